This design comes from an exercise in tuning for small area, a short achievable clock period and few clock cycles per item on the open sky130 flow, not from production work.
RTL that was checked went through simulation tests only; none was proved equivalent to the original.
The runs stand in the order in which they began. Some may have run side by side, so a run need not build on the results above it, and the first need not be the original design.
The series may have gaps, and a smaller design here may also do less where the tests do not look.
Only the layout flow was run in run 1; the RTL was not checked for function there.

File: flow/run.sh
#!/bin/bash
# synth_recipe.tcl (not shown) runs the flow's synth.tcl, then flattens the netlist and writes it again
# the make line also repeats each setting of config.mk as NAME=value (left out here)
make -C /OpenROAD-flow-scripts/flow DESIGN_CONFIG=/design/flow/config.mk WORK_HOME=/design/flow/orfs CLKGATE_MAP_FILE= SYNTH_SCRIPT=/design/flow/synth_recipe.tcl finish
File: flow/config.mk
export PLATFORM = sky130hd
export DESIGN_NAME = rg_sweep
export DESIGN_NICKNAME = rg_sweep
export VERILOG_FILES = /design/flow/design.v
export SDC_FILE = /design/flow/constraint.sdc
export NUM_CORES = 4
export LEC_CHECK = 0
export CAP_MARGIN = 20
export CORE_MARGIN = 2
export CORE_UTILIZATION = 40
export PLACE_DENSITY = 0.6
export SLEW_MARGIN = 20
File: flow/constraint.sdc
create_clock -name core_clock -period 20.0 [get_ports {clk}]
set_input_delay 4.0000 -clock core_clock [delete_from_list [all_inputs] [get_ports {clk}]]
set_output_delay 4.0000 -clock core_clock [all_outputs]
set_load 0.01 [all_outputs]
File: flow/design.v
module rg_fmul (
    input  wire [31:0] a,
    input  wire [31:0] b,
    output reg  [31:0] y
);
    localparam [31:0] QNAN = 32'h7FC00000;
    wire        sa = a[31];
    wire        sb = b[31];
    wire [7:0]  ea = a[30:23];
    wire [7:0]  eb = b[30:23];
    wire [22:0] fa = a[22:0];
    wire [22:0] fb = b[22:0];
    wire a_nan  = (ea == 8'hFF) && (fa != 0);
    wire b_nan  = (eb == 8'hFF) && (fb != 0);
    wire a_inf  = (ea == 8'hFF) && (fa == 0);
    wire b_inf  = (eb == 8'hFF) && (fb == 0);
    wire a_zero = (ea == 8'h00) && (fa == 0);
    wire b_zero = (eb == 8'h00) && (fb == 0);
    wire sy = sa ^ sb;
    wire [23:0] ma = {(ea != 0), fa};
    wire [23:0] mb = {(eb != 0), fb};
    wire [9:0]  xa = (ea == 0) ? 10'd1 : {2'b00, ea};
    wire [9:0]  xb = (eb == 0) ? 10'd1 : {2'b00, eb};
    wire [47:0] prod = ma * mb;
    reg [5:0] lz;
    integer i;
    always @(*) begin
        lz = 6'd48;
        for (i = 0; i < 48; i = i + 1)
            if (prod[i]) lz = 6'd47 - i[5:0];
    end
    wire [47:0] pn = prod << lz;
    wire signed [10:0] e_norm = $signed({1'b0, xa}) + $signed({1'b0, xb})
                              - 11'sd126 - $signed({5'b0, lz});
    wire signed [10:0] rsh_s = 11'sd1 - e_norm;
    wire        sub   = (e_norm < 11'sd1);
    wire [5:0]  rsh   = (rsh_s > 11'sd49) ? 6'd49 : rsh_s[5:0];
    reg  [47:0] ps;
    reg  [47:0] ps_lost;    
    reg         ps_sticky;
    always @(*) begin
        ps_lost = 48'd0;
        if (!sub || rsh == 6'd0) begin
            ps        = pn;
            ps_sticky = 1'b0;
        end else if (rsh >= 6'd48) begin
            ps        = 48'd0;
            ps_sticky = (pn != 0);
        end else begin
            ps        = pn >> rsh;
            ps_lost   = pn << (6'd48 - rsh);
            ps_sticky = (ps_lost != 0);
        end
    end
    wire [7:0]  e_field = sub ? 8'd0 : e_norm[7:0];
    wire        guard   = ps[23];
    wire        sticky  = (ps[22:0] != 0) || ps_sticky;
    wire        lsb     = ps[24];
    wire        inc     = guard && (sticky || lsb);
    wire [30:0] mag     = {e_field, ps[46:24]} + {30'd0, inc};
    wire        ovf     = !sub && (e_norm > 11'sd254);
    always @(*) begin
        if (a_nan || b_nan || (a_inf && b_zero) || (b_inf && a_zero))
            y = QNAN;
        else if (a_inf || b_inf)
            y = {sy, 8'hFF, 23'd0};
        else if (a_zero || b_zero)
            y = {sy, 31'd0};
        else if (ovf || (mag[30:23] == 8'hFF))
            y = {sy, 8'hFF, 23'd0};
        else
            y = {sy, mag};
    end
endmodule
module rg_fadd (
    input  wire [31:0] a,
    input  wire [31:0] b,
    output reg  [31:0] y
);
    localparam [31:0] QNAN = 32'h7FC00000;
    wire a_nan = (a[30:23] == 8'hFF) && (a[22:0] != 0);
    wire b_nan = (b[30:23] == 8'hFF) && (b[22:0] != 0);
    wire a_inf = (a[30:23] == 8'hFF) && (a[22:0] == 0);
    wire b_inf = (b[30:23] == 8'hFF) && (b[22:0] == 0);
    wire        swap = (b[30:0] > a[30:0]);
    wire [31:0] p = swap ? b : a;
    wire [31:0] q = swap ? a : b;
    wire        sp = p[31];
    wire        sq = q[31];
    wire [7:0]  ep = (p[30:23] == 0) ? 8'd1 : p[30:23];
    wire [7:0]  eq = (q[30:23] == 0) ? 8'd1 : q[30:23];
    wire [23:0] mp = {(p[30:23] != 0), p[22:0]};
    wire [23:0] mq = {(q[30:23] != 0), q[22:0]};
    wire [7:0]  d = ep - eq;
    wire [26:0] q_ext = {mq, 3'b000};
    reg  [26:0] q_al;
    reg  [26:0] q_lost;     
    always @(*) begin
        if (d >= 8'd27) begin
            q_lost = 27'd0;
            q_al   = {26'd0, (mq != 0)};
        end else begin
            q_lost = q_ext << (8'd27 - d);
            q_al   = q_ext >> d;
            q_al[0] = q_al[0] | (q_lost != 0);
        end
    end
    wire [26:0] p_ext = {mp, 3'b000};
    wire        sub_op = sp ^ sq;
    wire [27:0] sum = sub_op ? ({1'b0, p_ext} - {1'b0, q_al})
                             : ({1'b0, p_ext} + {1'b0, q_al});
    reg [4:0] lz;
    integer i;
    always @(*) begin
        lz = 5'd27;
        for (i = 0; i < 27; i = i + 1)
            if (sum[i]) lz = 5'd26 - i[4:0];
    end
    reg [26:0] n;       
    reg [8:0]  e;       
    always @(*) begin
        if (sum[27]) begin
            n = sum[27:1] | {26'd0, sum[0]};
            e = {1'b0, ep} + 9'd1;
        end else if ({4'd0, lz} < ({1'b0, ep} - 9'd1)) begin
            n = sum[26:0] << lz;
            e = {1'b0, ep} - {4'd0, lz};
        end else begin
            n = sum[26:0] << (ep - 8'd1);
            e = 9'd1;
        end
    end
    wire [7:0]  e_field = n[26] ? e[7:0] : 8'd0;
    wire        guard   = n[2];
    wire        sticky  = n[1] | n[0];
    wire        lsb     = n[3];
    wire        inc     = guard && (sticky || lsb);
    wire [30:0] mag     = {e_field, n[25:3]} + {30'd0, inc};
    always @(*) begin
        if (a_nan || b_nan || (a_inf && b_inf && (a[31] != b[31])))
            y = QNAN;
        else if (a_inf)
            y = a;
        else if (b_inf)
            y = b;
        else if (sum == 0)
            y = {a[31] & b[31], 31'd0};
        else if (e >= 9'd255 || mag[30:23] == 8'hFF)
            y = {sp, 8'hFF, 23'd0};
        else
            y = {sp, mag};
    end
endmodule
module rg_sweep (
    input  wire        clk,
    input  wire        rst,
    input  wire [31:0] cfg_b,
    input  wire [31:0] cfg_b1,
    input  wire [31:0] cfg_b2,
    input  wire [31:0] cfg_b3,
    input  wire        cfg_pass,
    input  wire        in_valid,
    input  wire        in_first,
    input  wire [31:0] in_data,
    output wire        in_ready,
    output reg         out_valid,
    output reg  [31:0] out_data
);
    localparam [2:0] S_IDLE = 3'd0,
                     S_M0   = 3'd1,
                     S_M1   = 3'd2,
                     S_A1   = 3'd3,
                     S_A2   = 3'd4,
                     S_A3   = 3'd5;
    reg [2:0]  state;
    reg [31:0] b, b1, b2, b3;      
    reg [31:0] x;                  
    reg [31:0] h1, h2, h3;         
    reg        first_q;            
    reg [31:0] prod;
    reg [31:0] acc;
    assign in_ready = (state == S_IDLE);
    wire accept = in_valid && in_ready;
    reg [31:0] mul_a, mul_b;
    wire [31:0] mul_y;
    always @(*) begin
        case (state)
            S_M0:    begin mul_a = b;  mul_b = x;  end
            S_M1:    begin mul_a = b1; mul_b = h1; end
            S_A1:    begin mul_a = b2; mul_b = h2; end
            default: begin mul_a = b3; mul_b = h3; end
        endcase
    end
    rg_fmul u_mul (.a(mul_a), .b(mul_b), .y(mul_y));
    wire [31:0] add_y;
    rg_fadd u_add (.a(acc), .b(prod), .y(add_y));
    always @(posedge clk) begin
        if (rst) begin
            state     <= S_IDLE;
            out_valid <= 1'b0;
        end else begin
            out_valid <= 1'b0;
            case (state)
                S_IDLE: begin
                    if (accept) begin
                        x       <= in_data;
                        first_q <= in_first;
                        if (in_first) begin
                            b  <= cfg_b;
                            b1 <= cfg_b1;
                            b2 <= cfg_b2;
                            b3 <= cfg_b3;
                            h1 <= in_data;
                            h2 <= in_data;
                            h3 <= in_data;
                        end
                        if (in_first && cfg_pass) begin
                            out_data  <= in_data;
                            out_valid <= 1'b1;
                        end else begin
                            state <= S_M0;
                        end
                    end
                end
                S_M0: begin
                    prod  <= mul_y;
                    state <= S_M1;
                end
                S_M1: begin
                    acc   <= prod;
                    prod  <= mul_y;
                    state <= S_A1;
                end
                S_A1: begin
                    acc   <= add_y;
                    prod  <= mul_y;
                    state <= S_A2;
                end
                S_A2: begin
                    acc   <= add_y;
                    prod  <= mul_y;
                    state <= S_A3;
                end
                S_A3: begin
                    out_data  <= add_y;
                    out_valid <= 1'b1;
                    if (first_q) begin
                        h1 <= add_y;
                        h2 <= add_y;
                        h3 <= add_y;
                    end else begin
                        h1 <= add_y;
                        h2 <= h1;
                        h3 <= h2;
                    end
                    state <= S_IDLE;
                end
                default: state <= S_IDLE;
            endcase
        end
    end
endmodule
==> impl_results.md, run 1 <==
- Bufs on Longest Clock Path: 3
- Total track usage: 0.315
- Vias in the first global route: 55400
- Largest family of logic cells by synthesized area: adder cells
- Post-synthesis adder-cell area fraction: 0.234
- Seq cells post-synth: 357
- Min Tclk post-route: 18.97 ns
- Multi-input gate area: 43400 sq um
- Final Cycle Share: 0.948
- Met3 usage: 0.0465
- Sequential area share after synthesis: 0.184
- CP Data Required Time: 20.27 ns
- Vias per inst: 6.38
- Setup tns final: 0 ns
- Number of detailed-route iterations in the first pass: 9
- Status: complete, no violations
- Top FF cell, synth: edfxtp_1
- FILL cells: 14200
- Mux share of post-synthesis cell area: 0.0615
- Synth async-reset ratio: 0
- Area fraction in compound gates after synthesis: 0.222
- P&R area growth vs syn: 10.3%
- Grt ovf: 0
- Post-synthesis xor/xnor area fraction: 0.0224
- Synth cell types: 132
- Register area: 10700 sq um
- Clock Sinks: 357
- Post-CTS repair timing setup buffer count: 0
- IO Port Bufs: 198
- Iter 0 DRT Violations: 7197
- Grt met1 use: 0.457
- Top Usage Layer GRT: met2
- Gpl congestion: 1.01
- Post-synthesis simple-gate area fraction: 0.199
- CP endpoint: h1[22]
- YS warnings: 3
- Die X: 385 um
- RR Endpoint: h1[22]
- Reg2reg path depth: 70
- Vias: 57700
- Worst Setup Start Kind: register
- Setup Skew: 0.0554 ns
- RSZ-0062 raised after global routing: no
- Final wirelength: 239 mm
- Post-synth EDFFs: 353
- Largest net degree at the start of global routing: 82
- CTS root buffer: clkbuf_16
- Max Cap Viol: 0
- R2R Path Start: prod[29]
- Worst-path clk slew: 0.06 ns
- Drt wl/cell: 26.4 um
- Min-Delay Path Class: reg -> reg
- Drt drc: 0
- Area contributors post-synth: edfxtp_1, fa_1, ha_1
- Share of layout cells above drive strength 1: 0.0855
- Chip height: 385 um
- Area leader, netlist: edfxtp_1
- Max frequency: 0.0527 GHz
- CP Class: reg -> reg
- M2 GR Usage: 0.478
- Final ANT Viol Nets: 0
- Rows: 139
- Max-slew violations: 0
- Mean post-synth cell area: 8.22 sq um
- Worst-skew pair later-pin latency: 0.62 ns
- I/O pin count: 199
- Crit end category: register
- Worst slew pin tran: 1.17 ns
- Initial antenna violation count: 5
- Crit-path slowest cell: o21ai_0
- Cell Area, Synth: 58200 sq um
- CTS HTree Levels: 2
- Starting Density: 0.404
- Arr. time, crit path: 19.24 ns
- Hpwl dp: 187 mm
- Cts bufs inserted: 40
- Crit path largest cell delay: 0.69 ns
- CP max FO: 19
- Cells after Synth: 7081
- Die Area: 149000 sq um
- Final Hold Fails: 0
- Crit-path most repeated cell: o21ai_0
- Worst slew margin: 0.210
- Top-area cell type share of the netlist area: 0.182
- Final net count: 8061
- Core ar.: 144000 sq um
- First-pass GRT wire length: 359 mm
- FF-to-FF setup slack: 1.03 ns
- Crit path from: prod[29]
- CTS tree: built
- Setup-failing EPs final: 0
layout by cell type (no fill, tap or decap), types with 79 or more instances in the layout:
cell / count
nand2_1: 894
inv_1: 664
nor2_1: 644
fa_1: 491
a21oi_1: 426
edfxtp_1: 353
ha_1: 297
o21ai_0: 275
buf_4: 237
clkdlybuf4s50_1: 198
mux2i_1: 174
nand3_1: 157
nor3_1: 149
o31ai_1: 119
a211oi_1: 111
nor2b_1: 104
xnor2_1: 104
mux2_2: 104
and2_1: 85
o211ai_1: 79
stage by stage:
stage	area (sq um)	hold slack (ns)	worst slack [ns]	util	cells
after floorplan	58200	0.539	2.83	-	7081
after detailed placement	62700	0.561	1.17	0.436	8964
after global routing	64200	0.605	0.0125	0.446	9041
after global placement	62700	0.566	1.05	0.436	8963
final	64200	0.573	1.03	0.446	9042
after CTS	64100	0.569	1.11	0.445	9037
area by class of cell:
cell class              count  share of cell area
diodes                      3            0.000117
clock buffers              48              0.0161
clock inverters            25             0.00476
inverters                 672              0.0394
multi-input cells        5595               0.676
flip-flops and latches    357               0.167
well taps                1903              0.0371
repair buffers            439              0.0596
Yosys cell counts (all sizes together) (92+ instances only):
master  count
a211oi    115
a21oi     435
and2       92
buf       146
clkbuf    312
edfxtp    353
fa        492
ha        299
inv       671
mux2      107
mux2i     175
nand2     896
nand3     159
nor2      651
nor2b     106
nor3      155
o21ai     321
o31ai     121
xnor2     104
what timing repair did:
action                     in CTS  in global routing
hold buffers                    0                  0
setup endpoints to repair       0                177
gates resized for setup         0                 10
logic make-up (layout without fill, tap and decap cells):
| logic type | Yosys count | in the layout |
|---|---|---|
| and+or+nand+nor | 2486 | 2487 |
| AOI/OAI and AO/OA | 1859 | 1859 |
| buffers and inverters | 1130 | 1184 |
| adders and majority gates | 791 | 791 |
| DFF | 357 | 357 |
| muxes | 309 | 309 |
| xor gates and xnor gates | 149 | 149 |
| other | 0 | 3 |
sequential cells by signal (all words and copies together), names as in the netlist:
| register | count |
|---|---|
| state | 3 |
| out_valid | 1 |
| acc | 32 |
| h2 | 32 |
| b1 | 32 |
| b3 | 32 |
| x | 32 |
| h3 | 32 |
| first_q | 1 |
| out_data | 32 |
| b | 32 |
| b2 | 32 |
| h1 | 32 |
| prod | 32 |
worst max-delay path: cells and delay by family (launching register included):
kind                     cells  cell delay, ns
AND/OR/NAND/NOR             22            4.86
adder cells (fa/ha/maj)      7            2.22
buffers and inverters        5            1.24
flip-flops                   1            0.56
multiplexers                 1            0.29
AO/OA/AOI/OAI               34            9.10
XOR/XNOR                     1            0.33
worst min path at each step:
stage            from  endpoint  slack (ns)  cells past startpoint
6_report       h2[18]    h3[18]        0.57                      2
3_3_place_gp   h2[19]    h3[19]        0.57                      2
5_1_grt         h2[4]     h3[4]        0.60                      2
2_1_floorplan  h2[15]    h3[15]        0.54                      2
3_5_place_dp   h2[18]    h3[18]        0.56                      2
4_1_cts         h2[4]     h3[4]        0.57                      2
per-layer routing:
metal / part of all wire / up-vias
li1: - / 25400
met1: 0.43 / 28500
met2: 0.43 / 3267
met3: 0.098 / 498
met4: 0.038 / 0
met5: 0 / -
Power of run 1 is not shown: default switching activity piles up to over one toggle a cycle in this logic, so the estimate is an artifact.
==> run 2: changes to the inputs <==
--- a/flow/design.v
+++ b/flow/design.v
@@ -162,100 +162,136 @@
     input  wire        in_valid,
     input  wire        in_first,
     input  wire [31:0] in_data,
-    output wire        in_ready,
+    output reg         in_ready,
     output reg         out_valid,
     output reg  [31:0] out_data
 );
     localparam [2:0] S_IDLE = 3'd0,
-                     S_M0   = 3'd1,
-                     S_M1   = 3'd2,
-                     S_A1   = 3'd3,
-                     S_A2   = 3'd4,
-                     S_A3   = 3'd5;
+                     S_PASS = 3'd1,
+                     S_MX   = 3'd2,
+                     S_C0   = 3'd3,
+                     S_C1   = 3'd4,
+                     S_C2   = 3'd5,
+                     S_C3   = 3'd6;
     reg [2:0]  state;
     reg [31:0] b, b1, b2, b3;      
     reg [31:0] x;                  
-    reg [31:0] h1, h2, h3;         
+    reg        x_full;             
+    reg        x_first;            
+    reg        x_pass;             
+    reg [31:0] h2, h3;             
     reg        first_q;            
     reg [31:0] prod;
     reg [31:0] acc;
-    assign in_ready = (state == S_IDLE);
     wire accept = in_valid && in_ready;
     reg [31:0] mul_a, mul_b;
     wire [31:0] mul_y;
     always @(*) begin
         case (state)
-            S_M0:    begin mul_a = b;  mul_b = x;  end
-            S_M1:    begin mul_a = b1; mul_b = h1; end
-            S_A1:    begin mul_a = b2; mul_b = h2; end
-            default: begin mul_a = b3; mul_b = h3; end
+            S_C0:    begin mul_a = b1; mul_b = first_q ? h2 : out_data; end
+            S_C1:    begin mul_a = b2; mul_b = h2; end
+            S_C2:    begin mul_a = b3; mul_b = h3; end
+            default: begin mul_a = b;  mul_b = x;  end
         endcase
     end
     rg_fmul u_mul (.a(mul_a), .b(mul_b), .y(mul_y));
     wire [31:0] add_y;
     rg_fadd u_add (.a(acc), .b(prod), .y(add_y));
+    reg [2:0] nstate;
+    always @(*) begin
+        nstate = state;
+        case (state)
+            S_IDLE, S_PASS: begin
+                if (accept)
+                    nstate = (in_first && cfg_pass) ? S_PASS : S_MX;
+                else
+                    nstate = S_IDLE;
+            end
+            S_MX:  nstate = S_C0;
+            S_C0:  nstate = S_C1;
+            S_C1:  nstate = S_C2;
+            S_C2:  nstate = S_C3;
+            S_C3: begin
+                if (!x_full)
+                    nstate = S_IDLE;
+                else if (x_pass)
+                    nstate = S_PASS;
+                else
+                    nstate = S_C0;
+            end
+            default: nstate = S_IDLE;
+        endcase
+    end
     always @(posedge clk) begin
         if (rst) begin
             state     <= S_IDLE;
             out_valid <= 1'b0;
-        end else begin
+            in_ready  <= 1'b1;
+            x_full    <= 1'b0;
+        end else begin
+            state     <= nstate;
             out_valid <= 1'b0;
+            in_ready  <= (nstate == S_IDLE) || (nstate == S_PASS) || (nstate == S_C2);
+            if (accept) begin
+                x       <= in_data;
+                x_first <= in_first;
+                x_pass  <= in_first && cfg_pass;
+                if (in_first) begin
+                    b  <= cfg_b;
+                    b1 <= cfg_b1;
+                    b2 <= cfg_b2;
+                    b3 <= cfg_b3;
+                end
+            end
             case (state)
-                S_IDLE: begin
-                    if (accept) begin
-                        x       <= in_data;
-                        first_q <= in_first;
-                        if (in_first) begin
-                            b  <= cfg_b;
-                            b1 <= cfg_b1;
-                            b2 <= cfg_b2;
-                            b3 <= cfg_b3;
-                            h1 <= in_data;
-                            h2 <= in_data;
-                            h3 <= in_data;
-                        end
-                        if (in_first && cfg_pass) begin
-                            out_data  <= in_data;
-                            out_valid <= 1'b1;
-                        end else begin
-                            state <= S_M0;
-                        end
+                S_IDLE, S_PASS: begin
+                    if (state == S_PASS) begin
+                        out_data  <= x;
+                        out_valid <= 1'b1;
+                        h2        <= x;
+                        h3        <= x;
                     end
-                end
-                S_M0: begin
-                    prod  <= mul_y;
-                    state <= S_M1;
-                end
-                S_M1: begin
-                    acc   <= prod;
-                    prod  <= mul_y;
-                    state <= S_A1;
-                end
-                S_A1: begin
-                    acc   <= add_y;
-                    prod  <= mul_y;
-                    state <= S_A2;
-                end
-                S_A2: begin
-                    acc   <= add_y;
-                    prod  <= mul_y;
-                    state <= S_A3;
-                end
-                S_A3: begin
+                    x_full <= accept;
+                    if (accept && in_first) begin
+                        h2 <= in_data;
+                        h3 <= in_data;
+                    end
+                end
+                S_MX: begin
+                    acc     <= mul_y;
+                    first_q <= x_first;
+                    x_full  <= 1'b0;
+                end
+                S_C0: begin
+                    prod <= mul_y;
+                end
+                S_C1: begin
+                    acc  <= add_y;
+                    prod <= mul_y;
+                end
+                S_C2: begin
+                    acc    <= add_y;
+                    prod   <= mul_y;
+                    x_full <= accept;
+                end
+                S_C3: begin
                     out_data  <= add_y;
                     out_valid <= 1'b1;
-                    if (first_q) begin
-                        h1 <= add_y;
+                    acc       <= mul_y;
+                    first_q   <= x_first;
+                    if (x_full && x_first) begin
+                        h2 <= x;
+                        h3 <= x;
+                    end else if (first_q) begin
                         h2 <= add_y;
                         h3 <= add_y;
                     end else begin
-                        h1 <= add_y;
-                        h2 <= h1;
+                        h2 <= out_data;
                         h3 <= h2;
                     end
-                    state <= S_IDLE;
-                end
-                default: state <= S_IDLE;
+                    if (!x_pass) x_full <= 1'b0;
+                end
+                default: ;
             endcase
         end
     end
==> impl_results.md, run 2 <==
- Setup tns final: 0 ns
- CTS resizes: 0
- Min-delay src: x_first
- Crit path from: state[2]
- Core ar.: 141000 sq um
- Final Cycle Share: 0.950
- Hpwl dp: 215 mm
- Drt drc: 0
- Vias in the first global route: 58500
- Die X: 381 um
- Placed Cells: 9240
- CP Class: reg -> reg
- Mean post-synth cell area: 7.95 sq um
- I/O pin count: 199
- Number of detailed-route iterations in the first pass: 6
- Min Tclk post-route: 19.01 ns
- Max Cap Viol: 0
- Starting Density: 0.402
- Vias: 60500
- Commonest non-fill, non-tap cell in the layout: nor2_1
- Max-slew violations: 0
- Cts bufs inserted: 38
- Area leader, netlist: fa_1
- Non-filler cells, final: 9312
- Crit end category: register
- Crit-path slowest cell: fa_1
- Worst Setup Start Kind: register
- Max frequency: 0.0526 GHz
- Bufs on Longest Clock Path: 3
- Final ANT Viol Nets: 0
- Crit-path most repeated cell: fa_1
- YS warnings: 3
- Largest net degree at the start of global routing: 92
- Drt wl/cell: 29.0 um
- Worst slew pin tran: 1.28 ns
- Gpl congestion: 1.04
- FILL cells: 14300
- Synth cell types: 124
- Die Area: 145000 sq um
- First-pass GRT wire length: 397 mm
- Top FF cell, synth: edfxtp_1
- Chip height: 381 um
- Final Hold Fails: 0
- CTS root buffer: clkbuf_16
- Sequential area share after synthesis: 0.173
- Final wirelength: 270 mm
- Arr. time, crit path: 19.39 ns
- Status: complete, no violations
- Total track usage: 0.361
- Cell Area, Synth: 56800 sq um
- Share of layout cells above drive strength 1: 0.102
- Worst-skew pair later-pin latency: 0.67 ns
- Synth async-reset ratio: 0
- Cts hold-fix bufs: 0
- Most frequent cell after synthesis: nor2_1
- Area contributors post-synth: fa_1, edfxtp_1, ha_1
- Vias per inst: 6.50
- CP max FO: 34
- IO Port Bufs: 198
- Crit path largest cell delay: 0.57 ns
- Top-area cell type share of the netlist area: 0.173
- Grt ovf: 0
- Seq cells post-synth: 329
- Commonest cells post-synth: nor2_1, inv_1, nand2_1
- Rows: 138
- Cells after Synth: 7149
- Worst-path clk slew: 0.06 ns
- R2R Path Start: state[2]
- Post-synth EDFFs: 323
- CTS tree: built
- Commonest non-fill, non-tap cells in the layout: nor2_1, inv_1, nand2_1, fa_1, buf_4
- Setup-failing EPs final: 0
- FF-to-FF setup slack: 0.99 ns
- Clock Sinks: 329
- Min-Delay Path Class: reg -> reg
- Post-CTS repair timing setup buffer count: 0
- RSZ-0062 raised after global routing: no
- Initial antenna violation count: 6
- P&R area growth vs syn: 13.6%
- CP Data Required Time: 20.38 ns
- Setup Skew: 0.109 ns
- Iter 0 DRT Violations: 8004
- CTS HTree Levels: 2
- Final net count: 8347
- Worst slew margin: 0.140
## run 2: changes by cell type after synthesis, moves of 41 or more
cell	previous run	this run
nand2_1	895	628
mux2_2	104	28
o22ai_1	51	101
nor2_1	648	977
nor2b_1	106	65
o31ai_1	119	34
a221oi_1	75	26
mux2i_1	174	128
## run 2: layout make-up
cell class	count	area [sq um]	area share
inverter	698	2620	0.0406
timing repair buffer	640	5440	0.0842
clock buffer	41	962	0.0149
clock inverter	26	305	0.00473
antenna	4	10.0	0.000155
tap	1890	2360	0.0366
sequential	329	9820	0.152
multi-input combinational	5684	43000	0.667
## run 2: worst max-delay path, delay by kind of cell, from the launching register on
kind	cells	cell delay (ns)
AOI/OAI and AO/OA	18	4.68
and+or+nand+nor	17	3.78
DFF	1	0.31
xor gates and xnor gates	3	1.02
buffers and inverters	14	2.47
adders and majority gates	13	5.63
muxes	3	0.86
## run 2: cells by family after synthesis
logic type	synth area share
simple gates	0.212
xor+xnor	0.0216
flops	0.173
buf+inv	0.0770
compound gates	0.245
mux	0.0327
fa+ha+maj	0.239
## run 2: path summary, 6_finish.rpt
path | to | cells after the start
setup / recovery | acc[0] | 68
hold / removal | first_q | 0
setup reg to reg | acc[0] | 68
hold reg to reg | first_q | 0
## run 2: metal layers
layer,global-route usage,vias to the layer above,part of all wire
met2,0.549,3801,0.43
met5,0,-,0.000085
met4,0.130,4,0.043
met1,0.508,29900,0.42
met3,0.0693,661,0.11
li1,-,26200,-
## run 2: stage by stage
| step | cell area, sq um | worst slack (ns) | util | hold WS, ns |
|---|---|---|---|---|
| finish | 64600 | 0.993 | 0.457 | 0.516 |
| global route | 64500 | 0.0128 | 0.457 | 0.528 |
| CTS | 64400 | 0.604 | 0.456 | 0.500 |
| detailed placement | 63100 | 0.662 | 0.447 | 0.482 |
| global placement | 63100 | 1.08 | 0.447 | 0.475 |
| floorplan | 56800 | 1.20 | - | 0.451 |
Testbench counts for the RTL of run 2, summed over its fixed seeds: cycles 30,984, items 7,775.
Power of run 2 is left out for the same reason.
==> run 3: changes to the inputs <==
==> flow/design.v (replaced) <==
module rg_fmul (
    input  wire [31:0] a,
    input  wire [31:0] b,
    output reg  [31:0] y
);
    localparam [31:0] QNAN = 32'h7FC00000;
    wire [7:0]  ea = a[30:23];
    wire [7:0]  eb = b[30:23];
    wire        a_den = (ea == 8'd0);
    wire        b_den = (eb == 8'd0);
    wire        a_max = (ea == 8'hFF);
    wire        b_max = (eb == 8'hFF);
    wire        a_fz  = (a[22:0] == 23'd0);
    wire        b_fz  = (b[22:0] == 23'd0);
    wire        a_nan = a_max && !a_fz;
    wire        b_nan = b_max && !b_fz;
    wire        a_inf = a_max && a_fz;
    wire        b_inf = b_max && b_fz;
    wire        a_zero = a_den && a_fz;
    wire        b_zero = b_den && b_fz;
    wire        sy = a[31] ^ b[31];
    wire [23:0] ma = {!a_den, a[22:0]};
    wire [23:0] mb = {!b_den, b[22:0]};
    wire [9:0]  xa = {2'b00, ea[7:1], ea[0] | a_den};
    wire [9:0]  xb = {2'b00, eb[7:1], eb[0] | b_den};
    function [4:0] lz24(input [23:0] m);
        integer k;
        begin
            lz24 = 5'd24;
            for (k = 0; k < 24; k = k + 1)
                if (m[k]) lz24 = 5'd23 - k[4:0];
        end
    endfunction
    function [4:0] tz24(input [23:0] m);
        integer k;
        begin
            tz24 = 5'd24;
            for (k = 23; k >= 0; k = k - 1)
                if (m[k]) tz24 = k[4:0];
        end
    endfunction
    wire [47:0] prod;
    rg_mul24 u_m (.a(ma), .b(mb), .p(prod));
    wire [5:0]         lzs = {1'b0, lz24(ma)} + {1'b0, lz24(mb)};
    wire signed [10:0] xs  = $signed({1'b0, xa}) + $signed({1'b0, xb}) - 11'sd128;
    wire signed [10:0] sh  = ($signed({5'd0, lzs}) < xs) ? $signed({5'd0, lzs}) : xs;
    wire [9:0]         eref1 = xs[9:0] - sh[9:0];
    wire signed [10:0] amt_s = 11'sd23 - sh;
    wire [5:0]  amt = (amt_s > 11'sd63) ? 6'd63 : amt_s[5:0];
    wire [48:0] v0  = {prod, 1'b0};                        
    wire [56:0] v1  = amt[5] ? {32'd0, v0[48:32]} : {8'd0, v0};
    wire [40:0] v2  = amt[4] ? v1[56:16] : v1[40:0];
    wire [32:0] v3  = amt[3] ? v2[40:8]  : v2[32:0];
    wire [28:0] v4  = amt[2] ? v3[32:4]  : v3[28:0];
    wire [26:0] v5  = amt[1] ? v4[28:2]  : v4[26:0];
    wire [25:0] pn  = amt[0] ? v5[26:1]  : v5[25:0];      
    wire [5:0]         tzp  = {1'b0, tz24(ma)} + {1'b0, tz24(mb)};
    wire signed [10:0] tzsh = $signed({5'd0, tzp}) + sh;
    wire        st23 = (tzsh < 11'sd23);
    wire        st22 = (tzsh < 11'sd22);
    wire        top    = pn[25];
    wire [24:0] sig    = top ? {2'b10, pn[24:2]} : {1'b0, pn[24:1]};
    wire        guard  = top ? pn[1] : pn[0];
    wire        sticky = top ? st23 : st22;
    wire        inc    = guard && (sticky || sig[0]);
    wire [23:0] low    = {1'b0, sig[22:0]} + {23'd0, inc};
    wire [1:0]  eadd   = sig[24:23] + {1'b0, low[23]};
    wire [9:0]  e0 = eref1;
    wire [9:0]  e1 = eref1 + 10'd1;
    wire [9:0]  e2 = eref1 + 10'd2;
    wire [9:0]  e3 = eref1 + 10'd3;
    wire [9:0]  ef = (eadd == 2'd0) ? e0 : (eadd == 2'd1) ? e1 : (eadd == 2'd2) ? e2 : e3;
    wire        ovf = (ef >= 10'd255);
    always @(*) begin
        if (a_nan || b_nan || (a_inf && b_zero) || (b_inf && a_zero))
            y = QNAN;
        else if (a_inf || b_inf)
            y = {sy, 8'hFF, 23'd0};
        else if (a_zero || b_zero)
            y = {sy, 31'd0};
        else if (ovf)
            y = {sy, 8'hFF, 23'd0};
        else
            y = {sy, ef[7:0], low[22:0]};
    end
endmodule
module rg_mul24 (
    input  wire [23:0] a,
    input  wire [23:0] b,
    output wire [47:0] p
);
    wire t1 = a[0] & b[0];
    wire t2 = a[0] & b[1];
    wire t3 = a[0] & b[2];
    wire t4 = a[0] & b[3];
    wire t5 = a[0] & b[4];
    wire t6 = a[0] & b[5];
    wire t7 = a[0] & b[6];
    wire t8 = a[0] & b[7];
    wire t9 = a[0] & b[8];
    wire t10 = a[0] & b[9];
    wire t11 = a[0] & b[10];
    wire t12 = a[0] & b[11];
    wire t13 = a[0] & b[12];
    wire t14 = a[0] & b[13];
    wire t15 = a[0] & b[14];
    wire t16 = a[0] & b[15];
    wire t17 = a[0] & b[16];
    wire t18 = a[0] & b[17];
    wire t19 = a[0] & b[18];
    wire t20 = a[0] & b[19];
    wire t21 = a[0] & b[20];
    wire t22 = a[0] & b[21];
    wire t23 = a[0] & b[22];
    wire t24 = a[0] & b[23];
    wire t25 = a[1] & b[0];
    wire t26 = a[1] & b[1];
    wire t27 = a[1] & b[2];
    wire t28 = a[1] & b[3];
    wire t29 = a[1] & b[4];
    wire t30 = a[1] & b[5];
    wire t31 = a[1] & b[6];
    wire t32 = a[1] & b[7];
    wire t33 = a[1] & b[8];
    wire t34 = a[1] & b[9];
    wire t35 = a[1] & b[10];
    wire t36 = a[1] & b[11];
    wire t37 = a[1] & b[12];
    wire t38 = a[1] & b[13];
    wire t39 = a[1] & b[14];
    wire t40 = a[1] & b[15];
    wire t41 = a[1] & b[16];
    wire t42 = a[1] & b[17];
    wire t43 = a[1] & b[18];
    wire t44 = a[1] & b[19];
    wire t45 = a[1] & b[20];
    wire t46 = a[1] & b[21];
    wire t47 = a[1] & b[22];
    wire t48 = a[1] & b[23];
    wire t49 = a[2] & b[0];
    wire t50 = a[2] & b[1];
    wire t51 = a[2] & b[2];
    wire t52 = a[2] & b[3];
    wire t53 = a[2] & b[4];
    wire t54 = a[2] & b[5];
    wire t55 = a[2] & b[6];
    wire t56 = a[2] & b[7];
    wire t57 = a[2] & b[8];
    wire t58 = a[2] & b[9];
    wire t59 = a[2] & b[10];
    wire t60 = a[2] & b[11];
    wire t61 = a[2] & b[12];
    wire t62 = a[2] & b[13];
    wire t63 = a[2] & b[14];
    wire t64 = a[2] & b[15];
    wire t65 = a[2] & b[16];
    wire t66 = a[2] & b[17];
    wire t67 = a[2] & b[18];
    wire t68 = a[2] & b[19];
    wire t69 = a[2] & b[20];
    wire t70 = a[2] & b[21];
    wire t71 = a[2] & b[22];
    wire t72 = a[2] & b[23];
    wire t73 = a[3] & b[0];
    wire t74 = a[3] & b[1];
    wire t75 = a[3] & b[2];
    wire t76 = a[3] & b[3];
    wire t77 = a[3] & b[4];
    wire t78 = a[3] & b[5];
    wire t79 = a[3] & b[6];
    wire t80 = a[3] & b[7];
    wire t81 = a[3] & b[8];
    wire t82 = a[3] & b[9];
    wire t83 = a[3] & b[10];
    wire t84 = a[3] & b[11];
    wire t85 = a[3] & b[12];
    wire t86 = a[3] & b[13];
    wire t87 = a[3] & b[14];
    wire t88 = a[3] & b[15];
    wire t89 = a[3] & b[16];
    wire t90 = a[3] & b[17];
    wire t91 = a[3] & b[18];
    wire t92 = a[3] & b[19];
    wire t93 = a[3] & b[20];
    wire t94 = a[3] & b[21];
    wire t95 = a[3] & b[22];
    wire t96 = a[3] & b[23];
    wire t97 = a[4] & b[0];
    wire t98 = a[4] & b[1];
    wire t99 = a[4] & b[2];
    wire t100 = a[4] & b[3];
    wire t101 = a[4] & b[4];
    wire t102 = a[4] & b[5];
    wire t103 = a[4] & b[6];
    wire t104 = a[4] & b[7];
    wire t105 = a[4] & b[8];
    wire t106 = a[4] & b[9];
    wire t107 = a[4] & b[10];
    wire t108 = a[4] & b[11];
    wire t109 = a[4] & b[12];
    wire t110 = a[4] & b[13];
    wire t111 = a[4] & b[14];
    wire t112 = a[4] & b[15];
    wire t113 = a[4] & b[16];
    wire t114 = a[4] & b[17];
    wire t115 = a[4] & b[18];
    wire t116 = a[4] & b[19];
    wire t117 = a[4] & b[20];
    wire t118 = a[4] & b[21];
    wire t119 = a[4] & b[22];
    wire t120 = a[4] & b[23];
    wire t121 = a[5] & b[0];
    wire t122 = a[5] & b[1];
    wire t123 = a[5] & b[2];
    wire t124 = a[5] & b[3];
    wire t125 = a[5] & b[4];
    wire t126 = a[5] & b[5];
    wire t127 = a[5] & b[6];
    wire t128 = a[5] & b[7];
    wire t129 = a[5] & b[8];
    wire t130 = a[5] & b[9];
    wire t131 = a[5] & b[10];
    wire t132 = a[5] & b[11];
    wire t133 = a[5] & b[12];
    wire t134 = a[5] & b[13];
    wire t135 = a[5] & b[14];
    wire t136 = a[5] & b[15];
    wire t137 = a[5] & b[16];
    wire t138 = a[5] & b[17];
    wire t139 = a[5] & b[18];
    wire t140 = a[5] & b[19];
    wire t141 = a[5] & b[20];
    wire t142 = a[5] & b[21];
    wire t143 = a[5] & b[22];
    wire t144 = a[5] & b[23];
    wire t145 = a[6] & b[0];
    wire t146 = a[6] & b[1];
    wire t147 = a[6] & b[2];
    wire t148 = a[6] & b[3];
    wire t149 = a[6] & b[4];
    wire t150 = a[6] & b[5];
    wire t151 = a[6] & b[6];
    wire t152 = a[6] & b[7];
    wire t153 = a[6] & b[8];
    wire t154 = a[6] & b[9];
    wire t155 = a[6] & b[10];
    wire t156 = a[6] & b[11];
    wire t157 = a[6] & b[12];
    wire t158 = a[6] & b[13];
    wire t159 = a[6] & b[14];
    wire t160 = a[6] & b[15];
    wire t161 = a[6] & b[16];
    wire t162 = a[6] & b[17];
    wire t163 = a[6] & b[18];
    wire t164 = a[6] & b[19];
    wire t165 = a[6] & b[20];
    wire t166 = a[6] & b[21];
    wire t167 = a[6] & b[22];
    wire t168 = a[6] & b[23];
    wire t169 = a[7] & b[0];
    wire t170 = a[7] & b[1];
    wire t171 = a[7] & b[2];
    wire t172 = a[7] & b[3];
    wire t173 = a[7] & b[4];
    wire t174 = a[7] & b[5];
    wire t175 = a[7] & b[6];
    wire t176 = a[7] & b[7];
    wire t177 = a[7] & b[8];
    wire t178 = a[7] & b[9];
    wire t179 = a[7] & b[10];
    wire t180 = a[7] & b[11];
    wire t181 = a[7] & b[12];
    wire t182 = a[7] & b[13];
    wire t183 = a[7] & b[14];
    wire t184 = a[7] & b[15];
    wire t185 = a[7] & b[16];
    wire t186 = a[7] & b[17];
    wire t187 = a[7] & b[18];
    wire t188 = a[7] & b[19];
    wire t189 = a[7] & b[20];
    wire t190 = a[7] & b[21];
    wire t191 = a[7] & b[22];
    wire t192 = a[7] & b[23];
    wire t193 = a[8] & b[0];
    wire t194 = a[8] & b[1];
    wire t195 = a[8] & b[2];
    wire t196 = a[8] & b[3];
    wire t197 = a[8] & b[4];
    wire t198 = a[8] & b[5];
    wire t199 = a[8] & b[6];
    wire t200 = a[8] & b[7];
    wire t201 = a[8] & b[8];
    wire t202 = a[8] & b[9];
    wire t203 = a[8] & b[10];
    wire t204 = a[8] & b[11];
    wire t205 = a[8] & b[12];
    wire t206 = a[8] & b[13];
    wire t207 = a[8] & b[14];
    wire t208 = a[8] & b[15];
    wire t209 = a[8] & b[16];
    wire t210 = a[8] & b[17];
    wire t211 = a[8] & b[18];
    wire t212 = a[8] & b[19];
    wire t213 = a[8] & b[20];
    wire t214 = a[8] & b[21];
    wire t215 = a[8] & b[22];
    wire t216 = a[8] & b[23];
    wire t217 = a[9] & b[0];
    wire t218 = a[9] & b[1];
    wire t219 = a[9] & b[2];
    wire t220 = a[9] & b[3];
    wire t221 = a[9] & b[4];
    wire t222 = a[9] & b[5];
    wire t223 = a[9] & b[6];
    wire t224 = a[9] & b[7];
    wire t225 = a[9] & b[8];
    wire t226 = a[9] & b[9];
    wire t227 = a[9] & b[10];
    wire t228 = a[9] & b[11];
    wire t229 = a[9] & b[12];
    wire t230 = a[9] & b[13];
    wire t231 = a[9] & b[14];
    wire t232 = a[9] & b[15];
    wire t233 = a[9] & b[16];
    wire t234 = a[9] & b[17];
    wire t235 = a[9] & b[18];
    wire t236 = a[9] & b[19];
    wire t237 = a[9] & b[20];
    wire t238 = a[9] & b[21];
    wire t239 = a[9] & b[22];
    wire t240 = a[9] & b[23];
    wire t241 = a[10] & b[0];
    wire t242 = a[10] & b[1];
    wire t243 = a[10] & b[2];
    wire t244 = a[10] & b[3];
    wire t245 = a[10] & b[4];
    wire t246 = a[10] & b[5];
    wire t247 = a[10] & b[6];
    wire t248 = a[10] & b[7];
    wire t249 = a[10] & b[8];
    wire t250 = a[10] & b[9];
    wire t251 = a[10] & b[10];
    wire t252 = a[10] & b[11];
    wire t253 = a[10] & b[12];
    wire t254 = a[10] & b[13];
    wire t255 = a[10] & b[14];
    wire t256 = a[10] & b[15];
    wire t257 = a[10] & b[16];
    wire t258 = a[10] & b[17];
    wire t259 = a[10] & b[18];
    wire t260 = a[10] & b[19];
    wire t261 = a[10] & b[20];
    wire t262 = a[10] & b[21];
    wire t263 = a[10] & b[22];
    wire t264 = a[10] & b[23];
    wire t265 = a[11] & b[0];
    wire t266 = a[11] & b[1];
    wire t267 = a[11] & b[2];
    wire t268 = a[11] & b[3];
    wire t269 = a[11] & b[4];
    wire t270 = a[11] & b[5];
    wire t271 = a[11] & b[6];
    wire t272 = a[11] & b[7];
    wire t273 = a[11] & b[8];
    wire t274 = a[11] & b[9];
    wire t275 = a[11] & b[10];
    wire t276 = a[11] & b[11];
    wire t277 = a[11] & b[12];
    wire t278 = a[11] & b[13];
    wire t279 = a[11] & b[14];
    wire t280 = a[11] & b[15];
    wire t281 = a[11] & b[16];
    wire t282 = a[11] & b[17];
    wire t283 = a[11] & b[18];
    wire t284 = a[11] & b[19];
    wire t285 = a[11] & b[20];
    wire t286 = a[11] & b[21];
    wire t287 = a[11] & b[22];
    wire t288 = a[11] & b[23];
    wire t289 = a[12] & b[0];
    wire t290 = a[12] & b[1];
    wire t291 = a[12] & b[2];
    wire t292 = a[12] & b[3];
    wire t293 = a[12] & b[4];
    wire t294 = a[12] & b[5];
    wire t295 = a[12] & b[6];
    wire t296 = a[12] & b[7];
    wire t297 = a[12] & b[8];
    wire t298 = a[12] & b[9];
    wire t299 = a[12] & b[10];
    wire t300 = a[12] & b[11];
    wire t301 = a[12] & b[12];
    wire t302 = a[12] & b[13];
    wire t303 = a[12] & b[14];
    wire t304 = a[12] & b[15];
    wire t305 = a[12] & b[16];
    wire t306 = a[12] & b[17];
    wire t307 = a[12] & b[18];
    wire t308 = a[12] & b[19];
    wire t309 = a[12] & b[20];
    wire t310 = a[12] & b[21];
    wire t311 = a[12] & b[22];
    wire t312 = a[12] & b[23];
    wire t313 = a[13] & b[0];
    wire t314 = a[13] & b[1];
    wire t315 = a[13] & b[2];
    wire t316 = a[13] & b[3];
    wire t317 = a[13] & b[4];
    wire t318 = a[13] & b[5];
    wire t319 = a[13] & b[6];
    wire t320 = a[13] & b[7];
    wire t321 = a[13] & b[8];
    wire t322 = a[13] & b[9];
    wire t323 = a[13] & b[10];
    wire t324 = a[13] & b[11];
    wire t325 = a[13] & b[12];
    wire t326 = a[13] & b[13];
    wire t327 = a[13] & b[14];
    wire t328 = a[13] & b[15];
    wire t329 = a[13] & b[16];
    wire t330 = a[13] & b[17];
    wire t331 = a[13] & b[18];
    wire t332 = a[13] & b[19];
    wire t333 = a[13] & b[20];
    wire t334 = a[13] & b[21];
    wire t335 = a[13] & b[22];
    wire t336 = a[13] & b[23];
    wire t337 = a[14] & b[0];
    wire t338 = a[14] & b[1];
    wire t339 = a[14] & b[2];
    wire t340 = a[14] & b[3];
    wire t341 = a[14] & b[4];
    wire t342 = a[14] & b[5];
    wire t343 = a[14] & b[6];
    wire t344 = a[14] & b[7];
    wire t345 = a[14] & b[8];
    wire t346 = a[14] & b[9];
    wire t347 = a[14] & b[10];
    wire t348 = a[14] & b[11];
    wire t349 = a[14] & b[12];
    wire t350 = a[14] & b[13];
    wire t351 = a[14] & b[14];
    wire t352 = a[14] & b[15];
    wire t353 = a[14] & b[16];
    wire t354 = a[14] & b[17];
    wire t355 = a[14] & b[18];
    wire t356 = a[14] & b[19];
    wire t357 = a[14] & b[20];
    wire t358 = a[14] & b[21];
    wire t359 = a[14] & b[22];
    wire t360 = a[14] & b[23];
    wire t361 = a[15] & b[0];
    wire t362 = a[15] & b[1];
    wire t363 = a[15] & b[2];
    wire t364 = a[15] & b[3];
    wire t365 = a[15] & b[4];
    wire t366 = a[15] & b[5];
    wire t367 = a[15] & b[6];
    wire t368 = a[15] & b[7];
    wire t369 = a[15] & b[8];
    wire t370 = a[15] & b[9];
    wire t371 = a[15] & b[10];
    wire t372 = a[15] & b[11];
    wire t373 = a[15] & b[12];
    wire t374 = a[15] & b[13];
    wire t375 = a[15] & b[14];
    wire t376 = a[15] & b[15];
    wire t377 = a[15] & b[16];
    wire t378 = a[15] & b[17];
    wire t379 = a[15] & b[18];
    wire t380 = a[15] & b[19];
    wire t381 = a[15] & b[20];
    wire t382 = a[15] & b[21];
    wire t383 = a[15] & b[22];
    wire t384 = a[15] & b[23];
    wire t385 = a[16] & b[0];
    wire t386 = a[16] & b[1];
    wire t387 = a[16] & b[2];
    wire t388 = a[16] & b[3];
    wire t389 = a[16] & b[4];
    wire t390 = a[16] & b[5];
    wire t391 = a[16] & b[6];
    wire t392 = a[16] & b[7];
    wire t393 = a[16] & b[8];
    wire t394 = a[16] & b[9];
    wire t395 = a[16] & b[10];
    wire t396 = a[16] & b[11];
    wire t397 = a[16] & b[12];
    wire t398 = a[16] & b[13];
    wire t399 = a[16] & b[14];
    wire t400 = a[16] & b[15];
    wire t401 = a[16] & b[16];
    wire t402 = a[16] & b[17];
    wire t403 = a[16] & b[18];
    wire t404 = a[16] & b[19];
    wire t405 = a[16] & b[20];
    wire t406 = a[16] & b[21];
    wire t407 = a[16] & b[22];
    wire t408 = a[16] & b[23];
    wire t409 = a[17] & b[0];
    wire t410 = a[17] & b[1];
    wire t411 = a[17] & b[2];
    wire t412 = a[17] & b[3];
    wire t413 = a[17] & b[4];
    wire t414 = a[17] & b[5];
    wire t415 = a[17] & b[6];
    wire t416 = a[17] & b[7];
    wire t417 = a[17] & b[8];
    wire t418 = a[17] & b[9];
    wire t419 = a[17] & b[10];
    wire t420 = a[17] & b[11];
    wire t421 = a[17] & b[12];
    wire t422 = a[17] & b[13];
    wire t423 = a[17] & b[14];
    wire t424 = a[17] & b[15];
    wire t425 = a[17] & b[16];
    wire t426 = a[17] & b[17];
    wire t427 = a[17] & b[18];
    wire t428 = a[17] & b[19];
    wire t429 = a[17] & b[20];
    wire t430 = a[17] & b[21];
    wire t431 = a[17] & b[22];
    wire t432 = a[17] & b[23];
    wire t433 = a[18] & b[0];
    wire t434 = a[18] & b[1];
    wire t435 = a[18] & b[2];
    wire t436 = a[18] & b[3];
    wire t437 = a[18] & b[4];
    wire t438 = a[18] & b[5];
    wire t439 = a[18] & b[6];
    wire t440 = a[18] & b[7];
    wire t441 = a[18] & b[8];
    wire t442 = a[18] & b[9];
    wire t443 = a[18] & b[10];
    wire t444 = a[18] & b[11];
    wire t445 = a[18] & b[12];
    wire t446 = a[18] & b[13];
    wire t447 = a[18] & b[14];
    wire t448 = a[18] & b[15];
    wire t449 = a[18] & b[16];
    wire t450 = a[18] & b[17];
    wire t451 = a[18] & b[18];
    wire t452 = a[18] & b[19];
    wire t453 = a[18] & b[20];
    wire t454 = a[18] & b[21];
    wire t455 = a[18] & b[22];
    wire t456 = a[18] & b[23];
    wire t457 = a[19] & b[0];
    wire t458 = a[19] & b[1];
    wire t459 = a[19] & b[2];
    wire t460 = a[19] & b[3];
    wire t461 = a[19] & b[4];
    wire t462 = a[19] & b[5];
    wire t463 = a[19] & b[6];
    wire t464 = a[19] & b[7];
    wire t465 = a[19] & b[8];
    wire t466 = a[19] & b[9];
    wire t467 = a[19] & b[10];
    wire t468 = a[19] & b[11];
    wire t469 = a[19] & b[12];
    wire t470 = a[19] & b[13];
    wire t471 = a[19] & b[14];
    wire t472 = a[19] & b[15];
    wire t473 = a[19] & b[16];
    wire t474 = a[19] & b[17];
    wire t475 = a[19] & b[18];
    wire t476 = a[19] & b[19];
    wire t477 = a[19] & b[20];
    wire t478 = a[19] & b[21];
    wire t479 = a[19] & b[22];
    wire t480 = a[19] & b[23];
    wire t481 = a[20] & b[0];
    wire t482 = a[20] & b[1];
    wire t483 = a[20] & b[2];
    wire t484 = a[20] & b[3];
    wire t485 = a[20] & b[4];
    wire t486 = a[20] & b[5];
    wire t487 = a[20] & b[6];
    wire t488 = a[20] & b[7];
    wire t489 = a[20] & b[8];
    wire t490 = a[20] & b[9];
    wire t491 = a[20] & b[10];
    wire t492 = a[20] & b[11];
    wire t493 = a[20] & b[12];
    wire t494 = a[20] & b[13];
    wire t495 = a[20] & b[14];
    wire t496 = a[20] & b[15];
    wire t497 = a[20] & b[16];
    wire t498 = a[20] & b[17];
    wire t499 = a[20] & b[18];
    wire t500 = a[20] & b[19];
    wire t501 = a[20] & b[20];
    wire t502 = a[20] & b[21];
    wire t503 = a[20] & b[22];
    wire t504 = a[20] & b[23];
    wire t505 = a[21] & b[0];
    wire t506 = a[21] & b[1];
    wire t507 = a[21] & b[2];
    wire t508 = a[21] & b[3];
    wire t509 = a[21] & b[4];
    wire t510 = a[21] & b[5];
    wire t511 = a[21] & b[6];
    wire t512 = a[21] & b[7];
    wire t513 = a[21] & b[8];
    wire t514 = a[21] & b[9];
    wire t515 = a[21] & b[10];
    wire t516 = a[21] & b[11];
    wire t517 = a[21] & b[12];
    wire t518 = a[21] & b[13];
    wire t519 = a[21] & b[14];
    wire t520 = a[21] & b[15];
    wire t521 = a[21] & b[16];
    wire t522 = a[21] & b[17];
    wire t523 = a[21] & b[18];
    wire t524 = a[21] & b[19];
    wire t525 = a[21] & b[20];
    wire t526 = a[21] & b[21];
    wire t527 = a[21] & b[22];
    wire t528 = a[21] & b[23];
    wire t529 = a[22] & b[0];
    wire t530 = a[22] & b[1];
    wire t531 = a[22] & b[2];
    wire t532 = a[22] & b[3];
    wire t533 = a[22] & b[4];
    wire t534 = a[22] & b[5];
    wire t535 = a[22] & b[6];
    wire t536 = a[22] & b[7];
    wire t537 = a[22] & b[8];
    wire t538 = a[22] & b[9];
    wire t539 = a[22] & b[10];
    wire t540 = a[22] & b[11];
    wire t541 = a[22] & b[12];
    wire t542 = a[22] & b[13];
    wire t543 = a[22] & b[14];
    wire t544 = a[22] & b[15];
    wire t545 = a[22] & b[16];
    wire t546 = a[22] & b[17];
    wire t547 = a[22] & b[18];
    wire t548 = a[22] & b[19];
    wire t549 = a[22] & b[20];
    wire t550 = a[22] & b[21];
    wire t551 = a[22] & b[22];
    wire t552 = a[22] & b[23];
    wire t553 = a[23] & b[0];
    wire t554 = a[23] & b[1];
    wire t555 = a[23] & b[2];
    wire t556 = a[23] & b[3];
    wire t557 = a[23] & b[4];
    wire t558 = a[23] & b[5];
    wire t559 = a[23] & b[6];
    wire t560 = a[23] & b[7];
    wire t561 = a[23] & b[8];
    wire t562 = a[23] & b[9];
    wire t563 = a[23] & b[10];
    wire t564 = a[23] & b[11];
    wire t565 = a[23] & b[12];
    wire t566 = a[23] & b[13];
    wire t567 = a[23] & b[14];
    wire t568 = a[23] & b[15];
    wire t569 = a[23] & b[16];
    wire t570 = a[23] & b[17];
    wire t571 = a[23] & b[18];
    wire t572 = a[23] & b[19];
    wire t573 = a[23] & b[20];
    wire t574 = a[23] & b[21];
    wire t575 = a[23] & b[22];
    wire t576 = a[23] & b[23];
    wire t577 = t26 ^ t3;
    wire t578 = t26 & t3;
    wire t579 = t27 ^ t4 ^ t50;
    wire t580 = (t27 & t4) | (t27 & t50) | (t4 & t50);
    wire t581 = t73 ^ t578;
    wire t582 = t73 & t578;
    wire t583 = t28 ^ t5 ^ t51;
    wire t584 = (t28 & t5) | (t28 & t51) | (t5 & t51);
    wire t585 = t74 ^ t97 ^ t580;
    wire t586 = (t74 & t97) | (t74 & t580) | (t97 & t580);
    wire t587 = t582 ^ t583;
    wire t588 = t582 & t583;
    wire t589 = t121 ^ t29 ^ t52;
    wire t590 = (t121 & t29) | (t121 & t52) | (t29 & t52);
    wire t591 = t6 ^ t75 ^ t98;
    wire t592 = (t6 & t75) | (t6 & t98) | (t75 & t98);
    wire t593 = t584 ^ t589 ^ t591;
    wire t594 = (t584 & t589) | (t584 & t591) | (t589 & t591);
    wire t595 = t588 ^ t586;
    wire t596 = t588 & t586;
    wire t597 = t122 ^ t145 ^ t30;
    wire t598 = (t122 & t145) | (t122 & t30) | (t145 & t30);
    wire t599 = t53 ^ t7 ^ t76;
    wire t600 = (t53 & t7) | (t53 & t76) | (t7 & t76);
    wire t601 = t99 ^ t590 ^ t592;
    wire t602 = (t99 & t590) | (t99 & t592) | (t590 & t592);
    wire t603 = t597 ^ t599 ^ t594;
    wire t604 = (t597 & t599) | (t597 & t594) | (t599 & t594);
    wire t605 = t601 ^ t596;
    wire t606 = t601 & t596;
    wire t607 = t100 ^ t123 ^ t146;
    wire t608 = (t100 & t123) | (t100 & t146) | (t123 & t146);
    wire t609 = t169 ^ t31 ^ t54;
    wire t610 = (t169 & t31) | (t169 & t54) | (t31 & t54);
    wire t611 = t77 ^ t8 ^ t598;
    wire t612 = (t77 & t8) | (t77 & t598) | (t8 & t598);
    wire t613 = t600 ^ t607 ^ t609;
    wire t614 = (t600 & t607) | (t600 & t609) | (t607 & t609);
    wire t615 = t602 ^ t611 ^ t613;
    wire t616 = (t602 & t611) | (t602 & t613) | (t611 & t613);
    wire t617 = t604 ^ t606;
    wire t618 = t604 & t606;
    wire t619 = t101 ^ t124 ^ t147;
    wire t620 = (t101 & t124) | (t101 & t147) | (t124 & t147);
    wire t621 = t170 ^ t193 ^ t32;
    wire t622 = (t170 & t193) | (t170 & t32) | (t193 & t32);
    wire t623 = t55 ^ t78 ^ t9;
    wire t624 = (t55 & t78) | (t55 & t9) | (t78 & t9);
    wire t625 = t608 ^ t610 ^ t619;
    wire t626 = (t608 & t610) | (t608 & t619) | (t610 & t619);
    wire t627 = t621 ^ t623 ^ t612;
    wire t628 = (t621 & t623) | (t621 & t612) | (t623 & t612);
    wire t629 = t614 ^ t625 ^ t627;
    wire t630 = (t614 & t625) | (t614 & t627) | (t625 & t627);
    wire t631 = t616 ^ t618;
    wire t632 = t616 & t618;
    wire t633 = t10 ^ t102 ^ t125;
    wire t634 = (t10 & t102) | (t10 & t125) | (t102 & t125);
    wire t635 = t148 ^ t171 ^ t194;
    wire t636 = (t148 & t171) | (t148 & t194) | (t171 & t194);
    wire t637 = t217 ^ t33 ^ t56;
    wire t638 = (t217 & t33) | (t217 & t56) | (t33 & t56);
    wire t639 = t79 ^ t620 ^ t622;
    wire t640 = (t79 & t620) | (t79 & t622) | (t620 & t622);
    wire t641 = t624 ^ t633 ^ t635;
    wire t642 = (t624 & t633) | (t624 & t635) | (t633 & t635);
    wire t643 = t637 ^ t626 ^ t639;
    wire t644 = (t637 & t626) | (t637 & t639) | (t626 & t639);
    wire t645 = t641 ^ t628 ^ t643;
    wire t646 = (t641 & t628) | (t641 & t643) | (t628 & t643);
    wire t647 = t630 ^ t632;
    wire t648 = t630 & t632;
    wire t649 = t103 ^ t11 ^ t126;
    wire t650 = (t103 & t11) | (t103 & t126) | (t11 & t126);
    wire t651 = t149 ^ t172 ^ t195;
    wire t652 = (t149 & t172) | (t149 & t195) | (t172 & t195);
    wire t653 = t218 ^ t241 ^ t34;
    wire t654 = (t218 & t241) | (t218 & t34) | (t241 & t34);
    wire t655 = t57 ^ t80 ^ t634;
    wire t656 = (t57 & t80) | (t57 & t634) | (t80 & t634);
    wire t657 = t636 ^ t638 ^ t649;
    wire t658 = (t636 & t638) | (t636 & t649) | (t638 & t649);
    wire t659 = t651 ^ t653 ^ t640;
    wire t660 = (t651 & t653) | (t651 & t640) | (t653 & t640);
    wire t661 = t642 ^ t655 ^ t657;
    wire t662 = (t642 & t655) | (t642 & t657) | (t655 & t657);
    wire t663 = t644 ^ t659 ^ t661;
    wire t664 = (t644 & t659) | (t644 & t661) | (t659 & t661);
    wire t665 = t646 ^ t663;
    wire t666 = t646 & t663;
    wire t667 = t104 ^ t12 ^ t127;
    wire t668 = (t104 & t12) | (t104 & t127) | (t12 & t127);
    wire t669 = t150 ^ t173 ^ t196;
    wire t670 = (t150 & t173) | (t150 & t196) | (t173 & t196);
    wire t671 = t219 ^ t242 ^ t265;
    wire t672 = (t219 & t242) | (t219 & t265) | (t242 & t265);
    wire t673 = t35 ^ t58 ^ t81;
    wire t674 = (t35 & t58) | (t35 & t81) | (t58 & t81);
    wire t675 = t650 ^ t652 ^ t654;
    wire t676 = (t650 & t652) | (t650 & t654) | (t652 & t654);
    wire t677 = t667 ^ t669 ^ t671;
    wire t678 = (t667 & t669) | (t667 & t671) | (t669 & t671);
    wire t679 = t673 ^ t656 ^ t658;
    wire t680 = (t673 & t656) | (t673 & t658) | (t656 & t658);
    wire t681 = t675 ^ t677 ^ t660;
    wire t682 = (t675 & t677) | (t675 & t660) | (t677 & t660);
    wire t683 = t662 ^ t679 ^ t681;
    wire t684 = (t662 & t679) | (t662 & t681) | (t679 & t681);
    wire t685 = t664 ^ t683;
    wire t686 = t664 & t683;
    wire t687 = t105 ^ t128 ^ t13;
    wire t688 = (t105 & t128) | (t105 & t13) | (t128 & t13);
    wire t689 = t151 ^ t174 ^ t197;
    wire t690 = (t151 & t174) | (t151 & t197) | (t174 & t197);
    wire t691 = t220 ^ t243 ^ t266;
    wire t692 = (t220 & t243) | (t220 & t266) | (t243 & t266);
    wire t693 = t289 ^ t36 ^ t59;
    wire t694 = (t289 & t36) | (t289 & t59) | (t36 & t59);
    wire t695 = t82 ^ t668 ^ t670;
    wire t696 = (t82 & t668) | (t82 & t670) | (t668 & t670);
    wire t697 = t672 ^ t674 ^ t687;
    wire t698 = (t672 & t674) | (t672 & t687) | (t674 & t687);
    wire t699 = t689 ^ t691 ^ t693;
    wire t700 = (t689 & t691) | (t689 & t693) | (t691 & t693);
    wire t701 = t676 ^ t678 ^ t695;
    wire t702 = (t676 & t678) | (t676 & t695) | (t678 & t695);
    wire t703 = t697 ^ t699 ^ t680;
    wire t704 = (t697 & t699) | (t697 & t680) | (t699 & t680);
    wire t705 = t701 ^ t682 ^ t703;
    wire t706 = (t701 & t682) | (t701 & t703) | (t682 & t703);
    wire t707 = t684 ^ t705;
    wire t708 = t684 & t705;
    wire t709 = t106 ^ t129 ^ t14;
    wire t710 = (t106 & t129) | (t106 & t14) | (t129 & t14);
    wire t711 = t152 ^ t175 ^ t198;
    wire t712 = (t152 & t175) | (t152 & t198) | (t175 & t198);
    wire t713 = t221 ^ t244 ^ t267;
    wire t714 = (t221 & t244) | (t221 & t267) | (t244 & t267);
    wire t715 = t290 ^ t313 ^ t37;
    wire t716 = (t290 & t313) | (t290 & t37) | (t313 & t37);
    wire t717 = t60 ^ t83 ^ t688;
    wire t718 = (t60 & t83) | (t60 & t688) | (t83 & t688);
    wire t719 = t690 ^ t692 ^ t694;
    wire t720 = (t690 & t692) | (t690 & t694) | (t692 & t694);
    wire t721 = t709 ^ t711 ^ t713;
    wire t722 = (t709 & t711) | (t709 & t713) | (t711 & t713);
    wire t723 = t715 ^ t696 ^ t698;
    wire t724 = (t715 & t696) | (t715 & t698) | (t696 & t698);
    wire t725 = t700 ^ t717 ^ t719;
    wire t726 = (t700 & t717) | (t700 & t719) | (t717 & t719);
    wire t727 = t721 ^ t702 ^ t723;
    wire t728 = (t721 & t702) | (t721 & t723) | (t702 & t723);
    wire t729 = t725 ^ t704 ^ t727;
    wire t730 = (t725 & t704) | (t725 & t727) | (t704 & t727);
    wire t731 = t706 ^ t729;
    wire t732 = t706 & t729;
    wire t733 = t107 ^ t130 ^ t15;
    wire t734 = (t107 & t130) | (t107 & t15) | (t130 & t15);
    wire t735 = t153 ^ t176 ^ t199;
    wire t736 = (t153 & t176) | (t153 & t199) | (t176 & t199);
    wire t737 = t222 ^ t245 ^ t268;
    wire t738 = (t222 & t245) | (t222 & t268) | (t245 & t268);
    wire t739 = t291 ^ t314 ^ t337;
    wire t740 = (t291 & t314) | (t291 & t337) | (t314 & t337);
    wire t741 = t38 ^ t61 ^ t84;
    wire t742 = (t38 & t61) | (t38 & t84) | (t61 & t84);
    wire t743 = t710 ^ t712 ^ t714;
    wire t744 = (t710 & t712) | (t710 & t714) | (t712 & t714);
    wire t745 = t716 ^ t733 ^ t735;
    wire t746 = (t716 & t733) | (t716 & t735) | (t733 & t735);
    wire t747 = t737 ^ t739 ^ t741;
    wire t748 = (t737 & t739) | (t737 & t741) | (t739 & t741);
    wire t749 = t718 ^ t720 ^ t722;
    wire t750 = (t718 & t720) | (t718 & t722) | (t720 & t722);
    wire t751 = t743 ^ t745 ^ t747;
    wire t752 = (t743 & t745) | (t743 & t747) | (t745 & t747);
    wire t753 = t724 ^ t726 ^ t749;
    wire t754 = (t724 & t726) | (t724 & t749) | (t726 & t749);
    wire t755 = t751 ^ t728 ^ t753;
    wire t756 = (t751 & t728) | (t751 & t753) | (t728 & t753);
    wire t757 = t730 ^ t755;
    wire t758 = t730 & t755;
    wire t759 = t108 ^ t131 ^ t154;
    wire t760 = (t108 & t131) | (t108 & t154) | (t131 & t154);
    wire t761 = t16 ^ t177 ^ t200;
    wire t762 = (t16 & t177) | (t16 & t200) | (t177 & t200);
    wire t763 = t223 ^ t246 ^ t269;
    wire t764 = (t223 & t246) | (t223 & t269) | (t246 & t269);
    wire t765 = t292 ^ t315 ^ t338;
    wire t766 = (t292 & t315) | (t292 & t338) | (t315 & t338);
    wire t767 = t361 ^ t39 ^ t62;
    wire t768 = (t361 & t39) | (t361 & t62) | (t39 & t62);
    wire t769 = t85 ^ t734 ^ t736;
    wire t770 = (t85 & t734) | (t85 & t736) | (t734 & t736);
    wire t771 = t738 ^ t740 ^ t742;
    wire t772 = (t738 & t740) | (t738 & t742) | (t740 & t742);
    wire t773 = t759 ^ t761 ^ t763;
    wire t774 = (t759 & t761) | (t759 & t763) | (t761 & t763);
    wire t775 = t765 ^ t767 ^ t744;
    wire t776 = (t765 & t767) | (t765 & t744) | (t767 & t744);
    wire t777 = t746 ^ t748 ^ t769;
    wire t778 = (t746 & t748) | (t746 & t769) | (t748 & t769);
    wire t779 = t771 ^ t773 ^ t750;
    wire t780 = (t771 & t773) | (t771 & t750) | (t773 & t750);
    wire t781 = t775 ^ t752 ^ t777;
    wire t782 = (t775 & t752) | (t775 & t777) | (t752 & t777);
    wire t783 = t754 ^ t779 ^ t781;
    wire t784 = (t754 & t779) | (t754 & t781) | (t779 & t781);
    wire t785 = t756 ^ t783;
    wire t786 = t756 & t783;
    wire t787 = t109 ^ t132 ^ t155;
    wire t788 = (t109 & t132) | (t109 & t155) | (t132 & t155);
    wire t789 = t17 ^ t178 ^ t201;
    wire t790 = (t17 & t178) | (t17 & t201) | (t178 & t201);
    wire t791 = t224 ^ t247 ^ t270;
    wire t792 = (t224 & t247) | (t224 & t270) | (t247 & t270);
    wire t793 = t293 ^ t316 ^ t339;
    wire t794 = (t293 & t316) | (t293 & t339) | (t316 & t339);
    wire t795 = t362 ^ t385 ^ t40;
    wire t796 = (t362 & t385) | (t362 & t40) | (t385 & t40);
    wire t797 = t63 ^ t86 ^ t760;
    wire t798 = (t63 & t86) | (t63 & t760) | (t86 & t760);
    wire t799 = t762 ^ t764 ^ t766;
    wire t800 = (t762 & t764) | (t762 & t766) | (t764 & t766);
    wire t801 = t768 ^ t787 ^ t789;
    wire t802 = (t768 & t787) | (t768 & t789) | (t787 & t789);
    wire t803 = t791 ^ t793 ^ t795;
    wire t804 = (t791 & t793) | (t791 & t795) | (t793 & t795);
    wire t805 = t770 ^ t772 ^ t774;
    wire t806 = (t770 & t772) | (t770 & t774) | (t772 & t774);
    wire t807 = t797 ^ t799 ^ t801;
    wire t808 = (t797 & t799) | (t797 & t801) | (t799 & t801);
    wire t809 = t803 ^ t776 ^ t778;
    wire t810 = (t803 & t776) | (t803 & t778) | (t776 & t778);
    wire t811 = t805 ^ t807 ^ t780;
    wire t812 = (t805 & t807) | (t805 & t780) | (t807 & t780);
    wire t813 = t782 ^ t809 ^ t811;
    wire t814 = (t782 & t809) | (t782 & t811) | (t809 & t811);
    wire t815 = t784 ^ t786;
    wire t816 = t784 & t786;
    wire t817 = t110 ^ t133 ^ t156;
    wire t818 = (t110 & t133) | (t110 & t156) | (t133 & t156);
    wire t819 = t179 ^ t18 ^ t202;
    wire t820 = (t179 & t18) | (t179 & t202) | (t18 & t202);
    wire t821 = t225 ^ t248 ^ t271;
    wire t822 = (t225 & t248) | (t225 & t271) | (t248 & t271);
    wire t823 = t294 ^ t317 ^ t340;
    wire t824 = (t294 & t317) | (t294 & t340) | (t317 & t340);
    wire t825 = t363 ^ t386 ^ t409;
    wire t826 = (t363 & t386) | (t363 & t409) | (t386 & t409);
    wire t827 = t41 ^ t64 ^ t87;
    wire t828 = (t41 & t64) | (t41 & t87) | (t64 & t87);
    wire t829 = t788 ^ t790 ^ t792;
    wire t830 = (t788 & t790) | (t788 & t792) | (t790 & t792);
    wire t831 = t794 ^ t796 ^ t817;
    wire t832 = (t794 & t796) | (t794 & t817) | (t796 & t817);
    wire t833 = t819 ^ t821 ^ t823;
    wire t834 = (t819 & t821) | (t819 & t823) | (t821 & t823);
    wire t835 = t825 ^ t827 ^ t798;
    wire t836 = (t825 & t827) | (t825 & t798) | (t827 & t798);
    wire t837 = t800 ^ t802 ^ t804;
    wire t838 = (t800 & t802) | (t800 & t804) | (t802 & t804);
    wire t839 = t829 ^ t831 ^ t833;
    wire t840 = (t829 & t831) | (t829 & t833) | (t831 & t833);
    wire t841 = t806 ^ t835 ^ t808;
    wire t842 = (t806 & t835) | (t806 & t808) | (t835 & t808);
    wire t843 = t837 ^ t839 ^ t810;
    wire t844 = (t837 & t839) | (t837 & t810) | (t839 & t810);
    wire t845 = t841 ^ t812 ^ t843;
    wire t846 = (t841 & t812) | (t841 & t843) | (t812 & t843);
    wire t847 = t814 ^ t845;
    wire t848 = t814 & t845;
    wire t849 = t111 ^ t134 ^ t157;
    wire t850 = (t111 & t134) | (t111 & t157) | (t134 & t157);
    wire t851 = t180 ^ t19 ^ t203;
    wire t852 = (t180 & t19) | (t180 & t203) | (t19 & t203);
    wire t853 = t226 ^ t249 ^ t272;
    wire t854 = (t226 & t249) | (t226 & t272) | (t249 & t272);
    wire t855 = t295 ^ t318 ^ t341;
    wire t856 = (t295 & t318) | (t295 & t341) | (t318 & t341);
    wire t857 = t364 ^ t387 ^ t410;
    wire t858 = (t364 & t387) | (t364 & t410) | (t387 & t410);
    wire t859 = t42 ^ t433 ^ t65;
    wire t860 = (t42 & t433) | (t42 & t65) | (t433 & t65);
    wire t861 = t88 ^ t818 ^ t820;
    wire t862 = (t88 & t818) | (t88 & t820) | (t818 & t820);
    wire t863 = t822 ^ t824 ^ t826;
    wire t864 = (t822 & t824) | (t822 & t826) | (t824 & t826);
    wire t865 = t828 ^ t849 ^ t851;
    wire t866 = (t828 & t849) | (t828 & t851) | (t849 & t851);
    wire t867 = t853 ^ t855 ^ t857;
    wire t868 = (t853 & t855) | (t853 & t857) | (t855 & t857);
    wire t869 = t859 ^ t830 ^ t832;
    wire t870 = (t859 & t830) | (t859 & t832) | (t830 & t832);
    wire t871 = t834 ^ t861 ^ t863;
    wire t872 = (t834 & t861) | (t834 & t863) | (t861 & t863);
    wire t873 = t865 ^ t867 ^ t836;
    wire t874 = (t865 & t867) | (t865 & t836) | (t867 & t836);
    wire t875 = t838 ^ t840 ^ t869;
    wire t876 = (t838 & t840) | (t838 & t869) | (t840 & t869);
    wire t877 = t871 ^ t873 ^ t842;
    wire t878 = (t871 & t873) | (t871 & t842) | (t873 & t842);
    wire t879 = t875 ^ t844 ^ t877;
    wire t880 = (t875 & t844) | (t875 & t877) | (t844 & t877);
    wire t881 = t846 ^ t879;
    wire t882 = t846 & t879;
    wire t883 = t112 ^ t135 ^ t158;
    wire t884 = (t112 & t135) | (t112 & t158) | (t135 & t158);
    wire t885 = t181 ^ t20 ^ t204;
    wire t886 = (t181 & t20) | (t181 & t204) | (t20 & t204);
    wire t887 = t227 ^ t250 ^ t273;
    wire t888 = (t227 & t250) | (t227 & t273) | (t250 & t273);
    wire t889 = t296 ^ t319 ^ t342;
    wire t890 = (t296 & t319) | (t296 & t342) | (t319 & t342);
    wire t891 = t365 ^ t388 ^ t411;
    wire t892 = (t365 & t388) | (t365 & t411) | (t388 & t411);
    wire t893 = t43 ^ t434 ^ t457;
    wire t894 = (t43 & t434) | (t43 & t457) | (t434 & t457);
    wire t895 = t66 ^ t89 ^ t850;
    wire t896 = (t66 & t89) | (t66 & t850) | (t89 & t850);
    wire t897 = t852 ^ t854 ^ t856;
    wire t898 = (t852 & t854) | (t852 & t856) | (t854 & t856);
    wire t899 = t858 ^ t860 ^ t883;
    wire t900 = (t858 & t860) | (t858 & t883) | (t860 & t883);
    wire t901 = t885 ^ t887 ^ t889;
    wire t902 = (t885 & t887) | (t885 & t889) | (t887 & t889);
    wire t903 = t891 ^ t893 ^ t862;
    wire t904 = (t891 & t893) | (t891 & t862) | (t893 & t862);
    wire t905 = t864 ^ t866 ^ t868;
    wire t906 = (t864 & t866) | (t864 & t868) | (t866 & t868);
    wire t907 = t895 ^ t897 ^ t899;
    wire t908 = (t895 & t897) | (t895 & t899) | (t897 & t899);
    wire t909 = t901 ^ t870 ^ t872;
    wire t910 = (t901 & t870) | (t901 & t872) | (t870 & t872);
    wire t911 = t903 ^ t905 ^ t907;
    wire t912 = (t903 & t905) | (t903 & t907) | (t905 & t907);
    wire t913 = t874 ^ t876 ^ t909;
    wire t914 = (t874 & t876) | (t874 & t909) | (t876 & t909);
    wire t915 = t911 ^ t878 ^ t913;
    wire t916 = (t911 & t878) | (t911 & t913) | (t878 & t913);
    wire t917 = t880 ^ t915;
    wire t918 = t880 & t915;
    wire t919 = t113 ^ t136 ^ t159;
    wire t920 = (t113 & t136) | (t113 & t159) | (t136 & t159);
    wire t921 = t182 ^ t205 ^ t21;
    wire t922 = (t182 & t205) | (t182 & t21) | (t205 & t21);
    wire t923 = t228 ^ t251 ^ t274;
    wire t924 = (t228 & t251) | (t228 & t274) | (t251 & t274);
    wire t925 = t297 ^ t320 ^ t343;
    wire t926 = (t297 & t320) | (t297 & t343) | (t320 & t343);
    wire t927 = t366 ^ t389 ^ t412;
    wire t928 = (t366 & t389) | (t366 & t412) | (t389 & t412);
    wire t929 = t435 ^ t44 ^ t458;
    wire t930 = (t435 & t44) | (t435 & t458) | (t44 & t458);
    wire t931 = t481 ^ t67 ^ t90;
    wire t932 = (t481 & t67) | (t481 & t90) | (t67 & t90);
    wire t933 = t884 ^ t886 ^ t888;
    wire t934 = (t884 & t886) | (t884 & t888) | (t886 & t888);
    wire t935 = t890 ^ t892 ^ t894;
    wire t936 = (t890 & t892) | (t890 & t894) | (t892 & t894);
    wire t937 = t919 ^ t921 ^ t923;
    wire t938 = (t919 & t921) | (t919 & t923) | (t921 & t923);
    wire t939 = t925 ^ t927 ^ t929;
    wire t940 = (t925 & t927) | (t925 & t929) | (t927 & t929);
    wire t941 = t931 ^ t896 ^ t898;
    wire t942 = (t931 & t896) | (t931 & t898) | (t896 & t898);
    wire t943 = t900 ^ t902 ^ t933;
    wire t944 = (t900 & t902) | (t900 & t933) | (t902 & t933);
    wire t945 = t935 ^ t937 ^ t939;
    wire t946 = (t935 & t937) | (t935 & t939) | (t937 & t939);
    wire t947 = t904 ^ t906 ^ t941;
    wire t948 = (t904 & t906) | (t904 & t941) | (t906 & t941);
    wire t949 = t908 ^ t943 ^ t945;
    wire t950 = (t908 & t943) | (t908 & t945) | (t943 & t945);
    wire t951 = t910 ^ t947 ^ t912;
    wire t952 = (t910 & t947) | (t910 & t912) | (t947 & t912);
    wire t953 = t949 ^ t914 ^ t951;
    wire t954 = (t949 & t914) | (t949 & t951) | (t914 & t951);
    wire t955 = t916 ^ t953;
    wire t956 = t916 & t953;
    wire t957 = t114 ^ t137 ^ t160;
    wire t958 = (t114 & t137) | (t114 & t160) | (t137 & t160);
    wire t959 = t183 ^ t206 ^ t22;
    wire t960 = (t183 & t206) | (t183 & t22) | (t206 & t22);
    wire t961 = t229 ^ t252 ^ t275;
    wire t962 = (t229 & t252) | (t229 & t275) | (t252 & t275);
    wire t963 = t298 ^ t321 ^ t344;
    wire t964 = (t298 & t321) | (t298 & t344) | (t321 & t344);
    wire t965 = t367 ^ t390 ^ t413;
    wire t966 = (t367 & t390) | (t367 & t413) | (t390 & t413);
    wire t967 = t436 ^ t45 ^ t459;
    wire t968 = (t436 & t45) | (t436 & t459) | (t45 & t459);
    wire t969 = t482 ^ t505 ^ t68;
    wire t970 = (t482 & t505) | (t482 & t68) | (t505 & t68);
    wire t971 = t91 ^ t920 ^ t922;
    wire t972 = (t91 & t920) | (t91 & t922) | (t920 & t922);
    wire t973 = t924 ^ t926 ^ t928;
    wire t974 = (t924 & t926) | (t924 & t928) | (t926 & t928);
    wire t975 = t930 ^ t932 ^ t957;
    wire t976 = (t930 & t932) | (t930 & t957) | (t932 & t957);
    wire t977 = t959 ^ t961 ^ t963;
    wire t978 = (t959 & t961) | (t959 & t963) | (t961 & t963);
    wire t979 = t965 ^ t967 ^ t969;
    wire t980 = (t965 & t967) | (t965 & t969) | (t967 & t969);
    wire t981 = t934 ^ t936 ^ t938;
    wire t982 = (t934 & t936) | (t934 & t938) | (t936 & t938);
    wire t983 = t940 ^ t971 ^ t973;
    wire t984 = (t940 & t971) | (t940 & t973) | (t971 & t973);
    wire t985 = t975 ^ t977 ^ t979;
    wire t986 = (t975 & t977) | (t975 & t979) | (t977 & t979);
    wire t987 = t942 ^ t944 ^ t946;
    wire t988 = (t942 & t944) | (t942 & t946) | (t944 & t946);
    wire t989 = t981 ^ t983 ^ t985;
    wire t990 = (t981 & t983) | (t981 & t985) | (t983 & t985);
    wire t991 = t948 ^ t950 ^ t987;
    wire t992 = (t948 & t950) | (t948 & t987) | (t950 & t987);
    wire t993 = t989 ^ t952 ^ t991;
    wire t994 = (t989 & t952) | (t989 & t991) | (t952 & t991);
    wire t995 = t954 ^ t993;
    wire t996 = t954 & t993;
    wire t997 = t115 ^ t138 ^ t161;
    wire t998 = (t115 & t138) | (t115 & t161) | (t138 & t161);
    wire t999 = t184 ^ t207 ^ t23;
    wire t1000 = (t184 & t207) | (t184 & t23) | (t207 & t23);
    wire t1001 = t230 ^ t253 ^ t276;
    wire t1002 = (t230 & t253) | (t230 & t276) | (t253 & t276);
    wire t1003 = t299 ^ t322 ^ t345;
    wire t1004 = (t299 & t322) | (t299 & t345) | (t322 & t345);
    wire t1005 = t368 ^ t391 ^ t414;
    wire t1006 = (t368 & t391) | (t368 & t414) | (t391 & t414);
    wire t1007 = t437 ^ t46 ^ t460;
    wire t1008 = (t437 & t46) | (t437 & t460) | (t46 & t460);
    wire t1009 = t483 ^ t506 ^ t529;
    wire t1010 = (t483 & t506) | (t483 & t529) | (t506 & t529);
    wire t1011 = t69 ^ t92 ^ t958;
    wire t1012 = (t69 & t92) | (t69 & t958) | (t92 & t958);
    wire t1013 = t960 ^ t962 ^ t964;
    wire t1014 = (t960 & t962) | (t960 & t964) | (t962 & t964);
    wire t1015 = t966 ^ t968 ^ t970;
    wire t1016 = (t966 & t968) | (t966 & t970) | (t968 & t970);
    wire t1017 = t1001 ^ t1003 ^ t1005;
    wire t1018 = (t1001 & t1003) | (t1001 & t1005) | (t1003 & t1005);
    wire t1019 = t1007 ^ t1009 ^ t997;
    wire t1020 = (t1007 & t1009) | (t1007 & t997) | (t1009 & t997);
    wire t1021 = t999 ^ t972 ^ t974;
    wire t1022 = (t999 & t972) | (t999 & t974) | (t972 & t974);
    wire t1023 = t1011 ^ t1013 ^ t1015;
    wire t1024 = (t1011 & t1013) | (t1011 & t1015) | (t1013 & t1015);
    wire t1025 = t976 ^ t978 ^ t980;
    wire t1026 = (t976 & t978) | (t976 & t980) | (t978 & t980);
    wire t1027 = t1017 ^ t1019 ^ t1021;
    wire t1028 = (t1017 & t1019) | (t1017 & t1021) | (t1019 & t1021);
    wire t1029 = t982 ^ t984 ^ t1023;
    wire t1030 = (t982 & t984) | (t982 & t1023) | (t984 & t1023);
    wire t1031 = t1025 ^ t986 ^ t988;
    wire t1032 = (t1025 & t986) | (t1025 & t988) | (t986 & t988);
    wire t1033 = t1027 ^ t1029 ^ t990;
    wire t1034 = (t1027 & t1029) | (t1027 & t990) | (t1029 & t990);
    wire t1035 = t1031 ^ t992 ^ t1033;
    wire t1036 = (t1031 & t992) | (t1031 & t1033) | (t992 & t1033);
    wire t1037 = t994 ^ t1035;
    wire t1038 = t994 & t1035;
    wire t1039 = t116 ^ t139 ^ t162;
    wire t1040 = (t116 & t139) | (t116 & t162) | (t139 & t162);
    wire t1041 = t185 ^ t208 ^ t231;
    wire t1042 = (t185 & t208) | (t185 & t231) | (t208 & t231);
    wire t1043 = t24 ^ t254 ^ t277;
    wire t1044 = (t24 & t254) | (t24 & t277) | (t254 & t277);
    wire t1045 = t300 ^ t323 ^ t346;
    wire t1046 = (t300 & t323) | (t300 & t346) | (t323 & t346);
    wire t1047 = t369 ^ t392 ^ t415;
    wire t1048 = (t369 & t392) | (t369 & t415) | (t392 & t415);
    wire t1049 = t438 ^ t461 ^ t47;
    wire t1050 = (t438 & t461) | (t438 & t47) | (t461 & t47);
    wire t1051 = t484 ^ t507 ^ t530;
    wire t1052 = (t484 & t507) | (t484 & t530) | (t507 & t530);
    wire t1053 = t553 ^ t70 ^ t93;
    wire t1054 = (t553 & t70) | (t553 & t93) | (t70 & t93);
    wire t1055 = t1000 ^ t1002 ^ t1004;
    wire t1056 = (t1000 & t1002) | (t1000 & t1004) | (t1002 & t1004);
    wire t1057 = t1006 ^ t1008 ^ t1010;
    wire t1058 = (t1006 & t1008) | (t1006 & t1010) | (t1008 & t1010);
    wire t1059 = t998 ^ t1039 ^ t1041;
    wire t1060 = (t998 & t1039) | (t998 & t1041) | (t1039 & t1041);
    wire t1061 = t1043 ^ t1045 ^ t1047;
    wire t1062 = (t1043 & t1045) | (t1043 & t1047) | (t1045 & t1047);
    wire t1063 = t1049 ^ t1051 ^ t1053;
    wire t1064 = (t1049 & t1051) | (t1049 & t1053) | (t1051 & t1053);
    wire t1065 = t1012 ^ t1014 ^ t1016;
    wire t1066 = (t1012 & t1014) | (t1012 & t1016) | (t1014 & t1016);
    wire t1067 = t1018 ^ t1020 ^ t1055;
    wire t1068 = (t1018 & t1020) | (t1018 & t1055) | (t1020 & t1055);
    wire t1069 = t1057 ^ t1059 ^ t1061;
    wire t1070 = (t1057 & t1059) | (t1057 & t1061) | (t1059 & t1061);
    wire t1071 = t1063 ^ t1022 ^ t1024;
    wire t1072 = (t1063 & t1022) | (t1063 & t1024) | (t1022 & t1024);
    wire t1073 = t1026 ^ t1065 ^ t1067;
    wire t1074 = (t1026 & t1065) | (t1026 & t1067) | (t1065 & t1067);
    wire t1075 = t1069 ^ t1028 ^ t1030;
    wire t1076 = (t1069 & t1028) | (t1069 & t1030) | (t1028 & t1030);
    wire t1077 = t1071 ^ t1073 ^ t1032;
    wire t1078 = (t1071 & t1073) | (t1071 & t1032) | (t1073 & t1032);
    wire t1079 = t1034 ^ t1075 ^ t1077;
    wire t1080 = (t1034 & t1075) | (t1034 & t1077) | (t1075 & t1077);
    wire t1081 = t1036 ^ t1038;
    wire t1082 = t1036 & t1038;
    wire t1083 = t117 ^ t140 ^ t163;
    wire t1084 = (t117 & t140) | (t117 & t163) | (t140 & t163);
    wire t1085 = t186 ^ t209 ^ t232;
    wire t1086 = (t186 & t209) | (t186 & t232) | (t209 & t232);
    wire t1087 = t255 ^ t278 ^ t301;
    wire t1088 = (t255 & t278) | (t255 & t301) | (t278 & t301);
    wire t1089 = t324 ^ t347 ^ t370;
    wire t1090 = (t324 & t347) | (t324 & t370) | (t347 & t370);
    wire t1091 = t393 ^ t416 ^ t439;
    wire t1092 = (t393 & t416) | (t393 & t439) | (t416 & t439);
    wire t1093 = t462 ^ t48 ^ t485;
    wire t1094 = (t462 & t48) | (t462 & t485) | (t48 & t485);
    wire t1095 = t508 ^ t531 ^ t554;
    wire t1096 = (t508 & t531) | (t508 & t554) | (t531 & t554);
    wire t1097 = t71 ^ t94 ^ t1040;
    wire t1098 = (t71 & t94) | (t71 & t1040) | (t94 & t1040);
    wire t1099 = t1042 ^ t1044 ^ t1046;
    wire t1100 = (t1042 & t1044) | (t1042 & t1046) | (t1044 & t1046);
    wire t1101 = t1048 ^ t1050 ^ t1052;
    wire t1102 = (t1048 & t1050) | (t1048 & t1052) | (t1050 & t1052);
    wire t1103 = t1054 ^ t1083 ^ t1085;
    wire t1104 = (t1054 & t1083) | (t1054 & t1085) | (t1083 & t1085);
    wire t1105 = t1087 ^ t1089 ^ t1091;
    wire t1106 = (t1087 & t1089) | (t1087 & t1091) | (t1089 & t1091);
    wire t1107 = t1093 ^ t1095 ^ t1056;
    wire t1108 = (t1093 & t1095) | (t1093 & t1056) | (t1095 & t1056);
    wire t1109 = t1058 ^ t1060 ^ t1062;
    wire t1110 = (t1058 & t1060) | (t1058 & t1062) | (t1060 & t1062);
    wire t1111 = t1064 ^ t1097 ^ t1099;
    wire t1112 = (t1064 & t1097) | (t1064 & t1099) | (t1097 & t1099);
    wire t1113 = t1101 ^ t1103 ^ t1105;
    wire t1114 = (t1101 & t1103) | (t1101 & t1105) | (t1103 & t1105);
    wire t1115 = t1066 ^ t1068 ^ t1107;
    wire t1116 = (t1066 & t1068) | (t1066 & t1107) | (t1068 & t1107);
    wire t1117 = t1070 ^ t1109 ^ t1111;
    wire t1118 = (t1070 & t1109) | (t1070 & t1111) | (t1109 & t1111);
    wire t1119 = t1113 ^ t1072 ^ t1074;
    wire t1120 = (t1113 & t1072) | (t1113 & t1074) | (t1072 & t1074);
    wire t1121 = t1115 ^ t1117 ^ t1076;
    wire t1122 = (t1115 & t1117) | (t1115 & t1076) | (t1117 & t1076);
    wire t1123 = t1119 ^ t1078 ^ t1121;
    wire t1124 = (t1119 & t1078) | (t1119 & t1121) | (t1078 & t1121);
    wire t1125 = t1080 ^ t1123;
    wire t1126 = t1080 & t1123;
    wire t1127 = t118 ^ t141 ^ t164;
    wire t1128 = (t118 & t141) | (t118 & t164) | (t141 & t164);
    wire t1129 = t187 ^ t210 ^ t233;
    wire t1130 = (t187 & t210) | (t187 & t233) | (t210 & t233);
    wire t1131 = t256 ^ t279 ^ t302;
    wire t1132 = (t256 & t279) | (t256 & t302) | (t279 & t302);
    wire t1133 = t325 ^ t348 ^ t371;
    wire t1134 = (t325 & t348) | (t325 & t371) | (t348 & t371);
    wire t1135 = t394 ^ t417 ^ t440;
    wire t1136 = (t394 & t417) | (t394 & t440) | (t417 & t440);
    wire t1137 = t463 ^ t486 ^ t509;
    wire t1138 = (t463 & t486) | (t463 & t509) | (t486 & t509);
    wire t1139 = t532 ^ t555 ^ t72;
    wire t1140 = (t532 & t555) | (t532 & t72) | (t555 & t72);
    wire t1141 = t95 ^ t1084 ^ t1086;
    wire t1142 = (t95 & t1084) | (t95 & t1086) | (t1084 & t1086);
    wire t1143 = t1088 ^ t1090 ^ t1092;
    wire t1144 = (t1088 & t1090) | (t1088 & t1092) | (t1090 & t1092);
    wire t1145 = t1094 ^ t1096 ^ t1127;
    wire t1146 = (t1094 & t1096) | (t1094 & t1127) | (t1096 & t1127);
    wire t1147 = t1129 ^ t1131 ^ t1133;
    wire t1148 = (t1129 & t1131) | (t1129 & t1133) | (t1131 & t1133);
    wire t1149 = t1135 ^ t1137 ^ t1139;
    wire t1150 = (t1135 & t1137) | (t1135 & t1139) | (t1137 & t1139);
    wire t1151 = t1098 ^ t1100 ^ t1102;
    wire t1152 = (t1098 & t1100) | (t1098 & t1102) | (t1100 & t1102);
    wire t1153 = t1104 ^ t1106 ^ t1141;
    wire t1154 = (t1104 & t1106) | (t1104 & t1141) | (t1106 & t1141);
    wire t1155 = t1143 ^ t1145 ^ t1147;
    wire t1156 = (t1143 & t1145) | (t1143 & t1147) | (t1145 & t1147);
    wire t1157 = t1149 ^ t1108 ^ t1110;
    wire t1158 = (t1149 & t1108) | (t1149 & t1110) | (t1108 & t1110);
    wire t1159 = t1112 ^ t1151 ^ t1114;
    wire t1160 = (t1112 & t1151) | (t1112 & t1114) | (t1151 & t1114);
    wire t1161 = t1153 ^ t1155 ^ t1116;
    wire t1162 = (t1153 & t1155) | (t1153 & t1116) | (t1155 & t1116);
    wire t1163 = t1118 ^ t1157 ^ t1159;
    wire t1164 = (t1118 & t1157) | (t1118 & t1159) | (t1157 & t1159);
    wire t1165 = t1120 ^ t1161 ^ t1163;
    wire t1166 = (t1120 & t1161) | (t1120 & t1163) | (t1161 & t1163);
    wire t1167 = t1122 ^ t1165 ^ t1124;
    wire t1168 = (t1122 & t1165) | (t1122 & t1124) | (t1165 & t1124);
    wire t1169 = t119 ^ t142 ^ t165;
    wire t1170 = (t119 & t142) | (t119 & t165) | (t142 & t165);
    wire t1171 = t188 ^ t211 ^ t234;
    wire t1172 = (t188 & t211) | (t188 & t234) | (t211 & t234);
    wire t1173 = t257 ^ t280 ^ t303;
    wire t1174 = (t257 & t280) | (t257 & t303) | (t280 & t303);
    wire t1175 = t326 ^ t349 ^ t372;
    wire t1176 = (t326 & t349) | (t326 & t372) | (t349 & t372);
    wire t1177 = t395 ^ t418 ^ t441;
    wire t1178 = (t395 & t418) | (t395 & t441) | (t418 & t441);
    wire t1179 = t464 ^ t487 ^ t510;
    wire t1180 = (t464 & t487) | (t464 & t510) | (t487 & t510);
    wire t1181 = t533 ^ t556 ^ t96;
    wire t1182 = (t533 & t556) | (t533 & t96) | (t556 & t96);
    wire t1183 = t1128 ^ t1130 ^ t1132;
    wire t1184 = (t1128 & t1130) | (t1128 & t1132) | (t1130 & t1132);
    wire t1185 = t1134 ^ t1136 ^ t1138;
    wire t1186 = (t1134 & t1136) | (t1134 & t1138) | (t1136 & t1138);
    wire t1187 = t1140 ^ t1169 ^ t1171;
    wire t1188 = (t1140 & t1169) | (t1140 & t1171) | (t1169 & t1171);
    wire t1189 = t1173 ^ t1175 ^ t1177;
    wire t1190 = (t1173 & t1175) | (t1173 & t1177) | (t1175 & t1177);
    wire t1191 = t1179 ^ t1181 ^ t1142;
    wire t1192 = (t1179 & t1181) | (t1179 & t1142) | (t1181 & t1142);
    wire t1193 = t1144 ^ t1146 ^ t1148;
    wire t1194 = (t1144 & t1146) | (t1144 & t1148) | (t1146 & t1148);
    wire t1195 = t1150 ^ t1183 ^ t1185;
    wire t1196 = (t1150 & t1183) | (t1150 & t1185) | (t1183 & t1185);
    wire t1197 = t1187 ^ t1189 ^ t1152;
    wire t1198 = (t1187 & t1189) | (t1187 & t1152) | (t1189 & t1152);
    wire t1199 = t1154 ^ t1191 ^ t1156;
    wire t1200 = (t1154 & t1191) | (t1154 & t1156) | (t1191 & t1156);
    wire t1201 = t1193 ^ t1195 ^ t1158;
    wire t1202 = (t1193 & t1195) | (t1193 & t1158) | (t1195 & t1158);
    wire t1203 = t1197 ^ t1160 ^ t1199;
    wire t1204 = (t1197 & t1160) | (t1197 & t1199) | (t1160 & t1199);
    wire t1205 = t1162 ^ t1201 ^ t1164;
    wire t1206 = (t1162 & t1201) | (t1162 & t1164) | (t1201 & t1164);
    wire t1207 = t1203 ^ t1166 ^ t1205;
    wire t1208 = (t1203 & t1166) | (t1203 & t1205) | (t1166 & t1205);
    wire t1209 = t120 ^ t143 ^ t166;
    wire t1210 = (t120 & t143) | (t120 & t166) | (t143 & t166);
    wire t1211 = t189 ^ t212 ^ t235;
    wire t1212 = (t189 & t212) | (t189 & t235) | (t212 & t235);
    wire t1213 = t258 ^ t281 ^ t304;
    wire t1214 = (t258 & t281) | (t258 & t304) | (t281 & t304);
    wire t1215 = t327 ^ t350 ^ t373;
    wire t1216 = (t327 & t350) | (t327 & t373) | (t350 & t373);
    wire t1217 = t396 ^ t419 ^ t442;
    wire t1218 = (t396 & t419) | (t396 & t442) | (t419 & t442);
    wire t1219 = t465 ^ t488 ^ t511;
    wire t1220 = (t465 & t488) | (t465 & t511) | (t488 & t511);
    wire t1221 = t534 ^ t557 ^ t1170;
    wire t1222 = (t534 & t557) | (t534 & t1170) | (t557 & t1170);
    wire t1223 = t1172 ^ t1174 ^ t1176;
    wire t1224 = (t1172 & t1174) | (t1172 & t1176) | (t1174 & t1176);
    wire t1225 = t1178 ^ t1180 ^ t1182;
    wire t1226 = (t1178 & t1180) | (t1178 & t1182) | (t1180 & t1182);
    wire t1227 = t1209 ^ t1211 ^ t1213;
    wire t1228 = (t1209 & t1211) | (t1209 & t1213) | (t1211 & t1213);
    wire t1229 = t1215 ^ t1217 ^ t1219;
    wire t1230 = (t1215 & t1217) | (t1215 & t1219) | (t1217 & t1219);
    wire t1231 = t1184 ^ t1186 ^ t1188;
    wire t1232 = (t1184 & t1186) | (t1184 & t1188) | (t1186 & t1188);
    wire t1233 = t1190 ^ t1221 ^ t1223;
    wire t1234 = (t1190 & t1221) | (t1190 & t1223) | (t1221 & t1223);
    wire t1235 = t1225 ^ t1227 ^ t1229;
    wire t1236 = (t1225 & t1227) | (t1225 & t1229) | (t1227 & t1229);
    wire t1237 = t1192 ^ t1194 ^ t1196;
    wire t1238 = (t1192 & t1194) | (t1192 & t1196) | (t1194 & t1196);
    wire t1239 = t1231 ^ t1233 ^ t1235;
    wire t1240 = (t1231 & t1233) | (t1231 & t1235) | (t1233 & t1235);
    wire t1241 = t1198 ^ t1200 ^ t1237;
    wire t1242 = (t1198 & t1200) | (t1198 & t1237) | (t1200 & t1237);
    wire t1243 = t1239 ^ t1202 ^ t1204;
    wire t1244 = (t1239 & t1202) | (t1239 & t1204) | (t1202 & t1204);
    wire t1245 = t1241 ^ t1206 ^ t1243;
    wire t1246 = (t1241 & t1206) | (t1241 & t1243) | (t1206 & t1243);
    wire t1247 = t144 ^ t167 ^ t190;
    wire t1248 = (t144 & t167) | (t144 & t190) | (t167 & t190);
    wire t1249 = t213 ^ t236 ^ t259;
    wire t1250 = (t213 & t236) | (t213 & t259) | (t236 & t259);
    wire t1251 = t282 ^ t305 ^ t328;
    wire t1252 = (t282 & t305) | (t282 & t328) | (t305 & t328);
    wire t1253 = t351 ^ t374 ^ t397;
    wire t1254 = (t351 & t374) | (t351 & t397) | (t374 & t397);
    wire t1255 = t420 ^ t443 ^ t466;
    wire t1256 = (t420 & t443) | (t420 & t466) | (t443 & t466);
    wire t1257 = t489 ^ t512 ^ t535;
    wire t1258 = (t489 & t512) | (t489 & t535) | (t512 & t535);
    wire t1259 = t558 ^ t1210 ^ t1212;
    wire t1260 = (t558 & t1210) | (t558 & t1212) | (t1210 & t1212);
    wire t1261 = t1214 ^ t1216 ^ t1218;
    wire t1262 = (t1214 & t1216) | (t1214 & t1218) | (t1216 & t1218);
    wire t1263 = t1220 ^ t1247 ^ t1249;
    wire t1264 = (t1220 & t1247) | (t1220 & t1249) | (t1247 & t1249);
    wire t1265 = t1251 ^ t1253 ^ t1255;
    wire t1266 = (t1251 & t1253) | (t1251 & t1255) | (t1253 & t1255);
    wire t1267 = t1257 ^ t1222 ^ t1224;
    wire t1268 = (t1257 & t1222) | (t1257 & t1224) | (t1222 & t1224);
    wire t1269 = t1226 ^ t1228 ^ t1230;
    wire t1270 = (t1226 & t1228) | (t1226 & t1230) | (t1228 & t1230);
    wire t1271 = t1259 ^ t1261 ^ t1263;
    wire t1272 = (t1259 & t1261) | (t1259 & t1263) | (t1261 & t1263);
    wire t1273 = t1265 ^ t1232 ^ t1234;
    wire t1274 = (t1265 & t1232) | (t1265 & t1234) | (t1232 & t1234);
    wire t1275 = t1267 ^ t1236 ^ t1269;
    wire t1276 = (t1267 & t1236) | (t1267 & t1269) | (t1236 & t1269);
    wire t1277 = t1271 ^ t1238 ^ t1273;
    wire t1278 = (t1271 & t1238) | (t1271 & t1273) | (t1238 & t1273);
    wire t1279 = t1240 ^ t1275 ^ t1242;
    wire t1280 = (t1240 & t1275) | (t1240 & t1242) | (t1275 & t1242);
    wire t1281 = t1277 ^ t1244 ^ t1279;
    wire t1282 = (t1277 & t1244) | (t1277 & t1279) | (t1244 & t1279);
    wire t1283 = t168 ^ t191 ^ t214;
    wire t1284 = (t168 & t191) | (t168 & t214) | (t191 & t214);
    wire t1285 = t237 ^ t260 ^ t283;
    wire t1286 = (t237 & t260) | (t237 & t283) | (t260 & t283);
    wire t1287 = t306 ^ t329 ^ t352;
    wire t1288 = (t306 & t329) | (t306 & t352) | (t329 & t352);
    wire t1289 = t375 ^ t398 ^ t421;
    wire t1290 = (t375 & t398) | (t375 & t421) | (t398 & t421);
    wire t1291 = t444 ^ t467 ^ t490;
    wire t1292 = (t444 & t467) | (t444 & t490) | (t467 & t490);
    wire t1293 = t513 ^ t536 ^ t559;
    wire t1294 = (t513 & t536) | (t513 & t559) | (t536 & t559);
    wire t1295 = t1248 ^ t1250 ^ t1252;
    wire t1296 = (t1248 & t1250) | (t1248 & t1252) | (t1250 & t1252);
    wire t1297 = t1254 ^ t1256 ^ t1258;
    wire t1298 = (t1254 & t1256) | (t1254 & t1258) | (t1256 & t1258);
    wire t1299 = t1283 ^ t1285 ^ t1287;
    wire t1300 = (t1283 & t1285) | (t1283 & t1287) | (t1285 & t1287);
    wire t1301 = t1289 ^ t1291 ^ t1293;
    wire t1302 = (t1289 & t1291) | (t1289 & t1293) | (t1291 & t1293);
    wire t1303 = t1260 ^ t1262 ^ t1264;
    wire t1304 = (t1260 & t1262) | (t1260 & t1264) | (t1262 & t1264);
    wire t1305 = t1266 ^ t1295 ^ t1297;
    wire t1306 = (t1266 & t1295) | (t1266 & t1297) | (t1295 & t1297);
    wire t1307 = t1299 ^ t1301 ^ t1268;
    wire t1308 = (t1299 & t1301) | (t1299 & t1268) | (t1301 & t1268);
    wire t1309 = t1270 ^ t1272 ^ t1303;
    wire t1310 = (t1270 & t1272) | (t1270 & t1303) | (t1272 & t1303);
    wire t1311 = t1305 ^ t1274 ^ t1307;
    wire t1312 = (t1305 & t1274) | (t1305 & t1307) | (t1274 & t1307);
    wire t1313 = t1276 ^ t1309 ^ t1278;
    wire t1314 = (t1276 & t1309) | (t1276 & t1278) | (t1309 & t1278);
    wire t1315 = t1311 ^ t1280 ^ t1313;
    wire t1316 = (t1311 & t1280) | (t1311 & t1313) | (t1280 & t1313);
    wire t1317 = t192 ^ t215 ^ t238;
    wire t1318 = (t192 & t215) | (t192 & t238) | (t215 & t238);
    wire t1319 = t261 ^ t284 ^ t307;
    wire t1320 = (t261 & t284) | (t261 & t307) | (t284 & t307);
    wire t1321 = t330 ^ t353 ^ t376;
    wire t1322 = (t330 & t353) | (t330 & t376) | (t353 & t376);
    wire t1323 = t399 ^ t422 ^ t445;
    wire t1324 = (t399 & t422) | (t399 & t445) | (t422 & t445);
    wire t1325 = t468 ^ t491 ^ t514;
    wire t1326 = (t468 & t491) | (t468 & t514) | (t491 & t514);
    wire t1327 = t537 ^ t560 ^ t1284;
    wire t1328 = (t537 & t560) | (t537 & t1284) | (t560 & t1284);
    wire t1329 = t1286 ^ t1288 ^ t1290;
    wire t1330 = (t1286 & t1288) | (t1286 & t1290) | (t1288 & t1290);
    wire t1331 = t1292 ^ t1294 ^ t1317;
    wire t1332 = (t1292 & t1294) | (t1292 & t1317) | (t1294 & t1317);
    wire t1333 = t1319 ^ t1321 ^ t1323;
    wire t1334 = (t1319 & t1321) | (t1319 & t1323) | (t1321 & t1323);
    wire t1335 = t1325 ^ t1296 ^ t1298;
    wire t1336 = (t1325 & t1296) | (t1325 & t1298) | (t1296 & t1298);
    wire t1337 = t1300 ^ t1302 ^ t1327;
    wire t1338 = (t1300 & t1302) | (t1300 & t1327) | (t1302 & t1327);
    wire t1339 = t1329 ^ t1331 ^ t1333;
    wire t1340 = (t1329 & t1331) | (t1329 & t1333) | (t1331 & t1333);
    wire t1341 = t1304 ^ t1306 ^ t1335;
    wire t1342 = (t1304 & t1306) | (t1304 & t1335) | (t1306 & t1335);
    wire t1343 = t1337 ^ t1339 ^ t1308;
    wire t1344 = (t1337 & t1339) | (t1337 & t1308) | (t1339 & t1308);
    wire t1345 = t1310 ^ t1341 ^ t1312;
    wire t1346 = (t1310 & t1341) | (t1310 & t1312) | (t1341 & t1312);
    wire t1347 = t1343 ^ t1314 ^ t1345;
    wire t1348 = (t1343 & t1314) | (t1343 & t1345) | (t1314 & t1345);
    wire t1349 = t216 ^ t239 ^ t262;
    wire t1350 = (t216 & t239) | (t216 & t262) | (t239 & t262);
    wire t1351 = t285 ^ t308 ^ t331;
    wire t1352 = (t285 & t308) | (t285 & t331) | (t308 & t331);
    wire t1353 = t354 ^ t377 ^ t400;
    wire t1354 = (t354 & t377) | (t354 & t400) | (t377 & t400);
    wire t1355 = t423 ^ t446 ^ t469;
    wire t1356 = (t423 & t446) | (t423 & t469) | (t446 & t469);
    wire t1357 = t492 ^ t515 ^ t538;
    wire t1358 = (t492 & t515) | (t492 & t538) | (t515 & t538);
    wire t1359 = t561 ^ t1318 ^ t1320;
    wire t1360 = (t561 & t1318) | (t561 & t1320) | (t1318 & t1320);
    wire t1361 = t1322 ^ t1324 ^ t1326;
    wire t1362 = (t1322 & t1324) | (t1322 & t1326) | (t1324 & t1326);
    wire t1363 = t1349 ^ t1351 ^ t1353;
    wire t1364 = (t1349 & t1351) | (t1349 & t1353) | (t1351 & t1353);
    wire t1365 = t1355 ^ t1357 ^ t1328;
    wire t1366 = (t1355 & t1357) | (t1355 & t1328) | (t1357 & t1328);
    wire t1367 = t1330 ^ t1332 ^ t1334;
    wire t1368 = (t1330 & t1332) | (t1330 & t1334) | (t1332 & t1334);
    wire t1369 = t1359 ^ t1361 ^ t1363;
    wire t1370 = (t1359 & t1361) | (t1359 & t1363) | (t1361 & t1363);
    wire t1371 = t1336 ^ t1338 ^ t1365;
    wire t1372 = (t1336 & t1338) | (t1336 & t1365) | (t1338 & t1365);
    wire t1373 = t1340 ^ t1367 ^ t1369;
    wire t1374 = (t1340 & t1367) | (t1340 & t1369) | (t1367 & t1369);
    wire t1375 = t1342 ^ t1371 ^ t1344;
    wire t1376 = (t1342 & t1371) | (t1342 & t1344) | (t1371 & t1344);
    wire t1377 = t1373 ^ t1346 ^ t1375;
    wire t1378 = (t1373 & t1346) | (t1373 & t1375) | (t1346 & t1375);
    wire t1379 = t240 ^ t263 ^ t286;
    wire t1380 = (t240 & t263) | (t240 & t286) | (t263 & t286);
    wire t1381 = t309 ^ t332 ^ t355;
    wire t1382 = (t309 & t332) | (t309 & t355) | (t332 & t355);
    wire t1383 = t378 ^ t401 ^ t424;
    wire t1384 = (t378 & t401) | (t378 & t424) | (t401 & t424);
    wire t1385 = t447 ^ t470 ^ t493;
    wire t1386 = (t447 & t470) | (t447 & t493) | (t470 & t493);
    wire t1387 = t516 ^ t539 ^ t562;
    wire t1388 = (t516 & t539) | (t516 & t562) | (t539 & t562);
    wire t1389 = t1350 ^ t1352 ^ t1354;
    wire t1390 = (t1350 & t1352) | (t1350 & t1354) | (t1352 & t1354);
    wire t1391 = t1356 ^ t1358 ^ t1379;
    wire t1392 = (t1356 & t1358) | (t1356 & t1379) | (t1358 & t1379);
    wire t1393 = t1381 ^ t1383 ^ t1385;
    wire t1394 = (t1381 & t1383) | (t1381 & t1385) | (t1383 & t1385);
    wire t1395 = t1387 ^ t1360 ^ t1362;
    wire t1396 = (t1387 & t1360) | (t1387 & t1362) | (t1360 & t1362);
    wire t1397 = t1364 ^ t1389 ^ t1391;
    wire t1398 = (t1364 & t1389) | (t1364 & t1391) | (t1389 & t1391);
    wire t1399 = t1393 ^ t1366 ^ t1368;
    wire t1400 = (t1393 & t1366) | (t1393 & t1368) | (t1366 & t1368);
    wire t1401 = t1395 ^ t1370 ^ t1397;
    wire t1402 = (t1395 & t1370) | (t1395 & t1397) | (t1370 & t1397);
    wire t1403 = t1372 ^ t1399 ^ t1374;
    wire t1404 = (t1372 & t1399) | (t1372 & t1374) | (t1399 & t1374);
    wire t1405 = t1401 ^ t1376 ^ t1403;
    wire t1406 = (t1401 & t1376) | (t1401 & t1403) | (t1376 & t1403);
    wire t1407 = t264 ^ t287 ^ t310;
    wire t1408 = (t264 & t287) | (t264 & t310) | (t287 & t310);
    wire t1409 = t333 ^ t356 ^ t379;
    wire t1410 = (t333 & t356) | (t333 & t379) | (t356 & t379);
    wire t1411 = t402 ^ t425 ^ t448;
    wire t1412 = (t402 & t425) | (t402 & t448) | (t425 & t448);
    wire t1413 = t471 ^ t494 ^ t517;
    wire t1414 = (t471 & t494) | (t471 & t517) | (t494 & t517);
    wire t1415 = t540 ^ t563 ^ t1380;
    wire t1416 = (t540 & t563) | (t540 & t1380) | (t563 & t1380);
    wire t1417 = t1382 ^ t1384 ^ t1386;
    wire t1418 = (t1382 & t1384) | (t1382 & t1386) | (t1384 & t1386);
    wire t1419 = t1388 ^ t1407 ^ t1409;
    wire t1420 = (t1388 & t1407) | (t1388 & t1409) | (t1407 & t1409);
    wire t1421 = t1411 ^ t1413 ^ t1390;
    wire t1422 = (t1411 & t1413) | (t1411 & t1390) | (t1413 & t1390);
    wire t1423 = t1392 ^ t1394 ^ t1415;
    wire t1424 = (t1392 & t1394) | (t1392 & t1415) | (t1394 & t1415);
    wire t1425 = t1417 ^ t1419 ^ t1396;
    wire t1426 = (t1417 & t1419) | (t1417 & t1396) | (t1419 & t1396);
    wire t1427 = t1421 ^ t1398 ^ t1423;
    wire t1428 = (t1421 & t1398) | (t1421 & t1423) | (t1398 & t1423);
    wire t1429 = t1400 ^ t1425 ^ t1402;
    wire t1430 = (t1400 & t1425) | (t1400 & t1402) | (t1425 & t1402);
    wire t1431 = t1427 ^ t1404 ^ t1429;
    wire t1432 = (t1427 & t1404) | (t1427 & t1429) | (t1404 & t1429);
    wire t1433 = t288 ^ t311 ^ t334;
    wire t1434 = (t288 & t311) | (t288 & t334) | (t311 & t334);
    wire t1435 = t357 ^ t380 ^ t403;
    wire t1436 = (t357 & t380) | (t357 & t403) | (t380 & t403);
    wire t1437 = t426 ^ t449 ^ t472;
    wire t1438 = (t426 & t449) | (t426 & t472) | (t449 & t472);
    wire t1439 = t495 ^ t518 ^ t541;
    wire t1440 = (t495 & t518) | (t495 & t541) | (t518 & t541);
    wire t1441 = t564 ^ t1408 ^ t1410;
    wire t1442 = (t564 & t1408) | (t564 & t1410) | (t1408 & t1410);
    wire t1443 = t1412 ^ t1414 ^ t1433;
    wire t1444 = (t1412 & t1414) | (t1412 & t1433) | (t1414 & t1433);
    wire t1445 = t1435 ^ t1437 ^ t1439;
    wire t1446 = (t1435 & t1437) | (t1435 & t1439) | (t1437 & t1439);
    wire t1447 = t1416 ^ t1418 ^ t1420;
    wire t1448 = (t1416 & t1418) | (t1416 & t1420) | (t1418 & t1420);
    wire t1449 = t1441 ^ t1443 ^ t1445;
    wire t1450 = (t1441 & t1443) | (t1441 & t1445) | (t1443 & t1445);
    wire t1451 = t1422 ^ t1424 ^ t1447;
    wire t1452 = (t1422 & t1424) | (t1422 & t1447) | (t1424 & t1447);
    wire t1453 = t1449 ^ t1426 ^ t1428;
    wire t1454 = (t1449 & t1426) | (t1449 & t1428) | (t1426 & t1428);
    wire t1455 = t1451 ^ t1430 ^ t1453;
    wire t1456 = (t1451 & t1430) | (t1451 & t1453) | (t1430 & t1453);
    wire t1457 = t312 ^ t335 ^ t358;
    wire t1458 = (t312 & t335) | (t312 & t358) | (t335 & t358);
    wire t1459 = t381 ^ t404 ^ t427;
    wire t1460 = (t381 & t404) | (t381 & t427) | (t404 & t427);
    wire t1461 = t450 ^ t473 ^ t496;
    wire t1462 = (t450 & t473) | (t450 & t496) | (t473 & t496);
    wire t1463 = t519 ^ t542 ^ t565;
    wire t1464 = (t519 & t542) | (t519 & t565) | (t542 & t565);
    wire t1465 = t1434 ^ t1436 ^ t1438;
    wire t1466 = (t1434 & t1436) | (t1434 & t1438) | (t1436 & t1438);
    wire t1467 = t1440 ^ t1457 ^ t1459;
    wire t1468 = (t1440 & t1457) | (t1440 & t1459) | (t1457 & t1459);
    wire t1469 = t1461 ^ t1463 ^ t1442;
    wire t1470 = (t1461 & t1463) | (t1461 & t1442) | (t1463 & t1442);
    wire t1471 = t1444 ^ t1446 ^ t1465;
    wire t1472 = (t1444 & t1446) | (t1444 & t1465) | (t1446 & t1465);
    wire t1473 = t1467 ^ t1448 ^ t1469;
    wire t1474 = (t1467 & t1448) | (t1467 & t1469) | (t1448 & t1469);
    wire t1475 = t1450 ^ t1471 ^ t1452;
    wire t1476 = (t1450 & t1471) | (t1450 & t1452) | (t1471 & t1452);
    wire t1477 = t1473 ^ t1454 ^ t1475;
    wire t1478 = (t1473 & t1454) | (t1473 & t1475) | (t1454 & t1475);
    wire t1479 = t336 ^ t359 ^ t382;
    wire t1480 = (t336 & t359) | (t336 & t382) | (t359 & t382);
    wire t1481 = t405 ^ t428 ^ t451;
    wire t1482 = (t405 & t428) | (t405 & t451) | (t428 & t451);
    wire t1483 = t474 ^ t497 ^ t520;
    wire t1484 = (t474 & t497) | (t474 & t520) | (t497 & t520);
    wire t1485 = t543 ^ t566 ^ t1458;
    wire t1486 = (t543 & t566) | (t543 & t1458) | (t566 & t1458);
    wire t1487 = t1460 ^ t1462 ^ t1464;
    wire t1488 = (t1460 & t1462) | (t1460 & t1464) | (t1462 & t1464);
    wire t1489 = t1479 ^ t1481 ^ t1483;
    wire t1490 = (t1479 & t1481) | (t1479 & t1483) | (t1481 & t1483);
    wire t1491 = t1466 ^ t1468 ^ t1485;
    wire t1492 = (t1466 & t1468) | (t1466 & t1485) | (t1468 & t1485);
    wire t1493 = t1487 ^ t1489 ^ t1470;
    wire t1494 = (t1487 & t1489) | (t1487 & t1470) | (t1489 & t1470);
    wire t1495 = t1472 ^ t1491 ^ t1474;
    wire t1496 = (t1472 & t1491) | (t1472 & t1474) | (t1491 & t1474);
    wire t1497 = t1493 ^ t1476 ^ t1495;
    wire t1498 = (t1493 & t1476) | (t1493 & t1495) | (t1476 & t1495);
    wire t1499 = t360 ^ t383 ^ t406;
    wire t1500 = (t360 & t383) | (t360 & t406) | (t383 & t406);
    wire t1501 = t429 ^ t452 ^ t475;
    wire t1502 = (t429 & t452) | (t429 & t475) | (t452 & t475);
    wire t1503 = t498 ^ t521 ^ t544;
    wire t1504 = (t498 & t521) | (t498 & t544) | (t521 & t544);
    wire t1505 = t567 ^ t1480 ^ t1482;
    wire t1506 = (t567 & t1480) | (t567 & t1482) | (t1480 & t1482);
    wire t1507 = t1484 ^ t1499 ^ t1501;
    wire t1508 = (t1484 & t1499) | (t1484 & t1501) | (t1499 & t1501);
    wire t1509 = t1503 ^ t1486 ^ t1488;
    wire t1510 = (t1503 & t1486) | (t1503 & t1488) | (t1486 & t1488);
    wire t1511 = t1490 ^ t1505 ^ t1507;
    wire t1512 = (t1490 & t1505) | (t1490 & t1507) | (t1505 & t1507);
    wire t1513 = t1492 ^ t1509 ^ t1511;
    wire t1514 = (t1492 & t1509) | (t1492 & t1511) | (t1509 & t1511);
    wire t1515 = t1494 ^ t1513 ^ t1496;
    wire t1516 = (t1494 & t1513) | (t1494 & t1496) | (t1513 & t1496);
    wire t1517 = t384 ^ t407 ^ t430;
    wire t1518 = (t384 & t407) | (t384 & t430) | (t407 & t430);
    wire t1519 = t453 ^ t476 ^ t499;
    wire t1520 = (t453 & t476) | (t453 & t499) | (t476 & t499);
    wire t1521 = t522 ^ t545 ^ t568;
    wire t1522 = (t522 & t545) | (t522 & t568) | (t545 & t568);
    wire t1523 = t1500 ^ t1502 ^ t1504;
    wire t1524 = (t1500 & t1502) | (t1500 & t1504) | (t1502 & t1504);
    wire t1525 = t1517 ^ t1519 ^ t1521;
    wire t1526 = (t1517 & t1519) | (t1517 & t1521) | (t1519 & t1521);
    wire t1527 = t1506 ^ t1508 ^ t1523;
    wire t1528 = (t1506 & t1508) | (t1506 & t1523) | (t1508 & t1523);
    wire t1529 = t1525 ^ t1510 ^ t1512;
    wire t1530 = (t1525 & t1510) | (t1525 & t1512) | (t1510 & t1512);
    wire t1531 = t1527 ^ t1514 ^ t1529;
    wire t1532 = (t1527 & t1514) | (t1527 & t1529) | (t1514 & t1529);
    wire t1533 = t408 ^ t431 ^ t454;
    wire t1534 = (t408 & t431) | (t408 & t454) | (t431 & t454);
    wire t1535 = t477 ^ t500 ^ t523;
    wire t1536 = (t477 & t500) | (t477 & t523) | (t500 & t523);
    wire t1537 = t546 ^ t569 ^ t1518;
    wire t1538 = (t546 & t569) | (t546 & t1518) | (t569 & t1518);
    wire t1539 = t1520 ^ t1522 ^ t1533;
    wire t1540 = (t1520 & t1522) | (t1520 & t1533) | (t1522 & t1533);
    wire t1541 = t1535 ^ t1524 ^ t1526;
    wire t1542 = (t1535 & t1524) | (t1535 & t1526) | (t1524 & t1526);
    wire t1543 = t1537 ^ t1539 ^ t1528;
    wire t1544 = (t1537 & t1539) | (t1537 & t1528) | (t1539 & t1528);
    wire t1545 = t1541 ^ t1530 ^ t1543;
    wire t1546 = (t1541 & t1530) | (t1541 & t1543) | (t1530 & t1543);
    wire t1547 = t432 ^ t455 ^ t478;
    wire t1548 = (t432 & t455) | (t432 & t478) | (t455 & t478);
    wire t1549 = t501 ^ t524 ^ t547;
    wire t1550 = (t501 & t524) | (t501 & t547) | (t524 & t547);
    wire t1551 = t570 ^ t1534 ^ t1536;
    wire t1552 = (t570 & t1534) | (t570 & t1536) | (t1534 & t1536);
    wire t1553 = t1547 ^ t1549 ^ t1538;
    wire t1554 = (t1547 & t1549) | (t1547 & t1538) | (t1549 & t1538);
    wire t1555 = t1540 ^ t1551 ^ t1542;
    wire t1556 = (t1540 & t1551) | (t1540 & t1542) | (t1551 & t1542);
    wire t1557 = t1553 ^ t1544 ^ t1555;
    wire t1558 = (t1553 & t1544) | (t1553 & t1555) | (t1544 & t1555);
    wire t1559 = t456 ^ t479 ^ t502;
    wire t1560 = (t456 & t479) | (t456 & t502) | (t479 & t502);
    wire t1561 = t525 ^ t548 ^ t571;
    wire t1562 = (t525 & t548) | (t525 & t571) | (t548 & t571);
    wire t1563 = t1548 ^ t1550 ^ t1559;
    wire t1564 = (t1548 & t1550) | (t1548 & t1559) | (t1550 & t1559);
    wire t1565 = t1561 ^ t1552 ^ t1563;
    wire t1566 = (t1561 & t1552) | (t1561 & t1563) | (t1552 & t1563);
    wire t1567 = t1554 ^ t1565 ^ t1556;
    wire t1568 = (t1554 & t1565) | (t1554 & t1556) | (t1565 & t1556);
    wire t1569 = t480 ^ t503 ^ t526;
    wire t1570 = (t480 & t503) | (t480 & t526) | (t503 & t526);
    wire t1571 = t549 ^ t572 ^ t1560;
    wire t1572 = (t549 & t572) | (t549 & t1560) | (t572 & t1560);
    wire t1573 = t1562 ^ t1569 ^ t1564;
    wire t1574 = (t1562 & t1569) | (t1562 & t1564) | (t1569 & t1564);
    wire t1575 = t1571 ^ t1566 ^ t1573;
    wire t1576 = (t1571 & t1566) | (t1571 & t1573) | (t1566 & t1573);
    wire t1577 = t504 ^ t527 ^ t550;
    wire t1578 = (t504 & t527) | (t504 & t550) | (t527 & t550);
    wire t1579 = t573 ^ t1570 ^ t1577;
    wire t1580 = (t573 & t1570) | (t573 & t1577) | (t1570 & t1577);
    wire t1581 = t1572 ^ t1579 ^ t1574;
    wire t1582 = (t1572 & t1579) | (t1572 & t1574) | (t1579 & t1574);
    wire t1583 = t528 ^ t551 ^ t574;
    wire t1584 = (t528 & t551) | (t528 & t574) | (t551 & t574);
    wire t1585 = t1578 ^ t1583 ^ t1580;
    wire t1586 = (t1578 & t1583) | (t1578 & t1580) | (t1583 & t1580);
    wire t1587 = t552 ^ t575 ^ t1584;
    wire t1588 = (t552 & t575) | (t552 & t1584) | (t575 & t1584);
    wire [47:0] ra = {1'b0, t576, t1586, t1582, t1576, t1568, t1558, t1546, t1532, t1516, t1498, t1478, t1456, t1432, t1406, t1378, t1348, t1316, t1282, t1246, t1208, t1168, t1126, t1082, t1079, t996, t956, t918, t882, t848, t816, t813, t758, t732, t708, t686, t666, t648, t645, t629, t615, t603, t593, t585, t579, t49, t2, t1};
    wire [47:0] rb = {1'b0, t1588, t1587, t1585, t1581, t1575, t1567, t1557, t1545, t1531, t1515, t1497, t1477, t1455, t1431, t1405, t1377, t1347, t1315, t1281, t1245, t1207, t1167, t1125, t1081, t1037, t995, t955, t917, t881, t847, t815, t785, t757, t731, t707, t685, t665, t647, t631, t617, t605, t595, t587, t581, t577, t25, 1'b0};
    assign p = ra + rb;
endmodule
module rg_fadd (
    input  wire [31:0] a,
    input  wire [31:0] b,
    output reg  [31:0] y
);
    localparam [31:0] QNAN = 32'h7FC00000;
    wire [7:0]  ea = a[30:23];
    wire [7:0]  eb = b[30:23];
    wire        a_den = (ea == 8'd0);
    wire        b_den = (eb == 8'd0);
    wire        a_max = (ea == 8'hFF);
    wire        b_max = (eb == 8'hFF);
    wire        a_fz  = (a[22:0] == 23'd0);
    wire        b_fz  = (b[22:0] == 23'd0);
    wire        a_nan = a_max && !a_fz;
    wire        b_nan = b_max && !b_fz;
    wire        a_inf = a_max && a_fz;
    wire        b_inf = b_max && b_fz;
    wire [7:0]  xa = {ea[7:1], ea[0] | a_den};
    wire [7:0]  xb = {eb[7:1], eb[0] | b_den};
    wire [23:0] ma = {!a_den, a[22:0]};
    wire [23:0] mb = {!b_den, b[22:0]};
    function [4:0] tz24(input [23:0] m);
        integer k;
        begin
            tz24 = 5'd24;
            for (k = 23; k >= 0; k = k - 1)
                if (m[k]) tz24 = k[4:0];
        end
    endfunction
    wire [4:0] tza = tz24(ma);
    wire [4:0] tzb = tz24(mb);
    wire        swap = (b[30:0] > a[30:0]);
    wire [7:0]  dab  = xa - xb;
    wire [7:0]  dba  = xb - xa;
    wire        st_ab = ({3'd0, tzb} + 8'd3) < dab;
    wire        st_ba = ({3'd0, tza} + 8'd3) < dba;
    wire [7:0]  d      = swap ? dba : dab;
    wire        sticky_al = swap ? st_ba : st_ab;
    wire [7:0]  ep     = swap ? xb : xa;
    wire [23:0] mp     = swap ? mb : ma;
    wire [23:0] mq     = swap ? ma : mb;
    wire        sp     = swap ? b[31] : a[31];
    wire        sub_op = a[31] ^ b[31];
    wire [26:0] q_sh = (d[7:5] != 3'd0) ? 27'd0 : ({mq, 3'b000} >> d[4:0]);
    wire [26:0] q_al = {q_sh[26:1], q_sh[0] | sticky_al};
    wire [27:0] p_ext = {1'b0, mp, 3'b000};
    wire [27:0] q_ext = {1'b0, q_al} ^ {28{sub_op}};
    wire [27:0] sum   = p_ext + q_ext + {27'd0, sub_op};
    reg  [27:0] marker;
    always @(*) begin
        marker = 28'd0;
        if (ep < 8'd28) marker[27 - ep[4:0]] = 1'b1;
    end
    wire [27:0] lzin = sum | marker;
    wire        z16 = (lzin[27:12] == 16'd0);
    wire [27:0] s16 = z16 ? {lzin[11:0], 16'd0} : lzin;
    wire        z8  = (s16[27:20] == 8'd0);
    wire [27:0] s8  = z8 ? {s16[19:0], 8'd0} : s16;
    wire        z4  = (s8[27:24] == 4'd0);
    wire [27:0] s4  = z4 ? {s8[23:0], 4'd0} : s8;
    wire        z2  = (s4[27:26] == 2'd0);
    wire [27:0] s2  = z2 ? {s4[25:0], 2'd0} : s4;
    wire        z1  = !s2[27];
    wire [4:0]  lz  = {z16, z8, z4, z2, z1};
    wire [27:0] n16 = z16 ? {sum[11:0], 16'd0} : sum;
    wire [27:0] n8  = z8  ? {n16[19:0], 8'd0}  : n16;
    wire [27:0] n4  = z4  ? {n8[23:0], 4'd0}   : n8;
    wire [27:0] n2  = z2  ? {n4[25:0], 2'd0}   : n4;
    wire [27:0] n   = z1  ? {n2[26:0], 1'b0}   : n2;
    wire        guard  = n[3];
    wire        sticky = (n[2:0] != 3'd0);
    wire        lsb    = n[4];
    wire        inc    = guard && (sticky || lsb);
    wire [7:0]  e_base = ep - {3'd0, lz};
    wire [31:0] mag    = {1'b0, e_base, 23'd0} + {8'd0, n[27:4]} + {31'd0, inc};
    wire        cancel = sub_op && (a[30:0] == b[30:0]);
    always @(*) begin
        if (a_nan || b_nan || (a_inf && b_inf && sub_op))
            y = QNAN;
        else if (a_inf)
            y = a;
        else if (b_inf)
            y = b;
        else if (cancel)
            y = 32'd0;
        else if (mag[31] || (mag[30:23] == 8'hFF))
            y = {sp, 8'hFF, 23'd0};
        else
            y = {sp, mag[30:0]};
    end
endmodule
module rg_sweep (
    input  wire        clk,
    input  wire        rst,
    input  wire [31:0] cfg_b,
    input  wire [31:0] cfg_b1,
    input  wire [31:0] cfg_b2,
    input  wire [31:0] cfg_b3,
    input  wire        cfg_pass,
    input  wire        in_valid,
    input  wire        in_first,
    input  wire [31:0] in_data,
    output reg         in_ready,
    output reg         out_valid,
    output reg  [31:0] out_data
);
    localparam [2:0] S_IDLE = 3'd0,
                     S_PASS = 3'd1,
                     S_MX   = 3'd2,
                     S_C0   = 3'd3,
                     S_C1   = 3'd4,
                     S_C2   = 3'd5,
                     S_C3   = 3'd6;
    reg [2:0]  state;
    reg [31:0] k0, k1, k2, k3;     
    reg [31:0] opb;                
    reg        x_full;             
    reg        x_first;            
    reg        x_pass;             
    reg [31:0] h2, h3;             
    reg        first_q;            
    reg [31:0] prod;
    reg [31:0] acc;
    wire accept = in_valid && in_ready;
    wire [31:0] mul_y;
    rg_fmul u_mul (.a(k0), .b(opb), .y(mul_y));
    wire [31:0] add_y;
    rg_fadd u_add (.a(acc), .b(prod), .y(add_y));
    reg [2:0] nstate;
    always @(*) begin
        case (state)
            S_IDLE, S_PASS: begin
                if (accept)
                    nstate = (in_first && cfg_pass) ? S_PASS : S_MX;
                else
                    nstate = S_IDLE;
            end
            S_MX:  nstate = S_C0;
            S_C0:  nstate = S_C1;
            S_C1:  nstate = S_C2;
            S_C2:  nstate = S_C3;
            S_C3: begin
                if (!x_full)
                    nstate = S_IDLE;
                else if (x_pass)
                    nstate = S_PASS;
                else
                    nstate = S_C0;
            end
            default: nstate = S_IDLE;
        endcase
    end
    wire load_k = accept && in_first;
    wire rot_k  = (state == S_MX) || (state == S_C0) || (state == S_C1) ||
                  (state == S_C2) || (state == S_C3 && x_full && !x_pass);
    always @(posedge clk) begin
        if (load_k) begin
            k0 <= cfg_b;
            k1 <= cfg_b1;
            k2 <= cfg_b2;
            k3 <= cfg_b3;
        end else if (rot_k) begin
            k0 <= k1;
            k1 <= k2;
            k2 <= k3;
            k3 <= k0;
        end
    end
    always @(posedge clk) begin
        if (accept)
            opb <= in_data;
        else case (state)
            S_MX: if (!first_q) opb <= out_data;
            S_C0: opb <= h2;
            S_C1: opb <= h3;
            S_C3: if (!x_first) opb <= add_y;
            default: ;
        endcase
    end
    always @(posedge clk) begin
        prod <= mul_y;
        acc  <= (state == S_C0) ? prod : add_y;
    end
    always @(posedge clk) begin
        if (rst) begin
            state     <= S_IDLE;
            out_valid <= 1'b0;
            in_ready  <= 1'b1;
            x_full    <= 1'b0;
        end else begin
            state     <= nstate;
            out_valid <= 1'b0;
            in_ready  <= (nstate == S_IDLE) || (nstate == S_PASS) || (nstate == S_C2);
            if (accept) begin
                x_full  <= 1'b1;
                x_first <= in_first;
                x_pass  <= in_first && cfg_pass;
            end
            case (state)
                S_IDLE, S_PASS: begin
                    if (state == S_PASS) begin
                        out_data  <= opb;
                        out_valid <= 1'b1;
                        h2        <= opb;
                        h3        <= opb;
                    end
                    if (!accept) x_full <= 1'b0;
                    if (accept && in_first) begin
                        h2 <= in_data;
                        h3 <= in_data;
                    end
                    first_q <= in_first;
                end
                S_MX: begin
                    x_full <= 1'b0;
                end
                S_C3: begin
                    out_data  <= add_y;
                    out_valid <= 1'b1;
                    first_q   <= x_first;
                    if (x_full && x_first) begin
                        h2 <= opb;
                        h3 <= opb;
                    end else if (first_q) begin
                        h2 <= add_y;
                        h3 <= add_y;
                    end else begin
                        h2 <= out_data;
                        h3 <= h2;
                    end
                    if (!x_pass) x_full <= 1'b0;
                end
                default: ;
            endcase
        end
    end
endmodule
--- a/flow/config.mk
+++ b/flow/config.mk
@@ -5,6 +5,7 @@
 export SDC_FILE = /design/flow/constraint.sdc
 export NUM_CORES = 4
 export LEC_CHECK = 0
+export ABC_AREA = 1
 export CAP_MARGIN = 20
 export CORE_MARGIN = 2
 export CORE_UTILIZATION = 40
==> impl_results.md, run 3 <==
- Setup-failing EPs final: 0
- Largest net degree at the start of global routing: 103
- Core ar.: 125000 sq um
- Number of detailed-route iterations in the first pass: 6
- Worst-skew pair later-pin latency: 0.60 ns
- CP Data Required Time: 20.42 ns
- Worst slew pin tran: 1.14 ns
- CTS root buffer: clkbuf_16
- Vias: 49700
- Setup Skew: 0.0451 ns
- RSZ-0062 raised after global routing: no
- Final core utilization: 0.439
- Most frequent cell after synthesis: nand2_1
- Initial antenna violation count: 9
- Die Area: 129000 sq um
- Top FF cell, synth: edfxtp_1
- Largest family of logic cells by synthesized area: simple AND/OR/NAND/NOR gates
- Max frequency: 0.0675 GHz
- Final wirelength: 189 mm
- CP endpoint: prod[2]
- Area contributors post-synth: nand2_1, fa_1, edfxtp_1
- Cts hold-fix bufs: 0
- Cts bufs inserted: 40
- Grt ovf: 0
- Hpwl dp: 142 mm
- Worst slew margin: 0.233
- Cells after Synth: 7699
- Commonest cells post-synth: nand2_1, inv_1, fa_1
- Final Cycle Share: 0.741
- Synth cell types: 69
- Min-Delay Path Class: reg -> reg
- First-pass GRT wire length: 290 mm
- Cell Area, Synth: 50500 sq um
- Sequential area share after synthesis: 0.182
- Reg2reg path depth: 63
- Die X: 359 um
- Post-CTS repair timing setup buffer count: 0
- Final Hold Fails: 0
- Post-synth EDFFs: 259
- Starting Density: 0.403
- Worst Setup Start Kind: register
- CTS resizes: 0
- I/O pin count: 199
- Post-synthesis adder-cell area fraction: 0.248
- Min Tclk post-route: 14.82 ns
- Crit-path most repeated cell: o21ai_0
- Max Cap Viol: 0
- Setup tns final: 0 ns
- Final net count: 8525
- Drt drc: 0
- CP max FO: 38
- CTS tree: built
- Delay-heaviest family, CP: compound AO/OA/AOI/OAI gates
- RR Endpoint: prod[2]
- Worst-path clk slew: 0.06 ns
- Gpl congestion: 0.980
- Vias in the first global route: 48500
- Post-synthesis xor/xnor area fraction: 0.0231
- Status: complete, no violations
- Commonest non-fill, non-tap cell in the layout: nand2_1
- Top-area cell type share of the netlist area: 0.206
- Vias per inst: 5.32
- Final ANT Viol Nets: 0
- Post-synthesis simple-gate area fraction: 0.310
- CP Class: reg -> reg
- Share of layout cells above drive strength 1: 0.0358
- Iter 0 DRT Violations: 4755
- Seq cells post-synth: 329
- Area fraction in compound gates after synthesis: 0.102
- Mux share of post-synthesis cell area: 0.000198
- Chip height: 359 um
- WP buf/inv: 7
- Bufs on Longest Clock Path: 3
- Rows: 130
- R2R Path Start: k0[0]
- FF-to-FF setup slack: 5.18 ns
- Crit path largest cell delay: 0.80 ns
- Arr. time, crit path: 15.24 ns
- Commonest non-fill, non-tap cells in the layout: nand2_1, inv_1, fa_1, nand3_1, nor2_1
- IO Port Bufs: 198
- CTS HTree Levels: 2
- Area leader, netlist: nand2_1
- Crit path depth: 63
- Max-slew violations: 0
- P&R area growth vs syn: 9.09%
- Synth async-reset ratio: 0
- FILL cells: 13100
- Crit-path slowest cell: inv_1
- Clock Sinks: 329
- Drt wl/cell: 20.2 um
- Total track usage: 0.288
- YS warnings: 3
- Crit path from: k0[0]
- Mean post-synth cell area: 6.56 sq um
- Crit end category: register
## run 3: area by class of cell
type                    instances  area, sq um  share of cell area
multi-input cells            5603        34600               0.627
repair buffers                292         2690              0.0488
inverters                    1390         5220              0.0949
flip-flops and latches        329         9180               0.167
clock buffers                  48         1050              0.0191
well taps                    1650         2060              0.0375
clock inverters                25          300             0.00545
diodes                          5         12.5            0.000227
## run 3: worst min-delay path, delay by kind of cell (launching register included)
kind,cells,cell delay [ns]
flip-flops,1,0.31
AND/OR/NAND/NOR,2,0.10
## run 3: worst min path at each step
| stage | end | start | cells after the start | slack [ns] |
|---|---|---|---|---|
| 2_1_floorplan | acc[31] | prod[31] | 2 | 0.47 |
| 3_3_place_gp | k1[0] | k2[0] | 2 | 0.50 |
| 3_5_place_dp | k1[24] | k2[24] | 2 | 0.50 |
| 4_1_cts | k1[24] | k2[24] | 2 | 0.51 |
| 5_1_grt | k1[8] | k2[8] | 2 | 0.53 |
| 6_report | k1[24] | k2[24] | 2 | 0.51 |
## run 3: layer usage
metal	GRT usage	part of all wire	vias up
met1	0.375	0.41	23500
met4	0.112	0.045	12
met3	0.0450	0.085	387
met2	0.477	0.46	2171
met5	0	0.00042	-
li1	-	-	23600
## run 3: stage by stage
stage / cell area, sq um / std cells / setup WS (ns) / hold WS, ns
after floorplan: 50500 / 7700 / 9.04 / 0.473
after global placement: 53700 / 9264 / 5.75 / 0.499
after detailed placement: 53700 / 9264 / 5.50 / 0.502
after CTS: 55100 / 9337 / 5.41 / 0.514
after global routing: 55100 / 9338 / 3.92 / 0.527
final: 55100 / 9342 / 5.18 / 0.514
## run 3: cells by family after synthesis
family                   after synthesis
AO/OA/AOI/OAI                        898
XOR/XNOR                             132
adder cells (fa/ha/maj)              704
buffers and inverters               1768
flip-flops                           329
multiplexers                           1
other                                  1
AND/OR/NAND/NOR                     3866
Testbench counts for the RTL of run 3, summed over its fixed seeds: cycles 30,984, items 7,775.
Power of run 3 is left out for the same reason.
==> run 4: changes to the inputs <==
--- a/flow/design.v
+++ b/flow/design.v
@@ -23,30 +23,63 @@
     wire [23:0] mb = {!b_den, b[22:0]};
     wire [9:0]  xa = {2'b00, ea[7:1], ea[0] | a_den};
     wire [9:0]  xb = {2'b00, eb[7:1], eb[0] | b_den};
-    function [4:0] lz24(input [23:0] m);
-        integer k;
+    function [5:0] lzc32(input [31:0] x);
+        reg [15:0] v1, p1;
+        reg [7:0]  v2;
+        reg [15:0] p2;
+        reg [3:0]  v3;
+        reg [11:0] p3;
+        reg [1:0]  v4;
+        reg [7:0]  p4;
+        reg        v5;
+        reg [4:0]  p5;
+        integer g;
         begin
-            lz24 = 5'd24;
-            for (k = 0; k < 24; k = k + 1)
-                if (m[k]) lz24 = 5'd23 - k[4:0];
+            for (g = 0; g < 16; g = g + 1) begin
+                v1[g] = x[2*g+1] | x[2*g];
+                p1[g] = !x[2*g+1];
+            end
+            for (g = 0; g < 8; g = g + 1) begin
+                v2[g] = v1[2*g+1] | v1[2*g];
+                p2[2*g +: 2] = v1[2*g+1] ? {1'b0, p1[2*g+1]} : {1'b1, p1[2*g]};
+            end
+            for (g = 0; g < 4; g = g + 1) begin
+                v3[g] = v2[2*g+1] | v2[2*g];
+                p3[3*g +: 3] = v2[2*g+1] ? {1'b0, p2[2*(2*g+1) +: 2]} : {1'b1, p2[2*(2*g) +: 2]};
+            end
+            for (g = 0; g < 2; g = g + 1) begin
+                v4[g] = v3[2*g+1] | v3[2*g];
+                p4[4*g +: 4] = v3[2*g+1] ? {1'b0, p3[3*(2*g+1) +: 3]} : {1'b1, p3[3*(2*g) +: 3]};
+            end
+            v5 = v4[1] | v4[0];
+            p5 = v4[1] ? {1'b0, p4[7:4]} : {1'b1, p4[3:0]};
+            lzc32 = v5 ? {1'b0, p5} : 6'd32;
         end
     endfunction
-    function [4:0] tz24(input [23:0] m);
+    function [31:0] rev32(input [31:0] x);
         integer k;
         begin
-            tz24 = 5'd24;
-            for (k = 23; k >= 0; k = k - 1)
-                if (m[k]) tz24 = k[4:0];
+            for (k = 0; k < 32; k = k + 1)
+                rev32[k] = x[31-k];
         end
     endfunction
+    function [4:0] lz24(input [23:0] m);
+        lz24 = lzc32({m, 8'hFF});
+    endfunction
+    function [4:0] tz24(input [23:0] m);
+        tz24 = lzc32(rev32({8'hFF, m}));
+    endfunction
     wire [47:0] prod;
     rg_mul24 u_m (.a(ma), .b(mb), .p(prod));
-    wire [5:0]         lzs = {1'b0, lz24(ma)} + {1'b0, lz24(mb)};
-    wire signed [10:0] xs  = $signed({1'b0, xa}) + $signed({1'b0, xb}) - 11'sd128;
-    wire signed [10:0] sh  = ($signed({5'd0, lzs}) < xs) ? $signed({5'd0, lzs}) : xs;
-    wire [9:0]         eref1 = xs[9:0] - sh[9:0];
-    wire signed [10:0] amt_s = 11'sd23 - sh;
-    wire [5:0]  amt = (amt_s > 11'sd63) ? 6'd63 : amt_s[5:0];
+    wire        both_den = a_den && b_den;
+    wire [4:0]  L   = lz24(ma) | lz24(mb);
+    wire signed [10:0] xs = $signed({1'b0, xa}) + $signed({1'b0, xb}) - 11'sd128;
+    wire        use_l = ($signed({6'd0, L}) < xs);
+    wire [4:0]  amt_l = 5'd23 - L;
+    wire signed [10:0] amt_xs = 11'sd23 - xs;
+    wire [5:0]  amt_x = (amt_xs > 11'sd63) ? 6'd63 : amt_xs[5:0];
+    wire [5:0]  amt   = use_l ? {1'b0, amt_l} : amt_x;
+    wire [9:0]  eref1 = use_l ? (xs[9:0] - {5'd0, L}) : 10'd0;
     wire [48:0] v0  = {prod, 1'b0};                        
     wire [56:0] v1  = amt[5] ? {32'd0, v0[48:32]} : {8'd0, v0};
     wire [40:0] v2  = amt[4] ? v1[56:16] : v1[40:0];
@@ -54,10 +87,9 @@
     wire [28:0] v4  = amt[2] ? v3[32:4]  : v3[28:0];
     wire [26:0] v5  = amt[1] ? v4[28:2]  : v4[26:0];
     wire [25:0] pn  = amt[0] ? v5[26:1]  : v5[25:0];      
-    wire [5:0]         tzp  = {1'b0, tz24(ma)} + {1'b0, tz24(mb)};
-    wire signed [10:0] tzsh = $signed({5'd0, tzp}) + sh;
-    wire        st23 = (tzsh < 11'sd23);
-    wire        st22 = (tzsh < 11'sd22);
+    wire [5:0]  tzp  = {1'b0, tz24(ma)} + {1'b0, tz24(mb)};
+    wire        st23 = ({1'b0, tzp} < {1'b0, amt});
+    wire        st22 = ({1'b0, tzp} + 7'd1 < {1'b0, amt});
     wire        top    = pn[25];
     wire [24:0] sig    = top ? {2'b10, pn[24:2]} : {1'b0, pn[24:1]};
     wire        guard  = top ? pn[1] : pn[0];
@@ -76,7 +108,7 @@
             y = QNAN;
         else if (a_inf || b_inf)
             y = {sy, 8'hFF, 23'd0};
-        else if (a_zero || b_zero)
+        else if (a_zero || b_zero || both_den)
             y = {sy, 31'd0};
         else if (ovf)
             y = {sy, 8'hFF, 23'd0};
@@ -1703,14 +1735,52 @@
     wire [7:0]  xb = {eb[7:1], eb[0] | b_den};
     wire [23:0] ma = {!a_den, a[22:0]};
     wire [23:0] mb = {!b_den, b[22:0]};
-    function [4:0] tz24(input [23:0] m);
+    function [5:0] lzc32(input [31:0] x);
+        reg [15:0] v1, p1;
+        reg [7:0]  v2;
+        reg [15:0] p2;
+        reg [3:0]  v3;
+        reg [11:0] p3;
+        reg [1:0]  v4;
+        reg [7:0]  p4;
+        reg        v5;
+        reg [4:0]  p5;
+        integer g;
+        begin
+            for (g = 0; g < 16; g = g + 1) begin
+                v1[g] = x[2*g+1] | x[2*g];
+                p1[g] = !x[2*g+1];
+            end
+            for (g = 0; g < 8; g = g + 1) begin
+                v2[g] = v1[2*g+1] | v1[2*g];
+                p2[2*g +: 2] = v1[2*g+1] ? {1'b0, p1[2*g+1]} : {1'b1, p1[2*g]};
+            end
+            for (g = 0; g < 4; g = g + 1) begin
+                v3[g] = v2[2*g+1] | v2[2*g];
+                p3[3*g +: 3] = v2[2*g+1] ? {1'b0, p2[2*(2*g+1) +: 2]} : {1'b1, p2[2*(2*g) +: 2]};
+            end
+            for (g = 0; g < 2; g = g + 1) begin
+                v4[g] = v3[2*g+1] | v3[2*g];
+                p4[4*g +: 4] = v3[2*g+1] ? {1'b0, p3[3*(2*g+1) +: 3]} : {1'b1, p3[3*(2*g) +: 3]};
+            end
+            v5 = v4[1] | v4[0];
+            p5 = v4[1] ? {1'b0, p4[7:4]} : {1'b1, p4[3:0]};
+            lzc32 = v5 ? {1'b0, p5} : 6'd32;
+        end
+    endfunction
+    function [31:0] rev32(input [31:0] x);
         integer k;
         begin
-            tz24 = 5'd24;
-            for (k = 23; k >= 0; k = k - 1)
-                if (m[k]) tz24 = k[4:0];
+            for (k = 0; k < 32; k = k + 1)
+                rev32[k] = x[31-k];
         end
     endfunction
+    function [4:0] lz24(input [23:0] m);
+        lz24 = lzc32({m, 8'hFF});
+    endfunction
+    function [4:0] tz24(input [23:0] m);
+        tz24 = lzc32(rev32({8'hFF, m}));
+    endfunction
     wire [4:0] tza = tz24(ma);
     wire [4:0] tzb = tz24(mb);
     wire        swap = (b[30:0] > a[30:0]);
==> impl_results.md, run 4 <==
- Clock Sinks: 329
- Die Area: 128000 sq um
- Sequential area share after synthesis: 0.184
- Cts hold-fix bufs: 0
- Max-slew violations: 0
- Worst-skew pair later-pin latency: 0.61 ns
- Crit-path most repeated cell: nand2_1
- CTS HTree Levels: 2
- Most frequent cell after synthesis: nand2_1
- ANT cells: 0
- I/O pin count: 199
- CP Data Required Time: 20.44 ns
- Initial antenna violation count: 4
- Vias in the first global route: 47500
- Crit path largest cell delay: 0.72 ns
- Post-synthesis adder-cell area fraction: 0.249
- Post-synth EDFFs: 259
- Commonest cells post-synth: nand2_1, inv_1, fa_1
- Post-route cell area: 54500 sq um
- Register area: 9180 sq um
- Bufs on Longest Clock Path: 3
- Worst-path clk slew: 0.06 ns
- Hpwl dp: 144 mm
- Max frequency: 0.0708 GHz
- Min-delay src: k3[0]
- Synth cell types: 69
- Final Cycle Share: 0.706
- Vias: 48800
- Starting Density: 0.404
- Post-synthesis xor/xnor area fraction: 0.0242
- Commonest non-fill, non-tap cells in the layout: nand2_1, inv_1, fa_1, nor2_1, nand3_1
- Vias per inst: 5.30
- Cells after Synth: 7581
- Setup tns final: 0 ns
- Number of detailed-route iterations in the first pass: 6
- CP max FO: 87
- Post-synthesis simple-gate area fraction: 0.300
- RSZ-0062 raised after global routing: no
- Grt ovf: 0
- Top FF cell, synth: edfxtp_1
- Final Hold Fails: 0
- Worst slew margin: 0.193
- Max Cap Viol: 0
- Post-CTS repair timing setup buffer count: 0
- First-pass GRT wire length: 290 mm
- Final ANT Viol Nets: 0
- CTS tree: built
- R2R Path Start: prod[26]
- M2 GR Usage: 0.497
- Arr. time, crit path: 14.56 ns
- Seq cells post-synth: 329
- Grt met1 use: 0.379
- Mean post-synth cell area: 6.59 sq um
- FILL cells: 13000
- Worst slew pin tran: 1.20 ns
- YS warnings: 3
- Iter 0 DRT Violations: 4452
- Chip height: 357 um
- Core ar.: 124000 sq um
- Status: complete, no violations
- Top Usage Layer GRT: met2
- Final wirelength: 192 mm
- Top-area cell type share of the netlist area: 0.199
- Drt wl/cell: 20.8 um
- Gpl congestion: 0.998
- CTS resizes: 0
- CTS root buffer: clkbuf_16
- P&R area growth vs syn: 9.10%
- CP Class: reg -> reg
- Placed inst area: 53200 sq um
- Rows: 129
- Crit path from: prod[26]
- Synth async-reset ratio: 0
- Crit end category: register
- Final net count: 8412
- Min-Delay Path Class: reg -> reg
- Cell Area, Synth: 50000 sq um
- Commonest non-fill, non-tap cell in the layout: nand2_1
- Area fraction in compound gates after synthesis: 0.104
- Cts bufs inserted: 41
- Multi-input gate area: 33900 sq um
- Share of layout cells above drive strength 1: 0.0417
- Largest family of logic cells by synthesized area: simple AND/OR/NAND/NOR gates
- Min Tclk post-route: 14.11 ns
- Setup Skew: 0.0261 ns
- Mux share of post-synthesis cell area: 0.000401
- Area leader, netlist: nand2_1
- Die X: 357 um
- Drt drc: 0
- Setup-failing EPs final: 0
- Worst Setup Start Kind: register
- Met3 usage: 0.0416
- IO Port Bufs: 198
- Crit-path slowest cell: nand2_1
- Largest net degree at the start of global routing: 111
- Total track usage: 0.298
- Area contributors post-synth: nand2_1, fa_1, edfxtp_1
## run 4: cell types whose count changed after synthesis, moves of 22 or more
cell and change:
nand3_1 -83, inv_1 +36, o21ai_1 +56, nand2_2 +22
clkbuf_1 -24, nand2_1 -121
## run 4: through the flow
stage / std cells / hold slack (ns) / util / setup slack [ns]
after floorplan: 7582 / 0.472 / - / 9.28
after global placement: 9142 / 0.497 / 0.430 / 6.40
after detailed placement: 9142 / 0.502 / 0.430 / 6.22
after CTS: 9214 / 0.515 / 0.440 / 6.14
after global routing: 9214 / 0.529 / 0.440 / 4.52
final: 9214 / 0.514 / 0.440 / 5.89
## run 4: kinds of logic after synthesis
logic type                 count (synthesis)
and+or+nand+nor                         3701
DFF                                      329
AOI/OAI and AO/OA                        913
muxes                                      2
other                                      1
buffers and inverters                   1799
xor gates and xnor gates                 137
adders and majority gates                699
## run 4: routing by layer
layer | share of wire | vias up
met5 | 0.00014 | -
met4 | 0.056 | 4
met3 | 0.074 | 451
met2 | 0.47 | 1990
met1 | 0.40 | 23100
li1 | - | 23300
## run 4: worst max-delay path, delay by kind of cell, from the launching register on
| kind | cells | cell delay, ns |
|---|---|---|
| adder cells (fa/ha/maj) | 4 | 1.35 |
| AO/OA/AOI/OAI | 12 | 2.52 |
| flip-flops | 1 | 0.42 |
| XOR/XNOR | 2 | 0.52 |
| AND/OR/NAND/NOR | 41 | 6.36 |
| buffers and inverters | 10 | 2.64 |
## run 4: worst paths after layout
| path | endpoint | slack (ns) | cells after the start |
|---|---|---|---|
| worst max-delay path | opb[5] | 5.89 | 69 |
| worst min-delay path | k2[0] | 0.51 | 2 |
| worst max register to register | opb[5] | 5.89 | 69 |
| worst min register to register | k2[0] | 0.51 | 2 |
## run 4: layout make-up
type / instances / share of cell area
multi-input combinational: 5454 / 0.622
tap: 1637 / 0.0376
clock buffer: 53 / 0.0205
inverter: 1432 / 0.0987
timing repair buffer: 290 / 0.0490
sequential: 329 / 0.168
clock inverter: 19 / 0.00356
Testbench counts for the RTL of run 4, summed over its fixed seeds: cycles 30,984, items 7,775.
Power of run 4 is left out for the same reason.
--- run 5: outline of the changes from run 4 ---
flow/design.v: 1991 -> 2011 lines; modules unchanged: 3
  rg_mul24: edited, 1597 -> 1598 lines, shown in part
  rg_fa: new, 10 lines
  rg_fa1: new, 9 lines
==> module rg_mul24 as of run 5, first 59 of 1598 lines <==
module rg_mul24 (
    input  wire [23:0] a,
    input  wire [23:0] b,
    output wire [47:0] p
);
    wire t1 = ~(a[0] & b[0]);
    wire t2 = ~(a[0] & b[1]);
    wire t3 = ~(a[0] & b[2]);
    wire t4 = ~(a[0] & b[3]);
    wire t5 = ~(a[0] & b[4]);
    wire t6 = ~(a[0] & b[5]);
    wire t7 = ~(a[0] & b[6]);
    wire t8 = ~(a[0] & b[7]);
    wire t9 = ~(a[0] & b[8]);
    wire t10 = ~(a[0] & b[9]);
    wire t11 = ~(a[0] & b[10]);
    wire t12 = ~(a[0] & b[11]);
    wire t13 = ~(a[0] & b[12]);
    wire t14 = ~(a[0] & b[13]);
    wire t15 = ~(a[0] & b[14]);
    wire t16 = ~(a[0] & b[15]);
    wire t17 = ~(a[0] & b[16]);
    wire t18 = ~(a[0] & b[17]);
    wire t19 = ~(a[0] & b[18]);
    wire t20 = ~(a[0] & b[19]);
    wire t21 = ~(a[0] & b[20]);
    wire t22 = ~(a[0] & b[21]);
    wire t23 = ~(a[0] & b[22]);
    wire t24 = ~(a[0] & b[23]);
    wire t25 = ~(a[1] & b[0]);
    wire t26 = ~(a[1] & b[1]);
    wire t27 = ~(a[1] & b[2]);
    wire t28 = ~(a[1] & b[3]);
    wire t29 = ~(a[1] & b[4]);
    wire t30 = ~(a[1] & b[5]);
    wire t31 = ~(a[1] & b[6]);
    wire t32 = ~(a[1] & b[7]);
    wire t33 = ~(a[1] & b[8]);
    wire t34 = ~(a[1] & b[9]);
    wire t35 = ~(a[1] & b[10]);
    wire t36 = ~(a[1] & b[11]);
    wire t37 = ~(a[1] & b[12]);
    wire t38 = ~(a[1] & b[13]);
    wire t39 = ~(a[1] & b[14]);
    wire t40 = ~(a[1] & b[15]);
    wire t41 = ~(a[1] & b[16]);
    wire t42 = ~(a[1] & b[17]);
    wire t43 = ~(a[1] & b[18]);
    wire t44 = ~(a[1] & b[19]);
    wire t45 = ~(a[1] & b[20]);
    wire t46 = ~(a[1] & b[21]);
    wire t47 = ~(a[1] & b[22]);
    wire t48 = ~(a[1] & b[23]);
    wire t49 = ~(a[2] & b[0]);
    wire t50 = ~(a[2] & b[1]);
    wire t51 = ~(a[2] & b[2]);
    wire t52 = ~(a[2] & b[3]);
    wire t53 = ~(a[2] & b[4]);
    wire t54 = ~(a[2] & b[5]);
==> module rg_fa as of run 5 <==
module rg_fa (
    input  wire a,
    input  wire b,
    input  wire c,
    output wire s,
    output wire co
);
    assign s  = a ^ b ^ c;
    assign co = (a & b) | (a & c) | (b & c);
endmodule
==> module rg_fa1 as of run 5 <==
module rg_fa1 (
    input  wire a,
    input  wire b,
    output wire s,
    output wire co
);
    assign s  = ~(a ^ b);
    assign co = a | b;
endmodule
--- a/flow/config.mk
+++ b/flow/config.mk
@@ -11,3 +11,5 @@
 export CORE_UTILIZATION = 40
 export PLACE_DENSITY = 0.6
 export SLEW_MARGIN = 20
+export SYNTH_HIERARCHICAL = 1
+export SYNTH_MINIMUM_KEEP_SIZE = 0
==> impl_results.md, run 5 <==
- Status: complete, no violations
- Min-Delay Path Class: reg -> reg
- Max frequency: 0.0729 GHz
- Cell Area, Synth: 51000 sq um
- Post-synth EDFFs: 259
- Commonest non-fill, non-tap cells in the layout: nand2_1, inv_1, nand3_1, nor2_1, fa_1
- Initial antenna violation count: 8
- Setup tns final: 0 ns
- Post-CTS repair timing setup buffer count: 0
- Synth async-reset ratio: 0
- Setup-failing EPs final: 0
- Worst-skew pair later-pin latency: 0.61 ns
- Final Cycle Share: 0.686
- Top FF cell, synth: edfxtp_1
- Bufs on Longest Clock Path: 3
- Final net count: 8431
- Cells after Synth: 7581
- Crit path largest cell delay: 0.74 ns
- Vias per inst: 5.50
- Core ar.: 126000 sq um
- Total track usage: 0.283
- Share of layout cells above drive strength 1: 0.0557
- Starting Density: 0.404
- Final wirelength: 187 mm
- Min-delay src: prod[31]
- Final ANT Viol Nets: 0
- Crit path from: acc[26]
- YS warnings: 9
- Worst slew margin: 0.287
- Die Area: 130000 sq um
- Crit end category: register
- Top-area cell type share of the netlist area: 0.217
- Crit-path most repeated cell: nand2_1
- R2R Path Start: acc[26]
- Cts hold-fix bufs: 0
- Max-slew violations: 0
- Drt drc: 0
- Crit-path slowest cell: a21oi_4
- CP Class: reg -> reg
- Final hold slack: 0.497 ns
- CP Data Required Time: 20.45 ns
- Mean post-synth cell area: 6.73 sq um
- Grt ovf: 0
- First-pass GRT wire length: 290 mm
- Sequential area share after synthesis: 0.180
- Seq cells post-synth: 329
- Arr. time, crit path: 14.18 ns
- CP max FO: 54
- IO Port Bufs: 198
- Rows: 130
- CTS tree: built
- Non-filler cells, final: 9243
- CTS resizes: 0
- Placed Cells: 9173
- Max Cap Viol: 0
- Clock Sinks: 329
- Vias in the first global route: 49500
- Area leader, netlist: nand2_1
- Setup Skew: 0.0351 ns
- Synth cell types: 74
- Gpl congestion: 0.988
- Commonest non-fill, non-tap cell in the layout: nand2_1
- CTS root buffer: clkbuf_16
- Min Tclk post-route: 13.73 ns
- Chip height: 361 um
- Final core utilization: 0.439
- Worst slew pin tran: 1.07 ns
- FILL cells: 13200
- Most frequent cell after synthesis: nand2_1
- Commonest cells post-synth: nand2_1, inv_1, nand3_1
- P&R area growth vs syn: 8.55%
- RSZ-0062 raised after global routing: no
- Die X: 361 um
- I/O pin count: 199
- Hpwl dp: 141 mm
- Area contributors post-synth: nand2_1, fa_1, edfxtp_1
- Cts bufs inserted: 39
- Worst-path clk slew: 0.06 ns
- Final Hold Fails: 0
- Number of detailed-route iterations in the first pass: 6
- Worst Setup Start Kind: register
- Vias: 50800
- CTS HTree Levels: 2
- Iter 0 DRT Violations: 5268
- FF-to-FF setup slack: 6.27 ns
- Largest net degree at the start of global routing: 105
- Drt wl/cell: 20.2 um
[run 5: cell types whose count changed after synthesis, moves of 51 or more]
cell	previous run	this run
inv_1	1397	818
nand2_1	2645	2944
nand3_1	379	595
nor2_1	421	519
nand4_1	48	131
a21oi_1	237	160
buf_1	71	20
clkbuf_1	235	184
[run 5: layout make-up]
cell class / count / area, sq um / share of cell area
clock inverter: 22 / 278 / 0.00502
multi-input combinational: 6031 / 36900 / 0.666
sequential: 329 / 9180 / 0.166
antenna: 2 / 5.00 / 0.0000904
clock buffer: 46 / 1000 / 0.0181
tap: 1650 / 2060 / 0.0373
inverter: 882 / 3320 / 0.0600
timing repair buffer: 281 / 2610 / 0.0471
[run 5: logic make-up after synthesis]
| kind of cell | share of synthesized area |
|---|---|
| adder cells (fa/ha/maj) | 0.244 |
| multiplexers | 0.00707 |
| AO/OA/AOI/OAI | 0.0753 |
| other | 0.0000736 |
| flip-flops | 0.180 |
| AND/OR/NAND/NOR | 0.373 |
| buffers and inverters | 0.0977 |
| XOR/XNOR | 0.0228 |
[run 5: path summary, 6_finish.rpt]
check / endpoint / depth (start not counted)
max: h2[7] / 67
min: acc[31] / 1
max reg2reg: h2[7] / 67
min reg2reg: acc[31] / 1
[run 5: per-stage QoR]
stage               setup slack (ns)  cell area [sq um]
finish                          6.27              55300
global route                    5.25              55300
CTS                             6.73              55300
detailed placement              6.77              54100
global placement                6.90              54100
floorplan                      10.64              51000
[run 5: metal layers]
metal	global-route usage	part of all wire	wire (um)	vias up
met4	0.0858	0.030	5690	10
met2	0.438	0.43	81000	2446
met3	0.0538	0.098	18200	340
li1	-	-	-	24000
met5	0	0.00039	72	-
met1	0.399	0.44	81900	24100
[run 5: critical path: cells and delay by family, from the launching register on]
| family | cells | cell delay, ns |
|---|---|---|
| and+or+nand+nor | 37 | 5.54 |
| AOI/OAI and AO/OA | 18 | 4.16 |
| adders and majority gates | 4 | 1.51 |
| buffers and inverters | 6 | 1.45 |
| xor gates and xnor gates | 2 | 0.41 |
| DFF | 1 | 0.39 |
[run 5: Yosys stat by module, one instance, submodules excluded]
module    cells  flip-flops and latches
rg_fa         1                       0
rg_fa1        5                       0
rg_fadd    2281                       0
rg_fmul    1358                       0
rg_mul24   1505                       0
rg_sweep   1839                     329
Testbench counts for the RTL of run 5, summed over its fixed seeds: cycles 30,984, items 7,775.
Power of run 5 is left out for the same reason.
==> run 6: changes to the inputs <==
==> flow/flow/run.sh (new file) <==
#!/bin/bash
set -euo pipefail
bash standard.sh SETUP_SLACK_MARGIN="${RG_SETUP_MARGIN:-10}" finish > layout_make.log 2>&1
==> flow/standard.sh (new file) <==
#!/bin/bash
# synth_recipe.tcl (not shown) runs the flow's synth.tcl, then flattens the netlist and writes it again
# the make line also repeats each setting of config.mk as NAME=value (left out here)
make -C /OpenROAD-flow-scripts/flow DESIGN_CONFIG=/design/flow/config.mk WORK_HOME=/design/flow/orfs CLKGATE_MAP_FILE= SYNTH_SCRIPT=/design/flow/synth_recipe.tcl "${@:-finish}"
removed: flow/run.sh
==> impl_results.md, run 6 <==
- Gpl congestion: 0.988
- Arr. time, crit path: 10.57 ns
- First-pass GRT wire length: 298 mm
- Die X: 361 um
- CP Class: reg -> reg
- Final Hold Fails: 0
- Status: complete, no violations
- Share of layout cells above drive strength 1: 0.161
- Most frequent cell after synthesis: nand2_1
- Area contributors post-synth: nand2_1, fa_1, edfxtp_1
- Setup-failing EPs final: 0
- Reg2reg path depth: 70
- Commonest cells post-synth: nand2_1, inv_1, nand3_1
- Total track usage: 0.291
- Min-Delay Path Class: reg -> reg
- Commonest non-fill, non-tap cell in the layout: nand2_1
- Min Tclk post-route: 10.20 ns
- Cells after Synth: 7581
- Chip height: 361 um
- Core ar.: 126000 sq um
- Worst-path clk slew: 0.06 ns
- CTS root buffer: clkbuf_16
- Max Cap Viol: 0
- Cts hold-fix bufs: 0
- Delay-heaviest family, CP: simple AND/OR/NAND/NOR gates
- Crit-path slowest cell: ha_2
- Vias per inst: 5.62
- Starting Density: 0.404
- IO Port Bufs: 198
- Bufs on Longest Clock Path: 3
- FILL cells: 12500
- Largest net degree at the start of global routing: 105
- Drt drc: 0
- CP max FO: 8
- Final Cycle Share: 0.510
- Vias in the first global route: 50800
- Cts bufs inserted: 39
- Seq cells post-synth: 329
- Final net count: 8791
- Worst slew margin: 0.154
- Area leader, netlist: nand2_1
- Vias: 54000
- Die Area: 130000 sq um
- CTS HTree Levels: 2
- Cell Area, Synth: 51000 sq um
- Post-synth EDFFs: 259
- Synth async-reset ratio: 0
- Commonest non-fill, non-tap cells in the layout: nand2_1, inv_1, nand3_1, fa_1, nor2_1
- Synth cell types: 74
- Sequential area share after synthesis: 0.180
- Iter 0 DRT Violations: 6240
- Crit-path most repeated cell: nand2_1
- P&R area growth vs syn: 21.9%
- Cells on Worst Hold Path: 1
- Hpwl dp: 141 mm
- Max-slew violations: 0
- Setup Skew: 0.0400 ns
- Clock Sinks: 329
- Final wirelength: 209 mm
- Rows: 130
- Max frequency: 0.0980 GHz
- Grt ovf: 0
- WP buf/inv: 10
- RSZ-0062 raised after global routing: yes
- YS warnings: 9
- Top-area cell type share of the netlist area: 0.217
- CP Data Required Time: 20.36 ns
- Number of detailed-route iterations in the first pass: 9
- FF-to-FF setup slack: 9.80 ns
- Min-delay src: prod[31]
- Top FF cell, synth: edfxtp_1
- Crit end category: register
- R2R Path Start: acc[23]
- CTS tree: built
- Worst-skew pair later-pin latency: 0.61 ns
- Setup tns final: 0 ns
- Drt wl/cell: 21.7 um
- RR Endpoint: h2[27]
- I/O pin count: 199
- Hold endpoint: acc[31]
- Mean post-synth cell area: 6.73 sq um
- Worst slew pin tran: 1.26 ns
- Initial antenna violation count: 7
- Final ANT Viol Nets: 0
- Crit path largest cell delay: 0.42 ns
- Worst Setup Start Kind: register
-- run 6: kinds of logic (layout without fill, tap and decap cells) --
kind of cell,after synthesis,in the layout,synth area share
other,1,4,0.0000736
and+or+nand+nor,4488,4505,0.373
xor gates and xnor gates,132,132,0.0228
muxes,32,32,0.00707
adders and majority gates,702,702,0.244
AOI/OAI and AO/OA,675,677,0.0753
DFF,329,329,0.180
buffers and inverters,1222,1572,0.0977
-- run 6: what timing repair did --
item / in CTS / in global routing
setup endpoints to repair: 186 / 186
setup buffers: 93 / 206
pin swaps: 63 / 215
gates cloned: 19 / 42
resized for setup: 288 / 613
-- run 6: Yosys stat by module (local to each module, per instance) --
module | area, sq um | times used | cells
rg_fadd | 11500 | 1 | 2281
rg_fa1 | 27.5 | 23 | 5
rg_mul24 | 6490 | 1 | 1505
rg_sweep | 15700 | 1 | 1839
rg_fa | 20.0 | 483 | 1
rg_fmul | 6990 | 1 | 1358
-- run 6: stage by stage --
stage	instances	utilization	setup slack, ns	area, sq um	hold WS [ns]
4_1_cts	9353	0.456	10.00	57500	0.498
5_1_grt	9602	0.493	9.24	62100	0.530
6_report	9603	0.493	9.80	62100	0.505
3_5_place_dp	9173	0.429	6.77	54100	0.499
3_3_place_gp	9173	0.429	6.90	54100	0.498
2_1_floorplan	7582	-	10.64	51000	0.465
-- run 6: worst register-to-register path: cells and delay by family (launching register included) --
family	cells	cell delay [ns]
AO/OA/AOI/OAI	9	1.07
buffers and inverters	10	1.10
XOR/XNOR	3	0.51
AND/OR/NAND/NOR	44	5.68
adder cells (fa/ha/maj)	4	1.21
flip-flops	1	0.37
-- run 6: metal layers --
metal  GRT usage  part of all wire  up-vias
met4      0.0945             0.051        8
met1       0.408              0.41    25600
met3      0.0549              0.11      558
li1            -                 -    24800
met5           0           0.00025        -
met2       0.451              0.44     3135
-- run 6: cell type report --
cell class | instances | area [sq um] | area share
diodes | 2 | 5.00 | 0.0000806
clock buffers | 46 | 1000 | 0.0161
clock inverters | 22 | 278 | 0.00447
inverters | 882 | 3430 | 0.0551
multi-input cells | 6050 | 39800 | 0.640
flip-flops and latches | 329 | 9240 | 0.149
well taps | 1650 | 2060 | 0.0332
repair buffers | 610 | 6220 | 0.100
repair inverters | 12 | 113 | 0.00181
-- run 6: how the worst max path moves through the flow --
stage / startpoint / end / depth (start not counted) / slack [ns]
after global routing: acc[23] / opb[27] / 71 / 9.24
after CTS: k0[25] / prod[24] / 49 / 10.00
after detailed placement: acc[5] / h2[7] / 67 / 6.77
after global placement: acc[6] / h3[15] / 68 / 6.90
after floorplan: prod[28] / opb[22] / 81 / 10.64
final: acc[23] / h2[27] / 70 / 9.80
Power of run 6 is left out for the same reason.
==> run 7: changes to the inputs <==
--- a/flow/design.v
+++ b/flow/design.v
@@ -1884,9 +1884,11 @@
                      S_C0   = 3'd3,
                      S_C1   = 3'd4,
                      S_C2   = 3'd5,
-                     S_C3   = 3'd6;
+                     S_C3   = 3'd6,
+                     S_W    = 3'd7;
     reg [2:0]  state;
     reg [31:0] k0, k1, k2, k3;     
+    reg [1:0]  ph;                 
     reg [31:0] opb;                
     reg        x_full;             
     reg        x_first;            
@@ -1904,11 +1906,16 @@
     always @(*) begin
         case (state)
             S_IDLE, S_PASS: begin
-                if (accept)
-                    nstate = (in_first && cfg_pass) ? S_PASS : S_MX;
-                else
+                if (!accept)
                     nstate = S_IDLE;
+                else if (in_first && cfg_pass)
+                    nstate = S_PASS;
+                else if (in_first || ph == 2'd3)
+                    nstate = S_MX;
+                else
+                    nstate = S_W;
             end
+            S_W:   nstate = (ph == 2'd3) ? S_MX : S_W;
             S_MX:  nstate = S_C0;
             S_C0:  nstate = S_C1;
             S_C1:  nstate = S_C2;
@@ -1925,19 +1932,19 @@
         endcase
     end
     wire load_k = accept && in_first;
-    wire rot_k  = (state == S_MX) || (state == S_C0) || (state == S_C1) ||
-                  (state == S_C2) || (state == S_C3 && x_full && !x_pass);
     always @(posedge clk) begin
         if (load_k) begin
             k0 <= cfg_b;
             k1 <= cfg_b1;
             k2 <= cfg_b2;
             k3 <= cfg_b3;
-        end else if (rot_k) begin
+            ph <= 2'd0;
+        end else begin
             k0 <= k1;
             k1 <= k2;
             k2 <= k3;
             k3 <= k0;
+            ph <= ph + 2'd1;
         end
     end
     always @(posedge clk) begin
@@ -1985,6 +1992,7 @@
                     end
                     first_q <= in_first;
                 end
+                S_W: ;
                 S_MX: begin
                     x_full <= 1'b0;
                 end
==> flow/flow/run.sh (replaced) <==
#!/bin/bash
set -euo pipefail
bash standard.sh SETUP_SLACK_MARGIN="${RG_SETUP_MARGIN:-9}" finish > layout_make.log 2>&1
==> impl_results.md, run 7 <==
- Status: complete, no violations
- Min-delay src: k1[2]
- Top-area cell type share of the netlist area: 0.241
- Cells after Synth: 7712
- Synth cell types: 74
- Final net count: 8659
- Area contributors post-synth: nand2_1, fa_1, dfxtp_1
- Top FF cell, synth: dfxtp_1
- Hold endpoint: k0[2]
- Worst slew margin: 0.216
- Seq cells post-synth: 331
- Mean post-synth cell area: 6.46 sq um
- Worst-skew pair later-pin latency: 0.63 ns
- Gpl congestion: 1.02
- Chip height: 357 um
- Crit end category: register
- Drt drc: 0
- Final wirelength: 190 mm
- Setup-failing EPs final: 0
- Bufs on Longest Clock Path: 3
- Final ANT Viol Nets: 0
- CTS HTree Levels: 2
- Final Hold Fails: 0
- Hpwl dp: 138 mm
- Setup Skew: 0.0765 ns
- Worst-path clk slew: 0.06 ns
- FF-to-FF setup slack: 9.45 ns
- Clock Sinks: 331
- Max frequency: 0.0948 GHz
- Vias per inst: 5.45
- Share of layout cells above drive strength 1: 0.0917
- Number of detailed-route iterations in the first pass: 6
- Initial antenna violation count: 5
- Worst Setup Start Kind: register
- Setup tns final: 0 ns
- R2R Path Start: prod[28]
- Max-slew violations: 0
- RSZ-0062 raised after global routing: no
- IO Port Bufs: 198
- CTS tree: built
- Iter 0 DRT Violations: 5563
- Die Area: 127000 sq um
- Rows: 129
- CTS root buffer: clkbuf_16
- Die X: 357 um
- RR Endpoint: h2[9]
- Cts bufs inserted: 39
- Max Cap Viol: 0
- Synth async-reset ratio: 0
- Vias in the first global route: 48800
- CP max FO: 21
- Vias: 51500
- Total track usage: 0.288
- YS warnings: 9
- Final Cycle Share: 0.527
- Crit path from: prod[28]
- Largest net degree at the start of global routing: 118
- Crit-path slowest cell: dfxtp_4
- Post-synth EDFFs: 131
- P&R area growth vs syn: 13.6%
- Sequential area share after synthesis: 0.159
- CP Data Required Time: 20.32 ns
- Min Tclk post-route: 10.55 ns
- Cts hold-fix bufs: 0
- Commonest non-fill, non-tap cells in the layout: nand2_1, inv_1, nand3_1, fa_1, nor2_1
- Commonest cells post-synth: nand2_1, inv_1, nand3_1
- Commonest non-fill, non-tap cell in the layout: nand2_1
- Most frequent cell after synthesis: nand2_1
- Grt ovf: 0
- Cell Area, Synth: 49800 sq um
- Starting Density: 0.403
- Reg2reg path depth: 78
- CP Class: reg -> reg
- First-pass GRT wire length: 287 mm
- Crit-path most repeated cell: nand2_1
- Core ar.: 124000 sq um
- Area leader, netlist: nand2_1
- Crit path largest cell delay: 0.38 ns
- Cells on Worst Hold Path: 2
- I/O pin count: 199
- Min-Delay Path Class: reg -> reg
- Drt wl/cell: 20.1 um
- Worst slew pin tran: 1.17 ns
- Arr. time, crit path: 10.87 ns
## run 7: worst max-delay path, delay by kind of cell (launching register included)
family          cells  cell delay (ns)
compound gates     13             1.61
fa+ha+maj           4             1.01
flops               1             0.38
xor+xnor            3             0.62
buf+inv            12             1.17
simple gates       46             5.40
## run 7: layer usage
layer  track usage  share of wire
met3        0.0573          0.098
met1         0.414           0.44
met2         0.440           0.43
met5             0        0.00012
met4        0.0734          0.026
## run 7: worst max path at each step
stage	end	slack, ns	depth (start not counted)
3_3_place_gp	h2[25]	6.68	76
3_5_place_dp	h2[21]	6.62	75
5_1_grt	h2[9]	8.90	78
2_1_floorplan	h3[7]	10.28	79
4_1_cts	h3[9]	8.92	76
6_report	h2[9]	9.45	78
## run 7: repair_timing
item                       in CTS  in global routing
pin swaps                      14                 69
setup endpoints to repair     179                186
cloned                         10                 13
setup buffers                  16                 72
resized for setup              79                285
## run 7: per-stage QoR
step | hold slack, ns | utilization | cells | area [sq um] | worst slack [ns]
after floorplan | 0.403 | - | 7713 | 49800 | 10.28
final | 0.388 | 0.458 | 9459 | 56600 | 9.45
after detailed placement | 0.408 | 0.427 | 9277 | 52800 | 6.62
after global placement | 0.405 | 0.427 | 9277 | 52800 | 6.68
after global routing | 0.410 | 0.458 | 9458 | 56600 | 8.90
after CTS | 0.378 | 0.443 | 9373 | 54700 | 8.92
## run 7: layout make-up
cell class,count,area [sq um]
Timing Repair Buffer,361,3560
Inverter,882,3380
Sequential cell,331,8020
Clock buffer,56,1110
Tap cell,1637,2050
Clock inverter,14,174
Multi-Input combinational cell,6175,38300
Antenna cell,1,2.50
Fill cell,13000,67000
Timing Repair inverter,2,15.0
## run 7: kinds of logic (layout without fill, tap and decap cells)
group                    count (synthesis)  count (layout)  share of synthesized area
AND/OR/NAND/NOR                       4623            4635                      0.389
buffers and inverters                 1219            1315                     0.0994
adder cells (fa/ha/maj)                702             702                      0.250
AO/OA/AOI/OAI                          698             698                     0.0781
flip-flops                             331             331                      0.159
XOR/XNOR                               138             138                     0.0244
other                                    1               3                  0.0000753
## run 7: modules after synthesis, one instance, submodules excluded
module    times used  cells  flops+latches
rg_fa            483      1              0
rg_fa1            23      5              0
rg_fadd            1   2396              0
rg_fmul            1   1358              0
rg_mul24           1   1505              0
rg_sweep           1   1855            331
Testbench counts for the RTL of run 7, summed over its fixed seeds: cycles 31,124, items 7,775.
Power of run 7 is left out for the same reason.
==> run 8: changes to the inputs <==
--- a/flow/design.v
+++ b/flow/design.v
@@ -1895,6 +1895,7 @@
     reg        x_pass;             
     reg [31:0] h2, h3;             
     reg        first_q;            
+    reg        seed_h;             
     reg [31:0] prod;
     reg [31:0] acc;
     wire accept = in_valid && in_ready;
@@ -1952,7 +1953,7 @@
             opb <= in_data;
         else case (state)
             S_MX: if (!first_q) opb <= out_data;
-            S_C0: opb <= h2;
+            S_C0: opb <= seed_h ? out_data : h2;
             S_C1: opb <= h3;
             S_C3: if (!x_first) opb <= add_y;
             default: ;
@@ -1968,6 +1969,7 @@
             out_valid <= 1'b0;
             in_ready  <= 1'b1;
             x_full    <= 1'b0;
+            seed_h    <= 1'b0;
         end else begin
             state     <= nstate;
             out_valid <= 1'b0;
@@ -1987,12 +1989,20 @@
                     end
                     if (!accept) x_full <= 1'b0;
                     if (accept && in_first) begin
-                        h2 <= in_data;
-                        h3 <= in_data;
+                        h2     <= in_data;
+                        h3     <= in_data;
+                        seed_h <= 1'b0;
                     end
                     first_q <= in_first;
                 end
                 S_W: ;
+                S_C0: begin
+                    if (seed_h) begin
+                        h2     <= out_data;
+                        h3     <= out_data;
+                        seed_h <= 1'b0;
+                    end
+                end
                 S_MX: begin
                     x_full <= 1'b0;
                 end
@@ -2000,13 +2010,11 @@
                     out_data  <= add_y;
                     out_valid <= 1'b1;
                     first_q   <= x_first;
+                    seed_h <= first_q && !(x_full && x_first);
                     if (x_full && x_first) begin
                         h2 <= opb;
                         h3 <= opb;
-                    end else if (first_q) begin
-                        h2 <= add_y;
-                        h3 <= add_y;
-                    end else begin
+                    end else if (!first_q) begin
                         h2 <= out_data;
                         h3 <= h2;
                     end
==> flow/flow/run.sh (replaced) <==
#!/bin/bash
set -euo pipefail
bash standard.sh SETUP_SLACK_MARGIN="${RG_SETUP_MARGIN:-10}" finish > layout_make.log 2>&1
--- a/flow/config.mk
+++ b/flow/config.mk
@@ -8,8 +8,8 @@
 export ABC_AREA = 1
 export CAP_MARGIN = 20
 export CORE_MARGIN = 2
-export CORE_UTILIZATION = 40
-export PLACE_DENSITY = 0.6
+export CORE_UTILIZATION = 55
+export PLACE_DENSITY = 0.72
 export SLEW_MARGIN = 20
 export SYNTH_HIERARCHICAL = 1
 export SYNTH_MINIMUM_KEEP_SIZE = 0
==> impl_results.md, run 8 <==
- Status: complete, no violations
- Most frequent cell after synthesis: nand2_1
- Rows: 109
- Core ar.: 88600 sq um
- CTS HTree Levels: 2
- Vias per inst: 6.01
- Commonest cells post-synth: nand2_1, inv_1, nand3_1
- Worst Setup Start Kind: register
- Final Cycle Share: 0.509
- FILL cells: 7850
- Min Tclk post-route: 10.19 ns
- Post-synth EDFFs: 131
- Delay-heaviest family, CP: simple AND/OR/NAND/NOR gates
- Setup tns final: 0 ns
- Crit end category: register
- Cts bufs inserted: 35
- Crit-path most repeated cell: nand2_1
- Die X: 304 um
- Total track usage: 0.406
- Top-area cell type share of the netlist area: 0.212
- Cell Area, Synth: 49300 sq um
- Crit-path slowest cell: fa_2
- Max Cap Viol: 0
- Vias: 53800
- YS warnings: 9
- Final ANT Viol Nets: 0
- Gpl congestion: 1.09
- CP Class: reg -> reg
- Number of detailed-route iterations in the first pass: 8
- CP max FO: 8
- Worst slew pin tran: 1.19 ns
- Arr. time, crit path: 10.63 ns
- WP buf/inv: 13
- Iter 0 DRT Violations: 7009
- Setup-failing EPs final: 0
- IO Port Bufs: 198
- Worst-path clk slew: 0.06 ns
- Commonest non-fill, non-tap cell in the layout: nand2_1
- Worst-skew pair later-pin latency: 0.58 ns
- Cells after Synth: 7439
- Initial antenna violation count: 6
- Clock Sinks: 332
- Worst slew margin: 0.200
- I/O pin count: 199
- RSZ-0062 raised after global routing: yes
- Synth async-reset ratio: 0
- Final Hold Fails: 0
- Drt wl/cell: 22.9 um
- Crit path largest cell delay: 0.43 ns
- Seq cells post-synth: 332
- Final wirelength: 205 mm
- Final net count: 8615
- Die Area: 92100 sq um
- Synth cell types: 79
- Largest net degree at the start of global routing: 108
- Hpwl dp: 138 mm
- Max-slew violations: 0
- Area contributors post-synth: nand2_1, fa_1, dfxtp_1
- Max frequency: 0.0982 GHz
- Bufs on Longest Clock Path: 3
- Mean post-synth cell area: 6.63 sq um
- Grt ovf: 0
- Sequential area share after synthesis: 0.161
- CTS root buffer: clkbuf_16
- Setup Skew: 0.0267 ns
- Area leader, netlist: nand2_1
- Drt drc: 0
- First-pass GRT wire length: 289 mm
- Commonest non-fill, non-tap cells in the layout: nand2_1, inv_1, nand3_1, fa_1, nor2_1
- Vias in the first global route: 49600
- Share of layout cells above drive strength 1: 0.164
- CP Data Required Time: 20.44 ns
- Top FF cell, synth: dfxtp_1
- P&R area growth vs syn: 21.4%
- Chip height: 304 um
- CTS tree: built
- Min-Delay Path Class: reg -> reg
- Starting Density: 0.557
-- run 8: cell types whose count changed in the layout (fill, tap and decap cells not counted), moves of 30 or more --
cell	before	now
nand3b_1	14	79
o21ai_0	313	207
nand2_1	3169	2677
nand2_2	70	136
nor2_1	417	460
nand3_2	37	67
buf_4	127	272
o211ai_1	17	50
o21ai_1	74	38
buf_12	7	43
nor2_4	30	62
inv_1	820	770
-- run 8: layout make-up --
cell class / instances / area (sq um) / share of cell area
timing repair inverter: 10 / 83.8 / 0.00140
timing repair buffer: 570 / 6070 / 0.101
sequential: 332 / 8090 / 0.135
tap: 1165 / 1460 / 0.0243
multi-input combinational: 5958 / 39800 / 0.664
inverter: 841 / 3240 / 0.0540
clock buffer: 44 / 950 / 0.0159
antenna: 4 / 10.0 / 0.000167
clock inverter: 20 / 225 / 0.00376
-- run 8: logic make-up after synthesis --
logic type / share of synthesized area
simple gates: 0.383
buf+inv: 0.0959
fa+ha+maj: 0.253
compound gates: 0.0749
flops: 0.161
xor+xnor: 0.0246
mux: 0.00730
other cells: 0.0000760
-- run 8: metal layers --
layer,track usage,up-vias,share of wire
met2,0.589,3729,0.41
met3,0.128,659,0.15
li1,-,24200,-
met1,0.566,25200,0.39
met5,0,-,0.00047
met4,0.153,12,0.055
-- run 8: worst paths after layout --
check               start  endpoint  slack, ns  cells after the start
setup / recovery  acc[26]    opb[1]       9.81                     67
setup reg to reg  acc[26]    opb[1]       9.81                     67
hold reg to reg     k1[7]     k0[7]       0.42                      2
hold / removal      k1[7]     k0[7]       0.42                      2
-- run 8: worst reg2reg max path: cells and delay by family (launching register included) --
| kind | cells | cell delay [ns] |
|---|---|---|
| AOI/OAI and AO/OA | 11 | 2.13 |
| xor gates and xnor gates | 3 | 0.50 |
| adders and majority gates | 5 | 1.54 |
| DFF | 1 | 0.35 |
| and+or+nand+nor | 35 | 3.96 |
| buffers and inverters | 13 | 1.57 |
-- run 8: timing repair --
item	in CTS	in global routing
pin swaps	88	189
endpoints found under the setup margin	124	124
hold buffers	0	0
setup buffers	103	172
cloned	22	35
resized for setup	363	583
-- run 8: metrics by stage --
| step | utilization | worst slack, ns | area, sq um | hold WS, ns | instances |
|---|---|---|---|---|---|
| floorplan | - | 10.38 | 49300 | 0.396 | 7440 |
| global placement | 0.584 | 6.56 | 51800 | 0.399 | 8544 |
| detailed placement | 0.584 | 6.44 | 51800 | 0.403 | 8544 |
| CTS | 0.626 | 9.99 | 55500 | 0.418 | 8733 |
| global route | 0.675 | 9.40 | 59900 | 0.429 | 8941 |
| finish | 0.676 | 9.81 | 59900 | 0.417 | 8944 |
-- run 8: per-module statistics from Yosys, one instance, submodules excluded --
module	cells inside	flops+latches	times used	cell area (sq um)
rg_fa	1	0	483	20.0
rg_fadd	2235	0	1	11300
rg_fa1	5	0	23	27.5
rg_sweep	1743	332	1	14300
rg_mul24	1505	0	1	6490
rg_fmul	1358	0	1	6990
Testbench counts for the RTL of run 8, summed over its fixed seeds: cycles 31,124, items 7,775.
Power of run 8 is left out for the same reason.
==> run 9: changes to the inputs <==
--- a/flow/design.v
+++ b/flow/design.v
@@ -1711,7 +1711,8 @@
     rg_fa ut1587 (.a(t552), .b(t575), .c(t1584), .s(t1587), .co(t1588));
     wire [47:0] nr0 = {1'b1, t576, t1586, t1582, t1576, t1568, t1558, t1546, t1532, t1516, t1498, t1478, t1456, t1432, t1406, t1378, t1348, t1316, t1282, t1246, t1208, t1168, t1126, t1082, t1038, t996, t956, t918, t882, t848, t816, t786, t758, t732, t708, t686, t666, t648, t632, t618, t606, t603, t588, t585, t579, t49, t2, t1};
     wire [47:0] nr1 = {1'b1, t1588, t1587, t1585, t1581, t1575, t1567, t1557, t1545, t1531, t1515, t1497, t1477, t1455, t1431, t1405, t1377, t1347, t1315, t1281, t1245, t1207, t1167, t1125, t1081, t1037, t995, t955, t917, t881, t847, t815, t785, t757, t731, t707, t685, t665, t647, t631, t617, t605, t595, t587, t581, t577, t25, 1'b1};
-    wire [47:0] ns  = nr0 + nr1 + 48'd1;
+    wire [47:0] ns;
+    rg_add48 u_add (.x(nr0), .y(nr1), .cin(1'b1), .s(ns));
     assign p = ~ns;
 endmodule
 module rg_fa (
@@ -1733,6 +1734,479 @@
     assign s  = ~(a ^ b);
     assign co = a | b;
 endmodule
+module rg_add48 (
+    input  wire [47:0] x,
+    input  wire [47:0] y,
+    input  wire        cin,
+    output wire [47:0] s
+);
+    wire [47:0] p = x ^ y;
+    wire [47:0] g = x & y;
+    wire gk1;
+    rg_gc u1 (.gh(g[0]), .ph(p[0]), .gl(cin), .g(gk1));
+    wire gk2, pk2;
+    rg_pg u2 (.gh(g[1]), .ph(p[1]), .gl(g[0]), .pl(p[0]), .g(gk2), .p(pk2));
+    wire gk3, pk3;
+    rg_pg u3 (.gh(g[2]), .ph(p[2]), .gl(g[1]), .pl(p[1]), .g(gk3), .p(pk3));
+    wire gk4, pk4;
+    rg_pg u4 (.gh(g[3]), .ph(p[3]), .gl(g[2]), .pl(p[2]), .g(gk4), .p(pk4));
+    wire gk5, pk5;
+    rg_pg u5 (.gh(g[4]), .ph(p[4]), .gl(g[3]), .pl(p[3]), .g(gk5), .p(pk5));
+    wire gk6, pk6;
+    rg_pg u6 (.gh(g[5]), .ph(p[5]), .gl(g[4]), .pl(p[4]), .g(gk6), .p(pk6));
+    wire gk7, pk7;
+    rg_pg u7 (.gh(g[6]), .ph(p[6]), .gl(g[5]), .pl(p[5]), .g(gk7), .p(pk7));
+    wire gk8, pk8;
+    rg_pg u8 (.gh(g[7]), .ph(p[7]), .gl(g[6]), .pl(p[6]), .g(gk8), .p(pk8));
+    wire gk9, pk9;
+    rg_pg u9 (.gh(g[8]), .ph(p[8]), .gl(g[7]), .pl(p[7]), .g(gk9), .p(pk9));
+    wire gk10, pk10;
+    rg_pg u10 (.gh(g[9]), .ph(p[9]), .gl(g[8]), .pl(p[8]), .g(gk10), .p(pk10));
+    wire gk11, pk11;
+    rg_pg u11 (.gh(g[10]), .ph(p[10]), .gl(g[9]), .pl(p[9]), .g(gk11), .p(pk11));
+    wire gk12, pk12;
+    rg_pg u12 (.gh(g[11]), .ph(p[11]), .gl(g[10]), .pl(p[10]), .g(gk12), .p(pk12));
+    wire gk13, pk13;
+    rg_pg u13 (.gh(g[12]), .ph(p[12]), .gl(g[11]), .pl(p[11]), .g(gk13), .p(pk13));
+    wire gk14, pk14;
+    rg_pg u14 (.gh(g[13]), .ph(p[13]), .gl(g[12]), .pl(p[12]), .g(gk14), .p(pk14));
+    wire gk15, pk15;
+    rg_pg u15 (.gh(g[14]), .ph(p[14]), .gl(g[13]), .pl(p[13]), .g(gk15), .p(pk15));
+    wire gk16, pk16;
+    rg_pg u16 (.gh(g[15]), .ph(p[15]), .gl(g[14]), .pl(p[14]), .g(gk16), .p(pk16));
+    wire gk17, pk17;
+    rg_pg u17 (.gh(g[16]), .ph(p[16]), .gl(g[15]), .pl(p[15]), .g(gk17), .p(pk17));
+    wire gk18, pk18;
+    rg_pg u18 (.gh(g[17]), .ph(p[17]), .gl(g[16]), .pl(p[16]), .g(gk18), .p(pk18));
+    wire gk19, pk19;
+    rg_pg u19 (.gh(g[18]), .ph(p[18]), .gl(g[17]), .pl(p[17]), .g(gk19), .p(pk19));
+    wire gk20, pk20;
+    rg_pg u20 (.gh(g[19]), .ph(p[19]), .gl(g[18]), .pl(p[18]), .g(gk20), .p(pk20));
+    wire gk21, pk21;
+    rg_pg u21 (.gh(g[20]), .ph(p[20]), .gl(g[19]), .pl(p[19]), .g(gk21), .p(pk21));
+    wire gk22, pk22;
+    rg_pg u22 (.gh(g[21]), .ph(p[21]), .gl(g[20]), .pl(p[20]), .g(gk22), .p(pk22));
+    wire gk23, pk23;
+    rg_pg u23 (.gh(g[22]), .ph(p[22]), .gl(g[21]), .pl(p[21]), .g(gk23), .p(pk23));
+    wire gk24, pk24;
+    rg_pg u24 (.gh(g[23]), .ph(p[23]), .gl(g[22]), .pl(p[22]), .g(gk24), .p(pk24));
+    wire gk25, pk25;
+    rg_pg u25 (.gh(g[24]), .ph(p[24]), .gl(g[23]), .pl(p[23]), .g(gk25), .p(pk25));
+    wire gk26, pk26;
+    rg_pg u26 (.gh(g[25]), .ph(p[25]), .gl(g[24]), .pl(p[24]), .g(gk26), .p(pk26));
+    wire gk27, pk27;
+    rg_pg u27 (.gh(g[26]), .ph(p[26]), .gl(g[25]), .pl(p[25]), .g(gk27), .p(pk27));
+    wire gk28, pk28;
+    rg_pg u28 (.gh(g[27]), .ph(p[27]), .gl(g[26]), .pl(p[26]), .g(gk28), .p(pk28));
+    wire gk29, pk29;
+    rg_pg u29 (.gh(g[28]), .ph(p[28]), .gl(g[27]), .pl(p[27]), .g(gk29), .p(pk29));
+    wire gk30, pk30;
+    rg_pg u30 (.gh(g[29]), .ph(p[29]), .gl(g[28]), .pl(p[28]), .g(gk30), .p(pk30));
+    wire gk31, pk31;
+    rg_pg u31 (.gh(g[30]), .ph(p[30]), .gl(g[29]), .pl(p[29]), .g(gk31), .p(pk31));
+    wire gk32, pk32;
+    rg_pg u32 (.gh(g[31]), .ph(p[31]), .gl(g[30]), .pl(p[30]), .g(gk32), .p(pk32));
+    wire gk33, pk33;
+    rg_pg u33 (.gh(g[32]), .ph(p[32]), .gl(g[31]), .pl(p[31]), .g(gk33), .p(pk33));
+    wire gk34, pk34;
+    rg_pg u34 (.gh(g[33]), .ph(p[33]), .gl(g[32]), .pl(p[32]), .g(gk34), .p(pk34));
+    wire gk35, pk35;
+    rg_pg u35 (.gh(g[34]), .ph(p[34]), .gl(g[33]), .pl(p[33]), .g(gk35), .p(pk35));
+    wire gk36, pk36;
+    rg_pg u36 (.gh(g[35]), .ph(p[35]), .gl(g[34]), .pl(p[34]), .g(gk36), .p(pk36));
+    wire gk37, pk37;
+    rg_pg u37 (.gh(g[36]), .ph(p[36]), .gl(g[35]), .pl(p[35]), .g(gk37), .p(pk37));
+    wire gk38, pk38;
+    rg_pg u38 (.gh(g[37]), .ph(p[37]), .gl(g[36]), .pl(p[36]), .g(gk38), .p(pk38));
+    wire gk39, pk39;
+    rg_pg u39 (.gh(g[38]), .ph(p[38]), .gl(g[37]), .pl(p[37]), .g(gk39), .p(pk39));
+    wire gk40, pk40;
+    rg_pg u40 (.gh(g[39]), .ph(p[39]), .gl(g[38]), .pl(p[38]), .g(gk40), .p(pk40));
+    wire gk41, pk41;
+    rg_pg u41 (.gh(g[40]), .ph(p[40]), .gl(g[39]), .pl(p[39]), .g(gk41), .p(pk41));
+    wire gk42, pk42;
+    rg_pg u42 (.gh(g[41]), .ph(p[41]), .gl(g[40]), .pl(p[40]), .g(gk42), .p(pk42));
+    wire gk43, pk43;
+    rg_pg u43 (.gh(g[42]), .ph(p[42]), .gl(g[41]), .pl(p[41]), .g(gk43), .p(pk43));
+    wire gk44, pk44;
+    rg_pg u44 (.gh(g[43]), .ph(p[43]), .gl(g[42]), .pl(p[42]), .g(gk44), .p(pk44));
+    wire gk45, pk45;
+    rg_pg u45 (.gh(g[44]), .ph(p[44]), .gl(g[43]), .pl(p[43]), .g(gk45), .p(pk45));
+    wire gk46, pk46;
+    rg_pg u46 (.gh(g[45]), .ph(p[45]), .gl(g[44]), .pl(p[44]), .g(gk46), .p(pk46));
+    wire gk47, pk47;
+    rg_pg u47 (.gh(g[46]), .ph(p[46]), .gl(g[45]), .pl(p[45]), .g(gk47), .p(pk47));
+    wire gk48, pk48;
+    rg_pg u48 (.gh(g[47]), .ph(p[47]), .gl(g[46]), .pl(p[46]), .g(gk48), .p(pk48));
+    wire gk49;
+    rg_gc u49 (.gh(gk2), .ph(pk2), .gl(cin), .g(gk49));
+    wire gk50;
+    rg_gc u50 (.gh(gk3), .ph(pk3), .gl(gk1), .g(gk50));
+    wire gk51, pk51;
+    rg_pg u51 (.gh(gk4), .ph(pk4), .gl(gk2), .pl(pk2), .g(gk51), .p(pk51));
+    wire gk52, pk52;
+    rg_pg u52 (.gh(gk5), .ph(pk5), .gl(gk3), .pl(pk3), .g(gk52), .p(pk52));
+    wire gk53, pk53;
+    rg_pg u53 (.gh(gk6), .ph(pk6), .gl(gk4), .pl(pk4), .g(gk53), .p(pk53));
+    wire gk54, pk54;
+    rg_pg u54 (.gh(gk7), .ph(pk7), .gl(gk5), .pl(pk5), .g(gk54), .p(pk54));
+    wire gk55, pk55;
+    rg_pg u55 (.gh(gk8), .ph(pk8), .gl(gk6), .pl(pk6), .g(gk55), .p(pk55));
+    wire gk56, pk56;
+    rg_pg u56 (.gh(gk9), .ph(pk9), .gl(gk7), .pl(pk7), .g(gk56), .p(pk56));
+    wire gk57, pk57;
+    rg_pg u57 (.gh(gk10), .ph(pk10), .gl(gk8), .pl(pk8), .g(gk57), .p(pk57));
+    wire gk58, pk58;
+    rg_pg u58 (.gh(gk11), .ph(pk11), .gl(gk9), .pl(pk9), .g(gk58), .p(pk58));
+    wire gk59, pk59;
+    rg_pg u59 (.gh(gk12), .ph(pk12), .gl(gk10), .pl(pk10), .g(gk59), .p(pk59));
+    wire gk60, pk60;
+    rg_pg u60 (.gh(gk13), .ph(pk13), .gl(gk11), .pl(pk11), .g(gk60), .p(pk60));
+    wire gk61, pk61;
+    rg_pg u61 (.gh(gk14), .ph(pk14), .gl(gk12), .pl(pk12), .g(gk61), .p(pk61));
+    wire gk62, pk62;
+    rg_pg u62 (.gh(gk15), .ph(pk15), .gl(gk13), .pl(pk13), .g(gk62), .p(pk62));
+    wire gk63, pk63;
+    rg_pg u63 (.gh(gk16), .ph(pk16), .gl(gk14), .pl(pk14), .g(gk63), .p(pk63));
+    wire gk64, pk64;
+    rg_pg u64 (.gh(gk17), .ph(pk17), .gl(gk15), .pl(pk15), .g(gk64), .p(pk64));
+    wire gk65, pk65;
+    rg_pg u65 (.gh(gk18), .ph(pk18), .gl(gk16), .pl(pk16), .g(gk65), .p(pk65));
+    wire gk66, pk66;
+    rg_pg u66 (.gh(gk19), .ph(pk19), .gl(gk17), .pl(pk17), .g(gk66), .p(pk66));
+    wire gk67, pk67;
+    rg_pg u67 (.gh(gk20), .ph(pk20), .gl(gk18), .pl(pk18), .g(gk67), .p(pk67));
+    wire gk68, pk68;
+    rg_pg u68 (.gh(gk21), .ph(pk21), .gl(gk19), .pl(pk19), .g(gk68), .p(pk68));
+    wire gk69, pk69;
+    rg_pg u69 (.gh(gk22), .ph(pk22), .gl(gk20), .pl(pk20), .g(gk69), .p(pk69));
+    wire gk70, pk70;
+    rg_pg u70 (.gh(gk23), .ph(pk23), .gl(gk21), .pl(pk21), .g(gk70), .p(pk70));
+    wire gk71, pk71;
+    rg_pg u71 (.gh(gk24), .ph(pk24), .gl(gk22), .pl(pk22), .g(gk71), .p(pk71));
+    wire gk72, pk72;
+    rg_pg u72 (.gh(gk25), .ph(pk25), .gl(gk23), .pl(pk23), .g(gk72), .p(pk72));
+    wire gk73, pk73;
+    rg_pg u73 (.gh(gk26), .ph(pk26), .gl(gk24), .pl(pk24), .g(gk73), .p(pk73));
+    wire gk74, pk74;
+    rg_pg u74 (.gh(gk27), .ph(pk27), .gl(gk25), .pl(pk25), .g(gk74), .p(pk74));
+    wire gk75, pk75;
+    rg_pg u75 (.gh(gk28), .ph(pk28), .gl(gk26), .pl(pk26), .g(gk75), .p(pk75));
+    wire gk76, pk76;
+    rg_pg u76 (.gh(gk29), .ph(pk29), .gl(gk27), .pl(pk27), .g(gk76), .p(pk76));
+    wire gk77, pk77;
+    rg_pg u77 (.gh(gk30), .ph(pk30), .gl(gk28), .pl(pk28), .g(gk77), .p(pk77));
+    wire gk78, pk78;
+    rg_pg u78 (.gh(gk31), .ph(pk31), .gl(gk29), .pl(pk29), .g(gk78), .p(pk78));
+    wire gk79, pk79;
+    rg_pg u79 (.gh(gk32), .ph(pk32), .gl(gk30), .pl(pk30), .g(gk79), .p(pk79));
+    wire gk80, pk80;
+    rg_pg u80 (.gh(gk33), .ph(pk33), .gl(gk31), .pl(pk31), .g(gk80), .p(pk80));
+    wire gk81, pk81;
+    rg_pg u81 (.gh(gk34), .ph(pk34), .gl(gk32), .pl(pk32), .g(gk81), .p(pk81));
+    wire gk82, pk82;
+    rg_pg u82 (.gh(gk35), .ph(pk35), .gl(gk33), .pl(pk33), .g(gk82), .p(pk82));
+    wire gk83, pk83;
+    rg_pg u83 (.gh(gk36), .ph(pk36), .gl(gk34), .pl(pk34), .g(gk83), .p(pk83));
+    wire gk84, pk84;
+    rg_pg u84 (.gh(gk37), .ph(pk37), .gl(gk35), .pl(pk35), .g(gk84), .p(pk84));
+    wire gk85, pk85;
+    rg_pg u85 (.gh(gk38), .ph(pk38), .gl(gk36), .pl(pk36), .g(gk85), .p(pk85));
+    wire gk86, pk86;
+    rg_pg u86 (.gh(gk39), .ph(pk39), .gl(gk37), .pl(pk37), .g(gk86), .p(pk86));
+    wire gk87, pk87;
+    rg_pg u87 (.gh(gk40), .ph(pk40), .gl(gk38), .pl(pk38), .g(gk87), .p(pk87));
+    wire gk88, pk88;
+    rg_pg u88 (.gh(gk41), .ph(pk41), .gl(gk39), .pl(pk39), .g(gk88), .p(pk88));
+    wire gk89, pk89;
+    rg_pg u89 (.gh(gk42), .ph(pk42), .gl(gk40), .pl(pk40), .g(gk89), .p(pk89));
+    wire gk90, pk90;
+    rg_pg u90 (.gh(gk43), .ph(pk43), .gl(gk41), .pl(pk41), .g(gk90), .p(pk90));
+    wire gk91, pk91;
+    rg_pg u91 (.gh(gk44), .ph(pk44), .gl(gk42), .pl(pk42), .g(gk91), .p(pk91));
+    wire gk92, pk92;
+    rg_pg u92 (.gh(gk45), .ph(pk45), .gl(gk43), .pl(pk43), .g(gk92), .p(pk92));
+    wire gk93, pk93;
+    rg_pg u93 (.gh(gk46), .ph(pk46), .gl(gk44), .pl(pk44), .g(gk93), .p(pk93));
+    wire gk94, pk94;
+    rg_pg u94 (.gh(gk47), .ph(pk47), .gl(gk45), .pl(pk45), .g(gk94), .p(pk94));
+    wire gk95, pk95;
+    rg_pg u95 (.gh(gk48), .ph(pk48), .gl(gk46), .pl(pk46), .g(gk95), .p(pk95));
+    wire gk96;
+    rg_gc u96 (.gh(gk51), .ph(pk51), .gl(cin), .g(gk96));
+    wire gk97;
+    rg_gc u97 (.gh(gk52), .ph(pk52), .gl(gk1), .g(gk97));
+    wire gk98;
+    rg_gc u98 (.gh(gk53), .ph(pk53), .gl(gk49), .g(gk98));
+    wire gk99;
+    rg_gc u99 (.gh(gk54), .ph(pk54), .gl(gk50), .g(gk99));
+    wire gk100, pk100;
+    rg_pg u100 (.gh(gk55), .ph(pk55), .gl(gk51), .pl(pk51), .g(gk100), .p(pk100));
+    wire gk101, pk101;
+    rg_pg u101 (.gh(gk56), .ph(pk56), .gl(gk52), .pl(pk52), .g(gk101), .p(pk101));
+    wire gk102, pk102;
+    rg_pg u102 (.gh(gk57), .ph(pk57), .gl(gk53), .pl(pk53), .g(gk102), .p(pk102));
+    wire gk103, pk103;
+    rg_pg u103 (.gh(gk58), .ph(pk58), .gl(gk54), .pl(pk54), .g(gk103), .p(pk103));
+    wire gk104, pk104;
+    rg_pg u104 (.gh(gk59), .ph(pk59), .gl(gk55), .pl(pk55), .g(gk104), .p(pk104));
+    wire gk105, pk105;
+    rg_pg u105 (.gh(gk60), .ph(pk60), .gl(gk56), .pl(pk56), .g(gk105), .p(pk105));
+    wire gk106, pk106;
+    rg_pg u106 (.gh(gk61), .ph(pk61), .gl(gk57), .pl(pk57), .g(gk106), .p(pk106));
+    wire gk107, pk107;
+    rg_pg u107 (.gh(gk62), .ph(pk62), .gl(gk58), .pl(pk58), .g(gk107), .p(pk107));
+    wire gk108, pk108;
+    rg_pg u108 (.gh(gk63), .ph(pk63), .gl(gk59), .pl(pk59), .g(gk108), .p(pk108));
+    wire gk109, pk109;
+    rg_pg u109 (.gh(gk64), .ph(pk64), .gl(gk60), .pl(pk60), .g(gk109), .p(pk109));
+    wire gk110, pk110;
+    rg_pg u110 (.gh(gk65), .ph(pk65), .gl(gk61), .pl(pk61), .g(gk110), .p(pk110));
+    wire gk111, pk111;
+    rg_pg u111 (.gh(gk66), .ph(pk66), .gl(gk62), .pl(pk62), .g(gk111), .p(pk111));
+    wire gk112, pk112;
+    rg_pg u112 (.gh(gk67), .ph(pk67), .gl(gk63), .pl(pk63), .g(gk112), .p(pk112));
+    wire gk113, pk113;
+    rg_pg u113 (.gh(gk68), .ph(pk68), .gl(gk64), .pl(pk64), .g(gk113), .p(pk113));
+    wire gk114, pk114;
+    rg_pg u114 (.gh(gk69), .ph(pk69), .gl(gk65), .pl(pk65), .g(gk114), .p(pk114));
+    wire gk115, pk115;
+    rg_pg u115 (.gh(gk70), .ph(pk70), .gl(gk66), .pl(pk66), .g(gk115), .p(pk115));
+    wire gk116, pk116;
+    rg_pg u116 (.gh(gk71), .ph(pk71), .gl(gk67), .pl(pk67), .g(gk116), .p(pk116));
+    wire gk117, pk117;
+    rg_pg u117 (.gh(gk72), .ph(pk72), .gl(gk68), .pl(pk68), .g(gk117), .p(pk117));
+    wire gk118, pk118;
+    rg_pg u118 (.gh(gk73), .ph(pk73), .gl(gk69), .pl(pk69), .g(gk118), .p(pk118));
+    wire gk119, pk119;
+    rg_pg u119 (.gh(gk74), .ph(pk74), .gl(gk70), .pl(pk70), .g(gk119), .p(pk119));
+    wire gk120, pk120;
+    rg_pg u120 (.gh(gk75), .ph(pk75), .gl(gk71), .pl(pk71), .g(gk120), .p(pk120));
+    wire gk121, pk121;
+    rg_pg u121 (.gh(gk76), .ph(pk76), .gl(gk72), .pl(pk72), .g(gk121), .p(pk121));
+    wire gk122, pk122;
+    rg_pg u122 (.gh(gk77), .ph(pk77), .gl(gk73), .pl(pk73), .g(gk122), .p(pk122));
+    wire gk123, pk123;
+    rg_pg u123 (.gh(gk78), .ph(pk78), .gl(gk74), .pl(pk74), .g(gk123), .p(pk123));
+    wire gk124, pk124;
+    rg_pg u124 (.gh(gk79), .ph(pk79), .gl(gk75), .pl(pk75), .g(gk124), .p(pk124));
+    wire gk125, pk125;
+    rg_pg u125 (.gh(gk80), .ph(pk80), .gl(gk76), .pl(pk76), .g(gk125), .p(pk125));
+    wire gk126, pk126;
+    rg_pg u126 (.gh(gk81), .ph(pk81), .gl(gk77), .pl(pk77), .g(gk126), .p(pk126));
+    wire gk127, pk127;
+    rg_pg u127 (.gh(gk82), .ph(pk82), .gl(gk78), .pl(pk78), .g(gk127), .p(pk127));
+    wire gk128, pk128;
+    rg_pg u128 (.gh(gk83), .ph(pk83), .gl(gk79), .pl(pk79), .g(gk128), .p(pk128));
+    wire gk129, pk129;
+    rg_pg u129 (.gh(gk84), .ph(pk84), .gl(gk80), .pl(pk80), .g(gk129), .p(pk129));
+    wire gk130, pk130;
+    rg_pg u130 (.gh(gk85), .ph(pk85), .gl(gk81), .pl(pk81), .g(gk130), .p(pk130));
+    wire gk131, pk131;
+    rg_pg u131 (.gh(gk86), .ph(pk86), .gl(gk82), .pl(pk82), .g(gk131), .p(pk131));
+    wire gk132, pk132;
+    rg_pg u132 (.gh(gk87), .ph(pk87), .gl(gk83), .pl(pk83), .g(gk132), .p(pk132));
+    wire gk133, pk133;
+    rg_pg u133 (.gh(gk88), .ph(pk88), .gl(gk84), .pl(pk84), .g(gk133), .p(pk133));
+    wire gk134, pk134;
+    rg_pg u134 (.gh(gk89), .ph(pk89), .gl(gk85), .pl(pk85), .g(gk134), .p(pk134));
+    wire gk135, pk135;
+    rg_pg u135 (.gh(gk90), .ph(pk90), .gl(gk86), .pl(pk86), .g(gk135), .p(pk135));
+    wire gk136, pk136;
+    rg_pg u136 (.gh(gk91), .ph(pk91), .gl(gk87), .pl(pk87), .g(gk136), .p(pk136));
+    wire gk137, pk137;
+    rg_pg u137 (.gh(gk92), .ph(pk92), .gl(gk88), .pl(pk88), .g(gk137), .p(pk137));
+    wire gk138, pk138;
+    rg_pg u138 (.gh(gk93), .ph(pk93), .gl(gk89), .pl(pk89), .g(gk138), .p(pk138));
+    wire gk139, pk139;
+    rg_pg u139 (.gh(gk94), .ph(pk94), .gl(gk90), .pl(pk90), .g(gk139), .p(pk139));
+    wire gk140, pk140;
+    rg_pg u140 (.gh(gk95), .ph(pk95), .gl(gk91), .pl(pk91), .g(gk140), .p(pk140));
+    wire gk141;
+    rg_gc u141 (.gh(gk100), .ph(pk100), .gl(cin), .g(gk141));
+    wire gk142;
+    rg_gc u142 (.gh(gk101), .ph(pk101), .gl(gk1), .g(gk142));
+    wire gk143;
+    rg_gc u143 (.gh(gk102), .ph(pk102), .gl(gk49), .g(gk143));
+    wire gk144;
+    rg_gc u144 (.gh(gk103), .ph(pk103), .gl(gk50), .g(gk144));
+    wire gk145;
+    rg_gc u145 (.gh(gk104), .ph(pk104), .gl(gk96), .g(gk145));
+    wire gk146;
+    rg_gc u146 (.gh(gk105), .ph(pk105), .gl(gk97), .g(gk146));
+    wire gk147;
+    rg_gc u147 (.gh(gk106), .ph(pk106), .gl(gk98), .g(gk147));
+    wire gk148;
+    rg_gc u148 (.gh(gk107), .ph(pk107), .gl(gk99), .g(gk148));
+    wire gk149, pk149;
+    rg_pg u149 (.gh(gk108), .ph(pk108), .gl(gk100), .pl(pk100), .g(gk149), .p(pk149));
+    wire gk150, pk150;
+    rg_pg u150 (.gh(gk109), .ph(pk109), .gl(gk101), .pl(pk101), .g(gk150), .p(pk150));
+    wire gk151, pk151;
+    rg_pg u151 (.gh(gk110), .ph(pk110), .gl(gk102), .pl(pk102), .g(gk151), .p(pk151));
+    wire gk152, pk152;
+    rg_pg u152 (.gh(gk111), .ph(pk111), .gl(gk103), .pl(pk103), .g(gk152), .p(pk152));
+    wire gk153, pk153;
+    rg_pg u153 (.gh(gk112), .ph(pk112), .gl(gk104), .pl(pk104), .g(gk153), .p(pk153));
+    wire gk154, pk154;
+    rg_pg u154 (.gh(gk113), .ph(pk113), .gl(gk105), .pl(pk105), .g(gk154), .p(pk154));
+    wire gk155, pk155;
+    rg_pg u155 (.gh(gk114), .ph(pk114), .gl(gk106), .pl(pk106), .g(gk155), .p(pk155));
+    wire gk156, pk156;
+    rg_pg u156 (.gh(gk115), .ph(pk115), .gl(gk107), .pl(pk107), .g(gk156), .p(pk156));
+    wire gk157, pk157;
+    rg_pg u157 (.gh(gk116), .ph(pk116), .gl(gk108), .pl(pk108), .g(gk157), .p(pk157));
+    wire gk158, pk158;
+    rg_pg u158 (.gh(gk117), .ph(pk117), .gl(gk109), .pl(pk109), .g(gk158), .p(pk158));
+    wire gk159, pk159;
+    rg_pg u159 (.gh(gk118), .ph(pk118), .gl(gk110), .pl(pk110), .g(gk159), .p(pk159));
+    wire gk160, pk160;
+    rg_pg u160 (.gh(gk119), .ph(pk119), .gl(gk111), .pl(pk111), .g(gk160), .p(pk160));
+    wire gk161, pk161;
+    rg_pg u161 (.gh(gk120), .ph(pk120), .gl(gk112), .pl(pk112), .g(gk161), .p(pk161));
+    wire gk162, pk162;
+    rg_pg u162 (.gh(gk121), .ph(pk121), .gl(gk113), .pl(pk113), .g(gk162), .p(pk162));
+    wire gk163, pk163;
+    rg_pg u163 (.gh(gk122), .ph(pk122), .gl(gk114), .pl(pk114), .g(gk163), .p(pk163));
+    wire gk164, pk164;
+    rg_pg u164 (.gh(gk123), .ph(pk123), .gl(gk115), .pl(pk115), .g(gk164), .p(pk164));
+    wire gk165, pk165;
+    rg_pg u165 (.gh(gk124), .ph(pk124), .gl(gk116), .pl(pk116), .g(gk165), .p(pk165));
+    wire gk166, pk166;
+    rg_pg u166 (.gh(gk125), .ph(pk125), .gl(gk117), .pl(pk117), .g(gk166), .p(pk166));
+    wire gk167, pk167;
+    rg_pg u167 (.gh(gk126), .ph(pk126), .gl(gk118), .pl(pk118), .g(gk167), .p(pk167));
+    wire gk168, pk168;
+    rg_pg u168 (.gh(gk127), .ph(pk127), .gl(gk119), .pl(pk119), .g(gk168), .p(pk168));
+    wire gk169, pk169;
+    rg_pg u169 (.gh(gk128), .ph(pk128), .gl(gk120), .pl(pk120), .g(gk169), .p(pk169));
+    wire gk170, pk170;
+    rg_pg u170 (.gh(gk129), .ph(pk129), .gl(gk121), .pl(pk121), .g(gk170), .p(pk170));
+    wire gk171, pk171;
+    rg_pg u171 (.gh(gk130), .ph(pk130), .gl(gk122), .pl(pk122), .g(gk171), .p(pk171));
+    wire gk172, pk172;
+    rg_pg u172 (.gh(gk131), .ph(pk131), .gl(gk123), .pl(pk123), .g(gk172), .p(pk172));
+    wire gk173, pk173;
+    rg_pg u173 (.gh(gk132), .ph(pk132), .gl(gk124), .pl(pk124), .g(gk173), .p(pk173));
+    wire gk174, pk174;
+    rg_pg u174 (.gh(gk133), .ph(pk133), .gl(gk125), .pl(pk125), .g(gk174), .p(pk174));
+    wire gk175, pk175;
+    rg_pg u175 (.gh(gk134), .ph(pk134), .gl(gk126), .pl(pk126), .g(gk175), .p(pk175));
+    wire gk176, pk176;
+    rg_pg u176 (.gh(gk135), .ph(pk135), .gl(gk127), .pl(pk127), .g(gk176), .p(pk176));
+    wire gk177, pk177;
+    rg_pg u177 (.gh(gk136), .ph(pk136), .gl(gk128), .pl(pk128), .g(gk177), .p(pk177));
+    wire gk178, pk178;
+    rg_pg u178 (.gh(gk137), .ph(pk137), .gl(gk129), .pl(pk129), .g(gk178), .p(pk178));
+    wire gk179, pk179;
+    rg_pg u179 (.gh(gk138), .ph(pk138), .gl(gk130), .pl(pk130), .g(gk179), .p(pk179));
+    wire gk180, pk180;
+    rg_pg u180 (.gh(gk139), .ph(pk139), .gl(gk131), .pl(pk131), .g(gk180), .p(pk180));
+    wire gk181, pk181;
+    rg_pg u181 (.gh(gk140), .ph(pk140), .gl(gk132), .pl(pk132), .g(gk181), .p(pk181));
+    wire gk182;
+    rg_gc u182 (.gh(gk149), .ph(pk149), .gl(cin), .g(gk182));
+    wire gk183;
+    rg_gc u183 (.gh(gk150), .ph(pk150), .gl(gk1), .g(gk183));
+    wire gk184;
+    rg_gc u184 (.gh(gk151), .ph(pk151), .gl(gk49), .g(gk184));
+    wire gk185;
+    rg_gc u185 (.gh(gk152), .ph(pk152), .gl(gk50), .g(gk185));
+    wire gk186;
+    rg_gc u186 (.gh(gk153), .ph(pk153), .gl(gk96), .g(gk186));
+    wire gk187;
+    rg_gc u187 (.gh(gk154), .ph(pk154), .gl(gk97), .g(gk187));
+    wire gk188;
+    rg_gc u188 (.gh(gk155), .ph(pk155), .gl(gk98), .g(gk188));
+    wire gk189;
+    rg_gc u189 (.gh(gk156), .ph(pk156), .gl(gk99), .g(gk189));
+    wire gk190;
+    rg_gc u190 (.gh(gk157), .ph(pk157), .gl(gk141), .g(gk190));
+    wire gk191;
+    rg_gc u191 (.gh(gk158), .ph(pk158), .gl(gk142), .g(gk191));
+    wire gk192;
+    rg_gc u192 (.gh(gk159), .ph(pk159), .gl(gk143), .g(gk192));
+    wire gk193;
+    rg_gc u193 (.gh(gk160), .ph(pk160), .gl(gk144), .g(gk193));
+    wire gk194;
+    rg_gc u194 (.gh(gk161), .ph(pk161), .gl(gk145), .g(gk194));
+    wire gk195;
+    rg_gc u195 (.gh(gk162), .ph(pk162), .gl(gk146), .g(gk195));
+    wire gk196;
+    rg_gc u196 (.gh(gk163), .ph(pk163), .gl(gk147), .g(gk196));
+    wire gk197;
+    rg_gc u197 (.gh(gk164), .ph(pk164), .gl(gk148), .g(gk197));
+    wire gk198, pk198;
+    rg_pg u198 (.gh(gk165), .ph(pk165), .gl(gk149), .pl(pk149), .g(gk198), .p(pk198));
+    wire gk199, pk199;
+    rg_pg u199 (.gh(gk166), .ph(pk166), .gl(gk150), .pl(pk150), .g(gk199), .p(pk199));
+    wire gk200, pk200;
+    rg_pg u200 (.gh(gk167), .ph(pk167), .gl(gk151), .pl(pk151), .g(gk200), .p(pk200));
+    wire gk201, pk201;
+    rg_pg u201 (.gh(gk168), .ph(pk168), .gl(gk152), .pl(pk152), .g(gk201), .p(pk201));
+    wire gk202, pk202;
+    rg_pg u202 (.gh(gk169), .ph(pk169), .gl(gk153), .pl(pk153), .g(gk202), .p(pk202));
+    wire gk203, pk203;
+    rg_pg u203 (.gh(gk170), .ph(pk170), .gl(gk154), .pl(pk154), .g(gk203), .p(pk203));
+    wire gk204, pk204;
+    rg_pg u204 (.gh(gk171), .ph(pk171), .gl(gk155), .pl(pk155), .g(gk204), .p(pk204));
+    wire gk205, pk205;
+    rg_pg u205 (.gh(gk172), .ph(pk172), .gl(gk156), .pl(pk156), .g(gk205), .p(pk205));
+    wire gk206, pk206;
+    rg_pg u206 (.gh(gk173), .ph(pk173), .gl(gk157), .pl(pk157), .g(gk206), .p(pk206));
+    wire gk207, pk207;
+    rg_pg u207 (.gh(gk174), .ph(pk174), .gl(gk158), .pl(pk158), .g(gk207), .p(pk207));
+    wire gk208, pk208;
+    rg_pg u208 (.gh(gk175), .ph(pk175), .gl(gk159), .pl(pk159), .g(gk208), .p(pk208));
+    wire gk209, pk209;
+    rg_pg u209 (.gh(gk176), .ph(pk176), .gl(gk160), .pl(pk160), .g(gk209), .p(pk209));
+    wire gk210, pk210;
+    rg_pg u210 (.gh(gk177), .ph(pk177), .gl(gk161), .pl(pk161), .g(gk210), .p(pk210));
+    wire gk211, pk211;
+    rg_pg u211 (.gh(gk178), .ph(pk178), .gl(gk162), .pl(pk162), .g(gk211), .p(pk211));
+    wire gk212, pk212;
+    rg_pg u212 (.gh(gk179), .ph(pk179), .gl(gk163), .pl(pk163), .g(gk212), .p(pk212));
+    wire gk213, pk213;
+    rg_pg u213 (.gh(gk180), .ph(pk180), .gl(gk164), .pl(pk164), .g(gk213), .p(pk213));
+    wire gk214, pk214;
+    rg_pg u214 (.gh(gk181), .ph(pk181), .gl(gk165), .pl(pk165), .g(gk214), .p(pk214));
+    wire gk215;
+    rg_gc u215 (.gh(gk198), .ph(pk198), .gl(cin), .g(gk215));
+    wire gk216;
+    rg_gc u216 (.gh(gk199), .ph(pk199), .gl(gk1), .g(gk216));
+    wire gk217;
+    rg_gc u217 (.gh(gk200), .ph(pk200), .gl(gk49), .g(gk217));
+    wire gk218;
+    rg_gc u218 (.gh(gk201), .ph(pk201), .gl(gk50), .g(gk218));
+    wire gk219;
+    rg_gc u219 (.gh(gk202), .ph(pk202), .gl(gk96), .g(gk219));
+    wire gk220;
+    rg_gc u220 (.gh(gk203), .ph(pk203), .gl(gk97), .g(gk220));
+    wire gk221;
+    rg_gc u221 (.gh(gk204), .ph(pk204), .gl(gk98), .g(gk221));
+    wire gk222;
+    rg_gc u222 (.gh(gk205), .ph(pk205), .gl(gk99), .g(gk222));
+    wire gk223;
+    rg_gc u223 (.gh(gk206), .ph(pk206), .gl(gk141), .g(gk223));
+    wire gk224;
+    rg_gc u224 (.gh(gk207), .ph(pk207), .gl(gk142), .g(gk224));
+    wire gk225;
+    rg_gc u225 (.gh(gk208), .ph(pk208), .gl(gk143), .g(gk225));
+    wire gk226;
+    rg_gc u226 (.gh(gk209), .ph(pk209), .gl(gk144), .g(gk226));
+    wire gk227;
+    rg_gc u227 (.gh(gk210), .ph(pk210), .gl(gk145), .g(gk227));
+    wire gk228;
+    rg_gc u228 (.gh(gk211), .ph(pk211), .gl(gk146), .g(gk228));
+    wire gk229;
+    rg_gc u229 (.gh(gk212), .ph(pk212), .gl(gk147), .g(gk229));
+    wire gk230;
+    rg_gc u230 (.gh(gk213), .ph(pk213), .gl(gk148), .g(gk230));
+    wire gk231;
+    rg_gc u231 (.gh(gk214), .ph(pk214), .gl(gk182), .g(gk231));
+    wire [47:0] c = {gk230, gk229, gk228, gk227, gk226, gk225, gk224, gk223, gk222, gk221, gk220, gk219, gk218, gk217, gk216, gk215, gk197, gk196, gk195, gk194, gk193, gk192, gk191, gk190, gk189, gk188, gk187, gk186, gk185, gk184, gk183, gk182, gk148, gk147, gk146, gk145, gk144, gk143, gk142, gk141, gk99, gk98, gk97, gk96, gk50, gk49, gk1, cin};
+    assign s = p ^ c;
+endmodule
 module rg_fadd (
     input  wire [31:0] a,
     input  wire [31:0] b,
@@ -1803,7 +2277,8 @@
     endfunction
     wire [4:0] tza = tz24(ma);
     wire [4:0] tzb = tz24(mb);
-    wire        swap = (b[30:0] > a[30:0]);
+    wire        swap;
+    rg_gt31 u_cmp (.x(b[30:0]), .y(a[30:0]), .gt(swap));
     wire [7:0]  dab  = xa - xb;
     wire [7:0]  dba  = xb - xa;
     wire        st_ab = ({3'd0, tzb} + 8'd3) < dab;
@@ -1819,34 +2294,31 @@
     wire [26:0] q_al = {q_sh[26:1], q_sh[0] | sticky_al};
     wire [27:0] p_ext = {1'b0, mp, 3'b000};
     wire [27:0] q_ext = {1'b0, q_al} ^ {28{sub_op}};
-    wire [27:0] sum   = p_ext + q_ext + {27'd0, sub_op};
+    wire [27:0] sum;
+    rg_add28 u_sum (.x(p_ext), .y(q_ext), .cin(sub_op), .s(sum));
     reg  [27:0] marker;
     always @(*) begin
         marker = 28'd0;
         if (ep < 8'd28) marker[27 - ep[4:0]] = 1'b1;
     end
     wire [27:0] lzin = sum | marker;
-    wire        z16 = (lzin[27:12] == 16'd0);
-    wire [27:0] s16 = z16 ? {lzin[11:0], 16'd0} : lzin;
-    wire        z8  = (s16[27:20] == 8'd0);
-    wire [27:0] s8  = z8 ? {s16[19:0], 8'd0} : s16;
-    wire        z4  = (s8[27:24] == 4'd0);
-    wire [27:0] s4  = z4 ? {s8[23:0], 4'd0} : s8;
-    wire        z2  = (s4[27:26] == 2'd0);
-    wire [27:0] s2  = z2 ? {s4[25:0], 2'd0} : s4;
-    wire        z1  = !s2[27];
-    wire [4:0]  lz  = {z16, z8, z4, z2, z1};
-    wire [27:0] n16 = z16 ? {sum[11:0], 16'd0} : sum;
-    wire [27:0] n8  = z8  ? {n16[19:0], 8'd0}  : n16;
-    wire [27:0] n4  = z4  ? {n8[23:0], 4'd0}   : n8;
-    wire [27:0] n2  = z2  ? {n4[25:0], 2'd0}   : n4;
-    wire [27:0] n   = z1  ? {n2[26:0], 1'b0}   : n2;
+    wire [4:0]  lz  = lzc32({lzin, 4'hF});
+    wire [27:0] n16 = lz[4] ? {sum[11:0], 16'd0} : sum;
+    wire [27:0] n8  = lz[3] ? {n16[19:0], 8'd0}  : n16;
+    wire [27:0] n4  = lz[2] ? {n8[23:0], 4'd0}   : n8;
+    wire [27:0] n2  = lz[1] ? {n4[25:0], 2'd0}   : n4;
+    wire [27:0] n   = lz[0] ? {n2[26:0], 1'b0}   : n2;
     wire        guard  = n[3];
     wire        sticky = (n[2:0] != 3'd0);
     wire        lsb    = n[4];
     wire        inc    = guard && (sticky || lsb);
     wire [7:0]  e_base = ep - {3'd0, lz};
-    wire [31:0] mag    = {1'b0, e_base, 23'd0} + {8'd0, n[27:4]} + {31'd0, inc};
+    wire [23:0] low    = {1'b0, n[26:4]} + {23'd0, inc};
+    wire [8:0]  e0     = {1'b0, e_base};
+    wire [8:0]  e1     = {1'b0, e_base} + 9'd1;
+    wire [8:0]  e2     = {1'b0, e_base} + 9'd2;
+    wire [8:0]  ex     = (n[27] && low[23]) ? e2 : (n[27] || low[23]) ? e1 : e0;
+    wire [31:0] mag    = {ex, low[22:0]};
     wire        cancel = sub_op && (a[30:0] == b[30:0]);
     always @(*) begin
         if (a_nan || b_nan || (a_inf && b_inf && sub_op))
@@ -1863,6 +2335,334 @@
             y = {sp, mag[30:0]};
     end
 endmodule
+module rg_add28 (
+    input  wire [27:0] x,
+    input  wire [27:0] y,
+    input  wire        cin,
+    output wire [27:0] s
+);
+    wire [27:0] p = x ^ y;
+    wire [27:0] g = x & y;
+    wire gk1;
+    rg_gc u1 (.gh(g[0]), .ph(p[0]), .gl(cin), .g(gk1));
+    wire gk2, pk2;
+    rg_pg u2 (.gh(g[1]), .ph(p[1]), .gl(g[0]), .pl(p[0]), .g(gk2), .p(pk2));
+    wire gk3, pk3;
+    rg_pg u3 (.gh(g[2]), .ph(p[2]), .gl(g[1]), .pl(p[1]), .g(gk3), .p(pk3));
+    wire gk4, pk4;
+    rg_pg u4 (.gh(g[3]), .ph(p[3]), .gl(g[2]), .pl(p[2]), .g(gk4), .p(pk4));
+    wire gk5, pk5;
+    rg_pg u5 (.gh(g[4]), .ph(p[4]), .gl(g[3]), .pl(p[3]), .g(gk5), .p(pk5));
+    wire gk6, pk6;
+    rg_pg u6 (.gh(g[5]), .ph(p[5]), .gl(g[4]), .pl(p[4]), .g(gk6), .p(pk6));
+    wire gk7, pk7;
+    rg_pg u7 (.gh(g[6]), .ph(p[6]), .gl(g[5]), .pl(p[5]), .g(gk7), .p(pk7));
+    wire gk8, pk8;
+    rg_pg u8 (.gh(g[7]), .ph(p[7]), .gl(g[6]), .pl(p[6]), .g(gk8), .p(pk8));
+    wire gk9, pk9;
+    rg_pg u9 (.gh(g[8]), .ph(p[8]), .gl(g[7]), .pl(p[7]), .g(gk9), .p(pk9));
+    wire gk10, pk10;
+    rg_pg u10 (.gh(g[9]), .ph(p[9]), .gl(g[8]), .pl(p[8]), .g(gk10), .p(pk10));
+    wire gk11, pk11;
+    rg_pg u11 (.gh(g[10]), .ph(p[10]), .gl(g[9]), .pl(p[9]), .g(gk11), .p(pk11));
+    wire gk12, pk12;
+    rg_pg u12 (.gh(g[11]), .ph(p[11]), .gl(g[10]), .pl(p[10]), .g(gk12), .p(pk12));
+    wire gk13, pk13;
+    rg_pg u13 (.gh(g[12]), .ph(p[12]), .gl(g[11]), .pl(p[11]), .g(gk13), .p(pk13));
+    wire gk14, pk14;
+    rg_pg u14 (.gh(g[13]), .ph(p[13]), .gl(g[12]), .pl(p[12]), .g(gk14), .p(pk14));
+    wire gk15, pk15;
+    rg_pg u15 (.gh(g[14]), .ph(p[14]), .gl(g[13]), .pl(p[13]), .g(gk15), .p(pk15));
+    wire gk16, pk16;
+    rg_pg u16 (.gh(g[15]), .ph(p[15]), .gl(g[14]), .pl(p[14]), .g(gk16), .p(pk16));
+    wire gk17, pk17;
+    rg_pg u17 (.gh(g[16]), .ph(p[16]), .gl(g[15]), .pl(p[15]), .g(gk17), .p(pk17));
+    wire gk18, pk18;
+    rg_pg u18 (.gh(g[17]), .ph(p[17]), .gl(g[16]), .pl(p[16]), .g(gk18), .p(pk18));
+    wire gk19, pk19;
+    rg_pg u19 (.gh(g[18]), .ph(p[18]), .gl(g[17]), .pl(p[17]), .g(gk19), .p(pk19));
+    wire gk20, pk20;
+    rg_pg u20 (.gh(g[19]), .ph(p[19]), .gl(g[18]), .pl(p[18]), .g(gk20), .p(pk20));
+    wire gk21, pk21;
+    rg_pg u21 (.gh(g[20]), .ph(p[20]), .gl(g[19]), .pl(p[19]), .g(gk21), .p(pk21));
+    wire gk22, pk22;
+    rg_pg u22 (.gh(g[21]), .ph(p[21]), .gl(g[20]), .pl(p[20]), .g(gk22), .p(pk22));
+    wire gk23, pk23;
+    rg_pg u23 (.gh(g[22]), .ph(p[22]), .gl(g[21]), .pl(p[21]), .g(gk23), .p(pk23));
+    wire gk24, pk24;
+    rg_pg u24 (.gh(g[23]), .ph(p[23]), .gl(g[22]), .pl(p[22]), .g(gk24), .p(pk24));
+    wire gk25, pk25;
+    rg_pg u25 (.gh(g[24]), .ph(p[24]), .gl(g[23]), .pl(p[23]), .g(gk25), .p(pk25));
+    wire gk26, pk26;
+    rg_pg u26 (.gh(g[25]), .ph(p[25]), .gl(g[24]), .pl(p[24]), .g(gk26), .p(pk26));
+    wire gk27, pk27;
+    rg_pg u27 (.gh(g[26]), .ph(p[26]), .gl(g[25]), .pl(p[25]), .g(gk27), .p(pk27));
+    wire gk28, pk28;
+    rg_pg u28 (.gh(g[27]), .ph(p[27]), .gl(g[26]), .pl(p[26]), .g(gk28), .p(pk28));
+    wire gk29;
+    rg_gc u29 (.gh(gk2), .ph(pk2), .gl(cin), .g(gk29));
+    wire gk30;
+    rg_gc u30 (.gh(gk3), .ph(pk3), .gl(gk1), .g(gk30));
+    wire gk31, pk31;
+    rg_pg u31 (.gh(gk4), .ph(pk4), .gl(gk2), .pl(pk2), .g(gk31), .p(pk31));
+    wire gk32, pk32;
+    rg_pg u32 (.gh(gk5), .ph(pk5), .gl(gk3), .pl(pk3), .g(gk32), .p(pk32));
+    wire gk33, pk33;
+    rg_pg u33 (.gh(gk6), .ph(pk6), .gl(gk4), .pl(pk4), .g(gk33), .p(pk33));
+    wire gk34, pk34;
+    rg_pg u34 (.gh(gk7), .ph(pk7), .gl(gk5), .pl(pk5), .g(gk34), .p(pk34));
+    wire gk35, pk35;
+    rg_pg u35 (.gh(gk8), .ph(pk8), .gl(gk6), .pl(pk6), .g(gk35), .p(pk35));
+    wire gk36, pk36;
+    rg_pg u36 (.gh(gk9), .ph(pk9), .gl(gk7), .pl(pk7), .g(gk36), .p(pk36));
+    wire gk37, pk37;
+    rg_pg u37 (.gh(gk10), .ph(pk10), .gl(gk8), .pl(pk8), .g(gk37), .p(pk37));
+    wire gk38, pk38;
+    rg_pg u38 (.gh(gk11), .ph(pk11), .gl(gk9), .pl(pk9), .g(gk38), .p(pk38));
+    wire gk39, pk39;
+    rg_pg u39 (.gh(gk12), .ph(pk12), .gl(gk10), .pl(pk10), .g(gk39), .p(pk39));
+    wire gk40, pk40;
+    rg_pg u40 (.gh(gk13), .ph(pk13), .gl(gk11), .pl(pk11), .g(gk40), .p(pk40));
+    wire gk41, pk41;
+    rg_pg u41 (.gh(gk14), .ph(pk14), .gl(gk12), .pl(pk12), .g(gk41), .p(pk41));
+    wire gk42, pk42;
+    rg_pg u42 (.gh(gk15), .ph(pk15), .gl(gk13), .pl(pk13), .g(gk42), .p(pk42));
+    wire gk43, pk43;
+    rg_pg u43 (.gh(gk16), .ph(pk16), .gl(gk14), .pl(pk14), .g(gk43), .p(pk43));
+    wire gk44, pk44;
+    rg_pg u44 (.gh(gk17), .ph(pk17), .gl(gk15), .pl(pk15), .g(gk44), .p(pk44));
+    wire gk45, pk45;
+    rg_pg u45 (.gh(gk18), .ph(pk18), .gl(gk16), .pl(pk16), .g(gk45), .p(pk45));
+    wire gk46, pk46;
+    rg_pg u46 (.gh(gk19), .ph(pk19), .gl(gk17), .pl(pk17), .g(gk46), .p(pk46));
+    wire gk47, pk47;
+    rg_pg u47 (.gh(gk20), .ph(pk20), .gl(gk18), .pl(pk18), .g(gk47), .p(pk47));
+    wire gk48, pk48;
+    rg_pg u48 (.gh(gk21), .ph(pk21), .gl(gk19), .pl(pk19), .g(gk48), .p(pk48));
+    wire gk49, pk49;
+    rg_pg u49 (.gh(gk22), .ph(pk22), .gl(gk20), .pl(pk20), .g(gk49), .p(pk49));
+    wire gk50, pk50;
+    rg_pg u50 (.gh(gk23), .ph(pk23), .gl(gk21), .pl(pk21), .g(gk50), .p(pk50));
+    wire gk51, pk51;
+    rg_pg u51 (.gh(gk24), .ph(pk24), .gl(gk22), .pl(pk22), .g(gk51), .p(pk51));
+    wire gk52, pk52;
+    rg_pg u52 (.gh(gk25), .ph(pk25), .gl(gk23), .pl(pk23), .g(gk52), .p(pk52));
+    wire gk53, pk53;
+    rg_pg u53 (.gh(gk26), .ph(pk26), .gl(gk24), .pl(pk24), .g(gk53), .p(pk53));
+    wire gk54, pk54;
+    rg_pg u54 (.gh(gk27), .ph(pk27), .gl(gk25), .pl(pk25), .g(gk54), .p(pk54));
+    wire gk55, pk55;
+    rg_pg u55 (.gh(gk28), .ph(pk28), .gl(gk26), .pl(pk26), .g(gk55), .p(pk55));
+    wire gk56;
+    rg_gc u56 (.gh(gk31), .ph(pk31), .gl(cin), .g(gk56));
+    wire gk57;
+    rg_gc u57 (.gh(gk32), .ph(pk32), .gl(gk1), .g(gk57));
+    wire gk58;
+    rg_gc u58 (.gh(gk33), .ph(pk33), .gl(gk29), .g(gk58));
+    wire gk59;
+    rg_gc u59 (.gh(gk34), .ph(pk34), .gl(gk30), .g(gk59));
+    wire gk60, pk60;
+    rg_pg u60 (.gh(gk35), .ph(pk35), .gl(gk31), .pl(pk31), .g(gk60), .p(pk60));
+    wire gk61, pk61;
+    rg_pg u61 (.gh(gk36), .ph(pk36), .gl(gk32), .pl(pk32), .g(gk61), .p(pk61));
+    wire gk62, pk62;
+    rg_pg u62 (.gh(gk37), .ph(pk37), .gl(gk33), .pl(pk33), .g(gk62), .p(pk62));
+    wire gk63, pk63;
+    rg_pg u63 (.gh(gk38), .ph(pk38), .gl(gk34), .pl(pk34), .g(gk63), .p(pk63));
+    wire gk64, pk64;
+    rg_pg u64 (.gh(gk39), .ph(pk39), .gl(gk35), .pl(pk35), .g(gk64), .p(pk64));
+    wire gk65, pk65;
+    rg_pg u65 (.gh(gk40), .ph(pk40), .gl(gk36), .pl(pk36), .g(gk65), .p(pk65));
+    wire gk66, pk66;
+    rg_pg u66 (.gh(gk41), .ph(pk41), .gl(gk37), .pl(pk37), .g(gk66), .p(pk66));
+    wire gk67, pk67;
+    rg_pg u67 (.gh(gk42), .ph(pk42), .gl(gk38), .pl(pk38), .g(gk67), .p(pk67));
+    wire gk68, pk68;
+    rg_pg u68 (.gh(gk43), .ph(pk43), .gl(gk39), .pl(pk39), .g(gk68), .p(pk68));
+    wire gk69, pk69;
+    rg_pg u69 (.gh(gk44), .ph(pk44), .gl(gk40), .pl(pk40), .g(gk69), .p(pk69));
+    wire gk70, pk70;
+    rg_pg u70 (.gh(gk45), .ph(pk45), .gl(gk41), .pl(pk41), .g(gk70), .p(pk70));
+    wire gk71, pk71;
+    rg_pg u71 (.gh(gk46), .ph(pk46), .gl(gk42), .pl(pk42), .g(gk71), .p(pk71));
+    wire gk72, pk72;
+    rg_pg u72 (.gh(gk47), .ph(pk47), .gl(gk43), .pl(pk43), .g(gk72), .p(pk72));
+    wire gk73, pk73;
+    rg_pg u73 (.gh(gk48), .ph(pk48), .gl(gk44), .pl(pk44), .g(gk73), .p(pk73));
+    wire gk74, pk74;
+    rg_pg u74 (.gh(gk49), .ph(pk49), .gl(gk45), .pl(pk45), .g(gk74), .p(pk74));
+    wire gk75, pk75;
+    rg_pg u75 (.gh(gk50), .ph(pk50), .gl(gk46), .pl(pk46), .g(gk75), .p(pk75));
+    wire gk76, pk76;
+    rg_pg u76 (.gh(gk51), .ph(pk51), .gl(gk47), .pl(pk47), .g(gk76), .p(pk76));
+    wire gk77, pk77;
+    rg_pg u77 (.gh(gk52), .ph(pk52), .gl(gk48), .pl(pk48), .g(gk77), .p(pk77));
+    wire gk78, pk78;
+    rg_pg u78 (.gh(gk53), .ph(pk53), .gl(gk49), .pl(pk49), .g(gk78), .p(pk78));
+    wire gk79, pk79;
+    rg_pg u79 (.gh(gk54), .ph(pk54), .gl(gk50), .pl(pk50), .g(gk79), .p(pk79));
+    wire gk80, pk80;
+    rg_pg u80 (.gh(gk55), .ph(pk55), .gl(gk51), .pl(pk51), .g(gk80), .p(pk80));
+    wire gk81;
+    rg_gc u81 (.gh(gk60), .ph(pk60), .gl(cin), .g(gk81));
+    wire gk82;
+    rg_gc u82 (.gh(gk61), .ph(pk61), .gl(gk1), .g(gk82));
+    wire gk83;
+    rg_gc u83 (.gh(gk62), .ph(pk62), .gl(gk29), .g(gk83));
+    wire gk84;
+    rg_gc u84 (.gh(gk63), .ph(pk63), .gl(gk30), .g(gk84));
+    wire gk85;
+    rg_gc u85 (.gh(gk64), .ph(pk64), .gl(gk56), .g(gk85));
+    wire gk86;
+    rg_gc u86 (.gh(gk65), .ph(pk65), .gl(gk57), .g(gk86));
+    wire gk87;
+    rg_gc u87 (.gh(gk66), .ph(pk66), .gl(gk58), .g(gk87));
+    wire gk88;
+    rg_gc u88 (.gh(gk67), .ph(pk67), .gl(gk59), .g(gk88));
+    wire gk89, pk89;
+    rg_pg u89 (.gh(gk68), .ph(pk68), .gl(gk60), .pl(pk60), .g(gk89), .p(pk89));
+    wire gk90, pk90;
+    rg_pg u90 (.gh(gk69), .ph(pk69), .gl(gk61), .pl(pk61), .g(gk90), .p(pk90));
+    wire gk91, pk91;
+    rg_pg u91 (.gh(gk70), .ph(pk70), .gl(gk62), .pl(pk62), .g(gk91), .p(pk91));
+    wire gk92, pk92;
+    rg_pg u92 (.gh(gk71), .ph(pk71), .gl(gk63), .pl(pk63), .g(gk92), .p(pk92));
+    wire gk93, pk93;
+    rg_pg u93 (.gh(gk72), .ph(pk72), .gl(gk64), .pl(pk64), .g(gk93), .p(pk93));
+    wire gk94, pk94;
+    rg_pg u94 (.gh(gk73), .ph(pk73), .gl(gk65), .pl(pk65), .g(gk94), .p(pk94));
+    wire gk95, pk95;
+    rg_pg u95 (.gh(gk74), .ph(pk74), .gl(gk66), .pl(pk66), .g(gk95), .p(pk95));
+    wire gk96, pk96;
+    rg_pg u96 (.gh(gk75), .ph(pk75), .gl(gk67), .pl(pk67), .g(gk96), .p(pk96));
+    wire gk97, pk97;
+    rg_pg u97 (.gh(gk76), .ph(pk76), .gl(gk68), .pl(pk68), .g(gk97), .p(pk97));
+    wire gk98, pk98;
+    rg_pg u98 (.gh(gk77), .ph(pk77), .gl(gk69), .pl(pk69), .g(gk98), .p(pk98));
+    wire gk99, pk99;
+    rg_pg u99 (.gh(gk78), .ph(pk78), .gl(gk70), .pl(pk70), .g(gk99), .p(pk99));
+    wire gk100, pk100;
+    rg_pg u100 (.gh(gk79), .ph(pk79), .gl(gk71), .pl(pk71), .g(gk100), .p(pk100));
+    wire gk101, pk101;
+    rg_pg u101 (.gh(gk80), .ph(pk80), .gl(gk72), .pl(pk72), .g(gk101), .p(pk101));
+    wire gk102;
+    rg_gc u102 (.gh(gk89), .ph(pk89), .gl(cin), .g(gk102));
+    wire gk103;
+    rg_gc u103 (.gh(gk90), .ph(pk90), .gl(gk1), .g(gk103));
+    wire gk104;
+    rg_gc u104 (.gh(gk91), .ph(pk91), .gl(gk29), .g(gk104));
+    wire gk105;
+    rg_gc u105 (.gh(gk92), .ph(pk92), .gl(gk30), .g(gk105));
+    wire gk106;
+    rg_gc u106 (.gh(gk93), .ph(pk93), .gl(gk56), .g(gk106));
+    wire gk107;
+    rg_gc u107 (.gh(gk94), .ph(pk94), .gl(gk57), .g(gk107));
+    wire gk108;
+    rg_gc u108 (.gh(gk95), .ph(pk95), .gl(gk58), .g(gk108));
+    wire gk109;
+    rg_gc u109 (.gh(gk96), .ph(pk96), .gl(gk59), .g(gk109));
+    wire gk110;
+    rg_gc u110 (.gh(gk97), .ph(pk97), .gl(gk81), .g(gk110));
+    wire gk111;
+    rg_gc u111 (.gh(gk98), .ph(pk98), .gl(gk82), .g(gk111));
+    wire gk112;
+    rg_gc u112 (.gh(gk99), .ph(pk99), .gl(gk83), .g(gk112));
+    wire gk113;
+    rg_gc u113 (.gh(gk100), .ph(pk100), .gl(gk84), .g(gk113));
+    wire gk114;
+    rg_gc u114 (.gh(gk101), .ph(pk101), .gl(gk85), .g(gk114));
+    wire [27:0] c = {gk113, gk112, gk111, gk110, gk109, gk108, gk107, gk106, gk105, gk104, gk103, gk102, gk88, gk87, gk86, gk85, gk84, gk83, gk82, gk81, gk59, gk58, gk57, gk56, gk30, gk29, gk1, cin};
+    assign s = p ^ c;
+endmodule
+module rg_gt31 (
+    input  wire [30:0] x,
+    input  wire [30:0] y,
+    output wire        gt
+);
+    wire [30:0] yn = ~y;
+    wire [30:0] p = x ^ yn;
+    wire [30:0] g = x & yn;
+    wire gk1, pk1;
+    rg_pg u1 (.gh(g[1]), .ph(p[1]), .gl(g[0]), .pl(p[0]), .g(gk1), .p(pk1));
+    wire gk2, pk2;
+    rg_pg u2 (.gh(g[3]), .ph(p[3]), .gl(g[2]), .pl(p[2]), .g(gk2), .p(pk2));
+    wire gk3, pk3;
+    rg_pg u3 (.gh(g[5]), .ph(p[5]), .gl(g[4]), .pl(p[4]), .g(gk3), .p(pk3));
+    wire gk4, pk4;
+    rg_pg u4 (.gh(g[7]), .ph(p[7]), .gl(g[6]), .pl(p[6]), .g(gk4), .p(pk4));
+    wire gk5, pk5;
+    rg_pg u5 (.gh(g[9]), .ph(p[9]), .gl(g[8]), .pl(p[8]), .g(gk5), .p(pk5));
+    wire gk6, pk6;
+    rg_pg u6 (.gh(g[11]), .ph(p[11]), .gl(g[10]), .pl(p[10]), .g(gk6), .p(pk6));
+    wire gk7, pk7;
+    rg_pg u7 (.gh(g[13]), .ph(p[13]), .gl(g[12]), .pl(p[12]), .g(gk7), .p(pk7));
+    wire gk8, pk8;
+    rg_pg u8 (.gh(g[15]), .ph(p[15]), .gl(g[14]), .pl(p[14]), .g(gk8), .p(pk8));
+    wire gk9, pk9;
+    rg_pg u9 (.gh(g[17]), .ph(p[17]), .gl(g[16]), .pl(p[16]), .g(gk9), .p(pk9));
+    wire gk10, pk10;
+    rg_pg u10 (.gh(g[19]), .ph(p[19]), .gl(g[18]), .pl(p[18]), .g(gk10), .p(pk10));
+    wire gk11, pk11;
+    rg_pg u11 (.gh(g[21]), .ph(p[21]), .gl(g[20]), .pl(p[20]), .g(gk11), .p(pk11));
+    wire gk12, pk12;
+    rg_pg u12 (.gh(g[23]), .ph(p[23]), .gl(g[22]), .pl(p[22]), .g(gk12), .p(pk12));
+    wire gk13, pk13;
+    rg_pg u13 (.gh(g[25]), .ph(p[25]), .gl(g[24]), .pl(p[24]), .g(gk13), .p(pk13));
+    wire gk14, pk14;
+    rg_pg u14 (.gh(g[27]), .ph(p[27]), .gl(g[26]), .pl(p[26]), .g(gk14), .p(pk14));
+    wire gk15, pk15;
+    rg_pg u15 (.gh(g[29]), .ph(p[29]), .gl(g[28]), .pl(p[28]), .g(gk15), .p(pk15));
+    wire gk16, pk16;
+    rg_pg u16 (.gh(gk2), .ph(pk2), .gl(gk1), .pl(pk1), .g(gk16), .p(pk16));
+    wire gk17, pk17;
+    rg_pg u17 (.gh(gk4), .ph(pk4), .gl(gk3), .pl(pk3), .g(gk17), .p(pk17));
+    wire gk18, pk18;
+    rg_pg u18 (.gh(gk6), .ph(pk6), .gl(gk5), .pl(pk5), .g(gk18), .p(pk18));
+    wire gk19, pk19;
+    rg_pg u19 (.gh(gk8), .ph(pk8), .gl(gk7), .pl(pk7), .g(gk19), .p(pk19));
+    wire gk20, pk20;
+    rg_pg u20 (.gh(gk10), .ph(pk10), .gl(gk9), .pl(pk9), .g(gk20), .p(pk20));
+    wire gk21, pk21;
+    rg_pg u21 (.gh(gk12), .ph(pk12), .gl(gk11), .pl(pk11), .g(gk21), .p(pk21));
+    wire gk22, pk22;
+    rg_pg u22 (.gh(gk14), .ph(pk14), .gl(gk13), .pl(pk13), .g(gk22), .p(pk22));
+    wire gk23, pk23;
+    rg_pg u23 (.gh(g[30]), .ph(p[30]), .gl(gk15), .pl(pk15), .g(gk23), .p(pk23));
+    wire gk24, pk24;
+    rg_pg u24 (.gh(gk17), .ph(pk17), .gl(gk16), .pl(pk16), .g(gk24), .p(pk24));
+    wire gk25, pk25;
+    rg_pg u25 (.gh(gk19), .ph(pk19), .gl(gk18), .pl(pk18), .g(gk25), .p(pk25));
+    wire gk26, pk26;
+    rg_pg u26 (.gh(gk21), .ph(pk21), .gl(gk20), .pl(pk20), .g(gk26), .p(pk26));
+    wire gk27, pk27;
+    rg_pg u27 (.gh(gk23), .ph(pk23), .gl(gk22), .pl(pk22), .g(gk27), .p(pk27));
+    wire gk28, pk28;
+    rg_pg u28 (.gh(gk25), .ph(pk25), .gl(gk24), .pl(pk24), .g(gk28), .p(pk28));
+    wire gk29, pk29;
+    rg_pg u29 (.gh(gk27), .ph(pk27), .gl(gk26), .pl(pk26), .g(gk29), .p(pk29));
+    wire gk30, pk30;
+    rg_pg u30 (.gh(gk29), .ph(pk29), .gl(gk28), .pl(pk28), .g(gk30), .p(pk30));
+    assign gt = gk30;
+endmodule
+module rg_pg (
+    input  wire gh,
+    input  wire ph,
+    input  wire gl,
+    input  wire pl,
+    output wire g,
+    output wire p
+);
+    assign g = gh | (ph & gl);
+    assign p = ph & pl;
+endmodule
+module rg_gc (
+    input  wire gh,
+    input  wire ph,
+    input  wire gl,
+    output wire g
+);
+    assign g = gh | (ph & gl);
+endmodule
 module rg_sweep (
     input  wire        clk,
     input  wire        rst,
--- a/flow/config.mk
+++ b/flow/config.mk
@@ -8,8 +8,8 @@
 export ABC_AREA = 1
 export CAP_MARGIN = 20
 export CORE_MARGIN = 2
-export CORE_UTILIZATION = 55
-export PLACE_DENSITY = 0.72
+export CORE_UTILIZATION = 40
+export PLACE_DENSITY = 0.6
 export SLEW_MARGIN = 20
 export SYNTH_HIERARCHICAL = 1
 export SYNTH_MINIMUM_KEEP_SIZE = 0
==> impl_results.md, run 9 <==
- Post-route cell area: 59500 sq um
- Drt drc: 0
- Crit end category: register
- P&R area growth vs syn: 13.4%
- Worst-path clk slew: 0.07 ns
- Bufs on Longest Clock Path: 3
- CTS root buffer: clkbuf_16
- Iter 0 DRT Violations: 5726
- Worst slew pin tran: 1.08 ns
- Core ar.: 130000 sq um
- IO Port Bufs: 198
- First-pass GRT wire length: 293 mm
- CP Data Required Time: 20.46 ns
- Max frequency: 0.104 GHz
- Reg2reg path depth: 52
- Vias in the first global route: 50200
- Final ANT Viol Nets: 0
- Cts bufs inserted: 37
- Share of layout cells above drive strength 1: 0.0904
- FF-to-FF setup slack: 10.34 ns
- Initial antenna violation count: 5
- CP Class: reg -> reg
- Cell Area, Synth: 52500 sq um
- Setup Skew: 0.0486 ns
- Chip height: 366 um
- Worst-skew pair later-pin latency: 0.60 ns
- Max-slew violations: 0
- CTS HTree Levels: 2
- Drt wl/cell: 20.2 um
- Crit path largest cell delay: 0.52 ns
- Final net count: 9091
- Final Cycle Share: 0.483
- Worst slew margin: 0.277
- Die Area: 134000 sq um
- Min Tclk post-route: 9.66 ns
- Mean post-synth cell area: 6.52 sq um
- Crit-path slowest cell: fa_1
- CP max FO: 27
- Rows: 132
- Met1 WL: 85.5 mm
- YS warnings: 9
- Commonest non-fill, non-tap cell in the layout: nand2_1
- Final Hold Fails: 0
- Clock Sinks: 332
- Setup tns final: 0 ns
- Hpwl dp: 143 mm
- Arr. time, crit path: 10.13 ns
- Setup-failing EPs final: 0
- Placed inst area: 55100 sq um
- Crit path depth: 52
- Delay-heaviest family, CP: adder cells
- Cells after Synth: 8047
- Final wirelength: 202 mm
- Largest net degree at the start of global routing: 115
- RSZ-0062 raised after global routing: yes
- Die X: 366 um
- Status: complete, no violations
- Top routing layer used: met5
- Grt ovf: 0
- Vias per inst: 5.34
- Gpl congestion: 1.00
- Min-Delay Path Class: reg -> reg
- Number of detailed-route iterations in the first pass: 8
- Cells on Worst Hold Path: 2
- Worst Setup Start Kind: register
- Starting Density: 0.404
- Total track usage: 0.276
- CTS tree: built
- WP buf/inv: 11
- Met3 WL: 21.6 mm
- Commonest non-fill, non-tap cells in the layout: nand2_1, inv_1, nand3_1, fa_1, nor2_1
- Met2 routed WL: 86.0 mm
- Max Cap Viol: 0
- I/O pin count: 199
- Vias: 53300
- Crit-path most repeated cell: nand2_1
==> run 9: final cells by class <==
cell class | instances | area (sq um)
flip-flops and latches | 332 | 8070
inverters | 1325 | 5040
diodes | 2 | 5.00
clock inverters | 13 | 169
fillers | 13600 | 70300
repair buffers | 411 | 4570
clock buffers | 54 | 1070
repair inverters | 4 | 33.8
multi-input cells | 6104 | 38400
well taps | 1742 | 2180
==> run 9: layer usage <==
metal,up-vias,global-route usage
met4,10,0.0800
met1,24900,0.391
li1,25100,-
met2,2925,0.422
met5,-,0
met3,448,0.0547
==> run 9: path summary, 6_finish.rpt <==
| path | from | to |
|---|---|---|
| setup reg to reg | opb[18] | prod[2] |
| hold reg to reg | k1[2] | k0[2] |
| setup / recovery | opb[18] | prod[2] |
| hold / removal | k1[2] | k0[2] |
==> run 9: worst min-delay path: cells and delay by family, from the launching register on <==
| kind | cells | cell delay (ns) |
|---|---|---|
| DFF | 1 | 0.30 |
| and+or+nand+nor | 2 | 0.09 |
==> run 9: timing repair <==
action                                  in CTS  in global routing
setup buffers                               17                106
cloned                                       3                 32
hold buffers                                 0                  0
endpoints found under the setup margin     124                124
gates resized for setup                     82                355
pin swaps                                    7                 56
==> run 9: per-stage QoR <==
stage | std cells | utilization | worst slack, ns | hold WS (ns)
global placement | 9760 | 0.424 | 8.55 | 0.400
CTS | 9847 | 0.437 | 9.99 | 0.416
finish | 9987 | 0.459 | 10.34 | 0.409
global route | 9985 | 0.458 | 9.88 | 0.429
floorplan | 8064 | - | 11.29 | 0.396
detailed placement | 9760 | 0.424 | 8.65 | 0.403
Testbench counts for the RTL of run 9, summed over its fixed seeds: cycles 31,124, items 7,775.
Power of run 9 is left out for the same reason.
==> run 10: changes to the inputs <==
==> flow/flow/run.sh (replaced) <==
#!/bin/bash
set -euo pipefail
bash standard.sh SETUP_SLACK_MARGIN="${RG_SETUP_MARGIN:-11}" finish > layout_make.log 2>&1
==> impl_results.md, run 10 <==
- Status: complete, no violations
- P&R area growth vs syn: 25.8%
- Delay-heaviest family, CP: adder cells
- Iter 0 DRT Violations: 6066
- Initial antenna violation count: 1
- Vias: 55600
- Total track usage: 0.303
- Arr. time, crit path: 9.78 ns
- FILL cells: 12900
- Worst-skew pair later-pin latency: 0.60 ns
- Bufs on Longest Clock Path: 3
- CTS tree: built
- CTS root buffer: clkbuf_16
- Setup tns final: 0 ns
- Worst Setup Start Kind: register
- RSZ-0062 raised after global routing: yes
- Final Cycle Share: 0.465
- Crit end category: register
- First-pass GRT wire length: 316 mm
- Min Tclk post-route: 9.31 ns
- Crit path largest cell delay: 0.59 ns
- Vias per inst: 5.39
- Final wirelength: 216 mm
- Cts bufs inserted: 37
- Drt wl/cell: 20.9 um
- Clock Sinks: 332
- CTS HTree Levels: 2
- Mean post-synth cell area: 6.52 sq um
- Gpl congestion: 1.00
- Drt drc: 0
- Worst-path clk slew: 0.06 ns
- I/O pin count: 199
- Chip height: 366 um
- Final ANT Viol Nets: 0
- Final net count: 9418
- Share of layout cells above drive strength 1: 0.205
- Number of detailed-route iterations in the first pass: 7
- Die Area: 134000 sq um
- Grt ovf: 0
- Cells after Synth: 8047
- Commonest non-fill, non-tap cells in the layout: nand2_1, inv_1, nand3_1, fa_1, buf_4
- Vias in the first global route: 52300
- CP Data Required Time: 20.48 ns
- WP buf/inv: 22
- Hpwl dp: 143 mm
- Starting Density: 0.404
- Setup Skew: 0.0482 ns
- Core ar.: 130000 sq um
- Crit-path slowest cell: fa_1
- CP Class: reg -> reg
- Max frequency: 0.107 GHz
- Largest net degree at the start of global routing: 115
- Max Cap Viol: 0
- Rows: 132
- Cell Area, Synth: 52500 sq um
- Max-slew violations: 0
- Setup-failing EPs final: 0
- Worst slew pin tran: 1.17 ns
- YS warnings: 9
- Die X: 366 um
- Commonest non-fill, non-tap cell in the layout: nand2_1
- Final Hold Fails: 0
- IO Port Bufs: 198
- CP max FO: 8
- Worst slew margin: 0.216
- Min-Delay Path Class: reg -> reg
- Crit-path most repeated cell: buf_4
run 10: cell count changes in the layout (fill, tap and decap cells not counted), moves of 80 or more:
| cell | delta |
|---|---|
| inv_2 | +80 |
| inv_1 | -93 |
| nand3_2 | +113 |
| buf_4 | +255 |
| nand3_1 | -125 |
| nand2_2 | +174 |
| nand2_1 | -222 |
run 10: stage by stage:
| stage | cell area [sq um] | hold slack (ns) | setup slack (ns) | instances | utilization |
|---|---|---|---|---|---|
| final | 66000 | 0.410 | 10.69 | 10300 | 0.509 |
| after global routing | 66000 | 0.429 | 10.40 | 10300 | 0.509 |
| after CTS | 61000 | 0.415 | 10.89 | 10100 | 0.470 |
| after detailed placement | 55100 | 0.403 | 8.65 | 9760 | 0.424 |
| after global placement | 55100 | 0.400 | 8.55 | 9760 | 0.424 |
| after floorplan | 52600 | 0.396 | 11.29 | 8064 | - |
run 10: repair_timing:
item,CTS,global route
hold buffers,0,0
pin swaps,97,292
setup buffers,215,211
cloned,46,13
endpoints found under the setup margin,124,124
gates resized for setup,522,866
run 10: final cells by class:
| class | instances | area (sq um) | share of cell area |
|---|---|---|---|
| clock inverter | 13 | 169 | 0.00256 |
| inverter | 1325 | 5090 | 0.0771 |
| clock buffer | 54 | 1070 | 0.0162 |
| multi-input combinational | 6112 | 41600 | 0.630 |
| sequential | 332 | 8180 | 0.124 |
| timing repair inverter | 5 | 35.0 | 0.000531 |
| tap | 1742 | 2180 | 0.0330 |
| timing repair buffer | 729 | 7730 | 0.117 |
| antenna | 1 | 2.50 | 0.0000379 |
run 10: worst min-delay path: cells and delay by family (launching register included):
kind          cells  cell delay (ns)
flops             1             0.30
simple gates      2             0.09
run 10: path summary, 6_finish.rpt:
kind              depth (start not counted)  startpoint  slack, ns  endpoint
hold reg to reg                           2       k1[2]       0.41     k0[2]
setup reg to reg                         54      opb[7]      10.69  prod[13]
setup / recovery                         54      opb[7]      10.69  prod[13]
hold / removal                            2       k1[2]       0.41     k0[2]
run 10: metal layers:
metal,vias to the layer above,share of wire,track usage
met5,-,0.000042,0
met4,2,0.053,0.135
met3,551,0.11,0.0674
met2,3140,0.43,0.463
met1,26100,0.41,0.409
li1,25700,-,-
Power of run 10 is left out for the same reason.
==> run 11: changes to the inputs <==
==> flow/flow/run.sh (replaced) <==
#!/bin/bash
set -euo pipefail
bash standard.sh SETUP_SLACK_MARGIN="${RG_CTS_MARGIN:-8}" cts > layout_make_cts.log 2>&1
bash standard.sh SETUP_SLACK_MARGIN="${RG_SETUP_MARGIN:-10}" finish > layout_make.log 2>&1
==> impl_results.md, run 11 <==
- Slack of the critical path: 10.32 ns
- CTS root buffer: clkbuf_16
- Cells on Worst Hold Path: 2
- Worst Setup Start Kind: register
- WP buf/inv: 11
- Worst-skew pair later-pin latency: 0.60 ns
- CTS tree: built
- Grt ovf: 0
- Drt wl/cell: 20.2 um
- Max Cap Viol: 0
- Starting Density: 0.404
- Share of layout cells above drive strength 1: 0.0871
- Top routing layer used: met5
- Worst-path clk slew: 0.06 ns
- First-pass GRT wire length: 291 mm
- Chip height: 366 um
- CTS HTree Levels: 2
- Min Tclk post-route: 9.68 ns
- Hpwl dp: 143 mm
- Setup tns final: 0 ns
- Delay-heaviest family, CP: adder cells
- Arr. time, crit path: 10.17 ns
- Cell Area, Synth: 52500 sq um
- Status: complete, no violations
- Cells after Synth: 8047
- Die Area: 134000 sq um
- Clock Sinks: 332
- Worst slew margin: 0.279
- Iter 0 DRT Violations: 5848
- Commonest non-fill, non-tap cell in the layout: nand2_1
- Die X: 366 um
- P&R area growth vs syn: 13.1%
- Vias: 53200
- I/O pin count: 199
- Max frequency: 0.103 GHz
- Met2 routed WL: 85.9 mm
- Setup-failing EPs final: 0
- Core ar.: 130000 sq um
- IO Port Bufs: 198
- Final Hold Fails: 0
- Met1 WL: 85.8 mm
- Crit path depth: 52
- Total track usage: 0.274
- Final net count: 9088
- Gpl congestion: 1.00
- Register area: 8060 sq um
- RSZ-0062 raised after global routing: yes
- CP Data Required Time: 20.50 ns
- Post-place setup slack: 8.65 ns
- Setup Skew: 0.0478 ns
- Number of detailed-route iterations in the first pass: 6
- Crit-path most repeated cell: nand2_1
- Reg2reg path depth: 52
- Crit-path slowest cell: dfxtp_4
- Mean post-synth cell area: 6.52 sq um
- Commonest non-fill, non-tap cells in the layout: nand2_1, inv_1, nand3_1, fa_1, nor2_1
- Final wirelength: 202 mm
- Final ANT Viol Nets: 0
- Bufs on Longest Clock Path: 3
- ANT cells: 0
- Final Cycle Share: 0.484
- Cts hold-fix bufs: 0
- Placed inst area: 55100 sq um
- YS warnings: 9
- Vias in the first global route: 49900
- Met3 WL: 21.1 mm
- Min-Delay Path Class: reg -> reg
- CP max FO: 27
- Cts bufs inserted: 37
- CP Class: reg -> reg
- Initial antenna violation count: 3
- Largest net degree at the start of global routing: 115
- FILL cells: 13600
- Crit path largest cell delay: 0.67 ns
- Rows: 132
- Vias per inst: 5.33
- Drt drc: 0
- Post-route cell area: 59400 sq um
- Multi-input gate area: 38300 sq um
- Max-slew violations: 0
- Crit end category: register
- Worst slew pin tran: 1.08 ns
run 11: path summary, 6_finish.rpt:
kind	startpoint	end	slack, ns
min reg2reg	k1[2]	k0[2]	0.41
max	k0[14]	prod[15]	10.32
min	k1[2]	k0[2]	0.41
max reg2reg	k0[14]	prod[15]	10.32
run 11: final cells by class:
class                           count  area share
Clock buffer                       54      0.0180
Multi-Input combinational cell   6106       0.645
Sequential cell                   332       0.136
Timing Repair Buffer              403      0.0758
Clock inverter                     13     0.00285
Timing Repair inverter              7    0.000906
Tap cell                         1742      0.0367
Inverter                         1325      0.0849
run 11: through the flow:
step	utilization	hold slack [ns]	std cells
5_1_grt	0.457	0.429	9982
4_1_cts	0.434	0.416	9827
2_1_floorplan	-	0.396	8064
6_report	0.457	0.412	9982
3_5_place_dp	0.424	0.403	9760
3_3_place_gp	0.424	0.400	9760
run 11: repair_timing:
item | in CTS | in global routing
gates resized for setup | 0 | 410
setup buffers | 0 | 115
setup endpoints to repair | 0 | 124
run 11: layer usage:
metal / vias to the layer above / GRT usage
met5: - / 0
met4: 6 / 0.0773
met3: 427 / 0.0545
met2: 2889 / 0.420
met1: 24900 / 0.390
li1: 25100 / -
run 11: worst register-to-register path, delay by kind of cell, from the launching register on:
kind | cells | cell delay [ns]
XOR/XNOR | 1 | 0.07
flip-flops | 1 | 0.67
AND/OR/NAND/NOR | 29 | 3.39
buffers and inverters | 11 | 1.13
AO/OA/AOI/OAI | 1 | 0.33
adder cells (fa/ha/maj) | 10 | 4.03
Power of run 11 is left out for the same reason.
==> run 12: changes to the inputs <==
==> flow/flow/run.sh (replaced) <==
#!/bin/bash
set -euo pipefail
bash standard.sh SETUP_SLACK_MARGIN="${RG_SETUP_MARGIN:-9.5}" finish > layout_make.log 2>&1
==> impl_results.md, run 12 <==
- Commonest non-fill, non-tap cells in the layout: nand2_1, inv_1, nand3_1, fa_1, nor2_1
- Setup tns final: 0 ns
- Final wirelength: 191 mm
- Final Cycle Share: 0.501
- RSZ-0062 raised after global routing: yes
- Final Hold Fails: 0
- Cells on Worst Hold Path: 2
- Worst Setup Start Kind: register
- Commonest non-fill, non-tap cell in the layout: nand2_1
- Min Tclk post-route: 10.02 ns
- CTS HTree Levels: 2
- P&R area growth vs syn: 9.01%
- Bufs on Longest Clock Path: 3
- Placed inst area: 55100 sq um
- R2R Path Start: opb[12]
- Setup Skew: 0.0478 ns
- First-pass GRT wire length: 292 mm
- Top Usage Layer GRT: met2
- CP max FO: 27
- Met3 usage: 0.0555
- Max frequency: 0.0998 GHz
- Worst slew margin: 0.286
- Vias: 52200
- FILL cells: 13800
- Placed Cells: 9760
- M2 GR Usage: 0.421
- Hpwl dp: 143 mm
- Worst-path clk slew: 0.07 ns
- Initial antenna violation count: 2
- Die Area: 134000 sq um
- Share of layout cells above drive strength 1: 0.0633
- CTS root buffer: clkbuf_16
- FF-to-FF setup slack: 9.98 ns
- Crit-path most repeated cell: nand2_1
- Non-filler cells, final: 9865
- Chip height: 366 um
- Status: complete, no violations
- Worst-skew pair later-pin latency: 0.60 ns
- Starting Density: 0.404
- Iter 0 DRT Violations: 5221
- Worst slew pin tran: 1.07 ns
- ANT cells: 0
- Cts bufs inserted: 37
- IO Port Bufs: 198
- Post-route cell area: 57200 sq um
- Clock Sinks: 332
- CP Class: reg -> reg
- Min-Delay Path Class: reg -> reg
- Vias per inst: 5.29
- Die X: 366 um
- Delay-heaviest family, CP: adder cells
- Drt wl/cell: 19.3 um
- WP buf/inv: 12
- Reg2reg path depth: 53
- Final net count: 8971
- Total track usage: 0.275
- Final ANT Viol Nets: 0
- Number of detailed-route iterations in the first pass: 6
- CTS tree: built
- Cell Area, Synth: 52500 sq um
- Crit end category: register
- Drt drc: 0
- Setup-failing EPs final: 0
- Grt ovf: 0
- Max-slew violations: 0
- I/O pin count: 199
- RR Endpoint: prod[15]
- Vias in the first global route: 50100
- Max Cap Viol: 0
- Mean post-synth cell area: 6.52 sq um
- Crit-path slowest cell: fa_1
- Arr. time, crit path: 10.51 ns
- Gpl congestion: 1.00
- Cells after Synth: 8047
- CP endpoint: prod[15]
- CP Data Required Time: 20.48 ns
- Largest net degree at the start of global routing: 115
- Crit path depth: 53
- Rows: 132
- YS warnings: 9
- Crit path from: opb[12]
- Core ar.: 130000 sq um
- Crit path largest cell delay: 0.55 ns
- Grt met1 use: 0.390
run 12: cell count changes in the layout (fill, tap and decap cells not counted), sizes merged:
cell      delta
buf         -86
clkbuf      -19
nand2        -4
clkinvlp     -3
clkinv       -2
nand3        -2
a21oi        -1
run 12: metal layers:
metal / part of all wire / routed length [um] / up-vias
met1: 0.44 / 84400 / 24400
met3: 0.10 / 19300 / 388
met5: 0.000094 / 18 / -
met2: 0.42 / 80700 / 2608
met4: 0.033 / 6310 / 4
li1: - / - / 24800
run 12: worst min-delay path by stage:
stage	startpoint	endpoint	slack, ns
after floorplan	k1[0]	k0[0]	0.40
after global placement	k2[1]	k1[1]	0.40
after detailed placement	k1[28]	k0[28]	0.40
after CTS	k1[2]	k0[2]	0.42
after global routing	k3[30]	k2[30]	0.43
final	k1[2]	k0[2]	0.41
run 12: repair_timing:
action,4_1_cts,5_1_grt
pin swaps,2,21
endpoints found under the setup margin,122,124
endpoints found under the hold margin,0,0
gates cloned,3,7
hold buffers,0,0
setup buffers,7,21
gates resized for setup,38,150
run 12: area by class of cell:
cell class,count,area (sq um),area share
Multi-Input combinational cell,6099,37800,0.661
Clock buffer,54,1070,0.0187
Inverter,1325,5020,0.0876
Clock inverter,13,169,0.00295
Timing Repair inverter,2,12.5,0.000219
Tap cell,1742,2180,0.0381
Timing Repair Buffer,298,2890,0.0506
Sequential cell,332,8050,0.141
run 12: stage by stage:
| stage | util | hold slack, ns | setup WS (ns) |
|---|---|---|---|
| 2_1_floorplan | - | 0.396 | 11.29 |
| 3_3_place_gp | 0.424 | 0.400 | 8.55 |
| 3_5_place_dp | 0.424 | 0.403 | 8.65 |
| 4_1_cts | 0.435 | 0.416 | 9.55 |
| 5_1_grt | 0.441 | 0.429 | 9.45 |
| 6_report | 0.441 | 0.410 | 9.98 |
run 12: worst register-to-register path: cells and delay by family, from the launching register on:
family | cells | cell delay (ns)
compound gates | 1 | 0.34
xor+xnor | 1 | 0.07
fa+ha+maj | 10 | 4.29
buf+inv | 12 | 1.48
flops | 1 | 0.34
simple gates | 29 | 3.42
Power of run 12 is left out for the same reason.
==> run 13: changes to the inputs <==
==> flow/flow/run.sh (replaced) <==
#!/bin/bash
set -euo pipefail
bash standard.sh SETUP_SLACK_MARGIN="${RG_SETUP_MARGIN:-10}" finish > layout_make.log 2>&1
--- a/flow/config.mk
+++ b/flow/config.mk
@@ -8,8 +8,8 @@
 export ABC_AREA = 1
 export CAP_MARGIN = 20
 export CORE_MARGIN = 2
-export CORE_UTILIZATION = 40
-export PLACE_DENSITY = 0.6
+export CORE_UTILIZATION = 45
+export PLACE_DENSITY = 0.68
 export SLEW_MARGIN = 20
 export SYNTH_HIERARCHICAL = 1
 export SYNTH_MINIMUM_KEEP_SIZE = 0
==> impl_results.md, run 13 <==
- Max-slew violations: 0
- Die Area: 119000 sq um
- Clock Sinks: 332
- CTS tree: built
- Final core utilization: 0.513
- Crit-path slowest cell: dfxtp_1
- Worst-skew pair later-pin latency: 0.59 ns
- CTS HTree Levels: 2
- Final Cycle Share: 0.478
- WP buf/inv: 9
- Min Tclk post-route: 9.57 ns
- Final ANT Viol Nets: 0
- Hpwl dp: 139 mm
- Crit-path most repeated cell: nand2_1
- Worst slew pin tran: 1.16 ns
- Cells after Synth: 8047
- Setup Skew: 0.0342 ns
- Chip height: 346 um
- CTS root buffer: clkbuf_16
- FF-to-FF setup slack: 10.43 ns
- Total track usage: 0.299
- Drt wl/cell: 19.9 um
- First-pass GRT wire length: 283 mm
- Cts hold-fix bufs: 0
- Worst slew margin: 0.217
- Met3 usage: 0.0576
- Vias: 53800
- Arr. time, crit path: 9.83 ns
- Commonest non-fill, non-tap cells in the layout: nand2_1, inv_1, nand3_1, fa_1, nor2_1
- Max Cap Viol: 0
- Bufs on Longest Clock Path: 3
- Drt drc: 0
- IO Port Bufs: 198
- Cell Area, Synth: 52500 sq um
- Max frequency: 0.105 GHz
- YS warnings: 9
- Die X: 346 um
- Iter 0 DRT Violations: 6343
- Final wirelength: 194 mm
- Min-Delay Path Class: reg -> reg
- Share of layout cells above drive strength 1: 0.0965
- Top Usage Layer GRT: met2
- P&R area growth vs syn: 13.3%
- Largest net degree at the start of global routing: 111
- Core ar.: 116000 sq um
- Cts bufs inserted: 36
- Worst Setup Start Kind: register
- Vias in the first global route: 50100
- Final Hold Fails: 0
- Delay-heaviest family, CP: simple AND/OR/NAND/NOR gates
- I/O pin count: 199
- Crit path largest cell delay: 0.54 ns
- Crit path depth: 64
- Crit end category: register
- Initial antenna violation count: 0
- Reg2reg path depth: 64
- Number of detailed-route iterations in the first pass: 8
- Worst-path clk slew: 0.09 ns
- Vias per inst: 5.50
- Status: complete, no violations
- RSZ-0062 raised after global routing: yes
- Commonest non-fill, non-tap cell in the layout: nand2_1
- Mean post-synth cell area: 6.52 sq um
- Final net count: 9105
- Grt ovf: 0
- Cells on Worst Hold Path: 2
- Starting Density: 0.453
- Grt met1 use: 0.425
- M2 GR Usage: 0.448
- Setup tns final: 0 ns
- Rows: 125
- CP Data Required Time: 20.26 ns
- Gpl congestion: 1.02
- CP Class: reg -> reg
- Setup-failing EPs final: 0
- CP max FO: 13
## run 13: cell types whose count changed in the layout (fill, tap and decap cells not counted), sizes merged
cell | previous run | this run
clkinvlp | 7 | 6
o21ai | 283 | 282
diode | 0 | 1
inv | 1315 | 1321
nand3 | 583 | 584
clkbuf | 57 | 64
nand2 | 3234 | 3244
bufinv | 2 | 3
clkinv | 16 | 20
buf | 97 | 203
a21oi | 134 | 135
## run 13: path summary, 6_finish.rpt
| check | startpoint | end |
|---|---|---|
| worst max-delay path | prod[2] | opb[28] |
| worst min-delay path | k1[9] | k0[9] |
| worst max register to register | prod[2] | opb[28] |
| worst min register to register | k1[9] | k0[9] |
## run 13: through the flow
stage	instance area [sq um]	instances	setup WS, ns	hold WS [ns]
after global routing	59500	9781	9.91	0.427
after detailed placement	54800	9547	8.78	0.405
after CTS	56400	9623	9.98	0.388
final	59500	9782	10.43	0.383
after floorplan	52600	8064	11.29	0.396
after global placement	54800	9547	8.64	0.399
## run 13: tightest hold or removal path, stage by stage, from the launching register on
cell,delay (ns)
dfxtp_1,0.29
nand2_1,0.05
nand2_1,0.04
## run 13: routing by layer
layer	routed length, um	part of all wire	vias to the layer above
met3	21300	0.11	582
met5	0	0	-
met1	81100	0.42	24900
met2	80200	0.41	3190
met4	11700	0.060	0
li1	-	-	25100
## run 13: timing repair
| action | 4_1_cts | 5_1_grt |
|---|---|---|
| gates cloned | 2 | 36 |
| resized for setup | 76 | 433 |
| setup buffers | 8 | 121 |
| setup endpoints to repair | 124 | 124 |
| pin swaps | 5 | 86 |
## run 13: area by class of cell
cell class | instances | area [sq um]
fill | 11500 | 56400
multi-input combinational | 6110 | 38700
sequential | 332 | 8040
inverter | 1325 | 5050
timing repair buffer | 421 | 4620
tap | 1524 | 1910
clock buffer | 44 | 962
clock inverter | 22 | 234
timing repair inverter | 3 | 25.0
antenna | 1 | 2.50
Power of run 13 is left out for the same reason.

separate check: timing with driven ports:
The results above use ideal ports. As a check the final layouts listed here were re-extracted and re-timed, cells and wires unchanged. Step 1, drivers: a clkbuf_16 drives clk and a buf_2 each remaining input, both assumed. Step 2 times the ports against the registers' clock, not the clock port: input delays grow and output delays shrink by t, the midpoint of the rising clock arrivals with the driver on. Slacks: no drivers / after step 1 / after step 2; pairs: no drivers / after step 1.
run	t, ns	slack for setup (ns)	worst hold slack (ns)	worst register clock-pin slew, ns
run 1	0.655	1.031 / 1.031 / 1.031	0.573 / 0.573 / 0.573	0.07 / 0.07
run 2	0.664	0.993 / 0.993 / 0.993	0.516 / 0.516 / 0.516	0.10 / 0.10
run 3	0.641	5.179 / 5.179 / 5.179	0.514 / 0.514 / 0.514	0.06 / 0.06
run 4	0.663	5.886 / 5.886 / 5.886	0.514 / 0.514 / 0.514	0.06 / 0.06
run 5	0.663	6.274 / 6.274 / 6.274	0.497 / 0.497 / 0.497	0.06 / 0.06
run 6	0.667	9.797 / 9.797 / 9.797	0.505 / 0.505 / 0.505	0.06 / 0.06
run 7	0.671	9.450 / 9.450 / 9.450	0.388 / 0.388 / 0.388	0.09 / 0.09
run 8	0.633	9.814 / 9.814 / 9.814	0.417 / 0.417 / 0.417	0.07 / 0.07
run 9	0.645	10.339 / 10.339 / 10.339	0.409 / 0.409 / 0.409	0.07 / 0.07
run 10	0.644	10.692 / 10.692 / 10.692	0.410 / 0.410 / 0.410	0.07 / 0.07
run 11	0.649	10.323 / 10.323 / 10.323	0.412 / 0.412 / 0.412	0.07 / 0.07
run 12	0.639	9.976 / 9.976 / 9.976	0.410 / 0.410 / 0.410	0.07 / 0.07
run 13	0.649	10.431 / 10.431 / 10.431	0.383 / 0.383 / 0.383	0.09 / 0.09
After both steps every run listed still meets setup and hold.
